This design comes from an exercise in tuning for small area, a short achievable clock period and few clock cycles per item on the open sky130 flow, not from production work. At most, simulation tests tie the RTL to the original design; equivalence was not proved. The runs stand in the order in which they began. Some may have run side by side, so a run need not build on the results above it, and the first need not be the original design. The series may have gaps, and a smaller design here may also do less where the tests do not look. Function not checked in runs 1 and 6 to 9: the RTL went through the layout flow alone.

**flow/config.mk**
```make
export PLATFORM = sky130hd
export DESIGN_NAME = led_sce_cell
export DESIGN_NICKNAME = led_sce_cell
export VERILOG_FILES = /design/flow/design.v
export SDC_FILE = /design/flow/constraint.sdc
export NUM_CORES = 4
export LEC_CHECK = 0
export CAP_MARGIN = 20
export CORE_MARGIN = 2
export CORE_UTILIZATION = 40
export SLEW_MARGIN = 20
export SYNTH_MEMORY_MAX_BITS = 65536
```
**flow/constraint.sdc**
```tcl
create_clock -name core_clock -period 55.0 [get_ports {clk}]
set_input_delay 11.0000 -clock core_clock [delete_from_list [all_inputs] [get_ports {clk}]]
set_output_delay 11.0000 -clock core_clock [all_outputs]
set_load 0.01 [all_outputs]
```
**flow/design.v**
```verilog
module led_sce_glut (
    input  wire [7:0]  idx,
    output reg  [15:0] val
);
    reg [15:0] glut_rom;
    always @(*) begin
        case (idx)
            8'd0: glut_rom = 16'd0;
            8'd1: glut_rom = 16'd5259;
            8'd2: glut_rom = 16'd7207;
            8'd3: glut_rom = 16'd8665;
            8'd4: glut_rom = 16'd9876;
            8'd5: glut_rom = 16'd10930;
            8'd6: glut_rom = 16'd11874;
            8'd7: glut_rom = 16'd12736;
            8'd8: glut_rom = 16'd13533;
            8'd9: glut_rom = 16'd14277;
            8'd10: glut_rom = 16'd14978;
            8'd11: glut_rom = 16'd15641;
            8'd12: glut_rom = 16'd16272;
            8'd13: glut_rom = 16'd16875;
            8'd14: glut_rom = 16'd17453;
            8'd15: glut_rom = 16'd18009;
            8'd16: glut_rom = 16'd18545;
            8'd17: glut_rom = 16'd19063;
            8'd18: glut_rom = 16'd19565;
            8'd19: glut_rom = 16'd20052;
            8'd20: glut_rom = 16'd20525;
            8'd21: glut_rom = 16'd20985;
            8'd22: glut_rom = 16'd21433;
            8'd23: glut_rom = 16'd21871;
            8'd24: glut_rom = 16'd22298;
            8'd25: glut_rom = 16'd22716;
            8'd26: glut_rom = 16'd23124;
            8'd27: glut_rom = 16'd23524;
            8'd28: glut_rom = 16'd23916;
            8'd29: glut_rom = 16'd24301;
            8'd30: glut_rom = 16'd24678;
            8'd31: glut_rom = 16'd25049;
            8'd32: glut_rom = 16'd25413;
            8'd33: glut_rom = 16'd25771;
            8'd34: glut_rom = 16'd26123;
            8'd35: glut_rom = 16'd26470;
            8'd36: glut_rom = 16'd26811;
            8'd37: glut_rom = 16'd27147;
            8'd38: glut_rom = 16'd27478;
            8'd39: glut_rom = 16'd27804;
            8'd40: glut_rom = 16'd28126;
            8'd41: glut_rom = 16'd28443;
            8'd42: glut_rom = 16'd28757;
            8'd43: glut_rom = 16'd29066;
            8'd44: glut_rom = 16'd29371;
            8'd45: glut_rom = 16'd29673;
            8'd46: glut_rom = 16'd29971;
            8'd47: glut_rom = 16'd30265;
            8'd48: glut_rom = 16'd30556;
            8'd49: glut_rom = 16'd30844;
            8'd50: glut_rom = 16'd31128;
            8'd51: glut_rom = 16'd31410;
            8'd52: glut_rom = 16'd31688;
            8'd53: glut_rom = 16'd31964;
            8'd54: glut_rom = 16'd32237;
            8'd55: glut_rom = 16'd32507;
            8'd56: glut_rom = 16'd32774;
            8'd57: glut_rom = 16'd33039;
            8'd58: glut_rom = 16'd33301;
            8'd59: glut_rom = 16'd33561;
            8'd60: glut_rom = 16'd33818;
            8'd61: glut_rom = 16'd34073;
            8'd62: glut_rom = 16'd34326;
            8'd63: glut_rom = 16'd34576;
            8'd64: glut_rom = 16'd34825;
            8'd65: glut_rom = 16'd35071;
            8'd66: glut_rom = 16'd35315;
            8'd67: glut_rom = 16'd35558;
            8'd68: glut_rom = 16'd35798;
            8'd69: glut_rom = 16'd36036;
            8'd70: glut_rom = 16'd36273;
            8'd71: glut_rom = 16'd36507;
            8'd72: glut_rom = 16'd36740;
            8'd73: glut_rom = 16'd36971;
            8'd74: glut_rom = 16'd37201;
            8'd75: glut_rom = 16'd37428;
            8'd76: glut_rom = 16'd37654;
            8'd77: glut_rom = 16'd37879;
            8'd78: glut_rom = 16'd38101;
            8'd79: glut_rom = 16'd38323;
            8'd80: glut_rom = 16'd38542;
            8'd81: glut_rom = 16'd38761;
            8'd82: glut_rom = 16'd38977;
            8'd83: glut_rom = 16'd39193;
            8'd84: glut_rom = 16'd39407;
            8'd85: glut_rom = 16'd39619;
            8'd86: glut_rom = 16'd39830;
            8'd87: glut_rom = 16'd40040;
            8'd88: glut_rom = 16'd40249;
            8'd89: glut_rom = 16'd40456;
            8'd90: glut_rom = 16'd40662;
            8'd91: glut_rom = 16'd40867;
            8'd92: glut_rom = 16'd41070;
            8'd93: glut_rom = 16'd41273;
            8'd94: glut_rom = 16'd41474;
            8'd95: glut_rom = 16'd41674;
            8'd96: glut_rom = 16'd41873;
            8'd97: glut_rom = 16'd42070;
            8'd98: glut_rom = 16'd42267;
            8'd99: glut_rom = 16'd42462;
            8'd100: glut_rom = 16'd42657;
            8'd101: glut_rom = 16'd42850;
            8'd102: glut_rom = 16'd43043;
            8'd103: glut_rom = 16'd43234;
            8'd104: glut_rom = 16'd43424;
            8'd105: glut_rom = 16'd43613;
            8'd106: glut_rom = 16'd43802;
            8'd107: glut_rom = 16'd43989;
            8'd108: glut_rom = 16'd44176;
            8'd109: glut_rom = 16'd44361;
            8'd110: glut_rom = 16'd44546;
            8'd111: glut_rom = 16'd44729;
            8'd112: glut_rom = 16'd44912;
            8'd113: glut_rom = 16'd45094;
            8'd114: glut_rom = 16'd45275;
            8'd115: glut_rom = 16'd45455;
            8'd116: glut_rom = 16'd45634;
            8'd117: glut_rom = 16'd45812;
            8'd118: glut_rom = 16'd45990;
            8'd119: glut_rom = 16'd46167;
            8'd120: glut_rom = 16'd46343;
            8'd121: glut_rom = 16'd46518;
            8'd122: glut_rom = 16'd46692;
            8'd123: glut_rom = 16'd46866;
            8'd124: glut_rom = 16'd47039;
            8'd125: glut_rom = 16'd47211;
            8'd126: glut_rom = 16'd47382;
            8'd127: glut_rom = 16'd47552;
            8'd128: glut_rom = 16'd47722;
            8'd129: glut_rom = 16'd47891;
            8'd130: glut_rom = 16'd48060;
            8'd131: glut_rom = 16'd48227;
            8'd132: glut_rom = 16'd48394;
            8'd133: glut_rom = 16'd48561;
            8'd134: glut_rom = 16'd48726;
            8'd135: glut_rom = 16'd48891;
            8'd136: glut_rom = 16'd49056;
            8'd137: glut_rom = 16'd49219;
            8'd138: glut_rom = 16'd49382;
            8'd139: glut_rom = 16'd49545;
            8'd140: glut_rom = 16'd49706;
            8'd141: glut_rom = 16'd49867;
            8'd142: glut_rom = 16'd50028;
            8'd143: glut_rom = 16'd50188;
            8'd144: glut_rom = 16'd50347;
            8'd145: glut_rom = 16'd50505;
            8'd146: glut_rom = 16'd50663;
            8'd147: glut_rom = 16'd50821;
            8'd148: glut_rom = 16'd50978;
            8'd149: glut_rom = 16'd51134;
            8'd150: glut_rom = 16'd51290;
            8'd151: glut_rom = 16'd51445;
            8'd152: glut_rom = 16'd51599;
            8'd153: glut_rom = 16'd51754;
            8'd154: glut_rom = 16'd51907;
            8'd155: glut_rom = 16'd52060;
            8'd156: glut_rom = 16'd52212;
            8'd157: glut_rom = 16'd52364;
            8'd158: glut_rom = 16'd52516;
            8'd159: glut_rom = 16'd52666;
            8'd160: glut_rom = 16'd52817;
            8'd161: glut_rom = 16'd52966;
            8'd162: glut_rom = 16'd53116;
            8'd163: glut_rom = 16'd53265;
            8'd164: glut_rom = 16'd53413;
            8'd165: glut_rom = 16'd53561;
            8'd166: glut_rom = 16'd53708;
            8'd167: glut_rom = 16'd53855;
            8'd168: glut_rom = 16'd54001;
            8'd169: glut_rom = 16'd54147;
            8'd170: glut_rom = 16'd54292;
            8'd171: glut_rom = 16'd54437;
            8'd172: glut_rom = 16'd54582;
            8'd173: glut_rom = 16'd54726;
            8'd174: glut_rom = 16'd54869;
            8'd175: glut_rom = 16'd55012;
            8'd176: glut_rom = 16'd55155;
            8'd177: glut_rom = 16'd55297;
            8'd178: glut_rom = 16'd55439;
            8'd179: glut_rom = 16'd55580;
            8'd180: glut_rom = 16'd55721;
            8'd181: glut_rom = 16'd55862;
            8'd182: glut_rom = 16'd56002;
            8'd183: glut_rom = 16'd56142;
            8'd184: glut_rom = 16'd56281;
            8'd185: glut_rom = 16'd56420;
            8'd186: glut_rom = 16'd56558;
            8'd187: glut_rom = 16'd56696;
            8'd188: glut_rom = 16'd56834;
            8'd189: glut_rom = 16'd56971;
            8'd190: glut_rom = 16'd57108;
            8'd191: glut_rom = 16'd57244;
            8'd192: glut_rom = 16'd57380;
            8'd193: glut_rom = 16'd57516;
            8'd194: glut_rom = 16'd57651;
            8'd195: glut_rom = 16'd57786;
            8'd196: glut_rom = 16'd57921;
            8'd197: glut_rom = 16'd58055;
            8'd198: glut_rom = 16'd58188;
            8'd199: glut_rom = 16'd58322;
            8'd200: glut_rom = 16'd58455;
            8'd201: glut_rom = 16'd58588;
            8'd202: glut_rom = 16'd58720;
            8'd203: glut_rom = 16'd58852;
            8'd204: glut_rom = 16'd58983;
            8'd205: glut_rom = 16'd59115;
            8'd206: glut_rom = 16'd59246;
            8'd207: glut_rom = 16'd59376;
            8'd208: glut_rom = 16'd59506;
            8'd209: glut_rom = 16'd59636;
            8'd210: glut_rom = 16'd59766;
            8'd211: glut_rom = 16'd59895;
            8'd212: glut_rom = 16'd60024;
            8'd213: glut_rom = 16'd60152;
            8'd214: glut_rom = 16'd60281;
            8'd215: glut_rom = 16'd60408;
            8'd216: glut_rom = 16'd60536;
            8'd217: glut_rom = 16'd60663;
            8'd218: glut_rom = 16'd60790;
            8'd219: glut_rom = 16'd60917;
            8'd220: glut_rom = 16'd61043;
            8'd221: glut_rom = 16'd61169;
            8'd222: glut_rom = 16'd61295;
            8'd223: glut_rom = 16'd61420;
            8'd224: glut_rom = 16'd61545;
            8'd225: glut_rom = 16'd61670;
            8'd226: glut_rom = 16'd61794;
            8'd227: glut_rom = 16'd61918;
            8'd228: glut_rom = 16'd62042;
            8'd229: glut_rom = 16'd62166;
            8'd230: glut_rom = 16'd62289;
            8'd231: glut_rom = 16'd62412;
            8'd232: glut_rom = 16'd62535;
            8'd233: glut_rom = 16'd62657;
            8'd234: glut_rom = 16'd62779;
            8'd235: glut_rom = 16'd62901;
            8'd236: glut_rom = 16'd63022;
            8'd237: glut_rom = 16'd63144;
            8'd238: glut_rom = 16'd63265;
            8'd239: glut_rom = 16'd63385;
            8'd240: glut_rom = 16'd63506;
            8'd241: glut_rom = 16'd63626;
            8'd242: glut_rom = 16'd63746;
            8'd243: glut_rom = 16'd63865;
            8'd244: glut_rom = 16'd63985;
            8'd245: glut_rom = 16'd64104;
            8'd246: glut_rom = 16'd64222;
            8'd247: glut_rom = 16'd64341;
            8'd248: glut_rom = 16'd64459;
            8'd249: glut_rom = 16'd64577;
            8'd250: glut_rom = 16'd64695;
            8'd251: glut_rom = 16'd64813;
            8'd252: glut_rom = 16'd64930;
            8'd253: glut_rom = 16'd65047;
            8'd254: glut_rom = 16'd65164;
            8'd255: glut_rom = 16'd65280;
            default: glut_rom = 16'd0;
        endcase
        val = glut_rom;
    end
endmodule
module led_sce_cell (
    input  wire               clk,
    input  wire               rst,
    input  wire [15:0]        kp,
    input  wire [15:0]        smooth,
    input  wire [15:0]        noise,
    input  wire               delta,
    input  wire               in_valid,
    output wire               in_ready,
    input  wire signed [17:0] in_target,
    input  wire signed [17:0] in_cur,
    input  wire signed [17:0] in_sm,
    output reg                out_valid,
    input  wire               out_ready,
    output reg  signed [17:0] out_cur,
    output reg  signed [17:0] out_sm,
    output reg         [7:0]  out_value
);
    localparam signed [19:0] HI = 20'sd65280;
    wire signed [19:0] lo = delta ? -20'sd65280 : 20'sd0;
    wire signed [18:0] err0 = in_target - in_sm;
    wire        [18:0] err0_mag = err0[18] ? -err0 : err0;
    wire signed [18:0] err = (err0_mag < {3'b000, noise}) ? 19'sd0 : err0;
    wire signed [36:0] kp_prod  = $signed({1'b0, kp}) * err;
    wire signed [36:0] kp_round = kp_prod + 37'sd32768;
    wire signed [20:0] kp_step  = kp_round[36:16];
    wire signed [21:0] cur_sum  = in_cur + kp_step;
    wire signed [17:0] cur_new  = (cur_sum < lo) ? lo[17:0] :
                                  (cur_sum > HI) ? HI[17:0] : cur_sum[17:0];
    wire               cur_neg = cur_new[17];
    wire        [17:0] cur_mag = cur_neg ? -cur_new : cur_new;
    wire        [7:0]  g_idx   = cur_mag[15:8];
    wire        [7:0]  g_frac  = cur_mag[7:0];
    wire        [15:0] g_lo;
    wire        [15:0] g_hi;
    led_sce_glut u_glut_lo (.idx(g_idx),        .val(g_lo));
    led_sce_glut u_glut_hi (.idx(g_idx + 8'd1), .val(g_hi));
    wire signed [16:0] g_diff   = $signed({1'b0, g_hi}) - $signed({1'b0, g_lo});
    wire signed [25:0] g_prod   = g_diff * $signed({1'b0, g_frac});
    wire signed [25:0] g_round  = g_prod + 26'sd128;
    wire signed [17:0] g_step   = g_round[25:8];
    wire signed [18:0] g_interp = $signed({3'b000, g_lo}) + g_step;
    wire signed [18:0] gam      = (g_idx == 8'd255) ? $signed({3'b000, g_lo}) : g_interp;
    wire signed [18:0] cor      = cur_neg ? -gam : gam;
    wire        [16:0] smooth_c = 17'd65536 - {1'b0, smooth};
    wire signed [36:0] sm_prod_a = $signed({1'b0, smooth}) * in_sm;
    wire signed [36:0] sm_prod_b = $signed({1'b0, smooth_c}) * cor;
    wire signed [36:0] sm_sum    = sm_prod_a + sm_prod_b + 37'sd32768;
    wire signed [20:0] sm_mean   = sm_sum[36:16];
    wire signed [17:0] sm_new    = (sm_mean < lo) ? lo[17:0] :
                                   (sm_mean > HI) ? HI[17:0] : sm_mean[17:0];
    wire signed [19:0] enc_in   = delta ? (sm_new + 20'sd65280 + 20'sd256)
                                        : (sm_new + 20'sd128);
    wire signed [19:0] enc_q    = delta ? (enc_in >>> 9) : (enc_in >>> 8);
    wire        [7:0]  val_new  = (enc_q < 20'sd0)   ? 8'd0 :
                                  (enc_q > 20'sd255) ? 8'd255 : enc_q[7:0];
    assign in_ready = !out_valid || out_ready;
    always @(posedge clk) begin
        if (rst) begin
            out_valid <= 1'b0;
        end else if (in_ready) begin
            out_valid <= in_valid;
        end
    end
    always @(posedge clk) begin
        if (in_valid && in_ready) begin
            out_cur   <= cur_new;
            out_sm    <= sm_new;
            out_value <= val_new;
        end
    end
endmodule
```
**flow/run.sh**
```bash
#!/bin/bash
# synth_recipe.tcl (not shown) runs the flow's synth.tcl, then flattens the netlist and writes it again
# the make line also repeats each setting of config.mk as NAME=value (left out here)
make -C /OpenROAD-flow-scripts/flow DESIGN_CONFIG=/design/flow/config.mk WORK_HOME=/design/flow/orfs CLKGATE_MAP_FILE= SYNTH_SCRIPT=/design/flow/synth_recipe.tcl finish
```
==> results of run 1 <==
cell families after synthesis:
| logic type | Yosys count | synth area share |
|---|---|---|
| multiplexers | 23 | 0.00492 |
| AND/OR/NAND/NOR | 2070 | 0.172 |
| adder cells (fa/ha/maj) | 1589 | 0.501 |
| buffers and inverters | 1713 | 0.115 |
| AO/OA/AOI/OAI | 1228 | 0.146 |
| XOR/XNOR | 240 | 0.0378 |
| flip-flops | 45 | 0.0239 |
layout make-up:
class	instances	area (sq um)
fill	13989	78400
multi-input combinational	5150	48900
inverter	1356	5100
timing repair buffer	346	3160
tap	1876	2350
sequential	45	1340
clock buffer	5	125
clock inverter	3	21.3
antenna	4	10.0
critical path, delay by kind of cell:
| family | cells | cell delay (ns) |
|---|---|---|
| buffers and inverters | 25 | 3.43 |
| AND/OR/NAND/NOR | 39 | 6.03 |
| multiplexers | 1 | 0.21 |
| AO/OA/AOI/OAI | 79 | 16.64 |
| adder cells (fa/ha/maj) | 33 | 13.68 |
| XOR/XNOR | 8 | 1.39 |
placed cells by master, fill, tap and decap left out, drive strengths merged, types with 54 or more instances in the layout:
cell type,count
a31oi,57
a21o,72
clkdlybuf4s50,152
nor2,508
nand3,89
xnor2,171
a21oi,310
o21ai,272
ha,492
nor3,94
xor2,69
buf,190
nand2,768
fa,1097
a211oi,89
o211ai,54
inv,1352
and2,369
through the flow:
| stage | area (sq um) | cells | worst slack [ns] |
|---|---|---|---|
| after detailed placement | 60300 | 8759 | 0.458 |
| after global placement | 60300 | 8759 | 1.01 |
| after CTS | 60400 | 8767 | 0.698 |
| final | 61000 | 8785 | 2.62 |
| after global routing | 61000 | 8784 | -0.0446 |
| after floorplan | 56200 | 6908 | 3.25 |
routing by layer:
layer / wire length (um) / share of wire / global-route usage / vias to the layer above
met2: 92400 / 0.45 / 0.457 / 2136
met4: 7500 / 0.036 / 0.0884 / 4
met1: 88300 / 0.43 / 0.402 / 25011
li1: - / - / - / 21972
met5: 21 / 0.00010 / 0 / -
met3: 17700 / 0.086 / 0.0533 / 373
timing repair:
item                                    CTS  global route
hold buffers                              0             0
endpoints found under the setup margin    0            26
setup buffers                             0            10
resized for setup                         0            80
flip-flops by register name, indices dropped and copies added, names as in the netlist:
name       flops
out_value      8
out_sm        18
out_valid      1
out_cur       18
path summary, 6_finish.rpt:
kind	from	end	slack, ns	cells after the start
max	in_target[0]	out_value[7]$_SDFFCE_PP0P_	2.62	185
max reg2reg	out_valid$_SDFFE_PP0N_	out_sm[12]$_DFFE_PP_	53.39	3
min reg2reg	out_valid$_SDFFE_PP0N_	out_valid$_SDFFE_PP0N_	0.51	2
min	out_valid$_SDFFE_PP0N_	out_valid$_SDFFE_PP0N_	0.51	2
==> reports/metrics.cfg, run 1 <==
[logic_synthesis]
synth_area_leaders=fa_1 (39%), ha_1 (11%), inv_1 (9.0%)
synth_area_sq_mm=0.0562
yosysUniqueCellTypes=105
yosys_register_bits=45
synth-async-reset-ratio=0
synthFlopType=edfxtp_1
seq_area_frac_synth=0.0239
yosys.area.top_type_share=0.391
netlist_instances=6908
synth_area_per_cell_sq_um=8.13
synth_most_common_cell=inv_1
yosys_warnings=2
yosys.area.top_type=fa_1
synth_nets=8604
synth.top_cells.by_count=inv_1 (1,347), fa_1 (1,097), nand2_1 (767), nor2_1 (507), ha_1 (492)
synth_edf_count=44

[timing]
skew_ns=0.0110
setup_viol=0
fmax_ghz=0.0191
timing.hold.ws_ns=0.512
timing.final.max_slew_violations=0
fin_tns_setup_ns=0
tightest_slew_ns=1.19
min_period_ns=52.38
slew_headroom=0.199
finalCritPeriodShare=0.952
hold_violations=0

[clock_tree]
insertion_delay_ns=0.35
cts_max_path_buffers=2
clkTransAtPathRegs_ns=0.08
clockRootBuffer=clkbuf_16
htree_levels=2
cts.sinks=45
cts_tree=built
numCtsBuffers=5

[critical_path]
cp.required_ns=55.11
cpPeakStageDelay_ns=0.63
critPathLaunchType=input pin
worstPathMaxFanout=21
cpMaxStageDelayCell=o21ai_0
cp.arrival_ns=52.49
end_kind=flop
crit_type=input pin to flop

[route]
vias_per_cell=5.63
drc_errors=0
drtAntennaViolNets=0
vias=49496
wirelength_mm=206
firstDrtPassIters=8
drt-initial-drc-count=4592
avgRoutedWirePerCell_um=23.4

[floorplanning]
die_h_um=379
ioPinCount=153
core-area_sq_mm=0.139
die_area_sq_mm=0.143
fp-row-count=137
die_width_um=379
initial_core_util=0.403

[min_path]
hold_path_class=flop to flop

[finish]
fin_nets=8600
post-route-util=0.437
area_delta_synth_final_pct=8.52
drive_above_1_share=0.0517

[global_route]
grt_overflow_total=0
grt_max_degree=109
grt_pass1_wl_mm=317
grtUsageTotal=0.289
grt_antenna_before_repair=11
grt_pass1_vias=51460

[job]
maxCapViolCount=0

[outcome]
outcome=no timing/DRC/antenna violations

[placement]
post-dp-hpwl_mm=167
numPortBuffers=152
place.gp.congestion=0.986

Power of run 1 is left out: the tool's default activity adds up to more than one toggle a clock period on the data nets, which glitch-free logic cannot reach.
==> run 2: changes to the inputs <==
==> flow/design.v (replaced) <==
module led_sce_glut (
    input  wire [7:0]  idx,
    output reg  [15:0] g,
    output reg  [12:0] d
);
    always @(*) begin
        case (idx)
            8'd0: begin g = 16'd0; d = 13'd5259; end
            8'd1: begin g = 16'd5259; d = 13'd1948; end
            8'd2: begin g = 16'd7207; d = 13'd1458; end
            8'd3: begin g = 16'd8665; d = 13'd1211; end
            8'd4: begin g = 16'd9876; d = 13'd1054; end
            8'd5: begin g = 16'd10930; d = 13'd944; end
            8'd6: begin g = 16'd11874; d = 13'd862; end
            8'd7: begin g = 16'd12736; d = 13'd797; end
            8'd8: begin g = 16'd13533; d = 13'd744; end
            8'd9: begin g = 16'd14277; d = 13'd701; end
            8'd10: begin g = 16'd14978; d = 13'd663; end
            8'd11: begin g = 16'd15641; d = 13'd631; end
            8'd12: begin g = 16'd16272; d = 13'd603; end
            8'd13: begin g = 16'd16875; d = 13'd578; end
            8'd14: begin g = 16'd17453; d = 13'd556; end
            8'd15: begin g = 16'd18009; d = 13'd536; end
            8'd16: begin g = 16'd18545; d = 13'd518; end
            8'd17: begin g = 16'd19063; d = 13'd502; end
            8'd18: begin g = 16'd19565; d = 13'd487; end
            8'd19: begin g = 16'd20052; d = 13'd473; end
            8'd20: begin g = 16'd20525; d = 13'd460; end
            8'd21: begin g = 16'd20985; d = 13'd448; end
            8'd22: begin g = 16'd21433; d = 13'd438; end
            8'd23: begin g = 16'd21871; d = 13'd427; end
            8'd24: begin g = 16'd22298; d = 13'd418; end
            8'd25: begin g = 16'd22716; d = 13'd408; end
            8'd26: begin g = 16'd23124; d = 13'd400; end
            8'd27: begin g = 16'd23524; d = 13'd392; end
            8'd28: begin g = 16'd23916; d = 13'd385; end
            8'd29: begin g = 16'd24301; d = 13'd377; end
            8'd30: begin g = 16'd24678; d = 13'd371; end
            8'd31: begin g = 16'd25049; d = 13'd364; end
            8'd32: begin g = 16'd25413; d = 13'd358; end
            8'd33: begin g = 16'd25771; d = 13'd352; end
            8'd34: begin g = 16'd26123; d = 13'd347; end
            8'd35: begin g = 16'd26470; d = 13'd341; end
            8'd36: begin g = 16'd26811; d = 13'd336; end
            8'd37: begin g = 16'd27147; d = 13'd331; end
            8'd38: begin g = 16'd27478; d = 13'd326; end
            8'd39: begin g = 16'd27804; d = 13'd322; end
            8'd40: begin g = 16'd28126; d = 13'd317; end
            8'd41: begin g = 16'd28443; d = 13'd314; end
            8'd42: begin g = 16'd28757; d = 13'd309; end
            8'd43: begin g = 16'd29066; d = 13'd305; end
            8'd44: begin g = 16'd29371; d = 13'd302; end
            8'd45: begin g = 16'd29673; d = 13'd298; end
            8'd46: begin g = 16'd29971; d = 13'd294; end
            8'd47: begin g = 16'd30265; d = 13'd291; end
            8'd48: begin g = 16'd30556; d = 13'd288; end
            8'd49: begin g = 16'd30844; d = 13'd284; end
            8'd50: begin g = 16'd31128; d = 13'd282; end
            8'd51: begin g = 16'd31410; d = 13'd278; end
            8'd52: begin g = 16'd31688; d = 13'd276; end
            8'd53: begin g = 16'd31964; d = 13'd273; end
            8'd54: begin g = 16'd32237; d = 13'd270; end
            8'd55: begin g = 16'd32507; d = 13'd267; end
            8'd56: begin g = 16'd32774; d = 13'd265; end
            8'd57: begin g = 16'd33039; d = 13'd262; end
            8'd58: begin g = 16'd33301; d = 13'd260; end
            8'd59: begin g = 16'd33561; d = 13'd257; end
            8'd60: begin g = 16'd33818; d = 13'd255; end
            8'd61: begin g = 16'd34073; d = 13'd253; end
            8'd62: begin g = 16'd34326; d = 13'd250; end
            8'd63: begin g = 16'd34576; d = 13'd249; end
            8'd64: begin g = 16'd34825; d = 13'd246; end
            8'd65: begin g = 16'd35071; d = 13'd244; end
            8'd66: begin g = 16'd35315; d = 13'd243; end
            8'd67: begin g = 16'd35558; d = 13'd240; end
            8'd68: begin g = 16'd35798; d = 13'd238; end
            8'd69: begin g = 16'd36036; d = 13'd237; end
            8'd70: begin g = 16'd36273; d = 13'd234; end
            8'd71: begin g = 16'd36507; d = 13'd233; end
            8'd72: begin g = 16'd36740; d = 13'd231; end
            8'd73: begin g = 16'd36971; d = 13'd230; end
            8'd74: begin g = 16'd37201; d = 13'd227; end
            8'd75: begin g = 16'd37428; d = 13'd226; end
            8'd76: begin g = 16'd37654; d = 13'd225; end
            8'd77: begin g = 16'd37879; d = 13'd222; end
            8'd78: begin g = 16'd38101; d = 13'd222; end
            8'd79: begin g = 16'd38323; d = 13'd219; end
            8'd80: begin g = 16'd38542; d = 13'd219; end
            8'd81: begin g = 16'd38761; d = 13'd216; end
            8'd82: begin g = 16'd38977; d = 13'd216; end
            8'd83: begin g = 16'd39193; d = 13'd214; end
            8'd84: begin g = 16'd39407; d = 13'd212; end
            8'd85: begin g = 16'd39619; d = 13'd211; end
            8'd86: begin g = 16'd39830; d = 13'd210; end
            8'd87: begin g = 16'd40040; d = 13'd209; end
            8'd88: begin g = 16'd40249; d = 13'd207; end
            8'd89: begin g = 16'd40456; d = 13'd206; end
            8'd90: begin g = 16'd40662; d = 13'd205; end
            8'd91: begin g = 16'd40867; d = 13'd203; end
            8'd92: begin g = 16'd41070; d = 13'd203; end
            8'd93: begin g = 16'd41273; d = 13'd201; end
            8'd94: begin g = 16'd41474; d = 13'd200; end
            8'd95: begin g = 16'd41674; d = 13'd199; end
            8'd96: begin g = 16'd41873; d = 13'd197; end
            8'd97: begin g = 16'd42070; d = 13'd197; end
            8'd98: begin g = 16'd42267; d = 13'd195; end
            8'd99: begin g = 16'd42462; d = 13'd195; end
            8'd100: begin g = 16'd42657; d = 13'd193; end
            8'd101: begin g = 16'd42850; d = 13'd193; end
            8'd102: begin g = 16'd43043; d = 13'd191; end
            8'd103: begin g = 16'd43234; d = 13'd190; end
            8'd104: begin g = 16'd43424; d = 13'd189; end
            8'd105: begin g = 16'd43613; d = 13'd189; end
            8'd106: begin g = 16'd43802; d = 13'd187; end
            8'd107: begin g = 16'd43989; d = 13'd187; end
            8'd108: begin g = 16'd44176; d = 13'd185; end
            8'd109: begin g = 16'd44361; d = 13'd185; end
            8'd110: begin g = 16'd44546; d = 13'd183; end
            8'd111: begin g = 16'd44729; d = 13'd183; end
            8'd112: begin g = 16'd44912; d = 13'd182; end
            8'd113: begin g = 16'd45094; d = 13'd181; end
            8'd114: begin g = 16'd45275; d = 13'd180; end
            8'd115: begin g = 16'd45455; d = 13'd179; end
            8'd116: begin g = 16'd45634; d = 13'd178; end
            8'd117: begin g = 16'd45812; d = 13'd178; end
            8'd118: begin g = 16'd45990; d = 13'd177; end
            8'd119: begin g = 16'd46167; d = 13'd176; end
            8'd120: begin g = 16'd46343; d = 13'd175; end
            8'd121: begin g = 16'd46518; d = 13'd174; end
            8'd122: begin g = 16'd46692; d = 13'd174; end
            8'd123: begin g = 16'd46866; d = 13'd173; end
            8'd124: begin g = 16'd47039; d = 13'd172; end
            8'd125: begin g = 16'd47211; d = 13'd171; end
            8'd126: begin g = 16'd47382; d = 13'd170; end
            8'd127: begin g = 16'd47552; d = 13'd170; end
            8'd128: begin g = 16'd47722; d = 13'd169; end
            8'd129: begin g = 16'd47891; d = 13'd169; end
            8'd130: begin g = 16'd48060; d = 13'd167; end
            8'd131: begin g = 16'd48227; d = 13'd167; end
            8'd132: begin g = 16'd48394; d = 13'd167; end
            8'd133: begin g = 16'd48561; d = 13'd165; end
            8'd134: begin g = 16'd48726; d = 13'd165; end
            8'd135: begin g = 16'd48891; d = 13'd165; end
            8'd136: begin g = 16'd49056; d = 13'd163; end
            8'd137: begin g = 16'd49219; d = 13'd163; end
            8'd138: begin g = 16'd49382; d = 13'd163; end
            8'd139: begin g = 16'd49545; d = 13'd161; end
            8'd140: begin g = 16'd49706; d = 13'd161; end
            8'd141: begin g = 16'd49867; d = 13'd161; end
            8'd142: begin g = 16'd50028; d = 13'd160; end
            8'd143: begin g = 16'd50188; d = 13'd159; end
            8'd144: begin g = 16'd50347; d = 13'd158; end
            8'd145: begin g = 16'd50505; d = 13'd158; end
            8'd146: begin g = 16'd50663; d = 13'd158; end
            8'd147: begin g = 16'd50821; d = 13'd157; end
            8'd148: begin g = 16'd50978; d = 13'd156; end
            8'd149: begin g = 16'd51134; d = 13'd156; end
            8'd150: begin g = 16'd51290; d = 13'd155; end
            8'd151: begin g = 16'd51445; d = 13'd154; end
            8'd152: begin g = 16'd51599; d = 13'd155; end
            8'd153: begin g = 16'd51754; d = 13'd153; end
            8'd154: begin g = 16'd51907; d = 13'd153; end
            8'd155: begin g = 16'd52060; d = 13'd152; end
            8'd156: begin g = 16'd52212; d = 13'd152; end
            8'd157: begin g = 16'd52364; d = 13'd152; end
            8'd158: begin g = 16'd52516; d = 13'd150; end
            8'd159: begin g = 16'd52666; d = 13'd151; end
            8'd160: begin g = 16'd52817; d = 13'd149; end
            8'd161: begin g = 16'd52966; d = 13'd150; end
            8'd162: begin g = 16'd53116; d = 13'd149; end
            8'd163: begin g = 16'd53265; d = 13'd148; end
            8'd164: begin g = 16'd53413; d = 13'd148; end
            8'd165: begin g = 16'd53561; d = 13'd147; end
            8'd166: begin g = 16'd53708; d = 13'd147; end
            8'd167: begin g = 16'd53855; d = 13'd146; end
            8'd168: begin g = 16'd54001; d = 13'd146; end
            8'd169: begin g = 16'd54147; d = 13'd145; end
            8'd170: begin g = 16'd54292; d = 13'd145; end
            8'd171: begin g = 16'd54437; d = 13'd145; end
            8'd172: begin g = 16'd54582; d = 13'd144; end
            8'd173: begin g = 16'd54726; d = 13'd143; end
            8'd174: begin g = 16'd54869; d = 13'd143; end
            8'd175: begin g = 16'd55012; d = 13'd143; end
            8'd176: begin g = 16'd55155; d = 13'd142; end
            8'd177: begin g = 16'd55297; d = 13'd142; end
            8'd178: begin g = 16'd55439; d = 13'd141; end
            8'd179: begin g = 16'd55580; d = 13'd141; end
            8'd180: begin g = 16'd55721; d = 13'd141; end
            8'd181: begin g = 16'd55862; d = 13'd140; end
            8'd182: begin g = 16'd56002; d = 13'd140; end
            8'd183: begin g = 16'd56142; d = 13'd139; end
            8'd184: begin g = 16'd56281; d = 13'd139; end
            8'd185: begin g = 16'd56420; d = 13'd138; end
            8'd186: begin g = 16'd56558; d = 13'd138; end
            8'd187: begin g = 16'd56696; d = 13'd138; end
            8'd188: begin g = 16'd56834; d = 13'd137; end
            8'd189: begin g = 16'd56971; d = 13'd137; end
            8'd190: begin g = 16'd57108; d = 13'd136; end
            8'd191: begin g = 16'd57244; d = 13'd136; end
            8'd192: begin g = 16'd57380; d = 13'd136; end
            8'd193: begin g = 16'd57516; d = 13'd135; end
            8'd194: begin g = 16'd57651; d = 13'd135; end
            8'd195: begin g = 16'd57786; d = 13'd135; end
            8'd196: begin g = 16'd57921; d = 13'd134; end
            8'd197: begin g = 16'd58055; d = 13'd133; end
            8'd198: begin g = 16'd58188; d = 13'd134; end
            8'd199: begin g = 16'd58322; d = 13'd133; end
            8'd200: begin g = 16'd58455; d = 13'd133; end
            8'd201: begin g = 16'd58588; d = 13'd132; end
            8'd202: begin g = 16'd58720; d = 13'd132; end
            8'd203: begin g = 16'd58852; d = 13'd131; end
            8'd204: begin g = 16'd58983; d = 13'd132; end
            8'd205: begin g = 16'd59115; d = 13'd131; end
            8'd206: begin g = 16'd59246; d = 13'd130; end
            8'd207: begin g = 16'd59376; d = 13'd130; end
            8'd208: begin g = 16'd59506; d = 13'd130; end
            8'd209: begin g = 16'd59636; d = 13'd130; end
            8'd210: begin g = 16'd59766; d = 13'd129; end
            8'd211: begin g = 16'd59895; d = 13'd129; end
            8'd212: begin g = 16'd60024; d = 13'd128; end
            8'd213: begin g = 16'd60152; d = 13'd129; end
            8'd214: begin g = 16'd60281; d = 13'd127; end
            8'd215: begin g = 16'd60408; d = 13'd128; end
            8'd216: begin g = 16'd60536; d = 13'd127; end
            8'd217: begin g = 16'd60663; d = 13'd127; end
            8'd218: begin g = 16'd60790; d = 13'd127; end
            8'd219: begin g = 16'd60917; d = 13'd126; end
            8'd220: begin g = 16'd61043; d = 13'd126; end
            8'd221: begin g = 16'd61169; d = 13'd126; end
            8'd222: begin g = 16'd61295; d = 13'd125; end
            8'd223: begin g = 16'd61420; d = 13'd125; end
            8'd224: begin g = 16'd61545; d = 13'd125; end
            8'd225: begin g = 16'd61670; d = 13'd124; end
            8'd226: begin g = 16'd61794; d = 13'd124; end
            8'd227: begin g = 16'd61918; d = 13'd124; end
            8'd228: begin g = 16'd62042; d = 13'd124; end
            8'd229: begin g = 16'd62166; d = 13'd123; end
            8'd230: begin g = 16'd62289; d = 13'd123; end
            8'd231: begin g = 16'd62412; d = 13'd123; end
            8'd232: begin g = 16'd62535; d = 13'd122; end
            8'd233: begin g = 16'd62657; d = 13'd122; end
            8'd234: begin g = 16'd62779; d = 13'd122; end
            8'd235: begin g = 16'd62901; d = 13'd121; end
            8'd236: begin g = 16'd63022; d = 13'd122; end
            8'd237: begin g = 16'd63144; d = 13'd121; end
            8'd238: begin g = 16'd63265; d = 13'd120; end
            8'd239: begin g = 16'd63385; d = 13'd121; end
            8'd240: begin g = 16'd63506; d = 13'd120; end
            8'd241: begin g = 16'd63626; d = 13'd120; end
            8'd242: begin g = 16'd63746; d = 13'd119; end
            8'd243: begin g = 16'd63865; d = 13'd120; end
            8'd244: begin g = 16'd63985; d = 13'd119; end
            8'd245: begin g = 16'd64104; d = 13'd118; end
            8'd246: begin g = 16'd64222; d = 13'd119; end
            8'd247: begin g = 16'd64341; d = 13'd118; end
            8'd248: begin g = 16'd64459; d = 13'd118; end
            8'd249: begin g = 16'd64577; d = 13'd118; end
            8'd250: begin g = 16'd64695; d = 13'd118; end
            8'd251: begin g = 16'd64813; d = 13'd117; end
            8'd252: begin g = 16'd64930; d = 13'd117; end
            8'd253: begin g = 16'd65047; d = 13'd117; end
            8'd254: begin g = 16'd65164; d = 13'd116; end
            8'd255: begin g = 16'd65280; d = 13'd0; end
            default: begin g = 16'd0; d = 13'd0; end
        endcase
    end
endmodule
module led_sce_cell (
    input  wire               clk,
    input  wire               rst,
    input  wire [15:0]        kp,
    input  wire [15:0]        smooth,
    input  wire [15:0]        noise,
    input  wire               delta,
    input  wire               in_valid,
    output wire               in_ready,
    input  wire signed [17:0] in_target,
    input  wire signed [17:0] in_cur,
    input  wire signed [17:0] in_sm,
    output reg                out_valid,
    input  wire               out_ready,
    output reg  signed [17:0] out_cur,
    output reg  signed [17:0] out_sm,
    output reg         [7:0]  out_value
);
    reg  sv;                           
    wire en = !sv;
    assign in_ready = en;
    reg  v0, v1, v2, v3;               
    reg [15:0] kp_r, sc_r, nz_r;
    reg        dl_r;
    always @(posedge clk) begin
        kp_r <= kp;
        sc_r <= smooth;
        nz_r <= noise;
        dl_r <= delta;
    end
    reg signed [17:0] t0, c0, s0;
    always @(posedge clk) if (en) begin
        t0 <= in_target;
        c0 <= in_cur;
        s0 <= in_sm;
    end
    wire signed [18:0] e0   = t0 - s0;
    wire               neg  = e0[18];
    wire        [16:0] mag  = neg ? -e0[16:0] : e0[16:0];
    wire               gate = mag >= {1'b0, nz_r};
    wire        [32:0] kpm  = kp_r * mag + (17'd32768 - neg);
    wire        [16:0] q    = gate ? kpm[32:16] : 17'd0;
    reg        [16:0] q1;
    reg               n1;
    reg signed [17:0] c1, s1;
    always @(posedge clk) if (en) begin
        q1 <= q;
        n1 <= neg;
        c1 <= c0;
        s1 <= s0;
    end
    wire signed [19:0] csum = c1 + (n1 ? -$signed({3'b000, q1}) : $signed({3'b000, q1}));
    wire signed [19:0] lo   = dl_r ? -20'sd65280 : 20'sd0;
    wire signed [17:0] cur  = (csum < lo) ? lo[17:0] :
                              (csum > 20'sd65280) ? 18'sd65280 : csum[17:0];
    reg signed [17:0] c2, s2;
    always @(posedge clk) if (en) begin
        c2 <= cur;
        s2 <= s1;
    end
    wire               cn = c2[17];
    wire        [15:0] a  = cn ? -c2[15:0] : c2[15:0];
    wire        [15:0] g;
    wire        [12:0] gd;
    led_sce_glut u_glut (.idx(a[15:8]), .g(g), .d(gd));
    wire        [20:0] ip  = gd * a[7:0] + 21'd128;
    wire        [15:0] gam = g + ip[20:8];
    wire signed [18:0] dsm = cn ? s2 + $signed({3'b000, gam}) : s2 - $signed({3'b000, gam});
    reg signed [17:0] c3;
    reg        [15:0] g3;
    reg signed [18:0] d3;
    always @(posedge clk) if (en) begin
        c3 <= c2;
        g3 <= gam;
        d3 <= dsm;
    end
    wire signed [17:0] cor = c3[17] ? -$signed({2'b00, g3}) : $signed({2'b00, g3});
    wire signed [35:0] smx = $signed({1'b0, sc_r}) * d3 + $signed({cor, 16'h8000});
    wire signed [17:0] sm  = smx[33:16];
    wire        [15:0] sr  = sm[15:0] + 16'd128;
    wire        [7:0]  val = dl_r ? {~sm[16], sm[15:9]} : sr[15:8];
    reg signed [17:0] k_cur, k_sm;
    reg        [7:0]  k_val;
    wire arr  = en && v3;
    wire take = !out_valid || out_ready;
    always @(posedge clk) begin
        if (rst) begin
            v0 <= 1'b0;
            v1 <= 1'b0;
            v2 <= 1'b0;
            v3 <= 1'b0;
            out_valid <= 1'b0;
            sv <= 1'b0;
        end else begin
            if (en) begin
                v0 <= in_valid;
                v1 <= v0;
                v2 <= v1;
                v3 <= v2;
            end
            if (take) out_valid <= sv || arr;
            sv <= sv ? !take : (arr && !take);
        end
    end
    always @(posedge clk) begin
        if (take) begin
            out_cur   <= sv ? k_cur : c3;
            out_sm    <= sv ? k_sm  : sm;
            out_value <= sv ? k_val : val;
        end
        if (!sv) begin
            k_cur <= c3;
            k_sm  <= sm;
            k_val <= val;
        end
    end
endmodule
==> run 2 against run 1 <==
Effect of this change: still clean on timing, DRC and antenna; register-to-register slack worse by 12 ns; non-clock buffer count decreased by 117; cell count is 29% lower; hold slack worse by 0.097 ns; synthesized area decreased by 22%; clock-buffer cell count is 47 higher; synthesized cell count is 32% lower; via count decreased by 30%; maximum frequency rose to 3.8 times the previous value; critical endpoint is now d3[18]$_DFFE_PN_.
==> reports/metrics.cfg, run 2 <==
[outcome]
outcome=no timing/DRC/antenna violations

[clock_tree]
hold_buffers=0  ; unchanged
clockRootBuffer=clkbuf_16
insertion_delay_ns=0.63  ; +0.28 ns
htree_levels=2  ; unchanged
post_cts_buffers=0  ; unchanged
clkTransAtPathRegs_ns=0.06  ; -0.02 ns
ctsResizeCount=0  ; unchanged
numCtsBuffers=43  ; +38
cts_tree=built
cts_max_path_buffers=3  ; +1
cts.sinks=340  ; +660%

[route]
drc_errors=0  ; unchanged
avgRoutedWirePerCell_um=22.3  ; -4.7%
vias_per_cell=5.58  ; -1.0%
vias=34619  ; -30%
drtAntennaViolNets=0  ; unchanged
drt-initial-drc-count=2991  ; -35%
firstDrtPassIters=6  ; -2
wirelength_mm=139  ; -33%

[floorplanning]
die_width_um=335  ; -12%
initial_core_util=0.403  ; -0.000511
ioPinCount=153  ; unchanged
die_h_um=335  ; -12%
core-area_sq_mm=0.109  ; -22%
fp-row-count=121  ; -12%
die_area_sq_mm=0.112  ; -22%

[critical_path]
r2r_cells=46  ; +43
end_kind=flop
cp.arrival_ns=14.32  ; -38.17 ns
crit_type=flop to flop
worstPathMaxFanout=19  ; -9.5%
critPathLaunchType=flop
cpMaxStageDelayCell=ha_1
cpPeakStageDelay_ns=0.80  ; +0.17 ns
cp.required_ns=55.36  ; +0.25 ns

[logic_synthesis]
synth_nets=5796  ; -33%
yosys_warnings=2  ; unchanged
yosys_register_bits=340  ; +660%
synth-async-reset-ratio=0  ; unchanged
synthFlopType=edfxtp_1
synth_area_per_cell_sq_um=9.26  ; +14%
yosys.area.top_type=fa_1
seq_area_frac_synth=0.211  ; +0.187
synth_edf_count=241  ; +450%
synth_area_leaders=fa_1 (28%), edfxtp_1 (17%), ha_1 (10%)
synth.top_cells.by_count=inv_1 (737), fa_1 (604), nand2_1 (559), ha_1 (364), nor2_1 (287)
yosys.area.top_type_share=0.277  ; -0.114
synth_area_sq_mm=0.0437  ; -22%
synth_most_common_cell=inv_1
netlist_instances=4721  ; -32%
yosysUniqueCellTypes=97  ; -7.6%

[global_route]
grt_antenna_before_repair=3  ; -8
grt_overflow_total=0  ; unchanged
grtUsageTotal=0.251  ; -0.0381
grt_max_degree=115  ; +5.5%
grt_pass1_wl_mm=215  ; -32%
grt_pass1_vias=35727  ; -31%

[timing]
timing.final.max_slew_violations=0  ; unchanged
finalCritPeriodShare=0.254  ; -0.699
min_period_ns=13.95  ; -38.42 ns
slew_headroom=0.227  ; +0.0283
fin_tns_setup_ns=0  ; unchanged
rsz0062_at_grt=false
hold_violations=0  ; unchanged
setup_viol=0  ; unchanged
skew_ns=0.0324  ; +0.0214 ns
tightest_slew_ns=1.15  ; -0.0459 ns
fmax_ghz=0.0717  ; +280%

[job]
maxCapViolCount=0  ; unchanged

[placement]
placed_cell_area_sq_mm=0.0467  ; -22%
post-dp-hpwl_mm=103  ; -38%
place.gp.congestion=1.03  ; +4.6%
numPortBuffers=152  ; unchanged

[finish]
fillers=10587  ; -24%
layout_commonest_cell=inv_1
drive_above_1_share=0.0528  ; +0.00111
fin_nets=5831  ; -32%
final_cell_mix=inv_1 (736), fa_1 (604), nand2_1 (558)
final_area_sq_mm=0.0482  ; -21%
top_register=d3
largest_reg_flops=19
area_delta_synth_final_pct=10.4

[min_path]
min_delay_path_depth=0  ; -2
hold_path_class=flop to flop

run 2: routing by layer:
metal	track usage	wire (um)
met1	0.334	58000
met2	0.396	62900
met3	0.0490	10900
met4	0.114	6800
met5	0	13
run 2: logic make-up (layout without fill, tap and decap cells):
group | count (synthesis) | in the layout | share of synthesized area
flops | 340 | 340 | 0.211
simple gates | 1413 | 1413 | 0.152
fa+ha+maj | 968 | 968 | 0.381
xor+xnor | 207 | 207 | 0.0415
compound gates | 782 | 782 | 0.121
other cells | 0 | 2 | 0
buf+inv | 976 | 1046 | 0.0850
mux | 35 | 35 | 0.00868
run 2: final cells by class:
type                            instances  area (sq um)  share of cell area
Clock inverter                         28           317             0.00656
Timing Repair Buffer                  229          2120              0.0439
Inverter                              737          2770              0.0575
Antenna cell                            2          5.00            0.000104
Sequential cell                       340          9220               0.191
Tap cell                             1414          1770              0.0367
Multi-Input combinational cell       3405         30900               0.640
Clock buffer                           52          1140              0.0236
run 2: final timing paths:
| path | startpoint | end | slack (ns) |
|---|---|---|---|
| setup / recovery | c2[0]$_SDFFCE_PP0N_ | d3[18]$_DFFE_PN_ | 41.05 |
| hold / removal | s1[11]$_DFFE_PN_ | s2[11]$_DFFE_PN_ | 0.42 |
| setup reg to reg | c2[0]$_SDFFCE_PP0N_ | d3[18]$_DFFE_PN_ | 41.05 |
| hold reg to reg | s1[11]$_DFFE_PN_ | s2[11]$_DFFE_PN_ | 0.42 |
run 2: through the flow:
step / utilization / setup WS (ns) / hold WS, ns / instances
after global placement: 0.430 / 41.36 / 0.405 / 6124
final: 0.444 / 41.05 / 0.415 / 6207
after CTS: 0.444 / 41.24 / 0.416 / 6204
after detailed placement: 0.430 / 41.26 / 0.405 / 6124
after floorplan: - / 37.86 / 0.400 / 4721
after global routing: 0.444 / 40.15 / 0.432 / 6205
run 2: critical path, delay by kind of cell (launching register included):
family	cells	cell delay [ns]
compound gates	18	4.60
fa+ha+maj	9	3.88
simple gates	8	2.04
buf+inv	6	1.39
xor+xnor	4	0.74
mux	1	0.59
flops	1	0.42
Testbench counts for the RTL of run 2, summed over its fixed seeds: cycles 16,040, items 16,000.
Power of run 2 is left out for the same reason.
--- run 3: outline of the changes from run 2 ---
flow/design.v: 384 -> 2934 lines; modules unchanged: 1
  led_sce_cell: edited, 117 -> 2667 lines, shown in part
==> module led_sce_cell, changes in run 3, first 65 of 2684 lines <==
@@ -19,7 +19,7 @@
     reg  sv;                           
     wire en = !sv;
     assign in_ready = en;
-    reg  v0, v1, v2, v3;               
+    reg  v0, v1, v2;                   
     reg [15:0] kp_r, sc_r, nz_r;
     reg        dl_r;
     always @(posedge clk) begin
@@ -34,61 +34,2612 @@
         c0 <= in_cur;
         s0 <= in_sm;
     end
-    wire signed [18:0] e0   = t0 - s0;
-    wire               neg  = e0[18];
-    wire        [16:0] mag  = neg ? -e0[16:0] : e0[16:0];
-    wire               gate = mag >= {1'b0, nz_r};
-    wire        [32:0] kpm  = kp_r * mag + (17'd32768 - neg);
-    wire        [16:0] q    = gate ? kpm[32:16] : 17'd0;
-    reg        [16:0] q1;
-    reg               n1;
+    wire signed [18:0] e0  = t0 - s0;
+    wire               neg = e0[18];
+    wire        [16:0] mp  = e0[16:0] ^ {17{neg}};           
+    wire        [17:0] nng = 18'h20000 - {2'b00, nz_r};       
+    wire        [18:0] gs  = {2'b00, mp} + {1'b0, nng} + {18'd0, neg};
+    wire               gate = |gs[18:17];                    
+    wire        [18:0] eg  = e0;
+    wire ua_bn1;
+    wire ua_bo2;
+    wire ua_bt3;
+    wire ua_pp4;
+    wire ua_pp5;
+    wire ua_pp6;
+    wire ua_pp7;
+    wire ua_pp8;
+    wire ua_pp9;
+    wire ua_pp10;
+    wire ua_pp11;
+    wire ua_pp12;
+    wire ua_pp13;
+    wire ua_pp14;
+    wire ua_pp15;
+    wire ua_pp16;
+    wire ua_pp17;
+    wire ua_pp18;
+    wire ua_pp19;
+    wire ua_pp20;
+    wire ua_pp21;
+    wire ua_pp22;
+    wire ua_pp23;
+    wire ua_bn24;
+    wire ua_bo25;
+    wire ua_bt26;
+    wire ua_pp27;
+    wire ua_pp28;
+    wire ua_pp29;
+    wire ua_pp30;
+    wire ua_pp31;
+    wire ua_pp32;
+    wire ua_pp33;
+    wire ua_pp34;
+    wire ua_pp35;
+    wire ua_pp36;
+    wire ua_pp37;
--- a/flow/config.mk
+++ b/flow/config.mk
@@ -5,6 +5,7 @@
 export SDC_FILE = /design/flow/constraint.sdc
 export NUM_CORES = 4
 export LEC_CHECK = 0
+export ABC_AREA = 1
 export CAP_MARGIN = 20
 export CORE_MARGIN = 2
 export CORE_UTILIZATION = 40
==> run 3 against run 2 <==
Effect of this change: still clean on timing, DRC and antenna; wire length rose by 1.6%; synthesized area down 14%; cell count fell by 0.27%; sequential cell count decreased by 53; design area decreased by 14%; maximum frequency increased by 7.6%; via count up 1.1%; first-iteration DRC count rose by 31%; non-clock buffer count is 18 lower; die area down 14%; synthesized cell count rose by 2.9%; critical path type is now flop to output port; critical endpoint is now in_ready.
==> reports/metrics.cfg, run 3 <==
[timing]
finalCritPeriodShare=0.236  ; -0.0179
slew_headroom=0.187  ; -0.0397
skew_ns=0.0323  ; -0.000164 ns
tightest_slew_ns=1.21  ; +0.0590 ns
min_period_ns=12.97  ; -0.984 ns
fin_tns_setup_ns=0  ; unchanged
rsz0062_at_grt=false
hold_violations=0  ; unchanged
timing.final.max_slew_violations=0  ; unchanged
setup_viol=0  ; unchanged
fmax_ghz=0.0771  ; +7.6%

[floorplanning]
die_h_um=311  ; -7.0%
ioPinCount=153  ; unchanged
fp-row-count=112  ; -7.4%
initial_core_util=0.404  ; +0.00135
core-area_sq_mm=0.0933  ; -14%
die_area_sq_mm=0.0967  ; -14%
die_width_um=311  ; -7.0%

[critical_path]
r2r_slack_ns=43.45  ; +2.40 ns
reg2reg_from=c1[17]$_DFFE_PN_
critPathLaunchType=flop
crit_path_cell_trace=inv_8 > clkdlybuf4s50_1
cpMaxStageDelayCell=clkdlybuf4s50_1
worstPathMaxFanout=60  ; +41
cpPeakStageDelay_ns=0.66  ; -0.14 ns
end_kind=output port
cp.required_ns=44.00  ; -11.36 ns
worstReg2RegEnd=d2[16]$_DFFE_PN_
r2r_cells=48  ; +4.3%
cp.arrival_ns=1.97  ; -12.35 ns
crit_type=flop to output port

[finish]
largest_reg_flops=19  ; unchanged
area_delta_synth_final_pct=10.4  ; about the same
final_cell_mix=nand2_1 (809), inv_1 (803), nor2_1 (399)
drive_above_1_share=0.0486  ; -0.00418
top_register=d2
layout_commonest_cell=nand2_1
fin_nets=5600  ; -4.0%
diodes=0  ; -2

[clock_tree]
numCtsBuffers=35  ; -19%
hold_buffers=0  ; unchanged
insertion_delay_ns=0.58  ; -0.05 ns
post_cts_buffers=0  ; unchanged
clockRootBuffer=clkbuf_16
cts_tree=built
cts.sinks=287  ; -16%
htree_levels=2  ; unchanged
clkTransAtPathRegs_ns=0.06  ; about the same
cts_max_path_buffers=3  ; unchanged
ctsResizeCount=0  ; unchanged

[route]
drc_errors=0  ; unchanged
drtAntennaViolNets=0  ; unchanged
firstDrtPassIters=8  ; +2
drt-initial-drc-count=3910  ; +31%
vias_per_cell=5.65  ; +1.3%
wirelength_mm=141  ; +1.6%
avgRoutedWirePerCell_um=22.8  ; +1.9%
vias=34986  ; +1.1%

[logic_synthesis]
synthFlopType=edfxtp_1
yosys.area.top_type_share=0.183  ; -0.0935
netlist_instances=4860  ; +2.9%
synth_nets=5551  ; -4.2%
yosys_register_bits=287  ; -16%
yosysUniqueCellTypes=70  ; -28%
synth.top_cells.by_count=nand2_1 (810), inv_1 (805), nor2_1 (399), xor2_1 (362), fa_1 (345)
yosys_warnings=2  ; unchanged
seq_area_frac_synth=0.203  ; -0.00837
synth-async-reset-ratio=0  ; unchanged
synth_area_leaders=fa_1 (18%), edfxtp_1 (15%), xor2_1 (8.4%)
synth_edf_count=189  ; -22%
yosys.area.top_type=fa_1
synth_area_per_cell_sq_um=7.76  ; -16%
synth_most_common_cell=nand2_1
synth_area_sq_mm=0.0377  ; -14%

[global_route]
grt_overflow_total=0  ; unchanged
grt_pass1_vias=34383  ; -3.8%
grt_pass1_wl_mm=213  ; -1.3%
grt_max_degree=64  ; -44%
grt_antenna_before_repair=4  ; +1
grtUsageTotal=0.286  ; +0.0350

[min_path]
hold_end=s2[10]$_DFFE_PN_
worstHoldStart=s1[10]$_DFFE_PN_
min_delay_path_depth=0  ; unchanged
hold_path_class=flop to flop

[placement]
numPortBuffers=152  ; unchanged
post-dp-hpwl_mm=108  ; +5.1%
place.gp.congestion=1.04  ; +1.0%

[job]
maxCapViolCount=0  ; unchanged

[outcome]
outcome=no timing/DRC/antenna violations

==> run 3: logic make-up (layout without fill, tap and decap cells) <==
| logic type | after synthesis | in the layout | share of synthesized area |
|---|---|---|---|
| buf+inv | 1052 | 1128 | 0.108 |
| flops | 287 | 287 | 0.203 |
| xor+xnor | 412 | 412 | 0.0971 |
| compound gates | 986 | 986 | 0.156 |
| simple gates | 1539 | 1539 | 0.174 |
| fa+ha+maj | 584 | 584 | 0.263 |
==> run 3: final cells by class <==
| class | count | area, sq um |
|---|---|---|
| fill | 9629 | 51700 |
| inverter | 853 | 3210 |
| timing repair buffer | 211 | 1960 |
| tap | 1254 | 1570 |
| multi-input combinational | 3521 | 26000 |
| sequential | 287 | 7640 |
| clock buffer | 44 | 961 |
| clock inverter | 20 | 255 |
==> run 3: critical path: cells and delay by family (launching register included) <==
family | cells | cell delay, ns
buf+inv | 2 | 0.96
flops | 1 | 0.35
==> run 3: metal layers <==
layer	track usage	vias up	wire length, um
met5	0	-	39
met4	0.106	6	5710
met3	0.0639	335	13800
met2	0.443	1773	61500
met1	0.391	16865	59800
li1	-	16007	-
==> run 3: worst max-delay path by stage <==
stage | from | endpoint | slack [ns] | depth (start not counted)
2_1_floorplan | sv$_SDFF_PP0_ | in_ready | 39.02 | 4
3_3_place_gp | out_ready | out_sm[4]$_DFFE_PN_ | 42.31 | 3
3_5_place_dp | out_ready | out_sm[0]$_DFFE_PN_ | 42.30 | 3
4_1_cts | sv$_SDFF_PP0_ | in_ready | 41.97 | 2
5_1_grt | sv$_SDFF_PP0_ | in_ready | 41.92 | 2
6_report | sv$_SDFF_PP0_ | in_ready | 42.03 | 2
==> run 3: per-stage QoR <==
step	util	setup WS [ns]	cells	hold WS, ns	instance area (sq um)
after floorplan	-	39.02	4860	0.400	37700
after global placement	0.433	42.31	6126	0.436	40400
after detailed placement	0.433	42.30	6126	0.440	40400
after CTS	0.446	41.97	6190	0.451	41600
after global routing	0.446	41.92	6190	0.471	41600
final	0.446	42.03	6190	0.445	41600
Testbench counts for the RTL of run 3, summed over its fixed seeds: cycles 16,032, items 16,000.
Power of run 3 is left out for the same reason.
--- run 4: outline of the changes from run 3 ---
flow/design.v: 2934 -> 3230 lines; modules unchanged: 1
  led_sce_cell: edited, 2667 -> 2963 lines, shown in part
==> module led_sce_cell, changes in run 4, first 32 of 1631 lines <==
@@ -17,8 +17,10 @@
     output reg         [7:0]  out_value
 );
     reg  sv;                           
+    reg  rdy;                          
+    reg  ovi;                          
     wire en = !sv;
-    assign in_ready = en;
+    assign in_ready = rdy;
     reg  v0, v1, v2;                   
     reg [15:0] kp_r, sc_r, nz_r;
     reg        dl_r;
@@ -38,8 +40,25 @@
     wire               neg = e0[18];
     wire        [16:0] mp  = e0[16:0] ^ {17{neg}};           
     wire        [17:0] nng = 18'h20000 - {2'b00, nz_r};       
-    wire        [18:0] gs  = {2'b00, mp} + {1'b0, nng} + {18'd0, neg};
-    wire               gate = |gs[18:17];                    
+    wire [16:0] gch;
+    assign gch[0] = (mp[0] & nng[0]) | (mp[0] & neg) | (nng[0] & neg);
+    assign gch[1] = (mp[1] & nng[1]) | (mp[1] & gch[0]) | (nng[1] & gch[0]);
+    assign gch[2] = (mp[2] & nng[2]) | (mp[2] & gch[1]) | (nng[2] & gch[1]);
+    assign gch[3] = (mp[3] & nng[3]) | (mp[3] & gch[2]) | (nng[3] & gch[2]);
+    assign gch[4] = (mp[4] & nng[4]) | (mp[4] & gch[3]) | (nng[4] & gch[3]);
+    assign gch[5] = (mp[5] & nng[5]) | (mp[5] & gch[4]) | (nng[5] & gch[4]);
+    assign gch[6] = (mp[6] & nng[6]) | (mp[6] & gch[5]) | (nng[6] & gch[5]);
+    assign gch[7] = (mp[7] & nng[7]) | (mp[7] & gch[6]) | (nng[7] & gch[6]);
+    assign gch[8] = (mp[8] & nng[8]) | (mp[8] & gch[7]) | (nng[8] & gch[7]);
+    assign gch[9] = (mp[9] & nng[9]) | (mp[9] & gch[8]) | (nng[9] & gch[8]);
+    assign gch[10] = (mp[10] & nng[10]) | (mp[10] & gch[9]) | (nng[10] & gch[9]);
+    assign gch[11] = (mp[11] & nng[11]) | (mp[11] & gch[10]) | (nng[11] & gch[10]);
+    assign gch[12] = (mp[12] & nng[12]) | (mp[12] & gch[11]) | (nng[12] & gch[11]);
==> run 4 against run 3 <==
Effect of this change: design area decreased by 6.3%; via count shrank 13%; hold slack got worse by 0.0026 ns; setup slack improved by 0.53 ns; utilization up 0.34 points; synthesized area fell by 7.0%; die area decreased by 6.9%; wire length shrank 16%; sequential share of layout area increased by 1.3 points; clock skew down 0.0012 ns.
==> reports/metrics.cfg, run 4 <==
[floorplanning]
ioPinCount=153  ; unchanged
die_width_um=300  ; -3.5%
die_area_sq_mm=0.0900  ; -6.9%
initial_core_util=0.404  ; about the same
core-area_sq_mm=0.0868  ; -7.0%
fp-row-count=108  ; -3.6%
die_h_um=300  ; -3.5%

[logic_synthesis]
synth_nets=4935  ; -11%
yosys.area.top_type_share=0.210  ; +0.0264
synth_area_per_cell_sq_um=8.25  ; +6.4%
synth_area_leaders=fa_1 (21%), edfxtp_1 (16%), xor2_1 (9.2%)
yosys.area.top_type=fa_1
synth_edf_count=189  ; unchanged
synth-async-reset-ratio=0  ; unchanged
synth.top_cells.by_count=inv_1 (748), nand2_1 (612), fa_1 (367), xor2_1 (367), nor2_1 (301)
synth_area_sq_mm=0.0350  ; -7.0%
yosys_warnings=2  ; unchanged
yosys_register_bits=288  ; +0.35%
synthFlopType=edfxtp_1
seq_area_frac_synth=0.218  ; +0.0159
synth_most_common_cell=inv_1
netlist_instances=4248  ; -13%
yosysUniqueCellTypes=68  ; -2.9%

[clock_tree]
cts.sinks=288  ; +0.35%
insertion_delay_ns=0.59  ; about the same
clkTransAtPathRegs_ns=0.08  ; +0.02 ns
hold_buffers=0  ; unchanged
cts_max_path_buffers=3  ; unchanged
post_cts_buffers=0  ; unchanged
ctsResizeCount=0  ; unchanged
cts_tree=built
clockRootBuffer=clkbuf_16
numCtsBuffers=36  ; +2.9%
htree_levels=2  ; unchanged

[critical_path]
critPathLaunchType=flop
critPathLaunch=out_cur[11]$_DFFE_PN_
cpMaxStageDelayCell=clkdlybuf4s50_1
reg2reg_from=c1[17]$_DFFE_PN_
crit_path_cell_trace=clkdlybuf4s50_1
cp.required_ns=44.00  ; about the same
crit_type=flop to output port
cp.arrival_ns=1.44  ; -0.53 ns
worstPathMaxFanout=1  ; -98%
critical_path.top_delay_family=buffers and inverters
end_kind=output port
cpPeakStageDelay_ns=0.53  ; -0.13 ns
crit_buf_inv=1  ; -1

[timing]
skew_ns=0.0311  ; -0.00118 ns
timing.final.max_slew_violations=0  ; unchanged
setup_viol=0  ; unchanged
min_period_ns=12.44  ; -0.529 ns
tightest_slew_ns=1.13  ; -0.0781 ns
hold_violations=0  ; unchanged
slew_headroom=0.247  ; +0.0599
fin_tns_setup_ns=0  ; unchanged
finalCritPeriodShare=0.226  ; -0.00962
fmax_ghz=0.0804  ; +4.3%
rsz0062_at_grt=false

[finish]
seq_area_sq_mm=0.00766  ; +0.26%
largest_reg_flops=19  ; unchanged
multi_input_area_sq_mm=0.0237  ; -8.9%
layout_commonest_cell=inv_1
stdcell_count=5497  ; -11%
final_cell_mix=inv_1 (743), nand2_1 (610), xor2_1 (367), fa_1 (367), nor2_1 (298)
drive_above_1_share=0.0479  ; -0.000707
fillers=8746  ; -9.2%
area_delta_synth_final_pct=11.2
fin_nets=5001  ; -11%
top_register=d2
post-route-util=0.449  ; +0.00335

[job]
maxCapViolCount=0  ; unchanged

[placement]
post-dp-hpwl_mm=91.2  ; -16%
numPortBuffers=152  ; unchanged
place.gp.congestion=1.08  ; +4.0%
dp_cells=5431  ; -11%

[global_route]
grtUsageTotal=0.263  ; -0.0229
grt_pass1_wl_mm=181  ; -15%
grt_overflow_total=0  ; unchanged
grt_antenna_before_repair=3  ; -1
grt_pass1_vias=29852  ; -13%
grt_max_degree=103  ; +61%

[outcome]
outcome=no timing/DRC/antenna violations

[route]
wirelength_mm=119  ; -16%
drc_errors=0  ; unchanged
avgRoutedWirePerCell_um=21.6  ; -5.3%
drt-initial-drc-count=3419  ; -13%
firstDrtPassIters=6  ; -2
vias=30289  ; -13%
vias_per_cell=5.51  ; -2.5%
drtAntennaViolNets=0  ; unchanged

[min_path]
worstHoldStart=c1[16]$_DFFE_PN_
hold_path_class=flop to flop

-- run 4: cell types whose count changed in the layout (fill, tap and decap cells not counted), moves of 15 or more --
| cell | previous run | this run |
|---|---|---|
| fa_1 | 345 | 367 |
| nand2_1 | 809 | 610 |
| nor2_1 | 399 | 298 |
| xnor2_1 | 43 | 64 |
| inv_1 | 803 | 743 |
| ha_1 | 239 | 213 |
| nand3_1 | 145 | 118 |
| nand2_2 | 36 | 12 |
| o21ai_0 | 199 | 182 |
| o21ai_1 | 23 | 8 |
| nand4_1 | 33 | 7 |
| a21oi_1 | 266 | 161 |
| nor3_1 | 35 | 14 |
-- run 4: cells by family (layout without fill, tap and decap cells) --
| group | count (synthesis) | after routing | share of synthesized area |
|---|---|---|---|
| buffers and inverters | 984 | 1077 | 0.107 |
| AO/OA/AOI/OAI | 833 | 833 | 0.145 |
| XOR/XNOR | 437 | 437 | 0.110 |
| other | 0 | 1 | 0 |
| AND/OR/NAND/NOR | 1120 | 1120 | 0.132 |
| adder cells (fa/ha/maj) | 584 | 584 | 0.287 |
| flip-flops | 288 | 288 | 0.218 |
| multiplexers | 2 | 2 | 0.000571 |
-- run 4: per-stage QoR --
step / area (sq um) / hold slack, ns / worst slack (ns)
floorplan: 35000 / 0.400 / 42.68
global placement: 37800 / 0.432 / 42.39
detailed placement: 37800 / 0.443 / 42.38
CTS: 39000 / 0.456 / 42.52
global route: 39000 / 0.456 / 42.51
finish: 39000 / 0.443 / 42.56
-- run 4: area by class of cell --
class,count,area share
Clock buffer,49,0.0266
Multi-Input combinational cell,2976,0.608
Clock inverter,16,0.00366
Inverter,795,0.0768
Sequential cell,288,0.196
Antenna cell,1,0.0000642
Tap cell,1155,0.0371
Timing Repair Buffer,217,0.0515
-- run 4: metal layers --
layer	GRT usage	up-vias	part of all wire
met5	0	-	0
met4	0.0956	0	0.039
met3	0.0447	282	0.092
met2	0.422	1495	0.45
met1	0.358	14593	0.42
li1	-	13919	-
-- run 4: path summary, 6_finish.rpt --
check        slack [ns]  depth (start not counted)          endpoint
min reg2reg        0.44                          0  c2[16]$_DFFE_PN_
max reg2reg       44.15                         44  d2[18]$_DFFE_PN_
max               42.56                          1       out_cur[11]
min                0.44                          0  c2[16]$_DFFE_PN_
Testbench counts for the RTL of run 4, summed over its fixed seeds: cycles 16,032, items 16,000.
Power of run 4 is left out for the same reason.
==> run 5: changes to the inputs <==
--- a/flow/design.v
+++ b/flow/design.v
@@ -285,7 +285,7 @@
 );
     reg  sv;                           
     reg  rdy;                          
-    reg  ovi;                          
+    reg  novi;                         
     wire en = !sv;
     assign in_ready = rdy;
     reg  v0, v1, v2;                   
@@ -3191,14 +3191,15 @@
     reg signed [17:0] k_cur, k_sm;
     reg        [7:0]  k_val;
     wire arr  = en && v2;
-    wire take = !ovi || out_ready;
+    wire hold = !novi && !out_ready;   
+    wire take = !hold;
     always @(posedge clk) begin
         if (rst) begin
             v0 <= 1'b0;
             v1 <= 1'b0;
             v2 <= 1'b0;
             out_valid <= 1'b0;
-            ovi <= 1'b0;
+            novi <= 1'b1;
             sv <= 1'b0;
             rdy <= 1'b1;
         end else begin
@@ -3209,14 +3210,14 @@
             end
             if (take) begin
                 out_valid <= sv || arr;
-                ovi <= sv || arr;
+                novi <= !(sv || arr);
             end
             sv <= sv ? !take : (arr && !take);
             rdy <= sv ? take : !(arr && !take);
         end
     end
     always @(posedge clk) begin
-        if (take) begin
+        if (!hold) begin
             out_cur   <= sv ? k_cur : c2;
             out_sm    <= sv ? k_sm  : sm;
             out_value <= sv ? k_val : val;
==> flow/flow/run.sh (new file) <==
#!/bin/bash
# Own layout flow: the standard layout (standard.sh, ORFS synth to finish)
# with two make variables changed:
#  * SYNTH_ARGS=-noabc: Yosys's synth skips its generic "abc -fast" pass, so
#    the full-adder trees written out in the RTL reach extract_fa as written
#    and map to sky130 fa/ha cells without extra inverters. The register
#    names and cell types are the same as in the standard synthesis.
#  * BUFFER_PORTS_ARGS: every input and output port still gets its buffer,
#    but a sky130_fd_sc_hd__buf_1 instead of the clkdlybuf4s50_1 delay cell.
# Each tool's full output is in the ORFS logs under orfs/logs/; make's own
# output goes to flow_make.log here.
set -euo pipefail
bash standard.sh SYNTH_ARGS=-noabc "BUFFER_PORTS_ARGS=-buffer_cell sky130_fd_sc_hd__buf_1" finish > flow_make.log 2>&1
==> flow/standard.sh (new file) <==
#!/bin/bash
# synth_recipe.tcl (not shown) runs the flow's synth.tcl, then flattens the netlist and writes it again
# the make line also repeats each setting of config.mk as NAME=value (left out here)
make -C /OpenROAD-flow-scripts/flow DESIGN_CONFIG=/design/flow/config.mk WORK_HOME=/design/flow/orfs CLKGATE_MAP_FILE= SYNTH_SCRIPT=/design/flow/synth_recipe.tcl "${@:-finish}"
removed: flow/run.sh
==> run 5 against run 4 <==
Effect of this change: critical endpoint is now out_cur[10]; wire length shrank 3.2%; clock-buffer cell count shrank 5; synthesized area shrank 5.6%; register-to-register slack lost 0.39 ns; via count shrank 6.6%; sequential share of layout area grew 1.6 points; global-route usage grew 0.51 points; non-clock buffer count grew 2; design area shrank 7.4%; clock skew shrank 0.012 ns; still clean; highest routed layer unchanged; hold slack gained 0.011 ns; first-iteration DRC count shrank 12%.
==> reports/metrics.cfg, run 5 <==
[critical_path]
r2r_cells=46  ; +4.5%
r2r_slack_ns=43.76  ; -0.39 ns
reg2reg_from=c1[17]$_DFFE_PN_
crit_type=flop to output port
cp.required_ns=44.00  ; about the same
critical_path.top_delay_family=flip-flops
crit_buf_inv=1  ; unchanged
crit_path_cell_trace=buf_1
worstPathMaxFanout=1  ; unchanged
cp.arrival_ns=1.08  ; -0.36 ns
end_kind=output port
cpMaxStageDelayCell=edfxtp_1
worstReg2RegEnd=d2[18]$_DFFE_PN_
critPathLaunchType=flop
cpPeakStageDelay_ns=0.38  ; -0.15 ns

[placement]
post-dp-hpwl_mm=86.3  ; -5.4%
place.gp.congestion=1.07  ; -0.98%
numPortBuffers=152  ; unchanged
pre_cts_ws_ns=42.74  ; +0.367 ns

[route]
vias=28294  ; -6.6%
drc_errors=0  ; unchanged
drtAntennaViolNets=0  ; unchanged
firstDrtPassIters=6  ; unchanged
vias_per_cell=5.69  ; +3.3%
avgRoutedWirePerCell_um=23.1  ; +7.1%
drt-initial-drc-count=3023  ; -12%
wirelength_mm=115  ; -3.2%

[logic_synthesis]
synth-async-reset-ratio=0  ; unchanged
seq_area_frac_synth=0.232  ; +0.0135
synth.top_cells.by_count=nand2_1 (537), nor2_1 (397), xor2_1 (382), inv_1 (378), fa_1 (375)
synth_nets=4484  ; -9.1%
yosys_register_bits=289  ; +0.35%
yosys_warnings=2  ; unchanged
synth_area_sq_mm=0.0331  ; -5.6%
synth_edf_count=189  ; unchanged
yosys.area.top_type=fa_1
netlist_instances=3811  ; -10%
synth_most_common_cell=nand2_1
yosys.area.top_type_share=0.227  ; +0.0172
yosysUniqueCellTypes=62  ; -8.8%
synth_area_per_cell_sq_um=8.69  ; +5.3%
synth_area_leaders=fa_1 (23%), edfxtp_1 (17%), xor2_1 (10%)
synthFlopType=edfxtp_1

[timing]
skew_ns=0.0191  ; -0.0119 ns
min_period_ns=12.08  ; -0.362 ns
slew_headroom=0.195  ; -0.0526
setup_slack_ns=42.92  ; +0.362 ns
rsz0062_at_grt=false
hold_violations=0  ; unchanged
fin_tns_setup_ns=0  ; unchanged
finalCritPeriodShare=0.220  ; -0.00659
setup_viol=0  ; unchanged
fmax_ghz=0.0828  ; +3.0%
timing.final.max_slew_violations=0  ; unchanged
tightest_slew_ns=1.20  ; +0.0754 ns

[global_route]
grt_max_degree=100  ; -2.9%
grt_antenna_before_repair=2  ; -1
grtUsageTotal=0.268  ; +0.00506
grt_pass1_wl_mm=175  ; -3.6%
grt_overflow_total=0  ; unchanged
grt_pass1_vias=28165  ; -5.7%

[floorplanning]
core-area_sq_mm=0.0820  ; -5.5%
die_width_um=292  ; -2.8%
die_h_um=292  ; -2.8%
die_area_sq_mm=0.0851  ; -5.5%
initial_core_util=0.404  ; about the same
fp-row-count=105  ; -2.8%
ioPinCount=153  ; unchanged

[clock_tree]
cts_tree=built
insertion_delay_ns=0.57  ; -0.02 ns
htree_levels=2  ; unchanged
post_cts_buffers=0  ; unchanged
cts_max_path_buffers=3  ; unchanged
clkTransAtPathRegs_ns=0.07  ; about the same
ctsResizeCount=0  ; unchanged
cts.sinks=289  ; +0.35%
hold_buffers=0  ; unchanged
numCtsBuffers=35  ; -2.8%
clockRootBuffer=clkbuf_16

[finish]
largest_reg_flops=19  ; unchanged
fin_nets=4544  ; -9.1%
final_cell_mix=nand2_1 (537), nor2_1 (394), inv_1 (375), xor2_1 (375), fa_1 (375)
area_delta_synth_final_pct=9.03
drive_above_1_share=0.0480  ; +0.0000581
layout_commonest_cell=nand2_1
top_register=d2

[outcome]
outcome=no timing/DRC/antenna violations

[min_path]
worstHoldStart=k_cur[8]$_DFF_P_
hold_end=k_cur[8]$_DFF_P_
hold_path_class=flop to flop
min_delay_path_depth=2  ; +2

[job]
maxCapViolCount=0  ; unchanged

-- run 5: changes by cell type after synthesis, moves of 18 or more --
cell / previous run / this run
o21ai_0: 182 / 159
nor3_1: 14 / 32
inv_1: 748 / 378
o211ai_1: 34 / 13
nand3_1: 118 / 94
nand2_1: 612 / 537
ha_1: 213 / 191
nor2_1: 301 / 397
-- run 5: area by class of cell --
cell class	count	area, sq um
Antenna cell	1	2.50
Fill cell	8321	45900
Inverter	420	1580
Sequential cell	289	7680
Clock buffer	44	961
Tap cell	1070	1340
Timing Repair Buffer	219	1070
Clock inverter	20	256
Multi-Input combinational cell	2906	23200
-- run 5: kinds of logic (layout without fill, tap and decap cells) --
logic type                 count (synthesis)  after routing  synth area share
adders and majority gates                566            566             0.299
and+or+nand+nor                         1106           1106             0.135
DFF                                      289            289             0.232
buffers and inverters                    616            703            0.0707
other                                      0              1                 0
xor gates and xnor gates                 444            444             0.119
AOI/OAI and AO/OA                        790            790             0.145
-- run 5: worst max-delay path by stage --
stage / startpoint / end / slack, ns / depth (start not counted)
CTS: out_cur[10]$_DFFE_PN_ / out_cur[10] / 42.88 / 1
finish: out_cur[10]$_DFFE_PN_ / out_cur[10] / 42.92 / 1
global route: out_cur[10]$_DFFE_PN_ / out_cur[10] / 42.87 / 1
global placement: out_ready / out_valid$_SDFFE_PP0N_ / 42.77 / 6
detailed placement: out_ready / out_valid$_SDFFE_PP0N_ / 42.74 / 6
floorplan: out_ready / out_cur[0]$_DFFE_PN_ / 42.67 / 2
-- run 5: metrics by stage --
| stage | hold slack [ns] | std cells | area [sq um] | utilization |
|---|---|---|---|---|
| final | 0.454 | 4969 | 36100 | 0.440 |
| after global routing | 0.466 | 4968 | 36100 | 0.440 |
| after CTS | 0.453 | 4968 | 36100 | 0.440 |
| after detailed placement | 0.438 | 4904 | 34900 | 0.425 |
| after global placement | 0.435 | 4904 | 34900 | 0.425 |
| after floorplan | 0.400 | 3811 | 33100 | - |
-- run 5: per-layer routing --
| layer | part of all wire | GRT usage |
|---|---|---|
| met1 | 0.42 | 0.364 |
| met2 | 0.44 | 0.416 |
| met3 | 0.10 | 0.0687 |
| met4 | 0.038 | 0.0911 |
| met5 | 0 | 0 |
Testbench counts for the RTL of run 5, summed over its fixed seeds: cycles 16,032, items 16,000.
Power of run 5 is left out for the same reason.
==> run 6: changes to the inputs <==
--- a/flow/design.v
+++ b/flow/design.v
@@ -3187,12 +3187,12 @@
     wire [33:0] uc_sum = {uc_sum_hi, 1'b0, 1'b0, 1'b0, 1'b0, 1'b0, 1'b0, 1'b0, 1'b0, 1'b0, 1'b0, 1'b0, 1'b0, 1'b0, 1'b0, 1'b0, 1'b0};
     wire        [33:0] c_sum = uc_sum + 34'd0;
     wire signed [17:0] sm    = c_sum[33:16];
-    wire        [7:0]  val   = dl_r ? {~sm[16], sm[15:9]} : sm[15:8] + {7'd0, sm[7]};
     reg signed [17:0] k_cur, k_sm;
-    reg        [7:0]  k_val;
     wire arr  = en && v2;
     wire hold = !novi && !out_ready;   
     wire take = !hold;
+    wire signed [17:0] h_sm = sv ? k_sm : sm;
+    wire        [7:0]  val  = dl_r ? {~h_sm[16], h_sm[15:9]} : h_sm[15:8] + {7'd0, h_sm[7]};
     always @(posedge clk) begin
         if (rst) begin
             v0 <= 1'b0;
@@ -3219,13 +3219,12 @@
     always @(posedge clk) begin
         if (!hold) begin
             out_cur   <= sv ? k_cur : c2;
-            out_sm    <= sv ? k_sm  : sm;
-            out_value <= sv ? k_val : val;
+            out_sm    <= h_sm;
+            out_value <= val;
         end
         if (!sv) begin
             k_cur <= c2;
             k_sm  <= sm;
-            k_val <= val;
         end
     end
 endmodule
--- a/flow/flow/run.sh
+++ b/flow/flow/run.sh
@@ -7,7 +7,9 @@
 #    names and cell types are the same as in the standard synthesis.
 #  * BUFFER_PORTS_ARGS: every input and output port still gets its buffer,
 #    but a sky130_fd_sc_hd__buf_1 instead of the clkdlybuf4s50_1 delay cell.
+#  * CTS_ARGS: clock tree synthesis without dummy loads and with clkbuf_4/clkbuf_8 buffers.
 # Each tool's full output is in the ORFS logs under orfs/logs/; make's own
 # output goes to flow_make.log here.
 set -euo pipefail
-bash standard.sh SYNTH_ARGS=-noabc "BUFFER_PORTS_ARGS=-buffer_cell sky130_fd_sc_hd__buf_1" finish > flow_make.log 2>&1
+bash standard.sh SYNTH_ARGS=-noabc "BUFFER_PORTS_ARGS=-buffer_cell sky130_fd_sc_hd__buf_1" \
+  "CTS_ARGS=-sink_clustering_enable -repair_clock_nets -dont_use_dummy_load -buf_list {sky130_fd_sc_hd__clkbuf_4 sky130_fd_sc_hd__clkbuf_8}" finish > flow_make.log 2>&1
==> run 6 against run 5 <==
Effect of this change: via count decreased by 0.43%; cell count is 0.66% lower; highest routed layer is now met5; sequential cell count is 8 lower; hold slack got worse by 0.0041 ns; still clean on timing, DRC and antenna; wire length decreased by 1.3%; setup slack got worse by 0.042 ns; utilization fell by 0.48 points; first-iteration DRC count decreased by 8.6%.
==> reports/metrics.cfg, run 6 <==
[clock_tree]
cts_max_path_buffers=3  ; unchanged
clockRootBuffer=clkbuf_8
hold_buffers=0  ; unchanged
cts.sinks=281  ; -2.8%
clkTransAtPathRegs_ns=0.06  ; about the same
post_cts_buffers=0  ; unchanged
cts_tree=built
numCtsBuffers=50  ; +43%
ctsResizeCount=0  ; unchanged
htree_levels=2  ; unchanged
insertion_delay_ns=0.64  ; +0.07 ns

[finish]
stdcell_count=4936  ; -0.66%
top_register=d2
largest_reg_flops=19  ; unchanged
fin_nets=4540  ; -0.088%
layout_commonest_cell=nand2_1
fillers=8230  ; -1.1%
final_cell_mix=nand2_1 (488), nor2_1 (398), fa_1 (375)
drive_above_1_share=0.0587  ; +0.0108
seq_area_sq_mm=0.00752  ; -2.1%
area_delta_synth_final_pct=7.86
multi_input_area_sq_mm=0.0234  ; +0.73%

[route]
firstDrtPassIters=6  ; unchanged
drt-initial-drc-count=2764  ; -8.6%
wirelength_mm=113  ; -1.3%
avgRoutedWirePerCell_um=22.9  ; -0.63%
vias=28172  ; -0.43%
drc_errors=0  ; unchanged
vias_per_cell=5.71  ; +0.23%
drtAntennaViolNets=0  ; unchanged

[logic_synthesis]
yosys.area.top_type_share=0.227  ; about the same
synth_most_common_cell=nand2_1
synth_area_per_cell_sq_um=8.76  ; +0.90%
synth_nets=4450  ; -0.76%
synth_area_sq_mm=0.0331  ; about the same
yosys_warnings=2  ; unchanged
synth-async-reset-ratio=0  ; unchanged
yosys_register_bits=281  ; -2.8%
synth_edf_count=189  ; unchanged
yosys.area.top_type=fa_1
seq_area_frac_synth=0.227  ; -0.00483
yosysUniqueCellTypes=67  ; +8.1%
netlist_instances=3777  ; -0.89%
synth.top_cells.by_count=nand2_1 (488), nor2_1 (400), fa_1 (375), inv_1 (372), xor2_1 (367)
synthFlopType=edfxtp_1
synth_area_leaders=fa_1 (23%), edfxtp_1 (17%), xor2_1 (9.7%)

[min_path]
hold_path_class=flop to flop

[timing]
fmax_ghz=0.0825  ; -0.34%
min_period_ns=12.12  ; +0.0417 ns
fin_tns_setup_ns=0  ; unchanged
rsz0062_at_grt=false
hold_violations=0  ; unchanged
tightest_slew_ns=1.27  ; +0.0700 ns
skew_ns=0.0750  ; +0.0559 ns
setup_viol=0  ; unchanged
finalCritPeriodShare=0.220  ; +0.000758
slew_headroom=0.148  ; -0.0469
timing.final.max_slew_violations=0  ; unchanged
timing.hold.ws_ns=0.449  ; -0.00411 ns

[critical_path]
crit_type=flop to output port
cp.arrival_ns=1.12  ; +0.04 ns
cpMaxStageDelayCell=edfxtp_1
cp.required_ns=44.00  ; about the same
critPathLaunchType=flop
r2r_slack_ns=44.03  ; +0.27 ns
crit_buf_inv=1  ; unchanged
worstPathMaxFanout=1  ; unchanged
critical_path.top_delay_family=flip-flops
end_kind=output port
crit_path_cell_trace=buf_1
cpPeakStageDelay_ns=0.37  ; about the same

[outcome]
outcome=no timing/DRC/antenna violations

[job]
maxCapViolCount=0  ; unchanged

[global_route]
grt_pass1_wl_mm=174  ; -0.77%
grtUsageTotal=0.265  ; -0.00318
grt_max_degree=121  ; +21%
grt_pass1_vias=28259  ; +0.33%
grt_antenna_before_repair=4  ; +2
grt_overflow_total=0  ; unchanged

[placement]
place.gp.congestion=1.05  ; -2.0%
numPortBuffers=152  ; unchanged
post-dp-hpwl_mm=87.0  ; +0.80%
dp_cells=4884  ; -0.41%

[floorplanning]
die_h_um=292  ; about the same
die_width_um=292  ; about the same
ioPinCount=153  ; unchanged
initial_core_util=0.404  ; about the same
die_area_sq_mm=0.0851  ; about the same
fp-row-count=105  ; unchanged
core-area_sq_mm=0.0820  ; unchanged

run 6: cell types whose count changed after synthesis, sizes merged, moves of 7 or more:
cell,delta
a21oi,-13
buf,+12
clkbuf,-10
dfxtp,-8
nand2,-40
nand3,+26
nor2,+12
o21ai,-7
o221ai,-8
or2,-8
xnor2,+15
xor2,-13
run 6: metrics by stage:
stage / worst slack, ns / utilization / area (sq um)
after floorplan: 42.67 / - / 33100
after global placement: 42.77 / 0.427 / 35000
after detailed placement: 42.74 / 0.427 / 35000
after CTS: 42.81 / 0.435 / 35700
after global routing: 42.79 / 0.435 / 35700
final: 42.88 / 0.435 / 35700
run 6: routing by layer:
layer	global-route usage	vias up	routed length (um)
met5	0	-	42
met4	0.0943	6	4570
met3	0.0623	269	9950
met2	0.415	1255	50400
met1	0.359	13809	48200
li1	-	12833	-
run 6: cell type report:
cell class,instances,share of cell area
Antenna cell,1,0.0000701
Clock buffer,50,0.0193
Inverter,416,0.0440
Multi-Input combinational cell,2882,0.654
Sequential cell,281,0.211
Tap cell,1070,0.0375
Timing Repair Buffer,236,0.0341
run 6: path summary, 6_finish.rpt:
path,start,end,cells after the start
setup reg to reg,c1[17]$_DFFE_PN_,d2[18]$_DFFE_PN_,45
hold / removal,s1[17]$_DFFE_PN_,s2[17]$_DFFE_PN_,0
setup / recovery,out_sm[6]$_DFFE_PN_,out_sm[6],1
hold reg to reg,s1[17]$_DFFE_PN_,s2[17]$_DFFE_PN_,0
run 6: kinds of logic (layout without fill, tap and decap cells):
family          count (synthesis)  in the layout  share of synthesized area
compound gates                783            783                      0.147
flops                         281            281                      0.227
simple gates                 1087           1087                      0.135
buf+inv                       614            702                     0.0708
other cells                     0              1                          0
fa+ha+maj                     566            566                      0.299
xor+xnor                      446            446                      0.121
Power of run 6 is left out for the same reason.
==> run 7: changes to the inputs <==
--- a/flow/flow/run.sh
+++ b/flow/flow/run.sh
@@ -7,9 +7,9 @@
 #    names and cell types are the same as in the standard synthesis.
 #  * BUFFER_PORTS_ARGS: every input and output port still gets its buffer,
 #    but a sky130_fd_sc_hd__buf_1 instead of the clkdlybuf4s50_1 delay cell.
-#  * CTS_ARGS: clock tree synthesis without dummy loads and with clkbuf_4/clkbuf_8 buffers.
+#  * CTS_ARGS: clock tree synthesis without dummy loads.
 # Each tool's full output is in the ORFS logs under orfs/logs/; make's own
 # output goes to flow_make.log here.
 set -euo pipefail
 bash standard.sh SYNTH_ARGS=-noabc "BUFFER_PORTS_ARGS=-buffer_cell sky130_fd_sc_hd__buf_1" \
-  "CTS_ARGS=-sink_clustering_enable -repair_clock_nets -dont_use_dummy_load -buf_list {sky130_fd_sc_hd__clkbuf_4 sky130_fd_sc_hd__clkbuf_8}" finish > flow_make.log 2>&1
+  "CTS_ARGS=-sink_clustering_enable -repair_clock_nets -dont_use_dummy_load" finish > flow_make.log 2>&1
==> run 7 against run 6 <==
Effect of this change: hold slack barely moved; first-iteration DRC count rose by 1.4%; synthesized cell count unchanged; critical path type unchanged; highest routed layer unchanged; via count down 0.50%; design area is 0.59% higher.
==> reports/metrics.cfg, run 7 <==
[logic_synthesis]
synth_area_per_cell_sq_um=8.76  ; unchanged
yosys.area.top_type_share=0.227  ; unchanged
yosys_warnings=2  ; unchanged
yosys.area.top_type=fa_1
yosys_register_bits=281  ; unchanged
synthFlopType=edfxtp_1
synth_most_common_cell=nand2_1
synth_nets=4450  ; unchanged
yosysUniqueCellTypes=67  ; unchanged
synth_area_sq_mm=0.0331  ; unchanged
synth_area_leaders=fa_1 (23%), edfxtp_1 (17%), xor2_1 (9.7%)
synth-async-reset-ratio=0  ; unchanged
seq_area_frac_synth=0.227  ; unchanged
synth.top_cells.by_count=nand2_1 (488), nor2_1 (400), fa_1 (375), inv_1 (372), xor2_1 (367)
netlist_instances=3777  ; unchanged
synth_edf_count=189  ; unchanged

[clock_tree]
ctsResizeCount=0  ; unchanged
htree_levels=2  ; unchanged
clockRootBuffer=clkbuf_16
insertion_delay_ns=0.56  ; -0.08 ns
numCtsBuffers=36  ; -28%
post_cts_buffers=0  ; unchanged
cts_max_path_buffers=3  ; unchanged
clkTransAtPathRegs_ns=0.06  ; about the same
hold_buffers=0  ; unchanged
cts_tree=built
cts.sinks=281  ; unchanged

[route]
drt-initial-drc-count=2802  ; +1.4%
vias=28032  ; -0.50%
wirelength_mm=113  ; -0.15%
firstDrtPassIters=6  ; unchanged
top_layer=met5
drtAntennaViolNets=0  ; unchanged
drc_errors=0  ; unchanged
vias_per_cell=5.70  ; -0.19%
route.met3.wl_mm=10.4  ; +5.0%
wl_met1_mm=47.7  ; -1.0%
met2_length_mm=50.2  ; -0.52%
avgRoutedWirePerCell_um=23.0  ; +0.16%

[finish]
final_cell_mix=nand2_1 (488), nor2_1 (398), fa_1 (375)
top_register=d2
layout_commonest_cell=nand2_1
area_delta_synth_final_pct=8.49
drive_above_1_share=0.0553  ; -0.00342
diodes=0  ; -1
final_area_sq_mm=0.0359  ; +0.59%
largest_reg_flops=19  ; unchanged
fin_nets=4526  ; -0.31%

[min_path]
hold_end=s2[17]$_DFFE_PN_
min_delay_path_depth=0  ; unchanged
worstHoldStart=s1[17]$_DFFE_PN_
hold_path_class=flop to flop

[floorplanning]
core-area_sq_mm=0.0820  ; unchanged
die_area_sq_mm=0.0851  ; unchanged
die_width_um=292  ; unchanged
fp-row-count=105  ; unchanged
die_h_um=292  ; unchanged
ioPinCount=153  ; unchanged
initial_core_util=0.404  ; unchanged

[global_route]
grtUsageTotal=0.265  ; -0.000351
grt_overflow_total=0  ; unchanged
grt_max_degree=121  ; unchanged
grt_pass1_wl_mm=173  ; -0.15%
grt_antenna_before_repair=4  ; unchanged
grt_pass1_vias=28109  ; -0.53%

[critical_path]
crit_path_cell_trace=buf_1
end_kind=output port
critical_path.top_delay_family=flip-flops
worstReg2RegEnd=d2[18]$_DFFE_PN_
cpPeakStageDelay_ns=0.38  ; about the same
critPathLaunchType=flop
reg2reg_from=c1[17]$_DFFE_PN_
crit_buf_inv=1  ; unchanged
r2r_slack_ns=43.99  ; -0.04 ns
crit_type=flop to output port
cp.arrival_ns=1.07  ; -0.05 ns
worstPathMaxFanout=1  ; unchanged
r2r_cells=45  ; unchanged
cpMaxStageDelayCell=edfxtp_1
cp.required_ns=44.00  ; about the same

[timing]
min_period_ns=12.07  ; -0.0504 ns
fin_tns_setup_ns=0  ; unchanged
tightest_slew_ns=1.25  ; -0.0282 ns
hold_violations=0  ; unchanged
rsz0062_at_grt=false
finalCritPeriodShare=0.219  ; -0.000916
slew_headroom=0.167  ; +0.0189
skew_ns=0.0507  ; -0.0243 ns
timing.final.max_slew_violations=0  ; unchanged
setup_viol=0  ; unchanged
fmax_ghz=0.0829  ; +0.42%

[placement]
placed_cell_area_sq_mm=0.0350  ; unchanged
numPortBuffers=152  ; unchanged
place.gp.congestion=1.05  ; unchanged
post-dp-hpwl_mm=87.0  ; unchanged

[outcome]
outcome=no timing/DRC/antenna violations

[job]
maxCapViolCount=0  ; unchanged

## run 7: cell counts after synthesis
No cell type changed its count.
## run 7: area by class of cell
| cell class | instances | area [sq um] |
|---|---|---|
| fill | 8200 | 46100 |
| multi-input combinational | 2882 | 23400 |
| tap | 1070 | 1340 |
| inverter | 416 | 1570 |
| timing repair buffer | 236 | 1220 |
| sequential | 281 | 7520 |
| clock buffer | 36 | 901 |
## run 7: worst max path at each step
stage,cells past startpoint,slack (ns),end,from
final,1,42.93,out_sm[7],out_sm[7]$_DFFE_PN_
after global routing,1,42.86,out_sm[7],out_sm[7]$_DFFE_PN_
after CTS,1,42.89,out_sm[7],out_sm[7]$_DFFE_PN_
after detailed placement,3,42.74,out_cur[11]$_DFFE_PN_,out_ready
after global placement,6,42.77,out_valid$_SDFFE_PP0N_,out_ready
after floorplan,2,42.67,out_cur[0]$_DFFE_PN_,out_ready
## run 7: kinds of logic (layout without fill, tap and decap cells)
| group | Yosys count | in the layout | synth area share |
|---|---|---|---|
| flops | 281 | 281 | 0.227 |
| simple gates | 1087 | 1087 | 0.135 |
| fa+ha+maj | 566 | 566 | 0.299 |
| buf+inv | 614 | 688 | 0.0708 |
| compound gates | 783 | 783 | 0.147 |
| xor+xnor | 446 | 446 | 0.121 |
## run 7: stage by stage
step                       util  hold WS [ns]  setup WS, ns  cells
after floorplan               -         0.400         42.67   3777
after CTS                 0.438         0.448         42.89   4920
after global routing      0.438         0.473         42.86   4921
after detailed placement  0.427         0.435         42.74   4884
after global placement    0.427         0.434         42.77   4884
final                     0.438         0.449         42.93   4921
## run 7: worst reg2reg max path: cells and delay by family, from the launching register on
family                   cells  cell delay, ns
adder cells (fa/ha/maj)      8            3.49
AND/OR/NAND/NOR             16            2.59
AO/OA/AOI/OAI               10            1.77
buffers and inverters        8            1.55
flip-flops                   1            0.98
XOR/XNOR                     3            0.41
## run 7: routing by layer
| layer | global-route usage | vias up |
|---|---|---|
| met3 | 0.0652 | 281 |
| met1 | 0.358 | 13668 |
| li1 | - | 12815 |
| met5 | 0 | - |
| met4 | 0.0942 | 6 |
| met2 | 0.412 | 1262 |
Power of run 7 is left out for the same reason.
==> run 8: too many edits to list; what changed since run 7 <==
flow/design.v: 3230 -> 3205 lines; modules unchanged: 0
  led_sce_glut: edited, 267 -> 140 lines
  led_sce_cell: edited, 2963 -> 3065 lines, shown in part
==> module led_sce_glut as of run 8 <==
module led_sce_glut (
    input  wire [6:0]  idx,
    output reg  [15:0] g,
    output reg  [12:0] d0,
    output reg  [12:0] d1
);
    always @(*) begin
        case (idx)
            7'd0: begin g = 16'd0; d0 = 13'd5259; d1 = 13'd1948; end
            7'd1: begin g = 16'd7207; d0 = 13'd1458; d1 = 13'd1211; end
            7'd2: begin g = 16'd9876; d0 = 13'd1054; d1 = 13'd944; end
            7'd3: begin g = 16'd11874; d0 = 13'd862; d1 = 13'd797; end
            7'd4: begin g = 16'd13533; d0 = 13'd744; d1 = 13'd701; end
            7'd5: begin g = 16'd14978; d0 = 13'd663; d1 = 13'd631; end
            7'd6: begin g = 16'd16272; d0 = 13'd603; d1 = 13'd578; end
            7'd7: begin g = 16'd17453; d0 = 13'd556; d1 = 13'd536; end
            7'd8: begin g = 16'd18545; d0 = 13'd518; d1 = 13'd502; end
            7'd9: begin g = 16'd19565; d0 = 13'd487; d1 = 13'd473; end
            7'd10: begin g = 16'd20525; d0 = 13'd460; d1 = 13'd448; end
            7'd11: begin g = 16'd21433; d0 = 13'd438; d1 = 13'd427; end
            7'd12: begin g = 16'd22298; d0 = 13'd418; d1 = 13'd408; end
            7'd13: begin g = 16'd23124; d0 = 13'd400; d1 = 13'd392; end
            7'd14: begin g = 16'd23916; d0 = 13'd385; d1 = 13'd377; end
            7'd15: begin g = 16'd24678; d0 = 13'd371; d1 = 13'd364; end
            7'd16: begin g = 16'd25413; d0 = 13'd358; d1 = 13'd352; end
            7'd17: begin g = 16'd26123; d0 = 13'd347; d1 = 13'd341; end
            7'd18: begin g = 16'd26811; d0 = 13'd336; d1 = 13'd331; end
            7'd19: begin g = 16'd27478; d0 = 13'd326; d1 = 13'd322; end
            7'd20: begin g = 16'd28126; d0 = 13'd317; d1 = 13'd314; end
            7'd21: begin g = 16'd28757; d0 = 13'd309; d1 = 13'd305; end
            7'd22: begin g = 16'd29371; d0 = 13'd302; d1 = 13'd298; end
            7'd23: begin g = 16'd29971; d0 = 13'd294; d1 = 13'd291; end
            7'd24: begin g = 16'd30556; d0 = 13'd288; d1 = 13'd284; end
            7'd25: begin g = 16'd31128; d0 = 13'd282; d1 = 13'd278; end
            7'd26: begin g = 16'd31688; d0 = 13'd276; d1 = 13'd273; end
            7'd27: begin g = 16'd32237; d0 = 13'd270; d1 = 13'd267; end
            7'd28: begin g = 16'd32774; d0 = 13'd265; d1 = 13'd262; end
            7'd29: begin g = 16'd33301; d0 = 13'd260; d1 = 13'd257; end
            7'd30: begin g = 16'd33818; d0 = 13'd255; d1 = 13'd253; end
            7'd31: begin g = 16'd34326; d0 = 13'd250; d1 = 13'd249; end
            7'd32: begin g = 16'd34825; d0 = 13'd246; d1 = 13'd244; end
            7'd33: begin g = 16'd35315; d0 = 13'd243; d1 = 13'd240; end
            7'd34: begin g = 16'd35798; d0 = 13'd238; d1 = 13'd237; end
            7'd35: begin g = 16'd36273; d0 = 13'd234; d1 = 13'd233; end
            7'd36: begin g = 16'd36740; d0 = 13'd231; d1 = 13'd230; end
            7'd37: begin g = 16'd37201; d0 = 13'd227; d1 = 13'd226; end
            7'd38: begin g = 16'd37654; d0 = 13'd225; d1 = 13'd222; end
            7'd39: begin g = 16'd38101; d0 = 13'd222; d1 = 13'd219; end
            7'd40: begin g = 16'd38542; d0 = 13'd219; d1 = 13'd216; end
            7'd41: begin g = 16'd38977; d0 = 13'd216; d1 = 13'd214; end
            7'd42: begin g = 16'd39407; d0 = 13'd212; d1 = 13'd211; end
            7'd43: begin g = 16'd39830; d0 = 13'd210; d1 = 13'd209; end
            7'd44: begin g = 16'd40249; d0 = 13'd207; d1 = 13'd206; end
            7'd45: begin g = 16'd40662; d0 = 13'd205; d1 = 13'd203; end
            7'd46: begin g = 16'd41070; d0 = 13'd203; d1 = 13'd201; end
            7'd47: begin g = 16'd41474; d0 = 13'd200; d1 = 13'd199; end
            7'd48: begin g = 16'd41873; d0 = 13'd197; d1 = 13'd197; end
            7'd49: begin g = 16'd42267; d0 = 13'd195; d1 = 13'd195; end
            7'd50: begin g = 16'd42657; d0 = 13'd193; d1 = 13'd193; end
            7'd51: begin g = 16'd43043; d0 = 13'd191; d1 = 13'd190; end
            7'd52: begin g = 16'd43424; d0 = 13'd189; d1 = 13'd189; end
            7'd53: begin g = 16'd43802; d0 = 13'd187; d1 = 13'd187; end
            7'd54: begin g = 16'd44176; d0 = 13'd185; d1 = 13'd185; end
            7'd55: begin g = 16'd44546; d0 = 13'd183; d1 = 13'd183; end
            7'd56: begin g = 16'd44912; d0 = 13'd182; d1 = 13'd181; end
            7'd57: begin g = 16'd45275; d0 = 13'd180; d1 = 13'd179; end
            7'd58: begin g = 16'd45634; d0 = 13'd178; d1 = 13'd178; end
            7'd59: begin g = 16'd45990; d0 = 13'd177; d1 = 13'd176; end
            7'd60: begin g = 16'd46343; d0 = 13'd175; d1 = 13'd174; end
            7'd61: begin g = 16'd46692; d0 = 13'd174; d1 = 13'd173; end
            7'd62: begin g = 16'd47039; d0 = 13'd172; d1 = 13'd171; end
            7'd63: begin g = 16'd47382; d0 = 13'd170; d1 = 13'd170; end
            7'd64: begin g = 16'd47722; d0 = 13'd169; d1 = 13'd169; end
            7'd65: begin g = 16'd48060; d0 = 13'd167; d1 = 13'd167; end
            7'd66: begin g = 16'd48394; d0 = 13'd167; d1 = 13'd165; end
            7'd67: begin g = 16'd48726; d0 = 13'd165; d1 = 13'd165; end
            7'd68: begin g = 16'd49056; d0 = 13'd163; d1 = 13'd163; end
            7'd69: begin g = 16'd49382; d0 = 13'd163; d1 = 13'd161; end
            7'd70: begin g = 16'd49706; d0 = 13'd161; d1 = 13'd161; end
            7'd71: begin g = 16'd50028; d0 = 13'd160; d1 = 13'd159; end
            7'd72: begin g = 16'd50347; d0 = 13'd158; d1 = 13'd158; end
            7'd73: begin g = 16'd50663; d0 = 13'd158; d1 = 13'd157; end
            7'd74: begin g = 16'd50978; d0 = 13'd156; d1 = 13'd156; end
            7'd75: begin g = 16'd51290; d0 = 13'd155; d1 = 13'd154; end
            7'd76: begin g = 16'd51599; d0 = 13'd155; d1 = 13'd153; end
            7'd77: begin g = 16'd51907; d0 = 13'd153; d1 = 13'd152; end
            7'd78: begin g = 16'd52212; d0 = 13'd152; d1 = 13'd152; end
            7'd79: begin g = 16'd52516; d0 = 13'd150; d1 = 13'd151; end
            7'd80: begin g = 16'd52817; d0 = 13'd149; d1 = 13'd150; end
            7'd81: begin g = 16'd53116; d0 = 13'd149; d1 = 13'd148; end
            7'd82: begin g = 16'd53413; d0 = 13'd148; d1 = 13'd147; end
            7'd83: begin g = 16'd53708; d0 = 13'd147; d1 = 13'd146; end
            7'd84: begin g = 16'd54001; d0 = 13'd146; d1 = 13'd145; end
            7'd85: begin g = 16'd54292; d0 = 13'd145; d1 = 13'd145; end
            7'd86: begin g = 16'd54582; d0 = 13'd144; d1 = 13'd143; end
            7'd87: begin g = 16'd54869; d0 = 13'd143; d1 = 13'd143; end
            7'd88: begin g = 16'd55155; d0 = 13'd142; d1 = 13'd142; end
            7'd89: begin g = 16'd55439; d0 = 13'd141; d1 = 13'd141; end
            7'd90: begin g = 16'd55721; d0 = 13'd141; d1 = 13'd140; end
            7'd91: begin g = 16'd56002; d0 = 13'd140; d1 = 13'd139; end
            7'd92: begin g = 16'd56281; d0 = 13'd139; d1 = 13'd138; end
            7'd93: begin g = 16'd56558; d0 = 13'd138; d1 = 13'd138; end
            7'd94: begin g = 16'd56834; d0 = 13'd137; d1 = 13'd137; end
            7'd95: begin g = 16'd57108; d0 = 13'd136; d1 = 13'd136; end
            7'd96: begin g = 16'd57380; d0 = 13'd136; d1 = 13'd135; end
            7'd97: begin g = 16'd57651; d0 = 13'd135; d1 = 13'd135; end
            7'd98: begin g = 16'd57921; d0 = 13'd134; d1 = 13'd133; end
            7'd99: begin g = 16'd58188; d0 = 13'd134; d1 = 13'd133; end
            7'd100: begin g = 16'd58455; d0 = 13'd133; d1 = 13'd132; end
            7'd101: begin g = 16'd58720; d0 = 13'd132; d1 = 13'd131; end
            7'd102: begin g = 16'd58983; d0 = 13'd132; d1 = 13'd131; end
            7'd103: begin g = 16'd59246; d0 = 13'd130; d1 = 13'd130; end
            7'd104: begin g = 16'd59506; d0 = 13'd130; d1 = 13'd130; end
            7'd105: begin g = 16'd59766; d0 = 13'd129; d1 = 13'd129; end
            7'd106: begin g = 16'd60024; d0 = 13'd128; d1 = 13'd129; end
            7'd107: begin g = 16'd60281; d0 = 13'd127; d1 = 13'd128; end
            7'd108: begin g = 16'd60536; d0 = 13'd127; d1 = 13'd127; end
            7'd109: begin g = 16'd60790; d0 = 13'd127; d1 = 13'd126; end
            7'd110: begin g = 16'd61043; d0 = 13'd126; d1 = 13'd126; end
            7'd111: begin g = 16'd61295; d0 = 13'd125; d1 = 13'd125; end
            7'd112: begin g = 16'd61545; d0 = 13'd125; d1 = 13'd124; end
            7'd113: begin g = 16'd61794; d0 = 13'd124; d1 = 13'd124; end
            7'd114: begin g = 16'd62042; d0 = 13'd124; d1 = 13'd123; end
            7'd115: begin g = 16'd62289; d0 = 13'd123; d1 = 13'd123; end
            7'd116: begin g = 16'd62535; d0 = 13'd122; d1 = 13'd122; end
            7'd117: begin g = 16'd62779; d0 = 13'd122; d1 = 13'd121; end
            7'd118: begin g = 16'd63022; d0 = 13'd122; d1 = 13'd121; end
            7'd119: begin g = 16'd63265; d0 = 13'd120; d1 = 13'd121; end
            7'd120: begin g = 16'd63506; d0 = 13'd120; d1 = 13'd120; end
            7'd121: begin g = 16'd63746; d0 = 13'd119; d1 = 13'd120; end
            7'd122: begin g = 16'd63985; d0 = 13'd119; d1 = 13'd118; end
            7'd123: begin g = 16'd64222; d0 = 13'd119; d1 = 13'd118; end
            7'd124: begin g = 16'd64459; d0 = 13'd118; d1 = 13'd118; end
            7'd125: begin g = 16'd64695; d0 = 13'd118; d1 = 13'd117; end
            7'd126: begin g = 16'd64930; d0 = 13'd117; d1 = 13'd117; end
            7'd127: begin g = 16'd65164; d0 = 13'd116; d1 = 13'd0; end
            default: begin g = 16'd0; d0 = 13'd0; d1 = 13'd0; end
        endcase
    end
endmodule
==> module led_sce_cell, changes in run 8, first 69 of 748 lines <==
@@ -1196,7 +1196,9 @@
     wire        [15:0] u  = c1[15:0] ^ {16{cn}};
     wire        [15:0] g;
     wire        [12:0] gd;
-    led_sce_glut u_glut (.idx(u[15:8]), .g(g), .d(gd));
+    wire        [12:0] gd0, gd1;
+    led_sce_glut u_glut (.idx(u[15:9]), .g(g), .d0(gd0), .d1(gd1));
+    assign gd = u[8] ? gd1 : gd0;
     wire ub_s1;
     wire ub_c2;
     wire ub_s3;
@@ -1483,314 +1485,382 @@
     wire ub_c284;
     wire ub_s285;
     wire ub_c286;
-    wire ub_rc287;
-    wire ub_rc288;
-    wire ub_rc289;
-    wire ub_rc290;
-    wire ub_rc291;
-    wire ub_rc292;
-    wire ub_rc293;
-    wire ub_rc294;
+    wire ub_s287;
+    wire ub_c288;
+    wire ub_s289;
+    wire ub_c290;
+    wire ub_s291;
+    wire ub_c292;
+    wire ub_s293;
+    wire ub_c294;
+    wire ub_s295;
+    wire ub_c296;
+    wire ub_s297;
+    wire ub_c298;
+    wire ub_s299;
+    wire ub_c300;
+    wire ub_s301;
+    wire ub_c302;
+    wire ub_s303;
+    wire ub_c304;
+    wire ub_s305;
+    wire ub_c306;
+    wire ub_s307;
+    wire ub_c308;
+    wire ub_s309;
+    wire ub_c310;
+    wire ub_s311;
+    wire ub_c312;
+    wire ub_rc313;
+    wire ub_rc314;
+    wire ub_rc315;
+    wire ub_rc316;
+    wire ub_rc317;
+    wire ub_rc318;
+    wire ub_rc319;
+    wire ub_rc320;
+    wire ub_rs321;
+    wire ub_rc322;
+    wire ub_rs323;
+    wire ub_rc324;
+    wire ub_rs325;
+    wire ub_rc326;
+    wire ub_rs327;
+    wire ub_rc328;
     assign ub_s1 = (gd[7] & u[0]) ^ (gd[6] & u[1]);
     assign ub_c2 = (gd[7] & u[0]) & (gd[6] & u[1]);
     assign ub_s3 = (gd[8] & u[0]) ^ (gd[7] & u[1]) ^ (gd[6] & u[2]);
     assign ub_c4 = ((gd[8] & u[0]) & (gd[7] & u[1])) | ((gd[8] & u[0]) & (gd[6] & u[2])) | ((gd[7] & u[1]) & (gd[6] & u[2]));
--- a/flow/flow/run.sh
+++ b/flow/flow/run.sh
@@ -7,9 +7,9 @@
 #    names and cell types are the same as in the standard synthesis.
 #  * BUFFER_PORTS_ARGS: every input and output port still gets its buffer,
 #    but a sky130_fd_sc_hd__buf_1 instead of the clkdlybuf4s50_1 delay cell.
-#  * CTS_ARGS: clock tree synthesis without dummy loads.
+#  * CTS_ARGS: clock tree synthesis without dummy loads, clusters of up to 20 sinks.
 # Each tool's full output is in the ORFS logs under orfs/logs/; make's own
 # output goes to flow_make.log here.
 set -euo pipefail
 bash standard.sh SYNTH_ARGS=-noabc "BUFFER_PORTS_ARGS=-buffer_cell sky130_fd_sc_hd__buf_1" \
-  "CTS_ARGS=-sink_clustering_enable -repair_clock_nets -dont_use_dummy_load" finish > flow_make.log 2>&1
+  "CTS_ARGS=-sink_clustering_enable -repair_clock_nets -dont_use_dummy_load -sink_clustering_size 20 -sink_clustering_max_diameter 120" finish > flow_make.log 2>&1
--- a/flow/config.mk
+++ b/flow/config.mk
@@ -8,6 +8,6 @@
 export ABC_AREA = 1
 export CAP_MARGIN = 20
 export CORE_MARGIN = 2
-export CORE_UTILIZATION = 40
+export CORE_UTILIZATION = 60
 export SLEW_MARGIN = 20
 export SYNTH_MEMORY_MAX_BITS = 65536
==> run 8 against run 7 <==
Effect of this change: hold slack worse by 0.035 ns; critical endpoint is now d2[18]$_DFFE_PN_; die area down 35%; cell count down 12%; clock-buffer cell count fell by 17; synthesized area shrank 2.9%; utilization is 21 points higher; still clean on timing, DRC and antenna; register-to-register slack worse by 1.2 ns; non-clock buffer count shrank 6; sequential share of layout area rose by 1.2 points; maximum frequency is 1.5% lower; design area shrank 5.3%; synthesized cell count fell by 5.3%.
==> reports/metrics.cfg, run 8 <==
[outcome]
outcome=no timing/DRC/antenna violations

[logic_synthesis]
synth_xor_area_frac=0.123  ; +0.00264
synth_edf_count=189  ; unchanged
seq_area_frac_synth=0.234  ; +0.00674
synth_area_per_cell_sq_um=8.99  ; +2.5%
yosys.area.top_type_share=0.248  ; +0.0211
yosys.area.top_type=fa_1
synth.area.mux_share=0  ; unchanged
synth_most_common_cell=nand2_1
synth-async-reset-ratio=0  ; unchanged
yosysUniqueCellTypes=59  ; -12%
netlist_instances=3577  ; -5.3%
synth_compound_area_frac=0.127  ; -0.0196
synthFlopType=edfxtp_1
yosys_register_bits=281  ; unchanged
synth.top_cells.by_count=nand2_1 (491), fa_1 (398), xor2_1 (372), nor2_1 (351), inv_1 (349)
synth_area_sq_mm=0.0321  ; -2.9%
synthAdderAreaFrac=0.318  ; +0.0189
synth_comb_area_leader=adder cells
synth-simple-area-share=0.130  ; -0.00532
synth_nets=4262  ; -4.2%
yosys_warnings=2  ; unchanged
synth_area_leaders=fa_1 (25%), edfxtp_1 (18%), xor2_1 (10%)

[global_route]
grt_overflow_total=0  ; unchanged
grt_pass1_wl_mm=165  ; -4.9%
grt_antenna_before_repair=3  ; -1
busiest_layer=met2
grt_util_met3=0.0760  ; +0.0108
grt_pass1_vias=28676  ; +2.0%
met2_usage=0.626  ; +0.214
grt_max_degree=77  ; -36%
grtUsageMet1=0.495  ; +0.137
grtUsageTotal=0.384  ; +0.120

[clock_tree]
ctsResizeCount=0  ; unchanged
clkTransAtPathRegs_ns=0.08  ; +0.02 ns
cts_tree=built
numCtsBuffers=19  ; -47%
insertion_delay_ns=0.54  ; -0.02 ns
htree_levels=1  ; -1
cts_max_path_buffers=3  ; unchanged
post_cts_buffers=0  ; unchanged
cts.sinks=281  ; unchanged
clockRootBuffer=clkbuf_16
hold_buffers=0  ; unchanged

[timing]
rsz0062_at_grt=false
min_period_ns=12.26  ; +0.188 ns
setup_slack_ns=42.74  ; -0.188 ns
skew_ns=0.0649  ; +0.0142 ns
tightest_slew_ns=1.13  ; -0.111 ns
timing.final.max_slew_violations=0  ; unchanged
setup_viol=0  ; unchanged
fin_tns_setup_ns=0  ; unchanged
slew_headroom=0.243  ; +0.0760
finalCritPeriodShare=0.223  ; +0.00342
hold_violations=0  ; unchanged
fmax_ghz=0.0816  ; -1.5%

[route]
vias=27817  ; -0.77%
firstDrtPassIters=6  ; unchanged
drtAntennaViolNets=0  ; unchanged
drc_errors=0  ; unchanged
vias_per_cell=6.43  ; +13%
drt-initial-drc-count=3293  ; +18%
wirelength_mm=107  ; -5.5%
avgRoutedWirePerCell_um=24.7  ; +7.5%

[finish]
area_delta_synth_final_pct=5.75
fin_nets=4323  ; -4.5%
post-route-util=0.644  ; +0.206
largest_reg_flops=19  ; unchanged
fillers=4304  ; -48%
layout_commonest_cell=nand2_1
top_register=d2
final_area_sq_mm=0.0340  ; -5.3%
final_cell_mix=nand2_1 (491), fa_1 (398), xor2_1 (367)
drive_above_1_share=0.0391  ; -0.0163

[placement]
placed_cell_area_sq_mm=0.0335  ; -4.2%
numPortBuffers=152  ; unchanged
post-dp-hpwl_mm=80.6  ; -7.3%
pre_cts_ws_ns=42.80  ; +0.0540 ns
place.gp.congestion=1.07  ; +2.0%

[min_path]
hold_path_class=flop to flop
min_delay_path_depth=0  ; unchanged

[floorplanning]
ioPinCount=153  ; unchanged
die_h_um=235  ; -19%
fp-row-count=84  ; -20%
core-area_sq_mm=0.0528  ; -36%
die_area_sq_mm=0.0554  ; -35%
die_width_um=235  ; -19%
initial_core_util=0.609  ; +0.206

[critical_path]
cp.arrival_ns=12.62  ; +11.55 ns
crit_type=flop to flop
cpMostUsedCell=fa_1
end_kind=flop
worstPathMaxFanout=48  ; +47
cp.required_ns=55.36  ; +11.36 ns
critPathLaunchType=flop
cpMaxStageDelayCell=a21oi_1
cpPeakStageDelay_ns=0.85  ; +0.47 ns
r2r_cells=41  ; -8.9%

[job]
maxCapViolCount=0  ; unchanged

==> run 8: path summary, 6_finish.rpt <==
kind	start	end	slack (ns)
worst min register to register	c1[16]$_DFFE_PN_	c2[16]$_DFFE_PN_	0.41
worst min-delay path	c1[16]$_DFFE_PN_	c2[16]$_DFFE_PN_	0.41
worst max-delay path	c1[17]$_DFFE_PN_	d2[18]$_DFFE_PN_	42.74
worst max register to register	c1[17]$_DFFE_PN_	d2[18]$_DFFE_PN_	42.74
==> run 8: kinds of logic (layout without fill, tap and decap cells) <==
group	after synthesis	after routing
simple gates	1027	1027
compound gates	675	675
other cells	0	1
flops	281	281
xor+xnor	446	446
fa+ha+maj	578	578
buf+inv	570	629
==> run 8: per-layer routing <==
layer,up-vias,wire length [um]
met5,-,59
met4,6,5950
met3,395,10800
met2,1892,49300
met1,13521,40700
li1,12003,-
==> run 8: worst max-delay path: cells and delay by family (launching register included) <==
family,cells,cell delay [ns]
AO/OA/AOI/OAI,10,2.40
XOR/XNOR,3,0.51
AND/OR/NAND/NOR,8,1.35
flip-flops,1,0.33
buffers and inverters,8,2.22
adder cells (fa/ha/maj),12,5.21
==> run 8: final cells by class <==
| class | instances | area (sq um) | area share |
|---|---|---|---|
| Multi-Input combinational cell | 2726 | 22500 | 0.663 |
| Sequential cell | 281 | 7520 | 0.221 |
| Inverter | 380 | 1430 | 0.0421 |
| Timing Repair Buffer | 230 | 1160 | 0.0340 |
| Tap cell | 688 | 861 | 0.0253 |
| Clock buffer | 19 | 475 | 0.0140 |
| Antenna cell | 1 | 2.50 | 0.0000736 |
==> run 8: per-stage QoR <==
step           hold slack [ns]  std cells
5_1_grt                  0.412       4324
4_1_cts                  0.419       4324
6_report                 0.415       4325
3_5_place_dp             0.419       4305
3_3_place_gp             0.401       4305
2_1_floorplan            0.400       3577
Power of run 8 is left out for the same reason.
==> run 9: changes to the inputs <==
--- a/flow/config.mk
+++ b/flow/config.mk
@@ -8,6 +8,6 @@
 export ABC_AREA = 1
 export CAP_MARGIN = 20
 export CORE_MARGIN = 2
-export CORE_UTILIZATION = 60
+export CORE_UTILIZATION = 40
 export SLEW_MARGIN = 20
 export SYNTH_MEMORY_MAX_BITS = 65536
==> run 9 against run 8 <==
Effect of this change: highest routed layer unchanged; clock-buffer cell count unchanged; via count fell by 5.1%; non-clock buffer count rose by 4; cell count is 8.4% higher; setup slack lost 0.19 ns; clock skew decreased by 0.011 ns.
==> reports/metrics.cfg, run 9 <==
[min_path]
hold_path_class=flop to flop

[logic_synthesis]
yosysUniqueCellTypes=59  ; unchanged
synth_comb_area_leader=adder cells
yosys.area.top_type=fa_1
synth-simple-area-share=0.130  ; unchanged
synth_compound_area_frac=0.127  ; unchanged
synth_nets=4262  ; unchanged
yosys_warnings=2  ; unchanged
synthAdderAreaFrac=0.318  ; unchanged
synth.top_cells.by_count=nand2_1 (491), fa_1 (398), xor2_1 (372), nor2_1 (351), inv_1 (349)
netlist_instances=3577  ; unchanged
yosys_register_bits=281  ; unchanged
yosys.area.top_type_share=0.248  ; unchanged
seq_area_frac_synth=0.234  ; unchanged
synth_edf_count=189  ; unchanged
synth_area_sq_mm=0.0321  ; unchanged
synth.area.mux_share=0  ; unchanged
synth_most_common_cell=nand2_1
synth_area_per_cell_sq_um=8.99  ; unchanged
synthFlopType=edfxtp_1
synth_xor_area_frac=0.123  ; unchanged
synth-async-reset-ratio=0  ; unchanged
synth_area_leaders=fa_1 (25%), edfxtp_1 (18%), xor2_1 (10%)

[clock_tree]
ctsResizeCount=0  ; unchanged
clockRootBuffer=clkbuf_16
cts_tree=built
cts_max_path_buffers=3  ; unchanged
hold_buffers=0  ; unchanged
insertion_delay_ns=0.56  ; +0.02 ns
htree_levels=1  ; unchanged
clkTransAtPathRegs_ns=0.08  ; about the same
post_cts_buffers=0  ; unchanged
numCtsBuffers=19  ; unchanged
cts.sinks=281  ; unchanged

[placement]
post-dp-hpwl_mm=83.7  ; +3.8%
place.gp.congestion=1.01  ; -5.8%
numPortBuffers=152  ; unchanged
pre_cts_ws_ns=42.73  ; -0.0680 ns

[floorplanning]
die_area_sq_mm=0.0826  ; +49%
ioPinCount=153  ; unchanged
initial_core_util=0.406  ; -0.204
die_h_um=287  ; +22%
core-area_sq_mm=0.0793  ; +50%
die_width_um=287  ; +22%
fp-row-count=103  ; +23%

[critical_path]
cpMostUsedCell=fa_1
cpPeakStageDelay_ns=0.66  ; -0.19 ns
end_kind=flop
critPathLaunchType=flop
critical_path.top_delay_family=adder cells
crit_buf_inv=9  ; +1
cpMaxStageDelayCell=a21oi_1
worstPathMaxFanout=55  ; +15%
crit_type=flop to flop
cp.required_ns=55.31  ; -0.05 ns
cp.arrival_ns=12.76  ; +0.14 ns

[global_route]
grt_util_met3=0.0380  ; -0.0380
grt_pass1_vias=26514  ; -7.5%
grt_overflow_total=0  ; unchanged
grtUsageTotal=0.262  ; -0.123
grt_max_degree=123  ; +60%
grtUsageMet1=0.370  ; -0.126
grt_antenna_before_repair=6  ; +3
grt_pass1_wl_mm=165  ; about the same
met2_usage=0.419  ; -0.207
busiest_layer=met2

[route]
wirelength_mm=108  ; +1.4%
vias=26390  ; -5.1%
drc_errors=0  ; unchanged
drtAntennaViolNets=0  ; unchanged
firstDrtPassIters=8  ; +2
drt-initial-drc-count=2375  ; -28%
avgRoutedWirePerCell_um=23.1  ; -6.5%
vias_per_cell=5.63  ; -13%

[timing]
rsz0062_at_grt=false
fin_tns_setup_ns=0  ; unchanged
finalCritPeriodShare=0.226  ; +0.00350
timing.final.max_slew_violations=0  ; unchanged
setup_slack_ns=42.55  ; -0.192 ns
tightest_slew_ns=1.08  ; -0.0567 ns
setup_viol=0  ; unchanged
min_period_ns=12.45  ; +0.192 ns
slew_headroom=0.279  ; +0.0362
hold_violations=0  ; unchanged
fmax_ghz=0.0803  ; -1.5%
skew_ns=0.0540  ; -0.0109 ns

[finish]
fillers=8043  ; +87%
layout_commonest_cell=nand2_1
final_cell_mix=nand2_1 (491), fa_1 (398), xor2_1 (368)
top_register=d2
area_delta_synth_final_pct=7.26
drive_above_1_share=0.0423  ; +0.00325
diodes=0  ; -1
fin_nets=4327  ; +0.093%
largest_reg_flops=19  ; unchanged

[job]
maxCapViolCount=0  ; unchanged

[outcome]
outcome=no timing/DRC/antenna violations

## run 9: cell type report
class                      instances  area (sq um)  area share
multi-input combinational       2726         22600       0.654
tap                             1050          1310      0.0381
timing repair buffer             234          1190      0.0344
clock buffer                      19           475      0.0138
inverter                         380          1430      0.0416
sequential                       281          7520       0.218
## run 9: cells by family after synthesis
kind of cell | Yosys count
flops | 281
xor+xnor | 446
buf+inv | 570
compound gates | 675
simple gates | 1027
fa+ha+maj | 578
## run 9: routing by layer
layer  up-vias  share of wire  routed length, um
li1      12017              -                  -
met3       191          0.076               8240
met5         -        0.00049                 53
met1     13069           0.44              47300
met2      1105           0.46              49300
met4         8          0.031               3370
## run 9: worst paths after layout
path	endpoint	slack, ns	cells past startpoint	startpoint
max	d2[18]$_DFFE_PN_	42.55	45	c1[17]$_DFFE_PN_
min	k_cur[12]$_DFF_P_	0.45	2	k_cur[12]$_DFF_P_
max reg2reg	d2[18]$_DFFE_PN_	42.55	45	c1[17]$_DFFE_PN_
min reg2reg	k_cur[12]$_DFF_P_	0.45	2	k_cur[12]$_DFF_P_
## run 9: worst reg2reg max path, delay by kind of cell (launching register included)
| kind | cells | cell delay (ns) |
|---|---|---|
| compound gates | 10 | 2.33 |
| xor+xnor | 3 | 0.39 |
| fa+ha+maj | 12 | 5.19 |
| buf+inv | 9 | 2.72 |
| flops | 1 | 0.32 |
| simple gates | 11 | 1.27 |
## run 9: through the flow
stage / hold WS, ns / util / instances / cell area (sq um)
2_1_floorplan: 0.400 / - / 3577 / 32100
3_3_place_gp: 0.432 / 0.429 / 4671 / 34000
3_5_place_dp: 0.435 / 0.429 / 4671 / 34000
4_1_cts: 0.456 / 0.435 / 4690 / 34500
5_1_grt: 0.470 / 0.435 / 4690 / 34500
6_report: 0.452 / 0.435 / 4690 / 34500
Power of run 9 is left out for the same reason.
==> run 10: changes to the inputs <==
--- a/flow/design.v
+++ b/flow/design.v
@@ -1659,14 +1659,6 @@
     wire ub_rc318;
     wire ub_rc319;
     wire ub_rc320;
-    wire ub_rs321;
-    wire ub_rc322;
-    wire ub_rs323;
-    wire ub_rc324;
-    wire ub_rs325;
-    wire ub_rc326;
-    wire ub_rs327;
-    wire ub_rc328;
     assign ub_s1 = (gd[7] & u[0]) ^ (gd[6] & u[1]);
     assign ub_c2 = (gd[7] & u[0]) & (gd[6] & u[1]);
     assign ub_s3 = (gd[8] & u[0]) ^ (gd[7] & u[1]) ^ (gd[6] & u[2]);
@@ -1991,16 +1983,8 @@
     assign ub_rc318 = (ub_g_a[5] & ub_g_b[5]) | (ub_g_a[5] & ub_rc317) | (ub_g_b[5] & ub_rc317);
     assign ub_rc319 = (ub_g_a[6] & ub_g_b[6]) | (ub_g_a[6] & ub_rc318) | (ub_g_b[6] & ub_rc318);
     assign ub_rc320 = (ub_g_a[7] & ub_g_b[7]) | (ub_g_a[7] & ub_rc319) | (ub_g_b[7] & ub_rc319);
-    assign ub_rs321 = ub_g_a[8] ^ ub_g_b[8] ^ ub_rc320;
-    assign ub_rc322 = (ub_g_a[8] & ub_g_b[8]) | (ub_g_a[8] & ub_rc320) | (ub_g_b[8] & ub_rc320);
-    assign ub_rs323 = ub_g_a[9] ^ ub_g_b[9] ^ ub_rc322;
-    assign ub_rc324 = (ub_g_a[9] & ub_g_b[9]) | (ub_g_a[9] & ub_rc322) | (ub_g_b[9] & ub_rc322);
-    assign ub_rs325 = ub_g_a[10] ^ ub_g_b[10] ^ ub_rc324;
-    assign ub_rc326 = (ub_g_a[10] & ub_g_b[10]) | (ub_g_a[10] & ub_rc324) | (ub_g_b[10] & ub_rc324);
-    assign ub_rs327 = ub_g_a[11] ^ ub_g_b[11] ^ ub_rc326;
-    assign ub_rc328 = (ub_g_a[11] & ub_g_b[11]) | (ub_g_a[11] & ub_rc326) | (ub_g_b[11] & ub_rc326);
-    wire [14:0] ub_sum_hi = ub_g_a[26:12] + ub_g_b[26:12] + {14'd0, ub_rc328};
-    wire [26:0] ub_sum = {ub_sum_hi, ub_rs327, ub_rs325, ub_rs323, ub_rs321, 1'b0, 1'b0, 1'b0, 1'b0, 1'b0, 1'b0, 1'b0, 1'b0};
+    wire [18:0] ub_sum_hi = ub_g_a[26:8] + ub_g_b[26:8] + {18'd0, ub_rc320};
+    wire [26:0] ub_sum = {ub_sum_hi, 1'b0, 1'b0, 1'b0, 1'b0, 1'b0, 1'b0, 1'b0, 1'b0};
     wire        [26:0] b_sum = ub_sum;
     wire signed [18:0] dsm   = b_sum[26:8];
     reg signed [17:0] c2, s2;
--- a/flow/config.mk
+++ b/flow/config.mk
@@ -8,6 +8,6 @@
 export ABC_AREA = 1
 export CAP_MARGIN = 20
 export CORE_MARGIN = 2
-export CORE_UTILIZATION = 40
+export CORE_UTILIZATION = 60
 export SLEW_MARGIN = 20
 export SYNTH_MEMORY_MAX_BITS = 65536
==> run 10 against run 9 <==
Effect of this change: wire length decreased by 2.0%; design area decreased by 1.3%; non-clock buffer count decreased by 3; cell count decreased by 7.5%; clock-buffer cell count unchanged; highest routed layer unchanged; hold slack got worse by 0.082 ns; still clean on timing, DRC and antenna; global-route usage increased by 12 points; via count increased by 5.7%; clock skew increased by 0.012 ns; critical endpoint is now out_cur[12].
==> reports/metrics.cfg, run 10 <==
[critical_path]
critPathLaunchType=flop
end_kind=output port
cp.arrival_ns=1.09  ; -11.67 ns
critical_path.top_delay_family=flip-flops
worstPathMaxFanout=1  ; -98%
cpMaxStageDelayCell=edfxtp_1
crit_type=flop to output port
crit_path_cell_trace=buf_1
crit_buf_inv=1  ; -8
cp.required_ns=44.00  ; -11.31 ns
cpPeakStageDelay_ns=0.39  ; -0.27 ns

[logic_synthesis]
synth_edf_count=189  ; unchanged
synth_area_per_cell_sq_um=8.96  ; -0.30%
synth_most_common_cell=nand2_1
yosys_warnings=2  ; unchanged
yosys_register_bits=281  ; unchanged
synthFlopType=edfxtp_1
yosys.area.top_type=fa_1
synth_nets=4276  ; +0.33%
yosysUniqueCellTypes=56  ; -5.1%
netlist_instances=3591  ; +0.39%
synth.top_cells.by_count=nand2_1 (482), fa_1 (394), nor2_1 (377), xor2_1 (372), inv_1 (358)
synth_area_leaders=fa_1 (25%), edfxtp_1 (18%), xor2_1 (10%)
yosys.area.top_type_share=0.245  ; -0.00270
seq_area_frac_synth=0.234  ; about the same
synth_area_sq_mm=0.0322  ; about the same
synth-async-reset-ratio=0  ; unchanged

[placement]
numPortBuffers=152  ; unchanged
placed_cell_area_sq_mm=0.0335  ; -1.3%
place.gp.congestion=1.02  ; +1.2%
post-dp-hpwl_mm=79.7  ; -4.7%

[clock_tree]
clockRootBuffer=clkbuf_16
htree_levels=1  ; unchanged
cts_tree=built
cts_max_path_buffers=3  ; unchanged
numCtsBuffers=19  ; unchanged
cts.sinks=281  ; unchanged
hold_buffers=0  ; unchanged
ctsResizeCount=0  ; unchanged
clkTransAtPathRegs_ns=0.09  ; about the same
insertion_delay_ns=0.56  ; about the same
post_cts_buffers=0  ; unchanged

[finish]
seq_area_sq_mm=0.00752  ; about the same
top_register=d2
final_cell_mix=nand2_1 (482), fa_1 (394), nor2_1 (377)
final_area_sq_mm=0.0340  ; -1.3%
fin_nets=4336  ; +0.21%
area_delta_synth_final_pct=5.82
layout_commonest_cell=nand2_1
multi_input_area_sq_mm=0.0226  ; about the same
drive_above_1_share=0.0403  ; -0.00202
fillers=4423  ; -45%
largest_reg_flops=19  ; unchanged

[timing]
rsz0062_at_grt=false
finalCritPeriodShare=0.220  ; -0.00659
fmax_ghz=0.0827  ; +3.0%
hold_violations=0  ; unchanged
fin_tns_setup_ns=0  ; unchanged
min_period_ns=12.09  ; -0.362 ns
setup_viol=0  ; unchanged
tightest_slew_ns=1.35  ; +0.269 ns
timing.final.max_slew_violations=0  ; unchanged
skew_ns=0.0664  ; +0.0124 ns
slew_headroom=0.0910  ; -0.188

[route]
met2_length_mm=48.2  ; -2.3%
wl_met1_mm=41.8  ; -12%
wirelength_mm=106  ; -2.0%
drtAntennaViolNets=0  ; unchanged
vias_per_cell=6.43  ; +14%
vias=27898  ; +5.7%
avgRoutedWirePerCell_um=24.5  ; +5.9%
top_layer=met5
route.met3.wl_mm=11.1  ; +34%
drt-initial-drc-count=3134  ; +32%
firstDrtPassIters=8  ; unchanged
drc_errors=0  ; unchanged

[floorplanning]
core-area_sq_mm=0.0528  ; -33%
die_h_um=236  ; -18%
die_area_sq_mm=0.0555  ; -33%
initial_core_util=0.610  ; +0.204
fp-row-count=84  ; -18%
ioPinCount=153  ; unchanged
die_width_um=236  ; -18%

[global_route]
grt_pass1_vias=28067  ; +5.9%
grt_max_degree=80  ; -35%
grt_overflow_total=0  ; unchanged
grtUsageTotal=0.382  ; +0.120
grt_antenna_before_repair=1  ; -5
grt_pass1_wl_mm=164  ; -0.28%

[job]
maxCapViolCount=0  ; unchanged

[min_path]
hold_path_class=flop to flop

[outcome]
outcome=no timing/DRC/antenna violations

[run 10: cell count changes after synthesis, sizes merged, moves of 7 or more]
cell,previous run,this run
nand3,118,96
clkbuf,166,158
o311ai,8,15
nor2,351,377
inv,354,363
buf,24,34
o211ai,10,18
nand2,500,487
o22ai,299,292
[run 10: area by class of cell]
class | count | area share
Tap cell | 688 | 0.0253
Timing Repair Buffer | 231 | 0.0342
Inverter | 389 | 0.0430
Antenna cell | 1 | 0.0000735
Sequential cell | 281 | 0.221
Multi-Input combinational cell | 2729 | 0.663
Clock buffer | 19 | 0.0140
[run 10: cell families (layout without fill, tap and decap cells)]
family	after synthesis	in the layout	synth area share
compound gates	685	685	0.130
fa+ha+maj	578	578	0.317
other cells	0	1	0
buf+inv	581	639	0.0686
xor+xnor	447	447	0.123
simple gates	1019	1019	0.128
flops	281	281	0.234
[run 10: per-layer routing]
layer,global-route usage,vias to the layer above
li1,-,12053
met1,0.526,13651
met2,0.601,1851
met3,0.0691,341
met4,0.155,2
met5,0,-
[run 10: per-stage QoR]
step / cells / hold slack, ns / util / worst slack [ns]
2_1_floorplan: 3591 / 0.400 / - / 42.67
3_3_place_gp: 4318 / 0.404 / 0.636 / 42.84
3_5_place_dp: 4318 / 0.405 / 0.636 / 42.78
4_1_cts: 4337 / 0.363 / 0.645 / 42.89
5_1_grt: 4337 / 0.395 / 0.645 / 42.40
6_report: 4338 / 0.370 / 0.645 / 42.91
[run 10: path summary, 6_finish.rpt]
check / end / startpoint / slack, ns / depth (start not counted)
setup / recovery: out_cur[12] / out_cur[12]$_DFFE_PN_ / 42.91 / 1
hold / removal: c2[16]$_DFFE_PN_ / c1[16]$_DFFE_PN_ / 0.37 / 0
hold reg to reg: c2[16]$_DFFE_PN_ / c1[16]$_DFFE_PN_ / 0.37 / 0
setup reg to reg: c1[14]$_SDFFCE_PP0N_ / t0[2]$_DFFE_PN_ / 43.24 / 57
Testbench counts for the RTL of run 10, summed over its fixed seeds: cycles 16,032, items 16,000.
Power of run 10 is left out for the same reason.
==> run 11: changes to the inputs <==
--- a/flow/flow/run.sh
+++ b/flow/flow/run.sh
@@ -7,9 +7,11 @@
 #    names and cell types are the same as in the standard synthesis.
 #  * BUFFER_PORTS_ARGS: every input and output port still gets its buffer,
 #    but a sky130_fd_sc_hd__buf_1 instead of the clkdlybuf4s50_1 delay cell.
+#  * SETUP_SLACK_MARGIN=43.3: the timing repair aims at paths of at most 11.7 ns (the
+#    constraints and clock period are unchanged).
 #  * CTS_ARGS: clock tree synthesis without dummy loads, clusters of up to 20 sinks.
 # Each tool's full output is in the ORFS logs under orfs/logs/; make's own
 # output goes to flow_make.log here.
 set -euo pipefail
-bash standard.sh SYNTH_ARGS=-noabc "BUFFER_PORTS_ARGS=-buffer_cell sky130_fd_sc_hd__buf_1" \
+bash standard.sh SYNTH_ARGS=-noabc "BUFFER_PORTS_ARGS=-buffer_cell sky130_fd_sc_hd__buf_1" SETUP_SLACK_MARGIN=43.3 \
   "CTS_ARGS=-sink_clustering_enable -repair_clock_nets -dont_use_dummy_load -sink_clustering_size 20 -sink_clustering_max_diameter 120" finish > flow_make.log 2>&1
==> run 11 against run 10 <==
Effect of this change: still clean on timing, DRC and antenna; synthesized cell count is the same; sequential share of layout area shrank 0.080 points; maximum frequency shrank 0.16%.
==> reports/metrics.cfg, run 11 <==
[critical_path]
cpMaxStageDelayCell=edfxtp_1
worstPathMaxFanout=1  ; unchanged
r2r_slack_ns=43.97  ; +0.73 ns
crit_path_cell_trace=clkbuf_2
critPathLaunchType=flop
end_kind=output port
crit_buf_inv=1  ; unchanged
cpPeakStageDelay_ns=0.39  ; about the same
crit_type=flop to output port
cp.required_ns=44.00  ; about the same
critical_path.top_delay_family=flip-flops
cp.arrival_ns=1.11  ; +0.02 ns

[clock_tree]
numCtsBuffers=20  ; +1
cts_tree=built
post_cts_buffers=0  ; unchanged
cts_max_path_buffers=3  ; unchanged
clkTransAtPathRegs_ns=0.09  ; about the same
insertion_delay_ns=0.57  ; about the same
cts.sinks=281  ; unchanged
htree_levels=1  ; unchanged
clockRootBuffer=clkbuf_16

[job]
maxCapViolCount=0  ; unchanged

[logic_synthesis]
synthFlopType=edfxtp_1
yosys.area.top_type=fa_1
synth_edf_count=189  ; unchanged
yosys_register_bits=281  ; unchanged
yosys_warnings=2  ; unchanged
synth_nets=4276  ; unchanged
seq_area_frac_synth=0.234  ; unchanged
synth.top_cells.by_count=nand2_1 (482), fa_1 (394), nor2_1 (377), xor2_1 (372), inv_1 (358)
synth-async-reset-ratio=0  ; unchanged
synth_area_per_cell_sq_um=8.96  ; unchanged
synth_area_sq_mm=0.0322  ; unchanged
synth_area_leaders=fa_1 (25%), edfxtp_1 (18%), xor2_1 (10%)
yosys.area.top_type_share=0.245  ; unchanged
synth_most_common_cell=nand2_1
netlist_instances=3591  ; unchanged
yosysUniqueCellTypes=56  ; unchanged

[floorplanning]
die_h_um=236  ; unchanged
ioPinCount=153  ; unchanged
die_area_sq_mm=0.0555  ; unchanged
initial_core_util=0.610  ; unchanged
fp-row-count=84  ; unchanged
die_width_um=236  ; unchanged
core-area_sq_mm=0.0528  ; unchanged

[finish]
area_delta_synth_final_pct=6.22
top_register=d2
fin_nets=4342  ; +0.14%
fillers=4269  ; -3.5%
final_cell_mix=nand2_1 (481), fa_1 (394), nor2_1 (375)
drive_above_1_share=0.0531  ; +0.0128
largest_reg_flops=19  ; unchanged
layout_commonest_cell=nand2_1

[timing]
min_period_ns=12.11  ; +0.0194 ns
fin_tns_setup_ns=0  ; unchanged
fmax_ghz=0.0826  ; -0.16%
setup_viol=0  ; unchanged
hold_violations=0  ; unchanged
slew_headroom=0.294  ; +0.203
skew_ns=0.0742  ; +0.00778 ns
finalCritPeriodShare=0.220  ; +0.000353
tightest_slew_ns=1.05  ; -0.301 ns
timing.final.max_slew_violations=0  ; unchanged
rsz0062_at_grt=true

[route]
firstDrtPassIters=6  ; -2
drtAntennaViolNets=0  ; unchanged
vias_per_cell=6.33  ; -1.5%
drc_errors=0  ; unchanged
avgRoutedWirePerCell_um=23.8  ; -2.5%
drt-initial-drc-count=3053  ; -2.6%
wirelength_mm=104  ; -2.3%
vias=27522  ; -1.3%

[placement]
post-dp-hpwl_mm=77.8  ; -2.3%
place.gp.congestion=1.03  ; +0.86%
numPortBuffers=152  ; unchanged

[outcome]
outcome=no timing/DRC/antenna violations

[global_route]
grt_overflow_total=0  ; unchanged
grtUsageTotal=0.372  ; -0.00974
grt_pass1_wl_mm=160  ; -2.6%
grt_pass1_vias=27719  ; -1.2%
grt_max_degree=107  ; +34%
grt_antenna_before_repair=6  ; +5

[min_path]
hold_path_class=flop to flop

-- run 11: cell counts after synthesis --
No cell type changed its count.
-- run 11: cell families after synthesis --
group | Yosys count | synth area share
adders and majority gates | 578 | 0.317
DFF | 281 | 0.234
xor gates and xnor gates | 447 | 0.123
buffers and inverters | 581 | 0.0686
AOI/OAI and AO/OA | 685 | 0.130
and+or+nand+nor | 1019 | 0.128
-- run 11: what timing repair did --
item	4_1_cts	5_1_grt
pin swaps	0	0
gates resized for setup	5	43
hold buffers	0	0
cloned	1	1
setup endpoints to repair	94	66
-- run 11: final timing paths --
kind,cells after the start,from,end
worst min-delay path,0,c1[8]$_DFFE_PN_,c2[8]$_DFFE_PN_
worst max register to register,50,c1[17]$_DFFE_PN_,d2[18]$_DFFE_PN_
worst max-delay path,1,out_cur[10]$_DFFE_PN_,out_cur[10]
worst min register to register,0,c1[8]$_DFFE_PN_,c2[8]$_DFFE_PN_
-- run 11: routing by layer --
layer	share of wire	routed length, um	global-route usage	vias up
li1	-	-	-	12073
met1	0.39	40500	0.503	13310
met2	0.45	46700	0.583	1770
met3	0.11	11100	0.0799	365
met4	0.051	5310	0.159	4
met5	0.00026	27	0	-
-- run 11: area by class of cell --
| type | count | area, sq um | area share |
|---|---|---|---|
| Clock buffer | 20 | 500 | 0.0146 |
| Inverter | 389 | 1470 | 0.0430 |
| Sequential cell | 281 | 7520 | 0.220 |
| Timing Repair inverter | 2 | 12.5 | 0.000366 |
| Timing Repair Buffer | 234 | 1230 | 0.0361 |
| Antenna cell | 2 | 5.00 | 0.000146 |
| Multi-Input combinational cell | 2729 | 22600 | 0.661 |
| Tap cell | 688 | 861 | 0.0252 |
-- run 11: metrics by stage --
| stage | utilization | hold WS, ns | setup slack, ns | cells | cell area, sq um |
|---|---|---|---|---|---|
| after floorplan | - | 0.400 | 42.87 | 3591 | 32200 |
| final | 0.648 | 0.447 | 42.89 | 4345 | 34200 |
| after global routing | 0.648 | 0.454 | 42.85 | 4343 | 34200 |
| after global placement | 0.636 | 0.430 | 42.54 | 4320 | 33600 |
| after CTS | 0.646 | 0.454 | 42.87 | 4341 | 34100 |
| after detailed placement | 0.636 | 0.435 | 42.47 | 4320 | 33600 |
Power of run 11 is left out for the same reason.
==> run 12: changes to the inputs <==
==> flow/flow/run.sh (replaced) <==
#!/bin/bash
# Own layout flow: the standard layout (standard.sh, ORFS synth to finish)
# with two make variables changed:
#  * SYNTH_ARGS=-noabc: Yosys's synth skips its generic "abc -fast" pass, so
#    the full-adder trees written out in the RTL reach extract_fa as written
#    and map to sky130 fa/ha cells without extra inverters. The register
#    names and cell types are the same as in the standard synthesis.
#  * BUFFER_PORTS_ARGS: every input and output port still gets its buffer,
#    but a sky130_fd_sc_hd__buf_1 instead of the clkdlybuf4s50_1 delay cell.
#  * CTS_ARGS: clock tree synthesis without dummy loads, clusters of up to 20 sinks.
# Each tool's full output is in the ORFS logs under orfs/logs/; make's own
# output goes to flow_make.log here.
set -euo pipefail
bash standard.sh SYNTH_ARGS=-noabc "BUFFER_PORTS_ARGS=-buffer_cell sky130_fd_sc_hd__buf_1" \
  "CTS_ARGS=-sink_clustering_enable -repair_clock_nets -dont_use_dummy_load -sink_clustering_size 20 -sink_clustering_max_diameter 120 -branching_point_buffers_distance 2000 -distance_between_buffers 2000" finish > flow_make.log 2>&1
==> run 12 against run 11 <==
Effect of this change: critical path depth unchanged; sequential cell count unchanged; wire length rose by 2.4%; first-iteration DRC count up 2.7%; synthesized area unchanged; maximum frequency rose by 0.16%; design area decreased by 0.38%; synthesized cell count unchanged; critical path type unchanged.
==> reports/metrics.cfg, run 12 <==
[outcome]
outcome=no timing/DRC/antenna violations

[timing]
setup_viol=0  ; unchanged
tightest_slew_ns=1.35  ; +0.301 ns
slew_headroom=0.0910  ; -0.203
hold_violations=0  ; unchanged
fin_tns_setup_ns=0  ; unchanged
rsz0062_at_grt=false
skew_ns=0.0664  ; -0.00778 ns
fmax_ghz=0.0827  ; +0.16%
min_period_ns=12.09  ; -0.0194 ns
timing.final.max_slew_violations=0  ; unchanged
finalCritPeriodShare=0.220  ; -0.000353

[finish]
area_delta_synth_final_pct=5.82
top_register=d2
fin_nets=4336  ; -0.14%
layout_commonest_cell=nand2_1
drive_above_1_share=0.0403  ; -0.0128
final_cell_mix=nand2_1 (482), fa_1 (394), nor2_1 (377)
largest_reg_flops=19  ; unchanged

[clock_tree]
cts.sinks=281  ; unchanged
clkTransAtPathRegs_ns=0.09  ; about the same
cts_max_path_buffers=3  ; unchanged
cts_tree=built
clockRootBuffer=clkbuf_16
ctsResizeCount=0  ; -5
numCtsBuffers=19  ; -5.0%
hold_buffers=0  ; unchanged
htree_levels=1  ; unchanged
post_cts_buffers=0  ; unchanged
insertion_delay_ns=0.56  ; about the same

[route]
vias=27898  ; +1.4%
vias_per_cell=6.43  ; +1.5%
drc_errors=0  ; unchanged
drt-initial-drc-count=3134  ; +2.7%
firstDrtPassIters=8  ; +2
drtAntennaViolNets=0  ; unchanged
avgRoutedWirePerCell_um=24.5  ; +2.6%
wirelength_mm=106  ; +2.4%

[global_route]
grt_overflow_total=0  ; unchanged
grt_max_degree=80  ; -25%
grtUsageTotal=0.382  ; +0.00974
grt_pass1_vias=28067  ; +1.3%
grt_antenna_before_repair=1  ; -5
grt_pass1_wl_mm=164  ; +2.7%

[placement]
place.gp.congestion=1.02  ; -0.85%
numPortBuffers=152  ; unchanged
post-dp-hpwl_mm=79.7  ; +2.4%

[floorplanning]
ioPinCount=153  ; unchanged
initial_core_util=0.610  ; unchanged
die_area_sq_mm=0.0555  ; unchanged
die_width_um=236  ; unchanged
die_h_um=236  ; unchanged
core-area_sq_mm=0.0528  ; unchanged
fp-row-count=84  ; unchanged

[logic_synthesis]
yosysUniqueCellTypes=56  ; unchanged
synthFlopType=edfxtp_1
seq_area_frac_synth=0.234  ; unchanged
synth_area_per_cell_sq_um=8.96  ; unchanged
synth_nets=4276  ; unchanged
synth_area_leaders=fa_1 (25%), edfxtp_1 (18%), xor2_1 (10%)
synth_edf_count=189  ; unchanged
synth.top_cells.by_count=nand2_1 (482), fa_1 (394), nor2_1 (377), xor2_1 (372), inv_1 (358)
yosys_register_bits=281  ; unchanged
synth-async-reset-ratio=0  ; unchanged
synth_most_common_cell=nand2_1
yosys.area.top_type_share=0.245  ; unchanged
yosys_warnings=2  ; unchanged
yosys.area.top_type=fa_1
netlist_instances=3591  ; unchanged
synth_area_sq_mm=0.0322  ; unchanged

[critical_path]
r2r_slack_ns=43.24  ; -0.73 ns
cp.arrival_ns=1.09  ; -0.02 ns
crit_path_cell_trace=buf_1
cp.required_ns=44.00  ; about the same
critPathLaunchType=flop
crit_buf_inv=1  ; unchanged
end_kind=output port
cpMaxStageDelayCell=edfxtp_1
crit_type=flop to output port
worstPathMaxFanout=1  ; unchanged
critical_path.top_delay_family=flip-flops
cpPeakStageDelay_ns=0.39  ; about the same

[min_path]
hold_path_class=flop to flop

[job]
maxCapViolCount=0  ; unchanged

run 12: kinds of logic after synthesis:
group,Yosys count,synth area share
simple gates,1019,0.128
compound gates,685,0.130
buf+inv,581,0.0686
fa+ha+maj,578,0.317
xor+xnor,447,0.123
flops,281,0.234
run 12: path summary, 6_finish.rpt:
kind,start,end,cells after the start
worst max-delay path,out_cur[12]$_DFFE_PN_,out_cur[12],1
worst min-delay path,c1[16]$_DFFE_PN_,c2[16]$_DFFE_PN_,0
worst max register to register,t0[2]$_DFFE_PN_,c1[14]$_SDFFCE_PP0N_,57
worst min register to register,c1[16]$_DFFE_PN_,c2[16]$_DFFE_PN_,0
run 12: area by class of cell:
cell class,count,area [sq um]
Antenna cell,1,2.50
Multi-Input combinational cell,2729,22600
Clock buffer,19,475
Inverter,389,1470
Sequential cell,281,7520
Fill cell,4423,18700
Timing Repair Buffer,231,1160
Tap cell,688,861
run 12: metal layers:
metal | vias to the layer above | share of wire | track usage
met3 | 341 | 0.10 | 0.0691
li1 | 12053 | - | -
met5 | - | 0.00013 | 0
met2 | 1851 | 0.45 | 0.601
met1 | 13651 | 0.39 | 0.526
met4 | 2 | 0.048 | 0.155
run 12: metrics by stage:
step           utilization  instances  setup WS (ns)  hold slack (ns)  area [sq um]
6_report             0.645       4338          42.91            0.370         34000
5_1_grt              0.645       4337          42.40            0.395         34000
4_1_cts              0.645       4337          42.89            0.363         34000
3_5_place_dp         0.636       4318          42.78            0.405         33500
3_3_place_gp         0.636       4318          42.84            0.404         33500
2_1_floorplan            -       3591          42.67            0.400         32200
run 12: worst reg2reg max path: cells and delay by family, from the launching register on:
kind / cells / cell delay [ns]
AO/OA/AOI/OAI: 19 / 3.78
XOR/XNOR: 3 / 1.21
adder cells (fa/ha/maj): 8 / 3.52
buffers and inverters: 3 / 0.23
flip-flops: 1 / 0.44
AND/OR/NAND/NOR: 24 / 2.35
Power of run 12 is left out for the same reason.

## re-timing with driven ports
The flow's constraints put no driver on any port. The routed layouts listed below were extracted and timed again, unchanged, in two steps. Step 1 (the two cells are an assumption about what drives the block):
set clk [get_ports {clk}]
set_driving_cell -lib_cell sky130_fd_sc_hd__clkbuf_16 $clk
set_driving_cell -lib_cell sky130_fd_sc_hd__buf_2 [delete_from_list [all_inputs] $clk]
Step 2 adds t to the input delays and takes it off the output delays; t is the mean of the earliest and latest rising clock arrival at the registers after step 1. Input paths then give back, and output paths get back, about the clock's delay inside the block. Three values: no drivers, after step 1, after step 2; two values: the first two.
| run | shift t [ns] | setup WS [ns] | worst hold slack (ns) | worst slew at a driven data input, ns |
|---|---|---|---|---|
| run 1 | 0.418 | 2.624 / 2.661 / 2.243 | 0.512 / 0.512 / 0.512 | 0.13 |
| run 2 | 0.681 | 41.046 / 41.046 / 41.046 | 0.415 / 0.415 / 0.415 | 0.05 |
| run 3 | 0.629 | 42.030 / 41.964 / 42.323 | 0.445 / 0.445 / 0.445 | 0.06 |
| run 4 | 0.635 | 42.560 / 42.493 / 42.400 | 0.443 / 0.443 / 0.443 | 0.05 |
| run 5 | 0.618 | 42.922 / 42.863 / 42.757 | 0.454 / 0.454 / 0.454 | 0.05 |
| run 6 | 0.662 | 42.880 / 42.822 / 42.722 | 0.449 / 0.449 / 0.449 | 0.04 |
| run 7 | 0.601 | 42.931 / 42.867 / 42.747 | 0.449 / 0.449 / 0.449 | 0.04 |
| run 8 | 0.576 | 42.743 / 42.743 / 42.743 | 0.415 / 0.415 / 0.415 | 0.05 |
| run 9 | 0.597 | 42.550 / 42.550 / 42.550 | 0.452 / 0.452 / 0.452 | 0.07 |
| run 10 | 0.594 | 42.913 / 42.851 / 42.765 | 0.370 / 0.370 / 0.370 | 0.05 |
| run 11 | 0.600 | 42.893 / 42.830 / 42.819 | 0.447 / 0.447 / 0.447 | 0.05 |
| run 12 | 0.594 | 42.913 / 42.851 / 42.765 | 0.370 / 0.370 / 0.370 | 0.05 |
After both steps every run listed still meets setup and hold. For run 1, which loses most, drivers alone change the setup slack by +0.037 ns; drivers and shift together by -0.381 ns.
